This design comes from an exercise in tuning for small area, a short achievable clock period and few clock cycles on the open sky130 flow, not from production work.
At most, simulation tests tie the RTL to the original design; equivalence was not proved.
The runs stand in the order in which they began. Some may have run side by side, so a run need not build on the results above it, and the first need not be the original design.
Not every run is shown, and edits may drop behaviour that the tests do not exercise.
No functional check of the RTL was part of runs 5 to 10.

File: flow/run.sh
#!/bin/bash
# synth_recipe.tcl (not shown) runs the flow's synth.tcl, then flattens the netlist and writes it again
# the make line also repeats each setting of config.mk as NAME=value (left out here)
make -C /OpenROAD-flow-scripts/flow DESIGN_CONFIG=/design/flow/config.mk WORK_HOME=/design/flow/orfs CLKGATE_MAP_FILE= SYNTH_SCRIPT=/design/flow/synth_recipe.tcl finish
File: flow/config.mk
export PLATFORM = sky130hd
export DESIGN_NAME = cnc_motion_core
export DESIGN_NICKNAME = cnc_motion_core
export VERILOG_FILES = /design/flow/design.v
export SDC_FILE = /design/flow/constraint.sdc
export NUM_CORES = 4
export LEC_CHECK = 0
export CAP_MARGIN = 20
export CORE_MARGIN = 2
export CORE_UTILIZATION = 30
export PLACE_DENSITY = 0.5
export SLEW_MARGIN = 20
File: flow/constraint.sdc
create_clock -name core_clock -period 16.0 [get_ports {clk}]
set_input_delay 3.2000 -clock core_clock [delete_from_list [all_inputs] [get_ports {clk}]]
set_output_delay 3.2000 -clock core_clock [all_outputs]
set_load 0.01 [all_outputs]
File: flow/design.v
module ramp_rom (
    input  wire [7:0]  addr,
    output reg  [31:0] data
);
    always @(*) begin
        case (addr)
            8'd0: data = 32'd120;
            8'd1: data = 32'd72;
            8'd2: data = 32'd56;
            8'd3: data = 32'd47;
            8'd4: data = 32'd41;
            8'd5: data = 32'd37;
            8'd6: data = 32'd34;
            8'd7: data = 32'd31;
            8'd8: data = 32'd29;
            8'd9: data = 32'd27;
            8'd10: data = 32'd25;
            8'd11: data = 32'd23;
            8'd12: data = 32'd22;
            8'd13: data = 32'd21;
            8'd14: data = 32'd20;
            8'd15: data = 32'd19;
            8'd16: data = 32'd18;
            8'd17: data = 32'd17;
            8'd18: data = 32'd16;
            8'd19: data = 32'd15;
            8'd20: data = 32'd14;
            8'd21: data = 32'd13;
            8'd22: data = 32'd12;
            8'd23: data = 32'd11;
            8'd24: data = 32'd10;
            8'd25: data = 32'd9;
            8'd26: data = 32'd8;
            8'd27: data = 32'd7;
            8'd28: data = 32'd6;
            8'd29: data = 32'd5;
            8'd30: data = 32'd4;
            8'd31: data = 32'd3;
            8'd32: data = 32'd2;
            8'd33: data = 32'd1;
            8'd34: data = 32'd0;
            8'd35: data = 32'd0;
            8'd36: data = 32'd0;
            8'd37: data = 32'd0;
            8'd38: data = 32'd0;
            8'd39: data = 32'd0;
            8'd40: data = 32'd0;
            8'd41: data = 32'd0;
            8'd42: data = 32'd0;
            8'd43: data = 32'd0;
            8'd44: data = 32'd0;
            8'd45: data = 32'd0;
            8'd46: data = 32'd0;
            8'd47: data = 32'd0;
            8'd48: data = 32'd0;
            8'd49: data = 32'd0;
            8'd50: data = 32'd0;
            8'd51: data = 32'd0;
            8'd52: data = 32'd0;
            8'd53: data = 32'd0;
            8'd54: data = 32'd0;
            8'd55: data = 32'd0;
            8'd56: data = 32'd0;
            8'd57: data = 32'd0;
            8'd58: data = 32'd0;
            8'd59: data = 32'd0;
            8'd60: data = 32'd0;
            8'd61: data = 32'd0;
            8'd62: data = 32'd0;
            8'd63: data = 32'd0;
            8'd64: data = 32'd0;
            8'd65: data = 32'd0;
            8'd66: data = 32'd0;
            8'd67: data = 32'd0;
            8'd68: data = 32'd0;
            8'd69: data = 32'd0;
            8'd70: data = 32'd0;
            8'd71: data = 32'd0;
            8'd72: data = 32'd0;
            8'd73: data = 32'd0;
            8'd74: data = 32'd0;
            8'd75: data = 32'd0;
            8'd76: data = 32'd0;
            8'd77: data = 32'd0;
            8'd78: data = 32'd0;
            8'd79: data = 32'd0;
            8'd80: data = 32'd0;
            8'd81: data = 32'd0;
            8'd82: data = 32'd0;
            8'd83: data = 32'd0;
            8'd84: data = 32'd0;
            8'd85: data = 32'd0;
            8'd86: data = 32'd0;
            8'd87: data = 32'd0;
            8'd88: data = 32'd0;
            8'd89: data = 32'd0;
            8'd90: data = 32'd0;
            8'd91: data = 32'd0;
            8'd92: data = 32'd0;
            8'd93: data = 32'd0;
            8'd94: data = 32'd0;
            8'd95: data = 32'd0;
            8'd96: data = 32'd0;
            8'd97: data = 32'd0;
            8'd98: data = 32'd0;
            8'd99: data = 32'd0;
            8'd100: data = 32'd0;
            8'd101: data = 32'd0;
            8'd102: data = 32'd0;
            8'd103: data = 32'd0;
            8'd104: data = 32'd0;
            8'd105: data = 32'd0;
            8'd106: data = 32'd0;
            8'd107: data = 32'd0;
            8'd108: data = 32'd0;
            8'd109: data = 32'd0;
            8'd110: data = 32'd0;
            8'd111: data = 32'd0;
            8'd112: data = 32'd0;
            8'd113: data = 32'd0;
            8'd114: data = 32'd0;
            8'd115: data = 32'd0;
            8'd116: data = 32'd0;
            8'd117: data = 32'd0;
            8'd118: data = 32'd0;
            8'd119: data = 32'd0;
            8'd120: data = 32'd0;
            8'd121: data = 32'd0;
            8'd122: data = 32'd0;
            8'd123: data = 32'd0;
            8'd124: data = 32'd0;
            8'd125: data = 32'd0;
            8'd126: data = 32'd0;
            8'd127: data = 32'd0;
            8'd128: data = 32'd0;
            8'd129: data = 32'd0;
            8'd130: data = 32'd0;
            8'd131: data = 32'd0;
            8'd132: data = 32'd0;
            8'd133: data = 32'd0;
            8'd134: data = 32'd0;
            8'd135: data = 32'd0;
            8'd136: data = 32'd0;
            8'd137: data = 32'd0;
            8'd138: data = 32'd0;
            8'd139: data = 32'd0;
            8'd140: data = 32'd0;
            8'd141: data = 32'd0;
            8'd142: data = 32'd0;
            8'd143: data = 32'd0;
            8'd144: data = 32'd0;
            8'd145: data = 32'd0;
            8'd146: data = 32'd0;
            8'd147: data = 32'd0;
            8'd148: data = 32'd0;
            8'd149: data = 32'd0;
            8'd150: data = 32'd0;
            8'd151: data = 32'd0;
            8'd152: data = 32'd0;
            8'd153: data = 32'd0;
            8'd154: data = 32'd0;
            8'd155: data = 32'd0;
            8'd156: data = 32'd0;
            8'd157: data = 32'd0;
            8'd158: data = 32'd0;
            8'd159: data = 32'd0;
            8'd160: data = 32'd0;
            8'd161: data = 32'd0;
            8'd162: data = 32'd0;
            8'd163: data = 32'd0;
            8'd164: data = 32'd0;
            8'd165: data = 32'd0;
            8'd166: data = 32'd0;
            8'd167: data = 32'd0;
            8'd168: data = 32'd0;
            8'd169: data = 32'd0;
            8'd170: data = 32'd0;
            8'd171: data = 32'd0;
            8'd172: data = 32'd0;
            8'd173: data = 32'd0;
            8'd174: data = 32'd0;
            8'd175: data = 32'd0;
            8'd176: data = 32'd0;
            8'd177: data = 32'd0;
            8'd178: data = 32'd0;
            8'd179: data = 32'd0;
            8'd180: data = 32'd0;
            8'd181: data = 32'd0;
            8'd182: data = 32'd0;
            8'd183: data = 32'd0;
            8'd184: data = 32'd0;
            8'd185: data = 32'd0;
            8'd186: data = 32'd0;
            8'd187: data = 32'd0;
            8'd188: data = 32'd0;
            8'd189: data = 32'd0;
            8'd190: data = 32'd0;
            8'd191: data = 32'd0;
            8'd192: data = 32'd0;
            8'd193: data = 32'd0;
            8'd194: data = 32'd0;
            8'd195: data = 32'd0;
            8'd196: data = 32'd0;
            8'd197: data = 32'd0;
            8'd198: data = 32'd0;
            8'd199: data = 32'd0;
            8'd200: data = 32'd0;
            8'd201: data = 32'd0;
            8'd202: data = 32'd0;
            8'd203: data = 32'd0;
            8'd204: data = 32'd0;
            8'd205: data = 32'd0;
            8'd206: data = 32'd0;
            8'd207: data = 32'd0;
            8'd208: data = 32'd0;
            8'd209: data = 32'd0;
            8'd210: data = 32'd0;
            8'd211: data = 32'd0;
            8'd212: data = 32'd0;
            8'd213: data = 32'd0;
            8'd214: data = 32'd0;
            8'd215: data = 32'd0;
            8'd216: data = 32'd0;
            8'd217: data = 32'd0;
            8'd218: data = 32'd0;
            8'd219: data = 32'd0;
            8'd220: data = 32'd0;
            8'd221: data = 32'd0;
            8'd222: data = 32'd0;
            8'd223: data = 32'd0;
            8'd224: data = 32'd0;
            8'd225: data = 32'd0;
            8'd226: data = 32'd0;
            8'd227: data = 32'd0;
            8'd228: data = 32'd0;
            8'd229: data = 32'd0;
            8'd230: data = 32'd0;
            8'd231: data = 32'd0;
            8'd232: data = 32'd0;
            8'd233: data = 32'd0;
            8'd234: data = 32'd0;
            8'd235: data = 32'd0;
            8'd236: data = 32'd0;
            8'd237: data = 32'd0;
            8'd238: data = 32'd0;
            8'd239: data = 32'd0;
            8'd240: data = 32'd0;
            8'd241: data = 32'd0;
            8'd242: data = 32'd0;
            8'd243: data = 32'd0;
            8'd244: data = 32'd0;
            8'd245: data = 32'd0;
            8'd246: data = 32'd0;
            8'd247: data = 32'd0;
            8'd248: data = 32'd0;
            8'd249: data = 32'd0;
            8'd250: data = 32'd0;
            8'd251: data = 32'd0;
            8'd252: data = 32'd0;
            8'd253: data = 32'd0;
            8'd254: data = 32'd0;
            8'd255: data = 32'd0;
            default: data = 32'd0;
        endcase
    end
endmodule
module ramp_axis #(
    parameter [31:0] SIGNAL_LENGTH = 32'd2
) (
    input  wire        clk,
    input  wire        rst,
    input  wire        tick,
    input  wire        poll,
    input  wire        set,
    input  wire [31:0] set_target,
    input  wire [1:0]  set_dir,       
    input  wire [31:0] set_cruise,
    output reg  [31:0] position,
    output reg  [31:0] target,
    output wire        on_target,
    output wire        step_pin,
    output reg         dir_pin
);
    reg [1:0]  direction;
    reg [31:0] cruise;
    reg [7:0]  acc_index;
    reg        pulse_high;
    reg        sched;
    reg [31:0] cnt;
    assign on_target = (position == target) && !sched;
    assign step_pin  = pulse_high;
    wire [31:0] dir_ext  = {{30{direction[1]}}, direction};
    wire [31:0] pos_next = position + dir_ext;
    wire signed [32:0] diff = $signed({target[31], target}) - $signed({pos_next[31], pos_next});
    wire [32:0] rem = diff[32] ? (~diff + 33'd1) : diff;
    wire        decel = (rem < {25'd0, acc_index});
    wire [7:0]  tbl_addr = decel ? (acc_index - 8'd1) : acc_index;
    wire [31:0] tbl_val;
    ramp_rom u_rom (
        .addr (tbl_addr),
        .data (tbl_val)
    );
    reg [31:0] ramp_delay;
    reg [7:0]  acc_next;
    always @(*) begin
        if (decel) begin
            acc_next   = acc_index - 8'd1;
            ramp_delay = tbl_val;
        end else if (tbl_val <= cruise) begin
            acc_next   = acc_index;
            ramp_delay = cruise;
        end else begin
            acc_next   = (acc_index == 8'd255) ? acc_index : acc_index + 8'd1;
            ramp_delay = tbl_val;
        end
    end
    wire at_target = (position == target);
    wire [31:0] low_gap = (ramp_delay >= 2 * SIGNAL_LENGTH) ? (ramp_delay - SIGNAL_LENGTH)
                                                            : SIGNAL_LENGTH;
    wire [31:0] cnt_now = (tick && cnt != 32'd0) ? cnt - 32'd1 : cnt;
    always @(posedge clk) begin
        if (rst) begin
            position   <= 32'd0;
            target     <= 32'd0;
            direction  <= 2'b00;
            cruise     <= 32'd0;
            acc_index  <= 8'd0;
            pulse_high <= 1'b0;
            sched      <= 1'b0;
            cnt        <= 32'd0;
            dir_pin    <= 1'b0;
        end else if (set) begin
            target     <= set_target;
            direction  <= set_dir;
            cruise     <= set_cruise;
            acc_index  <= 8'd0;
            pulse_high <= 1'b0;
            sched      <= 1'b0;
            cnt        <= 32'd0;
            if (set_dir != 2'b00)
                dir_pin <= (set_dir == 2'b01);
        end else begin
            cnt <= cnt_now;
            if (poll && !on_target) begin
                if (!sched) begin
                    position  <= pos_next;
                    acc_index <= acc_next;
                    cnt       <= ramp_delay;
                    sched     <= 1'b1;
                end else if (cnt_now == 32'd0) begin
                    if (!pulse_high) begin
                        pulse_high <= 1'b1;
                        cnt        <= SIGNAL_LENGTH;
                    end else begin
                        pulse_high <= 1'b0;
                        if (at_target) begin
                            sched <= 1'b0;
                            cnt   <= 32'd0;
                        end else begin
                            position  <= pos_next;
                            acc_index <= acc_next;
                            cnt       <= low_gap;
                        end
                    end
                end
            end
        end
    end
endmodule
module cnc_motion_core (
    input  wire        clk,
    input  wire        rst,
    input  wire        op_valid,
    output wire        op_ready,
    input  wire [1:0]  op_code,
    input  wire        op_offer,
    input  wire [8:0]  op_addr,
    input  wire [31:0] cmd_dx,
    input  wire [31:0] cmd_dy,
    input  wire [31:0] cmd_dz,
    input  wire [31:0] cmd_speed,
    output reg         rsp_valid,
    output reg         rsp_halted,
    output reg         rsp_consumed,
    output reg  [31:0] rsp_data,
    output wire [2:0]  step,
    output wire [2:0]  dir
);
    localparam [1:0] OP_TICK = 2'd0, OP_READ = 2'd2, OP_SMON = 2'd3;
    localparam [1:0] CAUSE_NONE = 2'd0, CAUSE_ZERO_SPEED = 2'd1, CAUSE_OVERFLOW = 2'd2;
    reg [127:0] q1;               
    reg [1:0]   qlen;
    reg [1:0]   rr_slot;
    reg         halted;
    reg [1:0]   fault_cause;
    reg [1:0]   fault_axis;
    reg  [2:0]  ax_tick, ax_poll, ax_set;
    reg  [31:0] set_target [0:2];
    reg  [1:0]  set_dir    [0:2];
    reg  [31:0] set_cruise [0:2];
    wire [31:0] ax_pos [0:2];
    wire [31:0] ax_tgt [0:2];
    wire [2:0]  ax_on;
    genvar g;
    generate
        for (g = 0; g < 3; g = g + 1) begin : gen_axis
            ramp_axis u_axis (
                .clk        (clk),
                .rst        (rst),
                .tick       (ax_tick[g]),
                .poll       (ax_poll[g]),
                .set        (ax_set[g]),
                .set_target (set_target[g]),
                .set_dir    (set_dir[g]),
                .set_cruise (set_cruise[g]),
                .position   (ax_pos[g]),
                .target     (ax_tgt[g]),
                .on_target  (ax_on[g]),
                .step_pin   (step[g]),
                .dir_pin    (dir[g])
            );
        end
    endgenerate
    wire all_on = &ax_on;
    wire [31:0] rd_tbl;
    ramp_rom u_rd_rom (
        .addr (op_addr[7:0]),
        .data (rd_tbl)
    );
    localparam [3:0] S_IDLE   = 4'd0,
                     S_POLL   = 4'd1,
                     S_INTAKE = 4'd2,
                     S_RETIRE = 4'd3,
                     S_FINISH = 4'd4,
                     D_CHECK  = 4'd5,
                     D_SQRT   = 4'd6,
                     D_SPD    = 4'd7,
                     D_SPDDIV = 4'd8,
                     D_CRU    = 4'd9,
                     D_CRUDIV = 4'd10,
                     D_COMMIT = 4'd11,
                     D_SQ     = 4'd12;
    reg [3:0] state;
    reg [3:0] dec_ret;           
    reg         p_offer;
    reg [127:0] p_cmd;
    reg         p_take;          
    reg         p_pop;           
    reg         p_fault;         
    reg [127:0] d_cmd;
    reg         d_fault;
    reg [1:0]   d_cause, d_axis;
    reg [31:0]  d_tgt [0:2];
    reg [31:0]  d_spd [0:2];
    reg [31:0]  d_cru [0:2];
    reg [31:0]  d_dist;
    reg [1:0]   d_i;
    reg [63:0] sq_x, sq_res, sq_bit;
    reg [63:0] sq_sum;
    reg [63:0] dv_n, dv_q;
    reg [32:0] dv_r;
    reg [31:0] dv_d;
    reg [6:0]  dv_cnt;
    wire [31:0] d_v [0:2];
    assign d_v[0] = d_cmd[31:0];
    assign d_v[1] = d_cmd[63:32];
    assign d_v[2] = d_cmd[95:64];
    wire [31:0] d_speed = d_cmd[127:96];
    wire [31:0] d_abs [0:2];
    wire [32:0] d_sum [0:2];      
    wire [2:0]  d_ovf;
    generate
        for (g = 0; g < 3; g = g + 1) begin : gen_dec
            assign d_abs[g] = d_v[g][31] ? (~d_v[g] + 32'd1) : d_v[g];
            assign d_sum[g] = {ax_pos[g][31], ax_pos[g]} + {d_v[g][31], d_v[g]};
            assign d_ovf[g] = (d_sum[g][32] != d_sum[g][31]);
        end
    endgenerate
    wire [31:0] mul_a  = (state == D_SQ) ? d_abs[d_i] : d_speed;
    wire [63:0] d_prod = mul_a * d_abs[d_i];
    wire [32:0] dv_shift = {dv_r[31:0], dv_n[63]};
    wire        dv_ge    = (dv_shift >= {1'b0, dv_d});
    wire [63:0] sq_try = sq_res + sq_bit;
    wire       is_tick = (op_code == OP_TICK);
    wire [1:0] slot    = is_tick ? rr_slot : op_addr[1:0];
    assign op_ready = (state == S_IDLE);
    wire accept = op_valid && op_ready;
    reg [31:0] rd_reg;
    always @(*) begin
        case (op_addr[3:0])
            4'd0: rd_reg = ax_pos[0];
            4'd1: rd_reg = ax_pos[1];
            4'd2: rd_reg = ax_pos[2];
            4'd3: rd_reg = ax_tgt[0];
            4'd4: rd_reg = ax_tgt[1];
            4'd5: rd_reg = ax_tgt[2];
            4'd6: rd_reg = {22'd0, qlen, 3'd0, halted, fault_cause, fault_axis};
            default: rd_reg = 32'd0;
        endcase
    end
    integer i;
    always @(*) begin
        ax_tick = 3'b000;
        ax_poll = 3'b000;
        ax_set  = 3'b000;
        if (accept && !halted && (op_code == OP_TICK || op_code == OP_SMON)) begin
            if (is_tick)
                ax_tick = 3'b111;
            if (slot != 2'd3 && qlen != 2'd0)
                ax_poll[slot] = 1'b1;
        end
        if (state == D_COMMIT && !d_fault) begin
            for (i = 0; i < 3; i = i + 1)
                ax_set[i] = (d_v[i] != 32'd0) && (d_dist != 32'd0) && (d_speed != 32'd0);
        end
        for (i = 0; i < 3; i = i + 1) begin
            set_target[i] = d_tgt[i];
            set_dir[i]    = (d_v[i] == 32'd0) ? 2'b00 : (d_v[i][31] ? 2'b11 : 2'b01);
            set_cruise[i] = d_cru[i];
        end
    end
    always @(posedge clk) begin
        if (rst) begin
            state        <= S_IDLE;
            dec_ret      <= S_IDLE;
            q1           <= 128'd0;
            qlen         <= 2'd0;
            rr_slot      <= 2'd0;
            halted       <= 1'b0;
            fault_cause  <= CAUSE_NONE;
            fault_axis   <= 2'd3;
            rsp_valid    <= 1'b0;
            rsp_halted   <= 1'b0;
            rsp_consumed <= 1'b0;
            rsp_data     <= 32'd0;
            p_offer      <= 1'b0;
            p_cmd        <= 128'd0;
            p_take       <= 1'b0;
            p_pop        <= 1'b0;
            p_fault      <= 1'b0;
            d_cmd        <= 128'd0;
            d_fault      <= 1'b0;
            d_cause      <= 2'd0;
            d_axis       <= 2'd0;
            d_dist       <= 32'd0;
            d_i          <= 2'd0;
            for (i = 0; i < 3; i = i + 1) begin
                d_tgt[i] <= 32'd0;
                d_spd[i] <= 32'd0;
                d_cru[i] <= 32'd0;
            end
            sq_x   <= 64'd0;
            sq_res <= 64'd0;
            sq_bit <= 64'd0;
            sq_sum <= 64'd0;
            dv_n   <= 64'd0;
            dv_q   <= 64'd0;
            dv_r   <= 33'd0;
            dv_d   <= 32'd0;
            dv_cnt <= 7'd0;
        end else begin
            rsp_valid <= 1'b0;
            case (state)
                S_IDLE: begin
                    if (accept) begin
                        case (op_code)
                            OP_TICK, OP_SMON: begin
                                if (!halted && is_tick)
                                    rr_slot <= rr_slot + 2'd1;
                                rsp_valid    <= 1'b1;
                                rsp_halted   <= halted;
                                rsp_consumed <= 1'b0;
                                rsp_data     <= 32'd0;
                            end
                            OP_READ: begin
                                rsp_valid    <= 1'b1;
                                rsp_halted   <= halted;
                                rsp_consumed <= 1'b0;
                                rsp_data     <= op_addr[8] ? rd_tbl : rd_reg;
                            end
                            default: begin  
                                if (halted) begin
                                    rsp_valid    <= 1'b1;
                                    rsp_halted   <= 1'b1;
                                    rsp_consumed <= 1'b0;
                                    rsp_data     <= 32'd0;
                                end else begin
                                    p_offer <= op_offer;
                                    p_cmd   <= {cmd_speed, cmd_dz, cmd_dy, cmd_dx};
                                    p_take  <= 1'b0;
                                    p_pop   <= 1'b0;
                                    p_fault <= 1'b0;
                                    state   <= S_POLL;
                                end
                            end
                        endcase
                    end
                end
                S_POLL: begin
                    if (p_offer && qlen != 2'd2) begin
                        p_take <= 1'b1;
                        if (qlen == 2'd0) begin
                            d_cmd   <= p_cmd;
                            dec_ret <= S_INTAKE;
                            state   <= D_CHECK;
                        end else begin
                            state <= S_RETIRE;
                        end
                    end else begin
                        state <= S_RETIRE;
                    end
                end
                S_INTAKE: begin
                    if (d_fault) begin
                        p_fault <= 1'b1;
                        state   <= S_FINISH;
                    end else begin
                        state <= S_RETIRE;
                    end
                end
                S_RETIRE: begin
                    if ((qlen + {1'b0, p_take}) != 2'd0 && all_on) begin
                        p_pop <= 1'b1;
                        if ((qlen + {1'b0, p_take}) == 2'd2) begin
                            d_cmd   <= (qlen == 2'd2) ? q1 : p_cmd;
                            dec_ret <= S_FINISH;
                            state   <= D_CHECK;
                        end else begin
                            state <= S_FINISH;
                        end
                    end else begin
                        state <= S_FINISH;
                    end
                end
                S_FINISH: begin
                    if (p_fault || (dec_ret == S_FINISH && p_pop && d_fault)) begin
                        halted       <= 1'b1;
                        fault_cause  <= d_cause;
                        fault_axis   <= d_axis;
                        rsp_halted   <= 1'b1;
                        rsp_consumed <= 1'b0;
                    end else begin
                        if (p_take && p_pop) begin
                            qlen <= qlen;
                        end else if (p_take) begin
                            if (qlen == 2'd1) q1 <= p_cmd;
                            qlen <= qlen + 2'd1;
                        end else if (p_pop) begin
                            qlen <= qlen - 2'd1;
                        end
                        rsp_halted   <= 1'b0;
                        rsp_consumed <= p_take;
                    end
                    rsp_valid <= 1'b1;
                    rsp_data  <= 32'd0;
                    dec_ret   <= S_IDLE;
                    d_fault   <= 1'b0;
                    state     <= S_IDLE;
                end
                D_CHECK: begin
                    d_fault <= 1'b0;
                    for (i = 0; i < 3; i = i + 1)
                        d_tgt[i] <= d_sum[i][31:0];
                    if (d_ovf != 3'b000) begin
                        d_fault <= 1'b1;
                        d_cause <= CAUSE_OVERFLOW;
                        d_axis  <= d_ovf[0] ? 2'd0 : (d_ovf[1] ? 2'd1 : 2'd2);
                        state   <= dec_ret;
                    end else begin
                        sq_sum <= 64'd0;
                        d_i    <= 2'd0;
                        state  <= D_SQ;
                    end
                end
                D_SQ: begin
                    if (d_i == 2'd3) begin
                        sq_x   <= sq_sum;
                        sq_res <= 64'd0;
                        sq_bit <= 64'h4000_0000_0000_0000;
                        state  <= D_SQRT;
                    end else begin
                        sq_sum <= sq_sum + d_prod;
                        d_i    <= d_i + 2'd1;
                    end
                end
                D_SQRT: begin
                    if (sq_bit == 64'd0) begin
                        d_dist <= sq_res[31:0];
                        d_i    <= 2'd0;
                        if (sq_res == 64'd0 || d_speed == 32'd0)
                            state <= D_COMMIT;    
                        else
                            state <= D_SPD;
                    end else begin
                        if (sq_x >= sq_try) begin
                            sq_x   <= sq_x - sq_try;
                            sq_res <= (sq_res >> 1) + sq_bit;
                        end else begin
                            sq_res <= sq_res >> 1;
                        end
                        sq_bit <= sq_bit >> 2;
                    end
                end
                D_SPD: begin
                    if (d_i == 2'd3) begin
                        d_i   <= 2'd0;
                        state <= D_CRU;
                    end else if (d_v[d_i] == 32'd0) begin
                        d_i <= d_i + 2'd1;
                    end else begin
                        dv_n   <= d_prod;
                        dv_d   <= d_dist;
                        dv_q   <= 64'd0;
                        dv_r   <= 33'd0;
                        dv_cnt <= 7'd64;
                        state  <= D_SPDDIV;
                    end
                end
                D_SPDDIV: begin
                    if (dv_cnt == 7'd0) begin
                        d_spd[d_i] <= dv_q[31:0];
                        if (dv_q == 64'd0) begin
                            d_fault <= 1'b1;
                            d_cause <= CAUSE_ZERO_SPEED;
                            d_axis  <= d_i;
                            state   <= dec_ret;
                        end else begin
                            d_i   <= d_i + 2'd1;
                            state <= D_SPD;
                        end
                    end else begin
                        dv_r   <= dv_ge ? (dv_shift - {1'b0, dv_d}) : dv_shift;
                        dv_q   <= {dv_q[62:0], dv_ge};
                        dv_n   <= {dv_n[62:0], 1'b0};
                        dv_cnt <= dv_cnt - 7'd1;
                    end
                end
                D_CRU: begin
                    if (d_i == 2'd3) begin
                        state <= D_COMMIT;
                    end else if (d_v[d_i] == 32'd0) begin
                        d_i <= d_i + 2'd1;
                    end else begin
                        dv_n   <= 64'd1_000_000;
                        dv_d   <= d_spd[d_i];
                        dv_q   <= 64'd0;
                        dv_r   <= 33'd0;
                        dv_cnt <= 7'd64;
                        state  <= D_CRUDIV;
                    end
                end
                D_CRUDIV: begin
                    if (dv_cnt == 7'd0) begin
                        d_cru[d_i] <= dv_q[31:0];
                        d_i        <= d_i + 2'd1;
                        state      <= D_CRU;
                    end else begin
                        dv_r   <= dv_ge ? (dv_shift - {1'b0, dv_d}) : dv_shift;
                        dv_q   <= {dv_q[62:0], dv_ge};
                        dv_n   <= {dv_n[62:0], 1'b0};
                        dv_cnt <= dv_cnt - 7'd1;
                    end
                end
                D_COMMIT: begin
                    state <= dec_ret;
                end
                default: state <= S_IDLE;
            endcase
        end
    end
endmodule
==> impl_metrics.yaml, run 1 <==
drt:
  routed_via_density: 5.424
  sum_of_met2_wire_segment_lengths_after_detailed_routing_mm: 236.2
  met3WireLength_mm: 46.31
  drt_first_pass_iters: 9
  drt_iter0_markers: 13060
  detailroute.via_count: 127400
  routed_wl_mm: 556.3
  drc: 0
  top_routing_layer_used: "met5"
  wire_per_inst_um: 23.69
  detail-route-antenna-nets: 0
  wirelength_met1_mm: 250.8
cells_and_area:
  layout.cells.most_common: "sky130_fd_sc_hd__nand2_1"
  final_layout_size_suffix_gt1_share_pct: 6.534
  area_added_between_synthesis_and_finish_pct: 11.46
  filler_cell_count: 49130
  final_nets: 19030
  mostFrequentLayoutCells: "sky130_fd_sc_hd__nand2_1 (2867), sky130_fd_sc_hd__nor2_1 (1444), sky130_fd_sc_hd__dfxtp_1 (1420), sky130_fd_sc_hd__inv_1 (1363), sky130_fd_sc_hd__a21oi_1 (1316)"
cts:
  latest_clock_arrival_within_the_worst_skew_pair_ns: 0.97
  cts_num_sinks: 1645
  cts_buffer_depth: 4
  cts_buffers: 204
  htree_num_levels: 4
  cts_hold_buf: 0
  cts.root.buffer_cell: "sky130_fd_sc_hd__clkbuf_16"
  cts_tree: "built"
  cts.clk_slew.worst_paths_ns: 0.06
synthesis:
  syn-cell-area_sq_um: 139600
  seq_area_frac_synth_pct: 25.19
  ys_warn_count: 11
  asyncSetResetFlopFracSynth_pct: 0
  synth_flop_cell: "sky130_fd_sc_hd__dfxtp_1"
  synth_area_leader_cell: "sky130_fd_sc_hd__dfxtp_1"
  post_synth_main_area_contributors: "sky130_fd_sc_hd__dfxtp_1 (20%), sky130_fd_sc_hd__fa_1 (13%), sky130_fd_sc_hd__nand2_1 (7.7%)"
  post_synth_inst_count: 17370
  synth.top_cell.area_share_pct: 20.37
  avgSynthCellArea_sq_um: 8.040
  synth.lib_cells_used.distinct: 167
  synth_fp_nets: 19270
  synth_edf_count: 224
  ys_seq_elements: 1645
setup_path:
  critPathLaunchType: "flop"
  crit_arrival_ns: 15.86
  timing.critical_path.required_ns: 16.82
  worst_r2r_path_depth: 52
  timing.rr.end: "sq_sum[60]"
  endpoint_kind: "flop"
  max_stage_delay_ns: 0.79
  crit_type: "reg2reg"
  worst_path_max_delay_cell: "sky130_fd_sc_hd__o21ai_2"
  cp_common_cell: "sky130_fd_sc_hd__fa_1"
  worst_r2r_startpoint: "d_cmd[66]"
  worst-path-max-fanout: 17
  setup_slack_of_the_most_critical_reg_to_reg_path_ns: 0.96
sta:
  slew_headroom_pct: 19.56
  max_slew.worst_pin.slew_ns: 1.183
  setup-tns-final_ns: 0
  grt_setup_unrepaired: "no"
  final_period_minus_worst_setup_slack_ns: 15.04
  timing.final.setup_violations: 0
  fmaxAchievable_mhz: 66.50
  hold_viol_final: 0
  timing.final.crit_share_pct: 93.99
  drv_slew: 0
  whs_ns: 0.4071
  finClkSkew_ns: 0.1099
global_routing:
  via_count_of_the_first_global_routing_pass: 121100
  grt_util_all_layers_pct: 22.86
  global_route_wire_length_before_repair_mm: 819.4
  grt_overflow: 0
  pin_count_of_the_biggest_net_entering_global_routing: 181
  antenna_found_initial: 32
outcome:
  outcome: "complete, no violations"
floorplanning:
  pin_count: 185
  std_cell_rows: 250
  die_span_in_y_um: 686.2
  design.core.area_sq_um: 463600
  fp.dieArea_sq_um: 470900
  chipWidth_um: 686.2
  floorplan.initialDensity_pct: 30.12
min_path:
  number_of_cells_traversed_by_the_worst_hold_path: 2
  worstHoldPathType: "reg2reg"
  hold_path.startpoint: "d_tgt[1][10]"
  min_delay_worst_endpoint: "gen_axis[1].u_axis.target[10]"
place:
  detailed_place_hpwl_mm: 424.2
  routabilityCongestion: 0.9482
  port_buffers: 184
run:
  timing.max_cap.violations: 0
-- worst max-delay path, delay by kind of cell (launching register included) --
kind | cells | cell delay (ns)
buffers and inverters | 6 | 0.54
AO/OA/AOI/OAI | 18 | 4.98
adder cells (fa/ha/maj) | 10 | 4.85
XOR/XNOR | 3 | 0.43
AND/OR/NAND/NOR | 15 | 3.71
flip-flops | 1 | 0.37
-- stage by stage --
stage	setup WS [ns]	std cells	utilization [%]	cell area (sq um)
after floorplan	2.470	17370	-	139600
after global placement	1.071	23090	32.07	148700
after detailed placement	0.9629	23100	32.08	148700
after CTS	0.8919	23470	33.56	155600
after global routing	0.1029	23470	33.56	155600
final	0.9622	23490	33.57	155600
-- registers in the layout, indices dropped and copies added (netlist names), 24 cells and up, named ones only --
name	count
gen_axis.u_axis.acc_index	24
dv_q	64
sq_sum	64
gen_axis.u_axis.cnt	96
dv_r	32
rsp_data	32
sq_bit	32
sq_res	64
gen_axis.u_axis.target	96
dv_n	64
p_cmd	128
d_dist	32
d_tgt	96
d_cmd	128
d_spd	128
sq_x	64
q1	128
gen_axis.u_axis.position	96
dv_d	32
gen_axis.u_axis.cruise	96
d_cru	96
-- synth_stat cells (all sizes together), types with 34 or more instances --
cell type / count
a211oi: 201
a21boi: 60
a21o: 204
a21oi: 1348
a222oi: 48
a22oi: 262
a311oi: 152
a31o: 43
a31oi: 179
and2: 140
and3: 268
and4: 34
buf: 79
clkbuf: 913
dfxtp: 1421
edfxtp: 224
fa: 908
ha: 854
inv: 1366
mux2i: 186
nand2: 2878
nand2b: 136
nand3: 404
nand4: 130
nor2: 1462
nor2b: 156
nor3: 341
nor4: 160
o211ai: 107
o21a: 99
o21ai: 614
o21bai: 102
o22ai: 60
o31ai: 70
or2: 69
or3: 135
or4: 49
xnor2: 634
xor2: 254
-- area by class of cell --
| class | instances | area (sq um) | area share, % |
|---|---|---|---|
| Tap cell | 6174 | 7725 | 4.964 |
| Multi-Input combinational cell | 13360 | 96030 | 61.71 |
| Clock buffer | 291 | 5891 | 3.785 |
| Antenna cell | 20 | 50.05 | 0.03216 |
| Clock inverter | 79 | 960.9 | 0.6174 |
| Sequential cell | 1645 | 35180 | 22.60 |
| Inverter | 1371 | 5146 | 3.307 |
| Timing Repair Buffer | 549 | 4649 | 2.987 |
-- cell families (layout without fill, tap and decap cells) --
group,Yosys count,count (layout),synth area share [%]
compound gates,3963,3963,18.64
xor+xnor,894,894,5.714
fa+ha+maj,1776,1776,20.77
buf+inv,2363,2290,6.529
flops,1645,1645,25.19
mux,237,237,2.020
other cells,0,20,0
simple gates,6488,6488,21.13
-- worst max-delay path by stage --
stage                          from    endpoint  slack, ns  cells after the start
after floorplan           d_cmd[34]  sq_sum[60]       2.47                     53
after global placement    d_cmd[34]  sq_sum[60]       1.07                     52
after detailed placement  d_cmd[66]  sq_sum[60]       0.96                     56
after CTS                 d_cmd[66]  sq_sum[60]       0.89                     56
after global routing      d_cmd[35]  sq_sum[60]       0.10                     54
final                     d_cmd[66]  sq_sum[60]       0.96                     52
-- routing by layer --
layer | vias to the layer above | global-route usage, %
met4 | 8 | 8.258
met2 | 4649 | 34.45
met5 | - | 0
li1 | 59460 | -
met1 | 62460 | 32.32
met3 | 832 | 4.408
-- timing repair --
action,in CTS,in global routing
resized for setup,0,1
setup endpoints to repair,0,2
setup buffers,0,0
Testbench counts, summed over its fixed seeds: cycles 738,266.
Power of run 1 is not shown: the default activity estimate is doubtful for this run.
==> run 2: changes to the inputs <==
==> flow/design.v (replaced) <==
module ramp_rom (
    input  wire [7:0] addr,
    output reg  [6:0] t,
    output wire [6:0] g
);
    always @(*) begin
        case (addr)
            8'd0:  t = 7'd120;
            8'd1:  t = 7'd72;
            8'd2:  t = 7'd56;
            8'd3:  t = 7'd47;
            8'd4:  t = 7'd41;
            8'd5:  t = 7'd37;
            8'd6:  t = 7'd34;
            8'd7:  t = 7'd31;
            8'd8:  t = 7'd29;
            8'd9:  t = 7'd27;
            8'd10: t = 7'd25;
            8'd11: t = 7'd23;
            8'd12: t = 7'd22;
            8'd13: t = 7'd21;
            default: t = (addr < 8'd34) ? (7'd34 - addr[6:0]) : 7'd0;
        endcase
    end
    assign g = (t >= 7'd4) ? (t - 7'd2) : 7'd2;
endmodule
module ramp_axis (
    input  wire        clk,
    input  wire        rst,
    input  wire        tick,         
    input  wire        poll,         
    input  wire        wr_rem,       
    input  wire [31:0] rem_in,
    input  wire        commit,       
    input  wire        commit_dir,
    input  wire        commit_pend,
    input  wire        wr_cru,
    input  wire [19:0] cru_in,
    input  wire        wb,           
    input  wire        wb_hi,        
    input  wire [19:0] wb_cnt,       
    output reg  [31:0] pos,
    output reg  [31:0] rem,
    output reg  [19:0] cru,
    output reg  [19:0] cnt,
    output reg         sched,
    output reg         pend,
    output reg         pulse,
    output reg         dirp,
    output wire        on,
    output wire        due
);
    reg [5:0] acc;
    assign on  = (rem == 32'd0) && !sched;
    assign due = pend && sched && (cnt[19:1] == 19'd0);
    wire        at_tgt  = (rem == 32'd0);
    wire [19:0] cnt_now = (tick && cnt != 20'd0) ? cnt - 20'd1 : cnt;
    wire        fire    = sched && (cnt_now == 20'd0);
    wire        decel   = (rem[31:6] == 26'd0) && (rem[5:0] <= acc);
    wire [6:0]  t_acc, g_acc, g_dec, t_unused;
    ramp_rom u_rom_a (.addr({2'b00, acc}),         .t(t_acc),    .g(g_acc));
    ramp_rom u_rom_d (.addr({2'b00, acc - 6'd1}),  .t(t_unused), .g(g_dec));
    wire        cru_ok  = ({13'd0, t_acc} <= cru);
    wire [19:0] cru_gap = (cru[19:2] != 18'd0) ? (cru - 20'd2) : 20'd2;
    wire        prim_hi = !pend && (cru >= 20'd120);
    wire [31:0] pos_nx  = dirp ? pos + 32'd1 : pos - 32'd1;
    always @(posedge clk) begin
        if (rst) begin
            pos   <= 32'd0;
            rem   <= 32'd0;
            cru   <= 20'd0;
            cnt   <= 20'd0;
            acc   <= 6'd0;
            sched <= 1'b0;
            pend  <= 1'b0;
            pulse <= 1'b0;
            dirp  <= 1'b0;
        end else begin
            if (wr_rem) rem <= rem_in;
            if (wr_cru) cru <= cru_in;
            if (commit) begin
                dirp  <= commit_dir;
                acc   <= 6'd0;
                pulse <= 1'b0;
                sched <= 1'b0;
                cnt   <= 20'd0;
                pend  <= commit_pend;
            end else if (wb) begin
                cru  <= cru_in;
                pend <= 1'b0;
                if (sched) begin
                    if (wb_hi) cnt <= wb_cnt;
                    else       acc <= 6'd1;
                end
            end else begin
                cnt <= cnt_now;
                if (poll && !on) begin
                    if (!sched) begin
                        pos   <= pos_nx;
                        rem   <= rem - 32'd1;
                        sched <= 1'b1;
                        cnt   <= prim_hi ? cru : 20'd120;
                        acc   <= (pend || prim_hi) ? 6'd0 : 6'd1;
                    end else if (fire) begin
                        if (!pulse) begin
                            pulse <= 1'b1;
                            cnt   <= 20'd2;
                        end else begin
                            pulse <= 1'b0;
                            if (at_tgt) begin
                                sched <= 1'b0;
                                cnt   <= 20'd0;
                            end else begin
                                pos <= pos_nx;
                                rem <= rem - 32'd1;
                                if (decel) begin
                                    acc <= acc - 6'd1;
                                    cnt <= {13'd0, g_dec};
                                end else if (cru_ok) begin
                                    cnt <= cru_gap;
                                end else begin
                                    acc <= acc + 6'd1;
                                    cnt <= {13'd0, g_acc};
                                end
                            end
                        end
                    end
                end
            end
        end
    end
endmodule
module cnc_motion_core (
    input  wire        clk,
    input  wire        rst,
    input  wire        op_valid,
    output wire        op_ready,
    input  wire [1:0]  op_code,
    input  wire        op_offer,
    input  wire [8:0]  op_addr,
    input  wire [31:0] cmd_dx,
    input  wire [31:0] cmd_dy,
    input  wire [31:0] cmd_dz,
    input  wire [31:0] cmd_speed,
    output reg         rsp_valid,
    output wire        rsp_halted,
    output reg         rsp_consumed,
    output reg  [31:0] rsp_data,
    output wire [2:0]  step,
    output wire [2:0]  dir
);
    localparam [1:0] OP_TICK = 2'd0, OP_POLL = 2'd1, OP_READ = 2'd2, OP_SMON = 2'd3;
    reg [127:0] q1;               
    reg [1:0]   qlen;
    reg [1:0]   rr_slot;
    reg         halted;
    reg [1:0]   fault_cause;
    reg [1:0]   fault_axis;
    assign rsp_halted = halted;
    reg  [2:0]  ax_tick, ax_poll;
    reg  [2:0]  ax_wr_rem, ax_commit, ax_wr_cru, ax_wb;
    reg  [31:0] rem_in;
    reg  [19:0] cru_in;
    reg         commit_pend;
    wire [31:0] ax_pos [0:2];
    wire [31:0] ax_rem [0:2];
    wire [19:0] ax_cru [0:2];
    wire [19:0] ax_cnt [0:2];
    wire [2:0]  ax_sched, ax_pend, ax_on, ax_due;
    wire [2:0]  ax_dirp;
    wire [34:0] sum;              
    reg         wb_hi;
    genvar g;
    generate
        for (g = 0; g < 3; g = g + 1) begin : gen_axis
            ramp_axis u_axis (
                .clk         (clk),
                .rst         (rst),
                .tick        (ax_tick[g]),
                .poll        (ax_poll[g]),
                .wr_rem      (ax_wr_rem[g]),
                .rem_in      (rem_in),
                .commit      (ax_commit[g]),
                .commit_dir  (~q1[32*g+31]),
                .commit_pend (commit_pend),
                .wr_cru      (ax_wr_cru[g]),
                .cru_in      (cru_in),
                .wb          (ax_wb[g]),
                .wb_hi       (wb_hi),
                .wb_cnt      (sum[19:0]),
                .pos         (ax_pos[g]),
                .rem         (ax_rem[g]),
                .cru         (ax_cru[g]),
                .cnt         (ax_cnt[g]),
                .sched       (ax_sched[g]),
                .pend        (ax_pend[g]),
                .pulse       (step[g]),
                .dirp        (ax_dirp[g]),
                .on          (ax_on[g]),
                .due         (ax_due[g])
            );
        end
    endgenerate
    assign dir = ax_dirp;
    wire all_on = &ax_on;
    localparam [4:0] D_IDLE = 5'd0,
                     D_OVF  = 5'd1,    
                     D_ABS  = 5'd2,    
                     D_CHK  = 5'd3,    
                     D_SQ   = 5'd4,    
                     D_SQRT = 5'd5,    
                     D_DONE = 5'd6,    
                     A_INIT = 5'd7,    
                     A_MUL  = 5'd8,    
                     A_DIV  = 5'd9,    
                     A_WB   = 5'd10,
                     B_INIT = 5'd11,   
                     B_DIV  = 5'd12,   
                     B_W1   = 5'd13,
                     B_W2   = 5'd14,
                     D_END  = 5'd15;   
    reg [4:0]  dst;
    reg [1:0]  dax;               
    reg [5:0]  dj;                
    reg [5:0]  kp;                
    reg [5:0]  ks;                
    reg [33:0] dh;                
    reg [31:0] dl;                
    reg [32:0] ds;                
    reg [31:0] dd;                
    reg [2:0]  mov;               
    reg        fast;              
    reg        p_take;            
    reg        p_intake;          
    reg        rt;                
    reg [1:0]  rt_ax;
    wire [31:0] q_v [0:2];
    assign q_v[0] = q1[31:0];
    assign q_v[1] = q1[63:32];
    assign q_v[2] = q1[95:64];
    wire [31:0] q_s = q1[127:96];
    function [5:0] blen;
        input [31:0] x;
        integer k;
        begin
            blen = 6'd0;
            for (k = 0; k < 32; k = k + 1)
                if (x[k]) blen = k + 1;
        end
    endfunction
    wire [31:0] rem_or = ax_rem[0] | ax_rem[1] | ax_rem[2];
    wire [5:0]  kv     = blen(rem_or);
    wire [5:0]  kq     = blen(q_s);
    wire [31:0] rem_d = ax_rem[dax];
    wire [31:0] pos_d = ax_pos[dax];
    wire [31:0] v_d   = q_v[dax];
    wire        sq_bit = rem_d[dj[4:0]];
    reg  [34:0] opa, opb;
    reg         cin;
    assign sum = opa + opb + {34'd0, cin};
    wire [34:0] div_a  = {dh, dl[31]};
    wire [65:0] hl     = {dh, dl};
    wire [34:0] sq_a   = {ds, hl[65:64]};
    always @(*) begin
        opa = {1'b0, dh};
        opb = {3'd0, rem_d};
        cin = 1'b0;
        if (rt) begin
            opa = {{3{ax_pos[rt_ax][31]}}, ax_pos[rt_ax]};
            opb = ax_dirp[rt_ax] ? {3'd0, ax_rem[rt_ax]} : ~{3'd0, ax_rem[rt_ax]};
            cin = ~ax_dirp[rt_ax];
        end else begin
            case (dst)
                D_OVF: begin
                    opa = {{3{pos_d[31]}}, pos_d};
                    opb = {{3{v_d[31]}}, v_d};
                end
                D_ABS: begin
                    opa = 35'd0;
                    opb = {3'd0, v_d ^ {32{v_d[31]}}};
                    cin = v_d[31];
                end
                D_SQRT: begin
                    opa = sq_a;
                    opb = ~{1'b0, dd, 2'b01};
                    cin = 1'b1;
                end
                A_MUL: begin
                    opa = {1'b0, dh};
                    opb = {3'd0, rem_d};
                    cin = ax_sched[dax];
                end
                A_DIV: begin
                    opa = div_a;
                    opb = ~{3'd0, dd};
                    cin = 1'b1;
                end
                B_DIV: begin
                    opa = div_a;
                    opb = ~{15'd0, ax_cru[dax]};
                    cin = 1'b1;
                end
                B_W1: begin
                    opa = {15'd0, dl[19:0]};
                    opb = ~35'd120;
                    cin = 1'b1;
                end
                B_W2: begin
                    opa = {1'b0, dh};
                    opb = {15'd0, ax_cnt[dax]};
                end
                default: begin
                    opa = {1'b0, dh};
                    opb = {3'd0, rem_d};
                end
            endcase
        end
    end
    wire sum_neg = sum[34];
    wire fast_ok = (ks >= kp + 6'd2);
    function [1:0] next_mov;
        input [2:0] m;
        input [1:0] a;
        input       first;
        begin
            if (first) begin
                next_mov = m[0] ? 2'd0 : m[1] ? 2'd1 : m[2] ? 2'd2 : 2'd3;
            end else begin
                case (a)
                    2'd0: next_mov = m[1] ? 2'd1 : m[2] ? 2'd2 : 2'd3;
                    2'd1: next_mov = m[2] ? 2'd2 : 2'd3;
                    default: next_mov = 2'd3;
                endcase
            end
        end
    endfunction
    wire stall = (|ax_due) || (dst == B_W2);
    wire busy  = rt || (dst != D_IDLE && !fast);
    assign op_ready = !busy && !stall;
    wire accept = op_valid && op_ready;
    wire is_tick = (op_code == OP_TICK);
    wire is_smon = (op_code == OP_SMON);
    wire [1:0] slot = is_tick ? rr_slot : op_addr[1:0];
    wire run_op  = accept && !halted;
    wire       take     = op_offer && (qlen != 2'd2);
    wire [1:0] ql1      = qlen + {1'b0, take};
    wire       need_dec = (take && qlen == 2'd0) || (ql1 == 2'd2 && all_on);
    wire [6:0]  rom_t, rom_g;
    ramp_rom u_rd_rom (.addr(op_addr[7:0]), .t(rom_t), .g(rom_g));
    reg  [31:0] rd_val;
    always @(*) begin
        case (op_addr[3:0])
            4'd0: rd_val = ax_pos[0];
            4'd1: rd_val = ax_pos[1];
            4'd2: rd_val = ax_pos[2];
            4'd6: rd_val = {22'd0, qlen, 3'd0, halted, fault_cause, fault_axis};
            default: rd_val = 32'd0;
        endcase
        if (op_addr[8]) rd_val = {25'd0, rom_t};
    end
    wire rd_tgt = !op_addr[8] && (op_addr[3:0] == 4'd3 || op_addr[3:0] == 4'd4 ||
                                  op_addr[3:0] == 4'd5);
    reg clr_rem;
    wire pause = rt;              
    integer i;
    always @(*) begin
        ax_tick   = 3'b000;
        ax_poll   = 3'b000;
        ax_wr_rem = 3'b000;
        ax_commit = 3'b000;
        ax_wr_cru = 3'b000;
        ax_wb     = 3'b000;
        rem_in    = sum[31:0];
        cru_in    = (dst == A_WB) ? ((dl[31:20] != 12'd0) ? 20'hfffff : dl[19:0]) : dl[19:0];
        commit_pend = (dst == D_DONE);
        wb_hi     = !dh[33];
        if (run_op && (is_tick || is_smon)) begin
            if (is_tick) ax_tick = 3'b111;
            if (slot != 2'd3 && qlen != 2'd0) ax_poll[slot] = 1'b1;
        end
        if (!pause) begin
            case (dst)
                D_ABS: ax_wr_rem[dax] = 1'b1;
                D_DONE: if (fast_ok) ax_commit = mov;
                A_WB:  ax_wr_cru[dax] = 1'b1;
                B_W2:  ax_wb[dax] = 1'b1;
                D_END: ax_commit = mov;
                default: ;
            endcase
        end
        if (clr_rem) begin
            ax_wr_rem = 3'b111;
            rem_in    = 32'd0;
        end
    end
    always @(posedge clk) begin
        if (rst) begin
            q1           <= 128'd0;
            qlen         <= 2'd0;
            rr_slot      <= 2'd0;
            halted       <= 1'b0;
            fault_cause  <= 2'd0;
            fault_axis   <= 2'd3;
            rsp_valid    <= 1'b0;
            rsp_consumed <= 1'b0;
            rsp_data     <= 32'd0;
            dst          <= D_IDLE;
            dax          <= 2'd0;
            dj           <= 6'd0;
            kp           <= 6'd0;
            ks           <= 6'd0;
            dh           <= 34'd0;
            dl           <= 32'd0;
            ds           <= 33'd0;
            dd           <= 32'd0;
            mov          <= 3'd0;
            fast         <= 1'b0;
            p_take       <= 1'b0;
            p_intake     <= 1'b0;
            rt           <= 1'b0;
            rt_ax        <= 2'd0;
        end else begin
            rsp_valid <= 1'b0;
            if (accept) begin
                rsp_consumed <= 1'b0;
                rsp_data     <= 32'd0;
                case (op_code)
                    OP_TICK, OP_SMON: begin
                        if (!halted && is_tick) rr_slot <= rr_slot + 2'd1;
                        rsp_valid <= 1'b1;
                    end
                    OP_READ: begin
                        if (rd_tgt) begin
                            rt    <= 1'b1;
                            rt_ax <= op_addr[1:0] + 2'd1;
                        end else begin
                            rsp_valid <= 1'b1;
                            rsp_data  <= rd_val;
                        end
                    end
                    default: begin  
                        if (halted) begin
                            rsp_valid <= 1'b1;
                        end else begin
                            if (take) q1 <= {cmd_speed, cmd_dz, cmd_dy, cmd_dx};
                            if (need_dec) begin
                                p_take   <= take;
                                p_intake <= (qlen == 2'd0);
                                dst      <= D_OVF;
                                dax      <= 2'd0;
                                fast     <= 1'b0;
                            end else begin
                                qlen <= (ql1 != 2'd0 && all_on) ? ql1 - 2'd1 : ql1;
                                rsp_consumed <= take;
                                rsp_valid    <= 1'b1;
                            end
                        end
                    end
                endcase
            end
            if (rt) begin
                rt        <= 1'b0;
                rsp_valid <= 1'b1;
                rsp_data  <= sum[31:0];
            end
            if (!pause) begin
                case (dst)
                    D_IDLE: ;
                    D_OVF: begin
                        if (sum[32] != sum[31]) begin
                            halted      <= 1'b1;
                            fault_cause <= 2'd2;
                            fault_axis  <= dax;
                            rsp_valid   <= 1'b1;
                            dst         <= D_IDLE;
                        end else if (dax == 2'd2) begin
                            dax <= 2'd0;
                            dst <= D_ABS;
                        end else begin
                            dax <= dax + 2'd1;
                        end
                    end
                    D_ABS: begin
                        if (dax == 2'd2) begin
                            dax <= 2'd0;
                            dst <= D_CHK;
                        end else begin
                            dax <= dax + 2'd1;
                        end
                    end
                    D_CHK: begin
                        mov <= {ax_rem[2] != 32'd0, ax_rem[1] != 32'd0, ax_rem[0] != 32'd0};
                        ks  <= kq;
                        kp  <= kv + {5'd0, kv[0]};
                        dh  <= 34'd0;
                        dl  <= 32'd0;
                        dj  <= 6'd0;
                        dax <= 2'd0;
                        if (kv == 6'd0 || kq == 6'd0) begin
                            rsp_valid    <= 1'b1;
                            rsp_consumed <= p_take;
                            qlen         <= p_intake ? 2'd0 : 2'd1;
                            dst          <= D_IDLE;
                        end else begin
                            dst <= D_SQ;
                        end
                    end
                    D_SQ: begin
                        if (dax == 2'd2) begin
                            {dh, dl} <= {(sq_bit ? sum[33:0] : dh), dl} >> 1;
                            dax <= 2'd0;
                            if (dj + 6'd1 == kp) begin
                                dj  <= 6'd17 + {1'b0, kp[5:1]};
                                ds  <= 33'd0;
                                dd  <= 32'd0;
                                dst <= D_SQRT;
                            end else begin
                                dj <= dj + 6'd1;
                            end
                        end else begin
                            if (sq_bit) dh <= sum[33:0];
                            dax <= dax + 2'd1;
                        end
                    end
                    D_SQRT: begin
                        if (!sum_neg) begin
                            ds <= sum[32:0];
                            dd <= {dd[30:0], 1'b1};
                        end else begin
                            ds <= sq_a[32:0];
                            dd <= {dd[30:0], 1'b0};
                        end
                        {dh, dl} <= {hl[63:0], 2'b00};
                        dj <= dj - 6'd1;
                        if (dj == 6'd1) dst <= D_DONE;
                    end
                    D_DONE: begin
                        ds  <= {1'b0, q_s};
                        fast <= fast_ok;
                        dst <= A_INIT;
                        dax <= 2'd0;
                        dj  <= 6'd0;
                        if (fast_ok) begin
                            rsp_valid    <= 1'b1;
                            rsp_consumed <= p_take;
                            qlen         <= 2'd1;
                        end
                    end
                    A_INIT: begin
                        if (next_mov(mov, dax, dj == 6'd0) == 2'd3) begin
                            dst <= B_INIT;
                            dj  <= 6'd0;
                        end else begin
                            dax <= next_mov(mov, dax, dj == 6'd0);
                            dh  <= 34'd0;
                            dl  <= ds[31:0];
                            dj  <= ks;
                            dst <= A_MUL;
                        end
                    end
                    A_MUL: begin
                        {dh, dl} <= {(dl[0] ? sum[33:0] : dh), dl} >> 1;
                        dj <= dj - 6'd1;
                        if (dj == 6'd1) begin
                            dj  <= ks;
                            dst <= A_DIV;
                        end
                    end
                    A_DIV: begin
                        if (!sum_neg) begin
                            dh <= sum[33:0];
                            dl <= {dl[30:0], 1'b1};
                        end else begin
                            dh <= div_a[33:0];
                            dl <= {dl[30:0], 1'b0};
                        end
                        dj <= dj - 6'd1;
                        if (dj == 6'd1) dst <= A_WB;
                    end
                    A_WB: begin
                        if (dl == 32'd0) begin
                            halted      <= 1'b1;
                            fault_cause <= 2'd1;
                            fault_axis  <= dax;
                            rsp_valid   <= 1'b1;
                            dst         <= D_IDLE;
                        end else begin
                            dj  <= 6'd63;
                            dst <= A_INIT;
                        end
                    end
                    B_INIT: begin
                        if (next_mov(mov, dax, dj == 6'd0) == 2'd3) begin
                            if (fast) begin
                                dst  <= D_IDLE;
                                fast <= 1'b0;
                            end else begin
                                dst <= D_END;
                            end
                        end else begin
                            dax <= next_mov(mov, dax, dj == 6'd0);
                            dh  <= 34'd0;
                            dl  <= 32'd1_000_000 << 12;
                            dj  <= 6'd20;
                            dst <= B_DIV;
                        end
                    end
                    B_DIV: begin
                        if (!sum_neg) begin
                            dh <= sum[33:0];
                            dl <= {dl[30:0], 1'b1};
                        end else begin
                            dh <= div_a[33:0];
                            dl <= {dl[30:0], 1'b0};
                        end
                        dj <= dj - 6'd1;
                        if (dj == 6'd1) dst <= B_W1;
                    end
                    B_W1: begin
                        dh  <= sum[33:0];       
                        dst <= B_W2;
                    end
                    B_W2: begin
                        dj  <= 6'd63;
                        dst <= B_INIT;
                    end
                    D_END: begin
                        rsp_valid    <= 1'b1;
                        rsp_consumed <= p_take;
                        qlen         <= 2'd1;
                        dst          <= D_IDLE;
                    end
                    default: dst <= D_IDLE;
                endcase
            end
        end
    end
    always @(*) begin
        clr_rem = 1'b0;
        if (!pause) begin
            if (dst == D_OVF && sum[32] != sum[31]) clr_rem = 1'b1;
            if (dst == D_CHK && (kv == 6'd0 || kq == 6'd0)) clr_rem = 1'b1;
            if (dst == A_WB && dl == 32'd0) clr_rem = 1'b1;
        end
    end
endmodule
==> run 2 against run 1 <==
  * Core utilization increased by 0.59 points
  * Design area shrank 59%
  * Critical endpoint is now dh[24]
  * Highest routed layer unchanged
  * Synthesized area decreased by 60%
  * Die area fell by 60%
  * Wire length down 48%
==> impl_metrics.yaml, run 2 <==
synthesis:
  seq_area_frac_synth_pct: 24.23
  asyncSetResetFlopFracSynth_pct: 0
  syn-cell-area_sq_um: 55930
  synth.top_cell.area_share_pct: 24.23
  synth_area_leader_cell: "sky130_fd_sc_hd__dfxtp_1"
  ys_seq_elements: 677
  synthTopCellsByCount: "sky130_fd_sc_hd__nand2_1 (1116), sky130_fd_sc_hd__nor2_1 (849), sky130_fd_sc_hd__a21oi_1 (836)"
  synth.lib_cells_used.distinct: 99
  synth_fp_nets: 8324
  post_synth_main_area_contributors: "sky130_fd_sc_hd__dfxtp_1 (24%), sky130_fd_sc_hd__nand2_1 (7.5%), sky130_fd_sc_hd__a21oi_1 (7.5%)"
  synth_flop_cell: "sky130_fd_sc_hd__dfxtp_1"
  avgSynthCellArea_sq_um: 7.044
  ys_warn_count: 3
  synth_most_common_cell: "sky130_fd_sc_hd__nand2_1"
  post_synth_inst_count: 7940
  synth_edf_count: 0
cts:
  postCtsSetupRepairBufs: 0
  cts_num_sinks: 677
  cts_hold_buf: 0
  ctsResizeCount: 0
  cts.clk_slew.worst_paths_ns: 0.07
  cts_tree: "built"
  latest_clock_arrival_within_the_worst_skew_pair_ns: 0.76
  htree_num_levels: 3
  cts_buffers: 88
  cts_buffer_depth: 3
  cts.root.buffer_cell: "sky130_fd_sc_hd__clkbuf_16"
drt:
  detailroute.via_count: 63790
  wire_per_inst_um: 28.29
  drc: 0
  drt_iter0_markers: 8799
  drt_first_pass_iters: 10
  routed_via_density: 6.205
  detail-route-antenna-nets: 0
  routed_wl_mm: 290.8
floorplanning:
  pin_count: 185
  std_cell_rows: 158
  floorplan.initialDensity_pct: 30.16
  chipWidth_um: 435.8
  fp.dieArea_sq_um: 189900
  die_span_in_y_um: 435.8
  design.core.area_sq_um: 185400
sta:
  fmaxAchievable_mhz: 107.5
  final_period_minus_worst_setup_slack_ns: 9.299
  hold_viol_final: 0
  slew_headroom_pct: 9.863
  drv_slew: 0
  setup-tns-final_ns: 0
  timing.final.crit_share_pct: 58.12
  timing.final.setup_violations: 0
  max_slew.worst_pin.slew_ns: 1.342
  grt_setup_unrepaired: "no"
  finClkSkew_ns: 0.05887
cells_and_area:
  regMostFlops: "q1"
  largest_reg_flops: 128
  mostFrequentLayoutCells: "sky130_fd_sc_hd__nand2_1 (1113), sky130_fd_sc_hd__nor2_1 (835), sky130_fd_sc_hd__a21oi_1 (832), sky130_fd_sc_hd__dfxtp_1 (675), sky130_fd_sc_hd__o21ai_0 (524)"
  layout.cells.most_common: "sky130_fd_sc_hd__nand2_1"
  area_added_between_synthesis_and_finish_pct: 13.25
  finish.utilization_pct: 34.16
  reg_top3: "q1 (128), gen_axis.u_axis.pos (96), gen_axis.u_axis.rem (96)"
  final_nets: 8100
  final_layout_size_suffix_gt1_share_pct: 7.127
setup_path:
  crit_arrival_ns: 9.87
  worst_r2r_path_depth: 23
  endpoint_kind: "flop"
  critPathLaunchType: "flop"
  timing.rr.end: "dh[24]"
  setup_slack_of_the_most_critical_reg_to_reg_path_ns: 6.70
  worst_r2r_startpoint: "dst[3]"
  worst-path-max-fanout: 47
  timing.critical_path.required_ns: 16.57
  crit_type: "reg2reg"
min_path:
  number_of_cells_traversed_by_the_worst_hold_path: 2
  worstHoldPathType: "reg2reg"
  min_delay_worst_endpoint: "q1[17]"
  hold_path.startpoint: "q1[17]"
place:
  detailed_place_hpwl_mm: 215.9
  routabilityCongestion: 1.056
  port_buffers: 184
run:
  timing.max_cap.violations: 0
global_routing:
  pin_count_of_the_biggest_net_entering_global_routing: 188
  global_route_wire_length_before_repair_mm: 416.6
  via_count_of_the_first_global_routing_pass: 58340
  antenna_found_initial: 20
  grt_overflow: 0
  grt_util_all_layers_pct: 29.05
outcome:
  outcome: "complete, no violations"
## run 2: cell types whose count changed in the layout (fill, tap and decap cells not counted), moves of 609 or more
cell	before	now
sky130_fd_sc_hd__nand2_1	2867	1113
sky130_fd_sc_hd__dfxtp_1	1420	675
sky130_fd_sc_hd__fa_1	908	3
sky130_fd_sc_hd__nor2_1	1444	835
sky130_fd_sc_hd__inv_1	1363	161
sky130_fd_sc_hd__ha_1	850	231
## run 2: cells by family after synthesis
group           synth area share, %
compound gates                31.81
xor+xnor                      5.543
fa+ha+maj                     5.458
mux                           3.749
buf+inv                       5.711
flops                         24.23
simple gates                  23.50
## run 2: worst max path at each step
stage | from | endpoint | slack, ns
final | dst[3] | dh[24] | 6.70
after global routing | dax[1] | dh[22] | 6.13
after CTS | dst[3] | dh[24] | 6.99
after detailed placement | op_code[0] | gen_axis[2].u_axis.rem[31] | 6.87
after global placement | op_code[0] | gen_axis[2].u_axis.rem[31] | 7.00
after floorplan | dax[1] | dh[32] | 8.65
## run 2: area by class of cell
class                      instances  area (sq um)
timing repair buffer             352          3166
clock inverter                    35         516.7
sequential                       677         13560
multi-input combinational       6434         39710
tap                             2480          3103
antenna                           14         35.03
inverter                         163         611.8
clock buffer                     126          2648
fill                           20060        122100
## run 2: metal layers
layer / vias to the layer above / wire length [um] / GRT usage [%]
li1: 28810 / - / -
met1: 30800 / 119800 / 38.12
met2: 3498 / 124300 / 43.60
met3: 679 / 27570 / 6.222
met4: 12 / 19030 / 17.17
met5: - / 82 / 0
## run 2: critical path, stage by stage, from the launching register on
cell                       delay, ns
sky130_fd_sc_hd__dfxtp_1        0.71
sky130_fd_sc_hd__nand2_1        0.44
sky130_fd_sc_hd__a221o_1        0.44
sky130_fd_sc_hd__buf_4          0.26
sky130_fd_sc_hd__nand2_1        0.74
sky130_fd_sc_hd__nand2_1        0.54
sky130_fd_sc_hd__nor4_1         0.86
sky130_fd_sc_hd__a21oi_1        0.09
sky130_fd_sc_hd__nand2_1        0.10
sky130_fd_sc_hd__o21ai_0        0.10
sky130_fd_sc_hd__ha_1           0.43
sky130_fd_sc_hd__a21o_1         0.22
sky130_fd_sc_hd__a21o_1         0.16
sky130_fd_sc_hd__a21oi_1        0.21
sky130_fd_sc_hd__o211ai_1       0.14
sky130_fd_sc_hd__a21oi_1        0.24
sky130_fd_sc_hd__a21oi_1        0.18
sky130_fd_sc_hd__o41ai_1        0.64
sky130_fd_sc_hd__o21ai_0        0.32
sky130_fd_sc_hd__nor2_4         0.72
sky130_fd_sc_hd__buf_4          0.70
sky130_fd_sc_hd__mux2_2         0.41
sky130_fd_sc_hd__a221oi_1       0.26
sky130_fd_sc_hd__a211oi_1       0.08
## run 2: metrics by stage
stage | hold WS [ns] | worst slack [ns] | instance area [sq um] | cells
after floorplan | 0.4324 | 8.654 | 55930 | 7940
after global placement | 0.4401 | 7.002 | 60050 | 10110
after detailed placement | 0.4438 | 6.871 | 60120 | 10110
after CTS | 0.4524 | 6.995 | 63280 | 10270
after global routing | 0.4694 | 6.130 | 63310 | 10270
final | 0.4506 | 6.701 | 63350 | 10280
Testbench counts for the RTL of run 2, summed over its fixed seeds: cycles 498,298.
Power of run 2 is not shown: the default activity estimate is doubtful for this run.
==> run 3: changes to the inputs <==
==> flow/design.v (replaced) <==
module ramp_rom (
    input  wire [7:0] addr,
    output reg  [6:0] t
);
    always @(*) begin
        case (addr)
            8'd0:  t = 7'd120;
            8'd1:  t = 7'd72;
            8'd2:  t = 7'd56;
            8'd3:  t = 7'd47;
            8'd4:  t = 7'd41;
            8'd5:  t = 7'd37;
            8'd6:  t = 7'd34;
            8'd7:  t = 7'd31;
            8'd8:  t = 7'd29;
            8'd9:  t = 7'd27;
            8'd10: t = 7'd25;
            8'd11: t = 7'd23;
            8'd12: t = 7'd22;
            8'd13: t = 7'd21;
            default: t = (addr < 8'd34) ? (7'd34 - addr[6:0]) : 7'd0;
        endcase
    end
endmodule
module ramp_axis (
    input  wire        tick,        
    input  wire [31:0] pos,
    input  wire [31:0] rem,
    input  wire [19:0] cru,
    input  wire [19:0] cnt,
    input  wire [5:0]  acc,
    input  wire        pulse,
    input  wire        sched,
    input  wire        pend,
    input  wire        dirp,
    output wire [31:0] n_pos,
    output wire [31:0] n_rem,
    output reg  [19:0] n_cnt,
    output reg  [5:0]  n_acc,
    output reg         n_pulse,
    output reg         n_sched
);
    wire        at_tgt  = (rem == 32'd0);
    wire        cnt_z   = (cnt[19:1] == 19'd0) && (tick || !cnt[0]);
    wire [19:0] cnt_now = (tick && cnt != 20'd0) ? cnt - 20'd1 : cnt;
    wire        fire    = sched && cnt_z;
    wire        decel = (rem[31:6] == 26'd0) && (rem[5:0] <= acc);
    wire [5:0]  accm1 = acc - 6'd1;
    wire [6:0]  tv;
    ramp_rom u_rom (.addr({2'b00, decel ? accm1 : acc}), .t(tv));
    wire        cru_ok = !pend && ({13'd0, tv} <= cru);
    wire [19:0] d      = (!decel && cru_ok) ? cru : {13'd0, tv};
    wire [19:0] gap    = (d[19:2] != 18'd0) ? d - 20'd2 : 20'd2;
    wire prime = !sched && !at_tgt;
    wire fall  = fire && pulse && !at_tgt;
    wire stp   = prime || fall;
    assign n_pos = stp ? (dirp ? pos + 32'd1 : pos - 32'd1) : pos;
    assign n_rem = stp ? rem - 32'd1 : rem;
    always @(*) begin
        n_cnt   = cnt_now;
        n_acc   = acc;
        n_pulse = pulse;
        n_sched = sched;
        if (stp)
            n_acc = decel ? accm1 : ((cru_ok || pend) ? acc : acc + 6'd1);
        if (prime) begin
            n_sched = 1'b1;
            n_cnt   = d;
        end else if (fire) begin
            if (!pulse) begin
                n_pulse = 1'b1;
                n_cnt   = 20'd2;
            end else begin
                n_pulse = 1'b0;
                if (at_tgt) begin
                    n_sched = 1'b0;
                    n_cnt   = 20'd0;
                end else begin
                    n_cnt = gap;
                end
            end
        end
    end
endmodule
module cnc_motion_core (
    input  wire        clk,
    input  wire        rst,
    input  wire        op_valid,
    output wire        op_ready,
    input  wire [1:0]  op_code,
    input  wire        op_offer,
    input  wire [8:0]  op_addr,
    input  wire [31:0] cmd_dx,
    input  wire [31:0] cmd_dy,
    input  wire [31:0] cmd_dz,
    input  wire [31:0] cmd_speed,
    output reg         rsp_valid,
    output wire        rsp_halted,
    output reg         rsp_consumed,
    output reg  [31:0] rsp_data,
    output wire [2:0]  step,
    output wire [2:0]  dir
);
    localparam [1:0] OP_TICK = 2'd0, OP_POLL = 2'd1, OP_READ = 2'd2, OP_SMON = 2'd3;
    reg [127:0] q1;               
    reg [1:0]   qlen;
    reg [1:0]   rr_slot;
    reg         halted;
    reg [1:0]   fault_cause;
    reg [1:0]   fault_axis;
    assign rsp_halted = halted;
    reg [31:0] pos   [0:2];
    reg [31:0] rem   [0:2];       
    reg [19:0] cru   [0:2];
    reg [19:0] cnt   [0:2];
    reg [5:0]  acc   [0:2];
    reg [2:0]  pulse, sched, pend, dirp;
    assign step = pulse;
    assign dir  = dirp;
    wire [2:0] ax_on;
    genvar g;
    generate
        for (g = 0; g < 3; g = g + 1) begin : gen_on
            assign ax_on[g] = (rem[g] == 32'd0) && !sched[g];
        end
    endgenerate
    wire all_on = &ax_on;
    reg        smon_p;            
    reg [1:0]  smon_slot;
    wire [1:0] ps = smon_p ? smon_slot : rr_slot;
    wire [1:0] pa = (ps == 2'd3) ? 2'd0 : ps;
    wire [31:0] n_pos, n_rem;
    wire [19:0] n_cnt;
    wire [5:0]  n_acc;
    wire        n_pulse, n_sched;
    ramp_axis u_poll (
        .tick    (!smon_p),
        .pos     (pos[pa]),
        .rem     (rem[pa]),
        .cru     (cru[pa]),
        .cnt     (cnt[pa]),
        .acc     (acc[pa]),
        .pulse   (pulse[pa]),
        .sched   (sched[pa]),
        .pend    (pend[pa]),
        .dirp    (dirp[pa]),
        .n_pos   (n_pos),
        .n_rem   (n_rem),
        .n_cnt   (n_cnt),
        .n_acc   (n_acc),
        .n_pulse (n_pulse),
        .n_sched (n_sched)
    );
    wire poll_live = (qlen != 2'd0) && (ps != 2'd3);
    wire pend_due  = poll_live && pend[pa] && sched[pa] &&
                     (cnt[pa][19:1] == 19'd0) && (!smon_p || !cnt[pa][0]);
    localparam [4:0] D_IDLE = 5'd0,
                     D_LD   = 5'd1,    
                     D_ABS  = 5'd2,    
                     D_OVF  = 5'd3,    
                     D_CHK  = 5'd4,    
                     D_SQ   = 5'd5,    
                     D_SQX  = 5'd6,
                     D_SQRT = 5'd7,    
                     D_DONE = 5'd8,    
                     A_INIT = 5'd9,    
                     A_MUL  = 5'd10,   
                     A_DIV  = 5'd11,   
                     A_WB   = 5'd12,
                     B_INIT = 5'd13,   
                     B_DIV  = 5'd14,   
                     B_W1   = 5'd15,
                     B_W2A  = 5'd16,
                     B_W2   = 5'd17,
                     D_END  = 5'd18;   
    reg [4:0]  dst;
    reg [1:0]  dax;
    reg [5:0]  dj;
    reg [5:0]  kp;                
    reg [5:0]  ks;                
    reg [2:0]  mov;               
    reg        fast;              
    reg        p_take;
    reg        p_intake;
    reg        sqb;               
    reg [34:0] dh;                
    reg [34:0] db;                
    reg        dc;                
    reg [31:0] dl;                
    reg [33:0] dsr;               
    reg [31:0] dd;                
    reg        rt;                
    reg [1:0]  rt_ax;
    wire [34:0] ms  = dh + db + {34'd0, dc};
    wire        msn = ms[34];
    wire [1:0]  xi   = rt ? rt_ax : dax;
    reg         xa_pos, xinv, xsx, xcin;
    wire [31:0] x_pos = pos[xi];
    wire [31:0] x_rem = rem[xi];
    wire [32:0] xa = xa_pos ? {x_pos[31], x_pos} : 33'd0;
    wire [32:0] xb = {xsx & x_rem[31], x_rem} ^ {33{xinv}};
    wire [32:0] xs = xa + xb + {32'd0, xcin};
    wire [31:0] q_v [0:2];
    assign q_v[0] = q1[31:0];
    assign q_v[1] = q1[63:32];
    assign q_v[2] = q1[95:64];
    wire [31:0] q_s = q1[127:96];
    always @(*) begin
        xa_pos = 1'b0;
        xinv   = 1'b0;
        xsx    = 1'b0;
        xcin   = 1'b0;
        if (rt) begin
            xa_pos = 1'b1;
            xinv   = !dirp[rt_ax];
            xcin   = xinv;
        end else if (dst == D_ABS) begin
            xsx  = 1'b1;
            xinv = x_rem[31];
            xcin = xinv;
        end else if (dst == D_OVF) begin
            xa_pos = 1'b1;
            xinv   = q_v[dax][31];
            xcin   = xinv;
        end else if (dst == A_INIT) begin
            xcin   = sched[dax];
        end
    end
    function [5:0] blen;
        input [31:0] x;
        integer k;
        begin
            blen = 6'd0;
            for (k = 0; k < 32; k = k + 1)
                if (x[k]) blen = k + 1;
        end
    endfunction
    wire [5:0] kv = blen(rem[0] | rem[1] | rem[2]);
    wire [5:0] kq = blen(q_s);
    wire fast_ok  = (ks >= kp + 6'd2);    
    wire [1:0] sq_nax = (dax == 2'd2) ? 2'd0 : dax + 2'd1;
    wire [5:0] sq_nj  = (dax == 2'd2) ? dj + 6'd1 : dj;
    wire stall_wb = (dst == B_W1) || (dst == B_W2A) || (dst == B_W2);
    wire busy = rt || smon_p || (dst != D_IDLE && !fast);
    assign op_ready = !busy && !stall_wb && !pend_due;
    wire accept  = op_valid && op_ready;
    wire run_op  = accept && !halted;
    wire do_tick = run_op && (op_code == OP_TICK);
    wire tick_poll = do_tick && poll_live;
    wire smon_go   = smon_p && !pend_due && !stall_wb;
    wire smon_poll = smon_go && poll_live;
    wire       take     = op_offer && (qlen != 2'd2);
    wire [1:0] ql1      = qlen + {1'b0, take};
    wire       need_dec = (take && qlen == 2'd0) || (ql1 == 2'd2 && all_on);
    wire [6:0]  rom_t;
    ramp_rom u_rd_rom (.addr(op_addr[7:0]), .t(rom_t));
    reg  [31:0] rd_val;
    always @(*) begin
        case (op_addr[3:0])
            4'd0: rd_val = pos[0];
            4'd1: rd_val = pos[1];
            4'd2: rd_val = pos[2];
            4'd6: rd_val = {22'd0, qlen, 3'd0, halted, fault_cause, fault_axis};
            default: rd_val = 32'd0;
        endcase
        if (op_addr[8]) rd_val = {25'd0, rom_t};
    end
    wire rd_tgt = !op_addr[8] && (op_addr[3:0] == 4'd3 || op_addr[3:0] == 4'd4 ||
                                  op_addr[3:0] == 4'd5);
    wire pause = rt;
    reg  [2:0] w_rem_x, w_rem_q, w_commit, w_cru, w_wb;
    reg        clr_rem;
    reg  [19:0] cru_in;
    always @(*) begin
        w_rem_x  = 3'b000;
        w_rem_q  = 3'b000;
        w_commit = 3'b000;
        w_cru    = 3'b000;
        w_wb     = 3'b000;
        clr_rem  = 1'b0;
        cru_in   = (dl[31:20] != 12'd0) ? 20'hfffff : dl[19:0];
        if (!pause) begin
            case (dst)
                D_LD:   w_rem_q = 3'b111;
                D_ABS:  w_rem_x[dax] = 1'b1;
                D_OVF:  clr_rem = (xs[32] != xs[31]);
                D_CHK:  clr_rem = (kv == 6'd0 || kq == 6'd0);
                D_DONE: if (fast_ok) w_commit = mov;
                A_WB:   begin w_cru[dax] = 1'b1; clr_rem = (dl == 32'd0); end
                B_W2:   w_wb[dax] = 1'b1;
                D_END:  w_commit = mov;
                default: ;
            endcase
        end
    end
    integer a;
    always @(posedge clk) begin
        if (rst) begin
            for (a = 0; a < 3; a = a + 1) begin
                pos[a] <= 32'd0;
                rem[a] <= 32'd0;
                cru[a] <= 20'd0;
                cnt[a] <= 20'd0;
                acc[a] <= 6'd0;
            end
            pulse <= 3'b000;
            sched <= 3'b000;
            pend  <= 3'b000;
            dirp  <= 3'b000;
        end else begin
            for (a = 0; a < 3; a = a + 1) begin
                if ((tick_poll || smon_poll) && pa == a) begin
                    pos[a]   <= n_pos;
                    rem[a]   <= n_rem;
                    cnt[a]   <= n_cnt;
                    acc[a]   <= n_acc;
                    pulse[a] <= n_pulse;
                    sched[a] <= n_sched;
                end else if (do_tick && cnt[a] != 20'd0) begin
                    cnt[a] <= cnt[a] - 20'd1;
                end
                if (w_rem_q[a]) rem[a] <= q_v[a];
                if (w_rem_x[a]) rem[a] <= xs[31:0];
                if (clr_rem)    rem[a] <= 32'd0;
                if (w_cru[a])   cru[a] <= cru_in;
                if (w_commit[a]) begin
                    dirp[a]  <= !q_v[a][31];
                    acc[a]   <= 6'd0;
                    pulse[a] <= 1'b0;
                    sched[a] <= 1'b0;
                    cnt[a]   <= 20'd0;
                    pend[a]  <= (dst == D_DONE);
                end
                if (w_wb[a]) begin
                    cru[a]  <= dl[19:0];
                    pend[a] <= 1'b0;
                    if (sched[a]) begin
                        if (!dh[34]) cnt[a] <= ms[19:0];
                        else         acc[a] <= 6'd1;
                    end
                end
            end
        end
    end
    always @(posedge clk) begin
        if (rst) begin
            q1           <= 128'd0;
            qlen         <= 2'd0;
            rr_slot      <= 2'd0;
            halted       <= 1'b0;
            fault_cause  <= 2'd0;
            fault_axis   <= 2'd3;
            rsp_valid    <= 1'b0;
            rsp_consumed <= 1'b0;
            rsp_data     <= 32'd0;
            smon_p       <= 1'b0;
            smon_slot    <= 2'd0;
            rt           <= 1'b0;
            rt_ax        <= 2'd0;
            dst          <= D_IDLE;
            dax          <= 2'd0;
            dj           <= 6'd0;
            kp           <= 6'd0;
            ks           <= 6'd0;
            mov          <= 3'd0;
            fast         <= 1'b0;
            p_take       <= 1'b0;
            p_intake     <= 1'b0;
            sqb          <= 1'b0;
            dh           <= 35'd0;
            db           <= 35'd0;
            dc           <= 1'b0;
            dl           <= 32'd0;
            dsr          <= 34'd0;
            dd           <= 32'd0;
        end else begin
            rsp_valid <= 1'b0;
            if (accept) begin
                rsp_consumed <= 1'b0;
                rsp_data     <= 32'd0;
                case (op_code)
                    OP_TICK: begin
                        if (!halted) rr_slot <= rr_slot + 2'd1;
                        rsp_valid <= 1'b1;
                    end
                    OP_SMON: begin
                        if (halted || qlen == 2'd0 || op_addr[1:0] == 2'd3) begin
                            rsp_valid <= 1'b1;
                        end else begin
                            smon_p    <= 1'b1;
                            smon_slot <= op_addr[1:0];
                        end
                    end
                    OP_READ: begin
                        if (rd_tgt) begin
                            rt    <= 1'b1;
                            rt_ax <= op_addr[1:0] + 2'd1;
                        end else begin
                            rsp_valid <= 1'b1;
                            rsp_data  <= rd_val;
                        end
                    end
                    default: begin  
                        if (halted) begin
                            rsp_valid <= 1'b1;
                        end else begin
                            if (take) q1 <= {cmd_speed, cmd_dz, cmd_dy, cmd_dx};
                            if (need_dec) begin
                                p_take   <= take;
                                p_intake <= (qlen == 2'd0);
                                dst      <= D_LD;
                                fast     <= 1'b0;
                            end else begin
                                qlen <= (ql1 != 2'd0 && all_on) ? ql1 - 2'd1 : ql1;
                                rsp_consumed <= take;
                                rsp_valid    <= 1'b1;
                            end
                        end
                    end
                endcase
            end
            if (smon_go) begin
                smon_p    <= 1'b0;
                rsp_valid <= 1'b1;
            end
            if (rt) begin
                rt        <= 1'b0;
                rsp_valid <= 1'b1;
                rsp_data  <= xs[31:0];
            end
            if (!pause) begin
                case (dst)
                    D_IDLE: ;
                    D_LD: begin
                        dax <= 2'd0;
                        dst <= D_ABS;
                    end
                    D_ABS: begin
                        if (dax == 2'd2) begin
                            dax <= 2'd0;
                            dst <= D_OVF;
                        end else begin
                            dax <= dax + 2'd1;
                        end
                    end
                    D_OVF: begin
                        if (xs[32] != xs[31]) begin
                            halted      <= 1'b1;
                            fault_cause <= 2'd2;
                            fault_axis  <= dax;
                            rsp_valid   <= 1'b1;
                            dst         <= D_IDLE;
                        end else if (dax == 2'd2) begin
                            dax <= 2'd0;
                            dst <= D_CHK;
                        end else begin
                            dax <= dax + 2'd1;
                        end
                    end
                    D_CHK: begin
                        mov <= {rem[2] != 32'd0, rem[1] != 32'd0, rem[0] != 32'd0};
                        ks  <= kq;
                        kp  <= kv + {5'd0, kv[0]};
                        dh  <= 35'd0;
                        dl  <= 32'd0;
                        dc  <= 1'b0;
                        db  <= {3'd0, xs[31:0]};
                        sqb <= xs[0];
                        dj  <= 6'd0;
                        dax <= 2'd0;
                        if (kv == 6'd0 || kq == 6'd0) begin
                            rsp_valid    <= 1'b1;
                            rsp_consumed <= p_take;
                            qlen         <= p_intake ? 2'd0 : 2'd1;
                            dst          <= D_IDLE;
                        end else begin
                            dst <= D_SQ;
                        end
                    end
                    D_SQ: begin
                        if (dax == 2'd2)
                            {dh[33:0], dl} <= {(sqb ? ms[33:0] : dh[33:0]), dl} >> 1;
                        else if (sqb)
                            dh <= ms;
                        dax <= sq_nax;
                        dj  <= sq_nj;
                        db  <= {3'd0, rem[sq_nax]};
                        sqb <= rem[sq_nax][sq_nj[4:0]];
                        if (dax == 2'd2 && dj + 6'd1 == kp)
                            dst <= D_SQX;
                    end
                    D_SQX: begin
                        dsr <= {dh[31:0], dl[31:30]};
                        dl  <= {dl[29:0], 2'b00};
                        dh  <= {33'd0, dh[33:32]};
                        db  <= ~35'd1;
                        dc  <= 1'b1;
                        dj  <= 6'd17 + {1'b0, kp[5:1]};
                        dst <= D_SQRT;
                    end
                    D_SQRT: begin
                        dh  <= {(msn ? dh[32:0] : ms[32:0]), dsr[33:32]};
                        dsr <= {dsr[31:0], dl[31:30]};
                        dl  <= {dl[29:0], 2'b00};
                        db  <= {db[33:2], msn, 2'b10};
                        dj  <= dj - 6'd1;
                        if (dj == 6'd1) dst <= D_DONE;
                    end
                    D_DONE: begin
                        dd   <= ~db[33:2];
                        dsr  <= {2'd0, q_s};
                        fast <= fast_ok;
                        dst  <= A_INIT;
                        dax  <= 2'd0;
                        if (fast_ok) begin
                            rsp_valid    <= 1'b1;
                            rsp_consumed <= p_take;
                            qlen         <= 2'd1;
                        end
                    end
                    A_INIT: begin
                        if (dax == 2'd3) begin
                            dax <= 2'd0;
                            dst <= B_INIT;
                        end else if (!mov[dax]) begin
                            dax <= dax + 2'd1;
                        end else begin
                            db  <= {3'd0, xs[31:0]};
                            dc  <= 1'b0;
                            dh  <= 35'd0;
                            dl  <= dsr[31:0];
                            dj  <= ks;
                            dst <= A_MUL;
                        end
                    end
                    A_MUL: begin
                        if (dj == 6'd1) begin
                            {dh[33:0], dl} <= {(dl[0] ? ms[33:0] : dh[33:0]), dl} >> 1;
                            dst <= A_DIV;
                        end else begin
                            {dh[33:0], dl} <= {(dl[0] ? ms[33:0] : dh[33:0]), dl} >> 1;
                        end
                        dj <= dj - 6'd1;
                    end
                    A_DIV: begin
                        if (dj == 6'd0) begin
                            dh  <= {dh[33:0], dl[31]};
                            dl  <= {dl[30:0], 1'b0};
                            db  <= ~{3'd0, dd};
                            dc  <= 1'b1;
                            dj  <= ks;
                        end else begin
                            dh <= {(msn ? dh[33:0] : ms[33:0]), dl[31]};
                            dl <= {dl[30:0], !msn};
                            dj <= dj - 6'd1;
                            if (dj == 6'd1) dst <= A_WB;
                        end
                    end
                    A_WB: begin
                        if (dl == 32'd0) begin
                            halted      <= 1'b1;
                            fault_cause <= 2'd1;
                            fault_axis  <= dax;
                            rsp_valid   <= 1'b1;
                            dst         <= D_IDLE;
                        end else begin
                            dax <= dax + 2'd1;
                            dst <= A_INIT;
                        end
                    end
                    B_INIT: begin
                        if (dax == 2'd3) begin
                            if (fast) begin
                                dst  <= D_IDLE;
                                fast <= 1'b0;
                            end else begin
                                dst <= D_END;
                            end
                        end else if (!mov[dax]) begin
                            dax <= dax + 2'd1;
                        end else begin
                            dh  <= 35'd1;
                            dl  <= 32'hE848_0000;
                            db  <= ~{15'd0, cru[dax]};
                            dc  <= 1'b1;
                            dj  <= 6'd20;
                            dst <= B_DIV;
                        end
                    end
                    B_DIV: begin
                        dh <= {(msn ? dh[33:0] : ms[33:0]), dl[31]};
                        dl <= {dl[30:0], !msn};
                        dj <= dj - 6'd1;
                        if (dj == 6'd1) dst <= B_W1;
                    end
                    B_W1: begin
                        dh  <= {15'd0, dl[19:0]};
                        db  <= ~35'd120;
                        dc  <= 1'b1;
                        dst <= B_W2A;
                    end
                    B_W2A: begin
                        dh  <= ms;                   
                        db  <= {15'd0, cnt[dax]};
                        dc  <= 1'b0;
                        dst <= B_W2;
                    end
                    B_W2: begin
                        dax <= dax + 2'd1;
                        dst <= B_INIT;
                    end
                    D_END: begin
                        rsp_valid    <= 1'b1;
                        rsp_consumed <= p_take;
                        qlen         <= 2'd1;
                        dst          <= D_IDLE;
                    end
                    default: dst <= D_IDLE;
                endcase
            end
        end
    end
endmodule
==> run 3 against run 2 <==
  * Still clean on timing, DRC and antenna
  * Sequential share of layout area is 3.7 points higher
  * Wire length is 15% lower
  * Setup slack worse by 2.9 ns
  * Fmax is 24% lower
  * Critical path depth is 16 higher
  * Clock-buffer cell count is 2 higher
  * Via count is 13% lower
  * Highest routed layer unchanged
==> impl_metrics.yaml, run 3 <==
cts:
  cts_buffer_depth: 3
  cts_tree: "built"
  ctsResizeCount: 0
  latest_clock_arrival_within_the_worst_skew_pair_ns: 0.77
  postCtsSetupRepairBufs: 0
  cts.clk_slew.worst_paths_ns: 0.07
  cts_hold_buf: 0
  cts_num_sinks: 719
  cts_buffers: 92
  cts.root.buffer_cell: "sky130_fd_sc_hd__clkbuf_16"
  htree_num_levels: 3
sta:
  finClkSkew_ns: 0.05095
  fmaxAchievable_mhz: 82.12
  timing.final.crit_share_pct: 76.10
  hold_viol_final: 0
  timing.final.setup_violations: 0
  setup-tns-final_ns: 0
  final_period_minus_worst_setup_slack_ns: 12.18
  slew_headroom_pct: 19.40
  max_slew.worst_pin.slew_ns: 1.205
  whs_ns: 0.4509
  drv_slew: 0
  grt_setup_unrepaired: "no"
outcome:
  outcome: "complete, no violations"
synthesis:
  ys_warn_count: 13
  post_synth_inst_count: 6972
  synthTopCellsByCount: "sky130_fd_sc_hd__nor2_1 (1028), sky130_fd_sc_hd__nand2_1 (781), sky130_fd_sc_hd__a21oi_1 (739)"
  ys_seq_elements: 719
  seq_area_frac_synth_pct: 28.56
  synth_edf_count: 0
  syn-cell-area_sq_um: 50390
  synth_area_leader_cell: "sky130_fd_sc_hd__dfxtp_1"
  avgSynthCellArea_sq_um: 7.228
  synth.lib_cells_used.distinct: 105
  post_synth_main_area_contributors: "sky130_fd_sc_hd__dfxtp_1 (29%), sky130_fd_sc_hd__nor2_1 (7.7%), sky130_fd_sc_hd__a21oi_1 (7.3%)"
  asyncSetResetFlopFracSynth_pct: 0
  synth.top_cell.area_share_pct: 28.56
  synth_most_common_cell: "sky130_fd_sc_hd__nor2_1"
  synth_fp_nets: 7277
  synth_flop_cell: "sky130_fd_sc_hd__dfxtp_1"
cells_and_area:
  regMostFlops: "q1"
  mostFrequentLayoutCells: "sky130_fd_sc_hd__nor2_1 (1016), sky130_fd_sc_hd__nand2_1 (775), sky130_fd_sc_hd__a21oi_1 (739), sky130_fd_sc_hd__dfxtp_1 (717), sky130_fd_sc_hd__o21ai_0 (381)"
  final_layout_size_suffix_gt1_share_pct: 6.797
  reg_top3: "q1 (128), pos (96), rem (96)"
  area_added_between_synthesis_and_finish_pct: 13.99
  final_nets: 7174
  finish.utilization_pct: 34.39
  largest_reg_flops: 128
  layout.cells.most_common: "sky130_fd_sc_hd__nor2_1"
  final_cell_count_no_fill: 9153
floorplanning:
  chipWidth_um: 413.8
  pin_count: 185
  floorplan.initialDensity_pct: 30.17
  die_span_in_y_um: 413.8
  std_cell_rows: 150
  fp.dieArea_sq_um: 171300
  design.core.area_sq_um: 167000
setup_path:
  timing.rr.end: "cnt[0][11]"
  critPathLaunchType: "flop"
  timing.critical_path.required_ns: 16.68
  crit_arrival_ns: 12.85
  max_stage_delay_ns: 0.88
  crit_type: "reg2reg"
  setup_slack_of_the_most_critical_reg_to_reg_path_ns: 3.82
  worst-path-max-fanout: 67
  worst_r2r_startpoint: "smon_p"
  endpoint_kind: "flop"
  worst_path_max_delay_cell: "sky130_fd_sc_hd__o211ai_1"
  worst_r2r_path_depth: 39
global_routing:
  grt_overflow: 0
  via_count_of_the_first_global_routing_pass: 50910
  pin_count_of_the_biggest_net_entering_global_routing: 86
  antenna_found_initial: 9
  global_route_wire_length_before_repair_mm: 358.0
  grt_util_all_layers_pct: 27.78
drt:
  routed_via_density: 6.067
  drt_first_pass_iters: 8
  detail-route-antenna-nets: 0
  routed_wl_mm: 247.6
  drt_iter0_markers: 6941
  wire_per_inst_um: 27.05
  drc: 0
  detailroute.via_count: 55530
place:
  detailed_place_hpwl_mm: 180.5
  routabilityCongestion: 0.9806
  port_buffers: 184
  total_placed_cells_including_tap_cells: 8978
min_path:
  hold_path.startpoint: "q1[36]"
  number_of_cells_traversed_by_the_worst_hold_path: 2
  min_delay_worst_endpoint: "q1[36]"
  worstHoldPathType: "reg2reg"
run:
  timing.max_cap.violations: 0
## run 3: layout make-up
type | instances | area, sq um
fill | 17950 | 109600
clock buffer | 128 | 2599
clock inverter | 41 | 469.2
antenna | 5 | 12.51
multi-input combinational | 5582 | 33630
timing repair buffer | 355 | 3131
sequential | 719 | 14400
inverter | 119 | 446.7
tap | 2204 | 2758
## run 3: per-stage QoR
stage,area [sq um],worst slack (ns)
after floorplan,50390,6.536
after global routing,57430,2.961
final,57440,3.823
after global placement,54330,4.131
after detailed placement,54350,3.958
after CTS,57420,3.952
## run 3: cells by family after synthesis
family                   after synthesis  synth area share [%]
adder cells (fa/ha/maj)              162                 4.097
AND/OR/NAND/NOR                     2594                 22.54
AO/OA/AOI/OAI                       2428                 31.80
flip-flops                           719                 28.56
XOR/XNOR                             253                 4.425
multiplexers                         145                 3.315
buffers and inverters                671                 5.256
## run 3: worst max-delay path by stage
stage,startpoint,endpoint,slack [ns],depth (start not counted)
2_1_floorplan,smon_p,cnt[0][15],6.54,47
3_5_place_dp,smon_p,cnt[2][11],3.96,40
4_1_cts,smon_p,cnt[2][11],3.95,40
6_report,smon_p,cnt[0][11],3.82,39
3_3_place_gp,smon_p,cnt[2][11],4.13,39
5_1_grt,smon_p,cnt[1][15],2.96,40
## run 3: critical path: cells and delay by family (launching register included)
family / cells / cell delay (ns)
compound gates: 16 / 4.66
simple gates: 10 / 2.40
fa+ha+maj: 5 / 1.95
buf+inv: 6 / 1.64
xor+xnor: 1 / 0.55
flops: 1 / 0.47
mux: 1 / 0.39
## run 3: metal layers
layer  track usage, %  vias to the layer above  wire length [um]
li1                 -                    25430                 -
met1            37.07                    26700            104800
met2            42.82                     2837            108300
met3            5.229                      546             21030
met4            13.45                       10             13310
met5                0                        -               110
Testbench counts for the RTL of run 3, summed over its fixed seeds: cycles 513,437.
Power of run 3 is not shown: the default activity estimate is doubtful for this run.
==> run 4: changes to the inputs <==
==> flow/design.v (replaced) <==
module ramp_rom (
    input  wire [7:0] addr,
    output reg  [6:0] t
);
    always @(*) begin
        case (addr)
            8'd0: t = 7'd120;
            8'd1: t = 7'd72;
            8'd2: t = 7'd56;
            8'd3: t = 7'd47;
            8'd4: t = 7'd41;
            8'd5: t = 7'd37;
            8'd6: t = 7'd34;
            8'd7: t = 7'd31;
            8'd8: t = 7'd29;
            8'd9: t = 7'd27;
            8'd10: t = 7'd25;
            8'd11: t = 7'd23;
            8'd12: t = 7'd22;
            8'd13: t = 7'd21;
            8'd14: t = 7'd20;
            8'd15: t = 7'd19;
            8'd16: t = 7'd18;
            8'd17: t = 7'd17;
            8'd18: t = 7'd16;
            8'd19: t = 7'd15;
            8'd20: t = 7'd14;
            8'd21: t = 7'd13;
            8'd22: t = 7'd12;
            8'd23: t = 7'd11;
            8'd24: t = 7'd10;
            8'd25: t = 7'd9;
            8'd26: t = 7'd8;
            8'd27: t = 7'd7;
            8'd28: t = 7'd6;
            8'd29: t = 7'd5;
            8'd30: t = 7'd4;
            8'd31: t = 7'd3;
            8'd32: t = 7'd2;
            8'd33: t = 7'd1;
            default: t = 7'd0;
        endcase
    end
endmodule
module ramp_tab (
    input  wire [5:0] k,
    output reg  [6:0] t,
    output reg  [6:0] g,
    output reg  [6:0] gd
);
    always @(*) begin
        case (k)
            6'd0: begin t = 7'd120; g = 7'd120; gd = 7'd4; end
            6'd1: begin t = 7'd72; g = 7'd72; gd = 7'd120; end
            6'd2: begin t = 7'd56; g = 7'd56; gd = 7'd72; end
            6'd3: begin t = 7'd47; g = 7'd47; gd = 7'd56; end
            6'd4: begin t = 7'd41; g = 7'd41; gd = 7'd47; end
            6'd5: begin t = 7'd37; g = 7'd37; gd = 7'd41; end
            6'd6: begin t = 7'd34; g = 7'd34; gd = 7'd37; end
            6'd7: begin t = 7'd31; g = 7'd31; gd = 7'd34; end
            6'd8: begin t = 7'd29; g = 7'd29; gd = 7'd31; end
            6'd9: begin t = 7'd27; g = 7'd27; gd = 7'd29; end
            6'd10: begin t = 7'd25; g = 7'd25; gd = 7'd27; end
            6'd11: begin t = 7'd23; g = 7'd23; gd = 7'd25; end
            6'd12: begin t = 7'd22; g = 7'd22; gd = 7'd23; end
            6'd13: begin t = 7'd21; g = 7'd21; gd = 7'd22; end
            6'd14: begin t = 7'd20; g = 7'd20; gd = 7'd21; end
            6'd15: begin t = 7'd19; g = 7'd19; gd = 7'd20; end
            6'd16: begin t = 7'd18; g = 7'd18; gd = 7'd19; end
            6'd17: begin t = 7'd17; g = 7'd17; gd = 7'd18; end
            6'd18: begin t = 7'd16; g = 7'd16; gd = 7'd17; end
            6'd19: begin t = 7'd15; g = 7'd15; gd = 7'd16; end
            6'd20: begin t = 7'd14; g = 7'd14; gd = 7'd15; end
            6'd21: begin t = 7'd13; g = 7'd13; gd = 7'd14; end
            6'd22: begin t = 7'd12; g = 7'd12; gd = 7'd13; end
            6'd23: begin t = 7'd11; g = 7'd11; gd = 7'd12; end
            6'd24: begin t = 7'd10; g = 7'd10; gd = 7'd11; end
            6'd25: begin t = 7'd9; g = 7'd9; gd = 7'd10; end
            6'd26: begin t = 7'd8; g = 7'd8; gd = 7'd9; end
            6'd27: begin t = 7'd7; g = 7'd7; gd = 7'd8; end
            6'd28: begin t = 7'd6; g = 7'd6; gd = 7'd7; end
            6'd29: begin t = 7'd5; g = 7'd5; gd = 7'd6; end
            6'd30: begin t = 7'd4; g = 7'd4; gd = 7'd5; end
            6'd31: begin t = 7'd3; g = 7'd4; gd = 7'd4; end
            6'd32: begin t = 7'd2; g = 7'd4; gd = 7'd4; end
            6'd33: begin t = 7'd1; g = 7'd4; gd = 7'd4; end
            6'd34: begin t = 7'd0; g = 7'd4; gd = 7'd4; end
            default: begin t = 7'd0; g = 7'd4; gd = 7'd4; end
        endcase
    end
endmodule
module ramp_axis (
    input  wire        tick,        
    input  wire [31:0] pos,
    input  wire [31:0] rem,
    input  wire [19:0] cru,
    input  wire [19:0] cnt,
    input  wire [5:0]  acc,
    input  wire        pulse,
    input  wire        sched,
    input  wire        lo,
    input  wire        pend,
    input  wire        dirp,
    output wire        due,         
    output wire [31:0] n_pos,
    output wire [31:0] n_rem,
    output reg  [19:0] n_cnt,
    output reg  [5:0]  n_acc,
    output reg         n_pulse,
    output reg         n_sched,
    output reg         n_lo
);
    wire        at_tgt  = (rem == 32'd0);
    wire [19:0] cnt_now = (tick && cnt != 20'd0) ? cnt - 20'd1 : cnt;
    wire        due0    = (cnt[19:1] == 19'd0) && (tick || !cnt[0]);
    wire        due2    = (cnt[19:2] == 18'd0) && (tick || cnt[1:0] != 2'd3);
    assign      due     = sched && (lo ? due2 : due0);
    wire        decel = (rem[31:6] == 26'd0) && (rem[5:0] <= acc);
    wire [6:0]  tv, gv, gdv;
    ramp_tab u_tab (.k(acc), .t(tv), .g(gv), .gd(gdv));
    wire        cru_ok = ({13'd0, tv} <= cru);
    wire [19:0] cru4   = (cru[19:2] == 18'd0) ? 20'd4 : cru;
    wire [19:0] dfall  = decel ? {13'd0, gdv} : (cru_ok ? cru4 : {13'd0, gv});
    wire        prim_hi = !pend && (cru >= 20'd120);
    wire prime = !sched && !at_tgt;
    wire fall  = due && pulse && !at_tgt;
    wire stp   = prime || fall;
    assign n_pos = stp ? (dirp ? pos + 32'd1 : pos - 32'd1) : pos;
    assign n_rem = stp ? rem - 32'd1 : rem;
    always @(*) begin
        n_cnt   = cnt_now;
        n_acc   = acc;
        n_pulse = pulse;
        n_sched = sched;
        n_lo    = lo;
        if (prime) begin
            n_sched = 1'b1;
            n_lo    = 1'b0;
            n_cnt   = prim_hi ? cru : 20'd120;
            n_acc   = (pend || prim_hi) ? 6'd0 : 6'd1;
        end else if (due) begin
            if (!pulse) begin
                n_pulse = 1'b1;
                n_lo    = 1'b0;
                n_cnt   = 20'd2;
            end else if (at_tgt) begin
                n_pulse = 1'b0;
                n_sched = 1'b0;
                n_lo    = 1'b0;
                n_cnt   = 20'd0;
            end else begin
                n_pulse = 1'b0;
                n_lo    = 1'b1;
                n_cnt   = dfall;
                n_acc   = decel ? acc - 6'd1 : (cru_ok ? acc : acc + 6'd1);
            end
        end
    end
endmodule
module cnc_motion_core (
    input  wire        clk,
    input  wire        rst,
    input  wire        op_valid,
    output wire        op_ready,
    input  wire [1:0]  op_code,
    input  wire        op_offer,
    input  wire [8:0]  op_addr,
    input  wire [31:0] cmd_dx,
    input  wire [31:0] cmd_dy,
    input  wire [31:0] cmd_dz,
    input  wire [31:0] cmd_speed,
    output reg         rsp_valid,
    output wire        rsp_halted,
    output reg         rsp_consumed,
    output reg  [31:0] rsp_data,
    output wire [2:0]  step,
    output wire [2:0]  dir
);
    localparam [1:0] OP_TICK = 2'd0, OP_POLL = 2'd1, OP_READ = 2'd2, OP_SMON = 2'd3;
    localparam [4:0] D_IDLE = 5'd0,
                     D_LD   = 5'd1,    
                     D_ABS  = 5'd2,    
                     D_OVF  = 5'd3,    
                     D_OVC  = 5'd4,
                     D_CHK  = 5'd5,    
                     D_SQ   = 5'd6,    
                     D_SQX  = 5'd7,
                     D_SQA  = 5'd8,    
                     D_SQB  = 5'd9,
                     D_DONE = 5'd10,   
                     A_INIT = 5'd11,   
                     A_MUL  = 5'd12,   
                     A_DIV  = 5'd13,   
                     A_WB   = 5'd14,
                     B_INIT = 5'd15,   
                     B_DIV  = 5'd16,   
                     B_W1   = 5'd17,
                     B_W2A  = 5'd18,
                     B_W2   = 5'd19,
                     D_END  = 5'd20;   
    reg [127:0] q1;               
    reg [1:0]   qlen;
    reg [1:0]   rr_slot;
    reg         halted;
    reg [1:0]   fault_cause;
    reg [1:0]   fault_axis;
    reg         rdy;              
    reg [2:0]   ra_oh;            
    reg [31:0] pos   [0:2];
    reg [31:0] rem   [0:2];       
    reg [19:0] cru   [0:2];
    reg [19:0] cnt   [0:2];
    reg [5:0]  acc   [0:2];
    reg [2:0]  pulse, sched, pend, dirp, lo;
    reg [4:0]  dst;
    reg [1:0]  dax;
    reg [5:0]  dj;
    reg [5:0]  kp;                
    reg [5:0]  ks;                
    reg [2:0]  mov;               
    reg        fast;              
    reg        p_take;
    reg        p_intake;
    reg        ovf_r;
    reg [1:0]  ovf_ax;
    reg [34:0] dh;                
    reg [34:0] db;                
    reg        ben, bsub;         
    reg        sqf;               
    reg [31:0] dl;                
    reg [33:0] dsr;               
    reg [31:0] dd;                
    reg        rt;                
    reg [1:0]  rt_ax;
    reg        smon_p;            
    reg [1:0]  smon_slot;
    assign rsp_halted = halted;
    assign op_ready   = rdy;
    assign step = pulse;
    assign dir  = dirp;
    wire [2:0] ax_on;
    wire [2:0] ax_pdue;           
    genvar g;
    generate
        for (g = 0; g < 3; g = g + 1) begin : gen_ax
            assign ax_on[g]   = (rem[g] == 32'd0) && !sched[g];
            assign ax_pdue[g] = pend[g] && sched[g] && (cnt[g][19:2] == 18'd0) &&
                                (cnt[g][1:0] != 2'd3);
        end
    endgenerate
    wire all_on = &ax_on;
    wire pdue   = |ax_pdue;
    function [31:0] sel32;
        input [2:0] oh;
        input [31:0] a0, a1, a2;
        begin
            sel32 = ({32{oh[0]}} & a0) | ({32{oh[1]}} & a1) | ({32{oh[2]}} & a2);
        end
    endfunction
    wire [31:0] r_pos   = sel32(ra_oh, pos[0], pos[1], pos[2]);
    wire [31:0] r_rem   = sel32(ra_oh, rem[0], rem[1], rem[2]);
    wire [19:0] r_cru   = sel32(ra_oh, {12'd0, cru[0]}, {12'd0, cru[1]}, {12'd0, cru[2]});
    wire [19:0] r_cnt   = sel32(ra_oh, {12'd0, cnt[0]}, {12'd0, cnt[1]}, {12'd0, cnt[2]});
    wire [5:0]  r_acc   = sel32(ra_oh, {26'd0, acc[0]}, {26'd0, acc[1]}, {26'd0, acc[2]});
    wire        r_pulse = |(ra_oh & pulse);
    wire        r_sched = |(ra_oh & sched);
    wire        r_lo    = |(ra_oh & lo);
    wire        r_pend  = |(ra_oh & pend);
    wire        r_dirp  = |(ra_oh & dirp);
    wire [31:0] n_pos, n_rem;
    wire [19:0] n_cnt;
    wire [5:0]  n_acc;
    wire        n_pulse, n_sched, n_lo, p_due;
    ramp_axis u_poll (
        .tick    (!smon_p),
        .pos     (r_pos),
        .rem     (r_rem),
        .cru     (r_cru),
        .cnt     (r_cnt),
        .acc     (r_acc),
        .pulse   (r_pulse),
        .sched   (r_sched),
        .lo      (r_lo),
        .pend    (r_pend),
        .dirp    (r_dirp),
        .due     (p_due),
        .n_pos   (n_pos),
        .n_rem   (n_rem),
        .n_cnt   (n_cnt),
        .n_acc   (n_acc),
        .n_pulse (n_pulse),
        .n_sched (n_sched),
        .n_lo    (n_lo)
    );
    wire [31:0] q_v [0:2];
    assign q_v[0] = q1[31:0];
    assign q_v[1] = q1[63:32];
    assign q_v[2] = q1[95:64];
    wire [31:0] q_s = q1[127:96];
    reg         xa_pos, xinv, xsx, xcin;
    always @(*) begin
        xa_pos = 1'b0;
        xinv   = 1'b0;
        xsx    = 1'b0;
        xcin   = 1'b0;
        if (rt) begin
            xa_pos = 1'b1;
            xinv   = !r_dirp;
            xcin   = xinv;
        end else if (dst == D_ABS) begin
            xsx  = 1'b1;
            xinv = r_rem[31];
            xcin = xinv;
        end else if (dst == D_OVF) begin
            xa_pos = 1'b1;
            xinv   = q_v[dax][31];
            xcin   = xinv;
        end else if (dst == A_INIT) begin
            xcin   = r_sched;
        end
    end
    wire [32:0] xa = xa_pos ? {r_pos[31], r_pos} : 33'd0;
    wire [32:0] xb = {xsx & r_rem[31], r_rem} ^ {33{xinv}};
    wire [32:0] xs = xa + xb + {32'd0, xcin};
    wire        ovf = (xs[32] != xs[31]);
    wire [34:0] bop = (db & {35{ben}}) ^ {35{bsub}};
    wire [34:0] ms  = dh + bop + {34'd0, bsub};
    wire        msn = ms[34];
    function [5:0] blen;
        input [31:0] x;
        integer k;
        begin
            blen = 6'd0;
            for (k = 0; k < 32; k = k + 1)
                if (x[k]) blen = k + 1;
        end
    endfunction
    wire [5:0] kv   = blen(rem[0] | rem[1] | rem[2]);
    wire [5:0] kq   = blen(q_s);
    wire fast_ok    = (ks >= kp + 6'd2);    
    wire drop       = (kv == 6'd0 || kq == 6'd0);
    wire spd_zero   = (dl == 32'd0);
    wire [1:0] sq_nax = (dax == 2'd2) ? 2'd0 : dax + 2'd1;
    wire [5:0] sq_nj  = (dax == 2'd2) ? dj + 6'd1 : dj;
    wire accept  = op_valid && rdy;
    wire run_op  = accept && !halted;
    wire do_tick = run_op && (op_code == OP_TICK);
    wire [1:0] ps = smon_p ? smon_slot : rr_slot;
    wire poll_live = (qlen != 2'd0) && (ps != 2'd3);
    wire own_c = rt || dst == D_ABS || dst == D_OVF || dst == D_CHK || dst == D_SQ ||
                 ((dst == A_INIT || dst == B_INIT) && dax != 2'd3 && mov[dax]) ||
                 dst == B_W1 || dst == B_W2A || dst == B_W2;
    wire smon_go   = smon_p && !own_c && !pdue;
    wire tick_poll = do_tick && poll_live;
    wire smon_poll = smon_go && poll_live;
    wire poll_wr   = tick_poll || smon_poll;
    wire       take     = op_offer && (qlen != 2'd2);
    wire [1:0] ql1      = qlen + {1'b0, take};
    wire       need_dec = (take && qlen == 2'd0) || (ql1 == 2'd2 && all_on);
    wire [6:0]  rom_t;
    ramp_rom u_rd_rom (.addr(op_addr[7:0]), .t(rom_t));
    reg  [31:0] rd_val;
    always @(*) begin
        case (op_addr[3:0])
            4'd0: rd_val = pos[0];
            4'd1: rd_val = pos[1];
            4'd2: rd_val = pos[2];
            4'd6: rd_val = {22'd0, qlen, 3'd0, halted, fault_cause, fault_axis};
            default: rd_val = 32'd0;
        endcase
        if (op_addr[8]) rd_val = {25'd0, rom_t};
    end
    wire rd_tgt = !op_addr[8] && (op_addr[3:0] == 4'd3 || op_addr[3:0] == 4'd4 ||
                                  op_addr[3:0] == 4'd5);
    reg [4:0] dst_n;
    reg [1:0] dax_n, rr_n, qlen_n, smon_slot_n, rt_ax_n, cause_n, faxis_n;
    reg [2:0] mov_n;
    reg       rt_n, smon_p_n, fast_n, halted_n, rsp_valid_n;
    always @(*) begin
        dst_n       = dst;
        dax_n       = dax;
        rr_n        = rr_slot;
        qlen_n      = qlen;
        smon_slot_n = smon_slot;
        rt_ax_n     = rt_ax;
        cause_n     = fault_cause;
        faxis_n     = fault_axis;
        mov_n       = mov;
        rt_n        = 1'b0;
        smon_p_n    = smon_p;
        fast_n      = fast;
        halted_n    = halted;
        rsp_valid_n = 1'b0;
        if (accept) begin
            case (op_code)
                OP_TICK: begin
                    if (!halted) rr_n = rr_slot + 2'd1;
                    rsp_valid_n = 1'b1;
                end
                OP_SMON: begin
                    smon_slot_n = op_addr[1:0];
                    if (halted || qlen == 2'd0 || op_addr[1:0] == 2'd3)
                        rsp_valid_n = 1'b1;
                    else
                        smon_p_n = 1'b1;
                end
                OP_READ: begin
                    rt_ax_n = op_addr[1:0] + 2'd1;
                    if (rd_tgt) rt_n = 1'b1;
                    else        rsp_valid_n = 1'b1;
                end
                default: begin  
                    if (halted) begin
                        rsp_valid_n = 1'b1;
                    end else if (need_dec) begin
                        dst_n  = D_LD;
                        fast_n = 1'b0;
                    end else begin
                        qlen_n      = (ql1 != 2'd0 && all_on) ? ql1 - 2'd1 : ql1;
                        rsp_valid_n = 1'b1;
                    end
                end
            endcase
        end
        if (smon_go) begin
            smon_p_n    = 1'b0;
            rsp_valid_n = 1'b1;
        end
        if (rt) rsp_valid_n = 1'b1;
        if (!rt) begin
            case (dst)
                D_LD:  begin dst_n = D_ABS; dax_n = 2'd0; end
                D_ABS: begin
                    dax_n = (dax == 2'd2) ? 2'd0 : dax + 2'd1;
                    if (dax == 2'd2) dst_n = D_OVF;
                end
                D_OVF: begin
                    dax_n = (dax == 2'd2) ? 2'd0 : dax + 2'd1;
                    if (dax == 2'd2) dst_n = D_OVC;
                end
                D_OVC: begin
                    if (ovf_r) begin
                        halted_n    = 1'b1;
                        cause_n     = 2'd2;
                        faxis_n     = ovf_ax;
                        rsp_valid_n = 1'b1;
                        dst_n       = D_IDLE;
                    end else begin
                        dst_n = D_CHK;
                    end
                end
                D_CHK: begin
                    mov_n = {rem[2] != 32'd0, rem[1] != 32'd0, rem[0] != 32'd0};
                    dax_n = 2'd0;
                    if (drop) begin
                        rsp_valid_n = 1'b1;
                        qlen_n      = p_intake ? 2'd0 : 2'd1;
                        dst_n       = D_IDLE;
                    end else begin
                        dst_n = D_SQ;
                    end
                end
                D_SQ: begin
                    dax_n = sq_nax;
                    if (dax == 2'd2 && dj + 6'd1 == kp) dst_n = D_SQX;
                end
                D_SQX: dst_n = D_SQA;
                D_SQA: dst_n = D_SQB;
                D_SQB: dst_n = (dj == 6'd1) ? D_DONE : D_SQA;
                D_DONE: begin
                    fast_n = fast_ok;
                    dst_n  = A_INIT;
                    dax_n  = 2'd0;
                    if (fast_ok) begin
                        rsp_valid_n = 1'b1;
                        qlen_n      = 2'd1;
                    end
                end
                A_INIT: begin
                    if (dax == 2'd3) begin
                        dst_n = B_INIT;
                        dax_n = 2'd0;
                    end else if (mov[dax]) begin
                        dst_n = A_MUL;
                    end else begin
                        dax_n = dax + 2'd1;
                    end
                end
                A_MUL: if (dj == 6'd1) dst_n = A_DIV;
                A_DIV: if (dj == 6'd1) dst_n = A_WB;
                A_WB: begin
                    if (spd_zero) begin
                        halted_n    = 1'b1;
                        cause_n     = 2'd1;
                        faxis_n     = dax;
                        rsp_valid_n = 1'b1;
                        dst_n       = D_IDLE;
                    end else begin
                        dst_n = A_INIT;
                        dax_n = dax + 2'd1;
                    end
                end
                B_INIT: begin
                    if (dax == 2'd3) begin
                        if (fast) begin
                            dst_n  = D_IDLE;
                            fast_n = 1'b0;
                        end else begin
                            dst_n = D_END;
                        end
                    end else if (mov[dax]) begin
                        dst_n = B_DIV;
                    end else begin
                        dax_n = dax + 2'd1;
                    end
                end
                B_DIV: if (dj == 6'd1) dst_n = B_W1;
                B_W1:  dst_n = B_W2A;
                B_W2A: dst_n = B_W2;
                B_W2: begin
                    dst_n = B_INIT;
                    dax_n = dax + 2'd1;
                end
                D_END: begin
                    rsp_valid_n = 1'b1;
                    qlen_n      = 2'd1;
                    dst_n       = D_IDLE;
                end
                default: ;
            endcase
        end
    end
    wire steal_n = ((dst_n == A_INIT || dst_n == B_INIT) && dax_n != 2'd3 && mov_n[dax_n]) ||
                   dst_n == B_W1 || dst_n == B_W2A || dst_n == B_W2;
    wire own_n   = rt_n || dst_n == D_ABS || dst_n == D_OVF || dst_n == D_CHK ||
                   dst_n == D_SQ || steal_n;
    wire [1:0] sqn_n = (dax_n == 2'd2) ? 2'd0 : dax_n + 2'd1;
    wire [1:0] xi_n  = rt_n ? rt_ax_n : (dst_n == D_SQ) ? sqn_n : dax_n;
    wire [1:0] ps_n  = smon_p_n ? smon_slot_n : rr_n;
    wire [1:0] ra_n  = own_n ? xi_n : ((ps_n == 2'd3) ? 2'd0 : ps_n);
    wire busy_n  = rt_n || smon_p_n || (dst_n != D_IDLE && !fast_n);
    wire rdy_n   = !busy_n && !steal_n && !pdue;
    always @(posedge clk) begin
        if (rst) begin
            dst         <= D_IDLE;
            rr_slot     <= 2'd0;
            qlen        <= 2'd0;
            rt          <= 1'b0;
            smon_p      <= 1'b0;
            fast        <= 1'b0;
            halted      <= 1'b0;
            fault_cause <= 2'd0;
            fault_axis  <= 2'd3;
            rsp_valid   <= 1'b0;
            rdy         <= 1'b1;
            ra_oh       <= 3'b001;
        end else begin
            dst         <= dst_n;
            rr_slot     <= rr_n;
            qlen        <= qlen_n;
            rt          <= rt_n;
            smon_p      <= smon_p_n;
            fast        <= fast_n;
            halted      <= halted_n;
            fault_cause <= cause_n;
            fault_axis  <= faxis_n;
            rsp_valid   <= rsp_valid_n;
            rdy         <= rdy_n;
            ra_oh       <= {ra_n == 2'd2, ra_n == 2'd1, ra_n == 2'd0};
        end
        dax       <= dax_n;
        smon_slot <= smon_slot_n;
        rt_ax     <= rt_ax_n;
        mov       <= mov_n;
    end
    wire pause = rt;
    wire [2:0] w_sel = ra_oh;
    wire [19:0] spd_sat = (dl[31:20] != 12'd0) ? 20'hfffff : dl[19:0];
    wire clr_rem = !pause && ((dst == D_OVC && ovf_r) || (dst == D_CHK && drop) ||
                              (dst == A_WB && spd_zero));
    wire commit  = !pause && ((dst == D_DONE && fast_ok) || dst == D_END);
    integer a;
    always @(posedge clk) begin
        for (a = 0; a < 3; a = a + 1) begin
            if (rst) begin
                pos[a]   <= 32'd0;
                rem[a]   <= 32'd0;
                pulse[a] <= 1'b0;
                sched[a] <= 1'b0;
                pend[a]  <= 1'b0;
                dirp[a]  <= 1'b0;
            end else begin
                if (poll_wr && w_sel[a]) begin
                    pos[a]   <= n_pos;
                    rem[a]   <= n_rem;
                    pulse[a] <= n_pulse;
                    sched[a] <= n_sched;
                end
                if (!pause && dst == D_LD)                rem[a] <= q_v[a];
                if (!pause && dst == D_ABS && dax == a)   rem[a] <= xs[31:0];
                if (clr_rem)                              rem[a] <= 32'd0;
                if (commit && mov[a]) begin
                    dirp[a]  <= !q_v[a][31];
                    pulse[a] <= 1'b0;
                    sched[a] <= 1'b0;
                    pend[a]  <= (dst == D_DONE);
                end
                if (!pause && dst == B_W2 && dax == a) pend[a] <= 1'b0;
            end
        end
    end
    always @(posedge clk) begin
        for (a = 0; a < 3; a = a + 1) begin
            if (poll_wr && w_sel[a]) begin
                cnt[a] <= n_cnt;
                acc[a] <= n_acc;
                lo[a]  <= n_lo;
            end else if (do_tick && cnt[a] != 20'd0) begin
                cnt[a] <= cnt[a] - 20'd1;
            end
            if (!pause && dst == A_WB && dax == a) cru[a] <= spd_sat;
            if (commit && mov[a]) begin
                acc[a] <= 6'd0;
                cnt[a] <= 20'd0;
            end
            if (!pause && dst == B_W2 && dax == a) begin
                cru[a] <= dl[19:0];
                if (sched[a]) begin
                    if (!dh[34]) cnt[a] <= ms[19:0];
                    else         acc[a] <= 6'd1;
                end
            end
        end
    end
    always @(posedge clk) begin
        if (accept) begin
            rsp_consumed <= 1'b0;
            rsp_data     <= (op_code == OP_READ) ? rd_val : 32'd0;
            if (op_code == OP_POLL) begin
                if (!halted && take) q1 <= {cmd_speed, cmd_dz, cmd_dy, cmd_dx};
                if (!halted && !need_dec) rsp_consumed <= take;
                p_take   <= take;
                p_intake <= (qlen == 2'd0);
            end
        end
        if (rt) rsp_data <= xs[31:0];
        if (!pause) begin
            case (dst)
                D_ABS: ovf_r <= 1'b0;
                D_OVF: if (!ovf_r && ovf) begin
                    ovf_r  <= 1'b1;
                    ovf_ax <= dax;
                end
                D_CHK: begin
                    ks   <= kq;
                    kp   <= kv + {5'd0, kv[0]};
                    dh   <= 35'd0;
                    dl   <= 32'd0;
                    db   <= {3'd0, r_rem};
                    ben  <= r_rem[0];
                    bsub <= 1'b0;
                    dj   <= 6'd0;
                    if (drop) rsp_consumed <= p_take;
                end
                D_SQ: begin
                    if (dax == 2'd2)
                        {dh[33:0], dl} <= {ms[33:0], dl} >> 1;
                    else
                        dh <= ms;
                    dj  <= sq_nj;
                    db  <= {3'd0, r_rem};
                    ben <= r_rem[sq_nj[4:0]];
                end
                D_SQX: begin
                    dsr  <= {dh[31:0], dl[31:30]};
                    dl   <= {dl[29:0], 2'b00};
                    dh   <= {33'd0, dh[33:32]};
                    db   <= 35'd1;
                    ben  <= 1'b1;
                    bsub <= 1'b1;
                    dj   <= 6'd17 + {1'b0, kp[5:1]};
                end
                D_SQA: sqf <= msn;
                D_SQB: begin
                    dh  <= {(sqf ? dh[32:0] : ms[32:0]), dsr[33:32]};
                    dsr <= {dsr[31:0], dl[31:30]};
                    dl  <= {dl[29:0], 2'b00};
                    db  <= {db[33:2], !sqf, 2'b01};
                    dj  <= dj - 6'd1;
                end
                D_DONE: begin
                    dd  <= db[33:2];
                    dsr <= {2'd0, q_s};
                    if (fast_ok) rsp_consumed <= p_take;
                end
                A_INIT: begin
                    db   <= {3'd0, xs[31:0]};
                    bsub <= 1'b0;
                    ben  <= dsr[0];
                    dh   <= 35'd0;
                    dl   <= dsr[31:0];
                    dj   <= ks;
                end
                A_MUL: begin
                    {dh[33:0], dl} <= {ms[33:0], dl} >> 1;
                    ben <= dl[1];
                    dj  <= dj - 6'd1;
                end
                A_DIV: begin
                    if (dj == 6'd0) begin
                        dh   <= {dh[33:0], dl[31]};
                        dl   <= {dl[30:0], 1'b0};
                        db   <= {3'd0, dd};
                        ben  <= 1'b1;
                        bsub <= 1'b1;
                        dj   <= ks;
                    end else begin
                        dh   <= {ms[33:0], dl[31]};
                        dl   <= {dl[30:0], !msn};
                        bsub <= !msn;
                        dj   <= dj - 6'd1;
                    end
                end
                B_INIT: begin
                    dh   <= 35'd1;
                    dl   <= 32'hE848_0000;
                    db   <= {15'd0, r_cru};
                    ben  <= 1'b1;
                    bsub <= 1'b1;
                    dj   <= 6'd20;
                end
                B_DIV: begin
                    dh   <= {ms[33:0], dl[31]};
                    dl   <= {dl[30:0], !msn};
                    bsub <= !msn;
                    dj   <= dj - 6'd1;
                end
                B_W1: begin
                    dh   <= {15'd0, dl[19:0]};
                    db   <= 35'd120;
                    bsub <= 1'b1;
                end
                B_W2A: begin
                    dh   <= ms;                   
                    db   <= {15'd0, r_cnt};
                    bsub <= 1'b0;
                end
                D_END: rsp_consumed <= p_take;
                default: ;
            endcase
        end
    end
endmodule
==> run 4 against run 3 <==
  * Fmax rose by 71%
  * Synthesized cell count fell by 22%
  * Clock skew rose by 0.020 ns
  * Largest cell class unchanged
  * Non-clock buffer count fell by 1
  * Via count fell by 17%
  * Still clean on timing, DRC and antenna
  * Setup slack improved by 5.1 ns
  * Highest routed layer unchanged
  * Synthesized area fell by 7.0%
  * Core utilization rose by 0.56 points
  * Critical path depth fell by 19
  * Clock-buffer cell count fell by 14
  * Register-to-register slack improved by 5.1 ns
==> impl_metrics.yaml, run 4 <==
synthesis:
  ys_warn_count: 9
  synth_fp_nets: 5711
  synth_area_leader_cell: "sky130_fd_sc_hd__edfxtp_1"
  avgSynthCellArea_sq_um: 8.670
  post_synth_main_area_contributors: "sky130_fd_sc_hd__edfxtp_1 (27%), sky130_fd_sc_hd__dfxtp_1 (13%), sky130_fd_sc_hd__nand2_1 (5.3%)"
  synth_edf_count: 416
  asyncSetResetFlopFracSynth_pct: 0
  synth_flop_cell: "sky130_fd_sc_hd__edfxtp_1"
  seq_area_frac_synth_pct: 40.06
  synth.lib_cells_used.distinct: 110
  synth_most_common_cell: "sky130_fd_sc_hd__nand2_1"
  synth.top_cell.area_share_pct: 26.65
  syn-cell-area_sq_um: 46870
  ys_seq_elements: 730
  synthTopCellsByCount: "sky130_fd_sc_hd__nand2_1 (666), sky130_fd_sc_hd__nor2_1 (532), sky130_fd_sc_hd__edfxtp_1 (416)"
  post_synth_inst_count: 5406
sta:
  max_slew.worst_pin.slew_ns: 1.248
  final_period_minus_worst_setup_slack_ns: 7.122
  timing.final.setup_violations: 0
  grt_setup_unrepaired: "no"
  hold_viol_final: 0
  drv_slew: 0
  setup-tns-final_ns: 0
  fmaxAchievable_mhz: 140.4
  finClkSkew_ns: 0.07129
  timing.final.crit_share_pct: 44.51
  slew_headroom_pct: 16.22
cells_and_area:
  regMostFlops: "q1"
  reg_top3: "q1 (128), pos (96), rem (96)"
  layout.cells.most_common: "sky130_fd_sc_hd__nand2_1"
  multiInputGateArea_sq_um: 26510
  mostFrequentLayoutCells: "sky130_fd_sc_hd__nand2_1 (665), sky130_fd_sc_hd__nor2_1 (527), sky130_fd_sc_hd__edfxtp_1 (416), sky130_fd_sc_hd__a21oi_1 (362), sky130_fd_sc_hd__o21ai_0 (331)"
  filler_cell_count: 16040
  final_layout_size_suffix_gt1_share_pct: 7.803
  final_nets: 5793
  largest_reg_flops: 128
  area_added_between_synthesis_and_finish_pct: 16.05
  stdcell_area_sq_um: 54390
  layout.area.seq_sq_um: 18790
setup_path:
  crit_type: "reg2reg"
  crit_arrival_ns: 7.53
  worst_r2r_startpoint: "dst[1]"
  worst-path-max-fanout: 31
  critPathLaunchType: "flop"
  timing.critical_path.from: "dst[1]"
  timing.critical_path.required_ns: 16.41
  endpoint_kind: "flop"
drt:
  drt_iter0_markers: 6312
  detailroute.via_count: 46140
  routed_via_density: 6.054
  wire_per_inst_um: 28.25
  drt_first_pass_iters: 9
  detail-route-antenna-nets: 0
  routed_wl_mm: 215.3
  drc: 0
global_routing:
  grt_util_all_layers_pct: 26.07
  via_count_of_the_first_global_routing_pass: 42830
  global_route_wire_length_before_repair_mm: 307.5
  pin_count_of_the_biggest_net_entering_global_routing: 85
  grt_overflow: 0
  antenna_found_initial: 12
min_path:
  hold_path.startpoint: "acc[1][1]"
  worstHoldPathType: "reg2reg"
cts:
  cts_tree: "built"
  htree_num_levels: 3
  latest_clock_arrival_within_the_worst_skew_pair_ns: 0.76
  postCtsSetupRepairBufs: 0
  cts_num_sinks: 730
  cts.clk_slew.worst_paths_ns: 0.07
  cts_buffer_depth: 3
  cts_buffers: 87
  cts_hold_buf: 0
  cts.root.buffer_cell: "sky130_fd_sc_hd__clkbuf_16"
  ctsResizeCount: 0
place:
  detailed_place.area_sq_um: 51430
  detailed_place_hpwl_mm: 155.1
  port_buffers: 184
  routabilityCongestion: 1.019
floorplanning:
  die_span_in_y_um: 399.3
  pin_count: 185
  std_cell_rows: 145
  fp.dieArea_sq_um: 159400
  chipWidth_um: 399.3
  design.core.area_sq_um: 155700
  floorplan.initialDensity_pct: 30.11
outcome:
  outcome: "complete, no violations"
run:
  timing.max_cap.violations: 0
==> run 4: path summary, 6_finish.rpt <==
check | endpoint | depth (start not counted) | slack, ns
setup / recovery | ovf_r | 20 | 8.88
setup reg to reg | ovf_r | 20 | 8.88
hold / removal | acc[1][1] | 2 | 0.46
hold reg to reg | acc[1][1] | 2 | 0.46
==> run 4: cell type report <==
class / count / share of cell area (%)
clock buffer: 114 / 4.318
timing repair buffer: 354 / 5.737
inverter: 121 / 0.8350
clock inverter: 49 / 1.088
multi-input combinational: 4194 / 48.73
antenna: 2 / 0.009201
tap: 2058 / 4.734
sequential: 730 / 34.55
==> run 4: critical path: stages (launching register included) <==
cell,delay [ns]
sky130_fd_sc_hd__dfxtp_1,0.30
sky130_fd_sc_hd__buf_4,0.32
sky130_fd_sc_hd__clkinv_1,0.35
sky130_fd_sc_hd__nor3_1,0.63
sky130_fd_sc_hd__a21oi_1,0.18
sky130_fd_sc_hd__a21o_1,0.26
sky130_fd_sc_hd__a21boi_4,0.15
sky130_fd_sc_hd__buf_4,0.29
sky130_fd_sc_hd__xor2_1,0.24
sky130_fd_sc_hd__fa_1,0.49
sky130_fd_sc_hd__a211oi_1,0.30
sky130_fd_sc_hd__o21ai_0,0.19
sky130_fd_sc_hd__a2111oi_0,0.69
sky130_fd_sc_hd__o21ai_0,0.29
sky130_fd_sc_hd__nand4_1,0.23
sky130_fd_sc_hd__a21o_1,0.17
sky130_fd_sc_hd__a21oi_1,0.10
sky130_fd_sc_hd__o211ai_1,0.55
sky130_fd_sc_hd__xnor2_1,0.28
sky130_fd_sc_hd__nor4b_1,0.58
sky130_fd_sc_hd__or2_2,0.22
==> run 4: kinds of logic (layout without fill, tap and decap cells) <==
logic type,after synthesis,in the layout,synth area share (%)
buf+inv,482,638,4.052
fa+ha+maj,162,162,4.389
compound gates,1718,1718,25.42
simple gates,1977,1977,19.56
other cells,0,2,0
flops,730,730,40.06
xor+xnor,280,280,5.280
mux,57,57,1.233
==> run 4: through the flow <==
step                      utilization (%)  setup slack [ns]  hold WS [ns]  cells
after floorplan                         -             8.537        0.4352   5406
after global placement              33.01             8.619        0.4428   7453
after detailed placement            33.04             8.520        0.4529   7457
after CTS                           34.93             8.933        0.4609   7620
after global routing                34.94             8.474        0.4800   7620
final                               34.94             8.878        0.4624   7622
==> run 4: per-layer routing <==
| layer | GRT usage [%] | routed length [um] | part of all wire, % |
|---|---|---|---|
| met1 | 36.58 | 92550 | 43 |
| met2 | 39.19 | 92980 | 43 |
| met3 | 4.948 | 20100 | 9.3 |
| met4 | 10.45 | 9663 | 4.5 |
| met5 | 0 | 52 | 0.024 |
Testbench counts for the RTL of run 4, summed over its fixed seeds: cycles 520,233.
Power of run 4 is not shown: the default activity estimate is doubtful for this run.
==> run 5: changes to the inputs <==
--- a/flow/design.v
+++ b/flow/design.v
@@ -356,5 +356,9 @@
     wire poll_wr   = tick_poll || smon_poll;
-    wire       take     = op_offer && (qlen != 2'd2);
-    wire [1:0] ql1      = qlen + {1'b0, take};
-    wire       need_dec = (take && qlen == 2'd0) || (ql1 == 2'd2 && all_on);
+    wire       q0       = (qlen == 2'd0);
+    wire       q1n      = (qlen == 2'd1);
+    wire       q2       = (qlen == 2'd2);
+    wire       take     = op_offer && !q2;
+    wire       need_dec = op_offer ? (q0 || all_on) : (q2 && all_on);
+    wire [1:0] qlen_p   = op_offer ? (q0 ? 2'd1 : (q1n && !all_on) ? 2'd2 : qlen)
+                                   : (all_on && !q0) ? qlen - 2'd1 : qlen;
     wire [6:0]  rom_t;
@@ -377,3 +381,4 @@
     reg [2:0] mov_n;
-    reg       rt_n, smon_p_n, fast_n, halted_n, rsp_valid_n;
+    reg       rt_n, smon_p_n, fast_n, halted_n, rsp_valid_n, dec_go;
+    reg [4:0] dst_dn;             
     always @(*) begin
@@ -393,2 +398,3 @@
         rsp_valid_n = 1'b0;
+        dec_go      = 1'b0;
         if (accept) begin
@@ -415,6 +421,5 @@
                     end else if (need_dec) begin
-                        dst_n  = D_LD;
-                        fast_n = 1'b0;
+                        dec_go = 1'b1;
                     end else begin
-                        qlen_n      = (ql1 != 2'd0 && all_on) ? ql1 - 2'd1 : ql1;
+                        qlen_n      = qlen_p;
                         rsp_valid_n = 1'b1;
@@ -531,12 +536,14 @@
         end
+        dst_dn = dst_n;
+        if (dec_go) dst_n = D_LD;
     end
-    wire steal_n = ((dst_n == A_INIT || dst_n == B_INIT) && dax_n != 2'd3 && mov_n[dax_n]) ||
-                   dst_n == B_W1 || dst_n == B_W2A || dst_n == B_W2;
-    wire own_n   = rt_n || dst_n == D_ABS || dst_n == D_OVF || dst_n == D_CHK ||
-                   dst_n == D_SQ || steal_n;
+    wire steal_n = ((dst_dn == A_INIT || dst_dn == B_INIT) && dax_n != 2'd3 && mov_n[dax_n]) ||
+                   dst_dn == B_W1 || dst_dn == B_W2A || dst_dn == B_W2;
+    wire own_n   = rt_n || dst_dn == D_ABS || dst_dn == D_OVF || dst_dn == D_CHK ||
+                   dst_dn == D_SQ || steal_n;
     wire [1:0] sqn_n = (dax_n == 2'd2) ? 2'd0 : dax_n + 2'd1;
-    wire [1:0] xi_n  = rt_n ? rt_ax_n : (dst_n == D_SQ) ? sqn_n : dax_n;
+    wire [1:0] xi_n  = rt_n ? rt_ax_n : (dst_dn == D_SQ) ? sqn_n : dax_n;
     wire [1:0] ps_n  = smon_p_n ? smon_slot_n : rr_n;
     wire [1:0] ra_n  = own_n ? xi_n : ((ps_n == 2'd3) ? 2'd0 : ps_n);
-    wire busy_n  = rt_n || smon_p_n || (dst_n != D_IDLE && !fast_n);
+    wire busy_n  = rt_n || smon_p_n || dec_go || (dst_dn != D_IDLE && !fast_n);
     wire rdy_n   = !busy_n && !steal_n && !pdue;
==> run 5 against run 4 <==
  * Synthesized area is 0.73% lower
  * Die area is 0.73% lower
  * Critical path depth is 10 lower
  * Clock-buffer cell count is 2 higher
  * Fmax is 4.6% lower
  * Sequential share of layout area is 0.31 points higher
  * Non-clock buffer count is 6 higher
  * Critical path type is now in2reg
==> impl_metrics.yaml, run 5 <==
sta:
  timing.final.crit_share_pct: 46.65
  grt_setup_unrepaired: "no"
  setup-tns-final_ns: 0
  finClkSkew_ns: 0.03174
  max_slew.worst_pin.slew_ns: 1.266
  timing.final.setup_violations: 0
  slew_headroom_pct: 15.01
  drv_slew: 0
  final_critical_path_setup_slack_ns: 8.536
  whs_ns: 0.4535
  fmaxAchievable_mhz: 134.0
  final_period_minus_worst_setup_slack_ns: 7.464
  hold_viol_final: 0
place:
  routabilityCongestion: 0.9614
  detailed_place_hpwl_mm: 148.7
  port_buffers: 184
  total_placed_cells_including_tap_cells: 7318
  dp_slack_ns: 7.984
cells_and_area:
  layout.cells.most_common: "sky130_fd_sc_hd__nand2_1"
  layout.area.seq_sq_um: 18790
  area_added_between_synthesis_and_finish_pct: 15.86
  reg_top3: "q1 (128), pos (96), rem (96)"
  filler_cell_count: 15900
  multiInputGateArea_sq_um: 26100
  final_nets: 5670
  regMostFlops: "q1"
  final_cell_count_no_fill: 7488
  final_layout_size_suffix_gt1_share_pct: 7.757
  mostFrequentLayoutCells: "sky130_fd_sc_hd__nand2_1 (687), sky130_fd_sc_hd__nor2_1 (446), sky130_fd_sc_hd__edfxtp_1 (416), sky130_fd_sc_hd__a21oi_1 (356), sky130_fd_sc_hd__dfxtp_1 (310)"
  largest_reg_flops: 128
setup_path:
  critPathLaunchType: "primary input"
  crit_arrival_ns: 8.06
  timing.critical_path.required_ns: 16.60
  crit_path_end: "cnt[2][19]"
  timing.critical_path.from: "op_valid"
  crit_type: "in2reg"
  worst-path-max-fanout: 53
  setup_slack_of_the_most_critical_reg_to_reg_path_ns: 9.18
  worst_r2r_startpoint: "ra_oh[1]"
  timing.rr.end: "db[28]"
  endpoint_kind: "flop"
  worst_r2r_path_depth: 18
drt:
  drt_iter0_markers: 6222
  detail-route-antenna-nets: 0
  routed_wl_mm: 206.8
  routed_via_density: 6.039
  wire_per_inst_um: 27.62
  detailroute.via_count: 45220
  drt_first_pass_iters: 14
  drc: 0
outcome:
  outcome: "complete, no violations"
global_routing:
  global_route_wire_length_before_repair_mm: 300.0
  via_count_of_the_first_global_routing_pass: 42720
  grt_overflow: 0
  grt_util_all_layers_pct: 25.31
  antenna_found_initial: 15
  pin_count_of_the_biggest_net_entering_global_routing: 92
synthesis:
  synth.lib_cells_used.distinct: 105
  synth_edf_count: 416
  ys_warn_count: 9
  syn-cell-area_sq_um: 46530
  synth.top_cell.area_share_pct: 26.85
  synthTopCellsByCount: "sky130_fd_sc_hd__nand2_1 (687), sky130_fd_sc_hd__nor2_1 (458), sky130_fd_sc_hd__edfxtp_1 (416)"
  post_synth_inst_count: 5280
  avgSynthCellArea_sq_um: 8.812
  ys_seq_elements: 730
  post_synth_main_area_contributors: "sky130_fd_sc_hd__edfxtp_1 (27%), sky130_fd_sc_hd__dfxtp_1 (14%), sky130_fd_sc_hd__nand2_1 (5.5%)"
  synth_area_leader_cell: "sky130_fd_sc_hd__edfxtp_1"
  synth_fp_nets: 5585
  synth_flop_cell: "sky130_fd_sc_hd__edfxtp_1"
  synth_most_common_cell: "sky130_fd_sc_hd__nand2_1"
  asyncSetResetFlopFracSynth_pct: 0
  seq_area_frac_synth_pct: 40.36
cts:
  ctsResizeCount: 0
  postCtsSetupRepairBufs: 0
  cts_hold_buf: 0
  cts.root.buffer_cell: "sky130_fd_sc_hd__clkbuf_16"
  cts_tree: "built"
  cts_buffers: 87
  cts_num_sinks: 730
  cts.clk_slew.worst_paths_ns: 0.06
  cts_buffer_depth: 3
  latest_clock_arrival_within_the_worst_skew_pair_ns: 0.72
  htree_num_levels: 3
floorplanning:
  fp.dieArea_sq_um: 158300
  die_span_in_y_um: 397.8
  floorplan.initialDensity_pct: 30.20
  std_cell_rows: 144
  chipWidth_um: 397.8
  design.core.area_sq_um: 154000
  pin_count: 185
run:
  timing.max_cap.violations: 0
min_path:
  hold_path.startpoint: "acc[2][4]"
  worstHoldPathType: "reg2reg"
## run 5: how the worst min path moves through the flow
stage | to | slack [ns] | cells after the start
floorplan | acc[2][4] | 0.43 | 2
detailed placement | acc[2][4] | 0.45 | 2
CTS | acc[2][4] | 0.46 | 2
global placement | acc[1][4] | 0.44 | 2
finish | acc[2][4] | 0.45 | 2
global route | acc[1][4] | 0.49 | 2
## run 5: cell type report
type | instances | area share, %
tap | 2044 | 4.744
sequential | 730 | 34.86
antenna | 4 | 0.01857
inverter | 120 | 0.8402
clock buffer | 116 | 4.373
clock inverter | 48 | 0.8820
timing repair buffer | 360 | 5.868
multi-input combinational | 4066 | 48.42
## run 5: per-layer routing
metal	track usage, %	share of wire (%)	up-vias
met4	11.44	4.8	8
met3	4.075	8.7	441
li1	-	-	20290
met2	38.67	44	2403
met5	0	0.027	-
met1	34.94	43	22080
## run 5: stage by stage
step                      utilization (%)  instance area [sq um]
final                               34.99                  53910
after global routing                34.99                  53900
after CTS                           34.95                  53840
after detailed placement            33.11                  51010
after global placement              33.10                  51000
after floorplan                         -                  46530
## run 5: cell families after synthesis
family / after synthesis / share of synthesized area [%]
DFF: 730 / 40.36
xor gates and xnor gates: 283 / 5.327
buffers and inverters: 484 / 4.149
muxes: 58 / 1.323
and+or+nand+nor: 1862 / 18.65
adders and majority gates: 162 / 4.421
AOI/OAI and AO/OA: 1701 / 25.77
## run 5: worst max-delay path, stage by stage
cell                              delay, ns
sky130_fd_sc_hd__clkdlybuf4s50_1       0.68
sky130_fd_sc_hd__nand2_1               0.25
sky130_fd_sc_hd__or4_1                 0.69
sky130_fd_sc_hd__o21ai_0               0.43
sky130_fd_sc_hd__nand3_4               0.65
sky130_fd_sc_hd__inv_2                 0.71
sky130_fd_sc_hd__buf_4                 0.78
sky130_fd_sc_hd__nor2_1                0.24
sky130_fd_sc_hd__a31oi_1               0.22
sky130_fd_sc_hd__o21ai_0               0.10
Power of run 5 is not shown: the default activity estimate is doubtful for this run.
==> run 6: changes to the inputs <==
==> flow/flow/run.sh (new file) <==
#!/bin/bash
# The standard layout (standard.sh, standard synthesis included),
# with ORFS's timing repair asked to aim for a larger setup slack than the
# default, so that it works on paths that already meet the clock.
set -euo pipefail
bash standard.sh SETUP_SLACK_MARGIN=10 finish > flow_make.log 2>&1
==> flow/standard.sh (new file) <==
#!/bin/bash
# synth_recipe.tcl (not shown) runs the flow's synth.tcl, then flattens the netlist and writes it again
# the make line also repeats each setting of config.mk as NAME=value (left out here)
make -C /OpenROAD-flow-scripts/flow DESIGN_CONFIG=/design/flow/config.mk WORK_HOME=/design/flow/orfs CLKGATE_MAP_FILE= SYNTH_SCRIPT=/design/flow/synth_recipe.tcl "${@:-finish}"
removed: flow/run.sh
==> run 6 against run 5 <==
  * Synthesized cell count stayed put
  * Sequential share of layout area is 0.42 points lower
  * Synthesized area stayed put
  * Sequential cell count stayed put
  * Hold slack hardly changed
  * Fmax is 25% higher
  * Register-to-register slack better by 1.0 ns
  * Clock-buffer cell count is 6 lower
  * First-iteration DRC count is 5.3% higher
  * Highest routed layer unchanged
==> impl_metrics.yaml, run 6 <==
cts:
  cts_buffer_depth: 3
  cts_num_sinks: 730
  htree_num_levels: 3
  cts.root.buffer_cell: "sky130_fd_sc_hd__clkbuf_16"
  cts.clk_slew.worst_paths_ns: 0.07
  latest_clock_arrival_within_the_worst_skew_pair_ns: 0.73
  cts_hold_buf: 0
  cts_tree: "built"
  cts_buffers: 85
min_path:
  min_delay_worst_endpoint: "acc[2][4]"
  hold_path.startpoint: "acc[2][4]"
  number_of_cells_traversed_by_the_worst_hold_path: 2
  worstHoldPathType: "reg2reg"
setup_path:
  worst_r2r_startpoint: "dst[1]"
  setup_slack_of_the_most_critical_reg_to_reg_path_ns: 10.18
  cp_common_cell: "sky130_fd_sc_hd__nand2_1"
  timing.rr.end: "ovf_ax[0]"
  timing.critical_path.required_ns: 16.61
  worst_r2r_path_depth: 18
  critPathLaunchType: "primary input"
  endpoint_kind: "flop"
  crit_type: "in2reg"
  crit_chain: "clkdlybuf4s50_1, nand2_1, or4_4, a21oi_1, nand3_1, nor3_2, nor3b_1, xnor2_1, nand2_1, a32o_1"
  crit_arrival_ns: 6.60
  worst_path_max_delay_cell: "sky130_fd_sc_hd__clkdlybuf4s50_1"
  worst-path-max-fanout: 8
  max_stage_delay_ns: 0.66
cells_and_area:
  multiInputGateArea_sq_um: 26380
  stdcell_area_sq_um: 54580
  largest_reg_flops: 128
  reg_top3: "q1 (128), pos (96), rem (96)"
  layout.cells.most_common: "sky130_fd_sc_hd__nand2_1"
  mostFrequentLayoutCells: "sky130_fd_sc_hd__nand2_1 (685), sky130_fd_sc_hd__nor2_1 (447), sky130_fd_sc_hd__edfxtp_1 (416), sky130_fd_sc_hd__a21oi_1 (354), sky130_fd_sc_hd__dfxtp_1 (308)"
  layout.area.seq_sq_um: 18790
  filler_cell_count: 15880
  regMostFlops: "q1"
  final_layout_size_suffix_gt1_share_pct: 8.848
  finish.utilization_pct: 35.43
  area_added_between_synthesis_and_finish_pct: 17.30
  final_nets: 5693
sta:
  setup-tns-final_ns: 0
  final_period_minus_worst_setup_slack_ns: 5.983
  timing.final.setup_violations: 0
  hold_viol_final: 0
  slew_headroom_pct: 16.50
  drv_slew: 0
  finClkSkew_ns: 0.04848
  timing.final.crit_share_pct: 37.40
  max_slew.worst_pin.slew_ns: 1.253
  grt_setup_unrepaired: "yes"
  fmaxAchievable_mhz: 167.1
global_routing:
  via_count_of_the_first_global_routing_pass: 42700
  pin_count_of_the_biggest_net_entering_global_routing: 117
  grt_util_all_layers_pct: 25.52
  antenna_found_initial: 12
  global_route_wire_length_before_repair_mm: 301.6
  grt_overflow: 0
synthesis:
  post_synth_inst_count: 5280
  synth_fp_nets: 5585
  ys_seq_elements: 730
  avgSynthCellArea_sq_um: 8.812
  synth_area_leader_cell: "sky130_fd_sc_hd__edfxtp_1"
  syn-cell-area_sq_um: 46530
  synth_most_common_cell: "sky130_fd_sc_hd__nand2_1"
  synthTopCellsByCount: "sky130_fd_sc_hd__nand2_1 (687), sky130_fd_sc_hd__nor2_1 (458), sky130_fd_sc_hd__edfxtp_1 (416)"
  asyncSetResetFlopFracSynth_pct: 0
  post_synth_main_area_contributors: "sky130_fd_sc_hd__edfxtp_1 (27%), sky130_fd_sc_hd__dfxtp_1 (14%), sky130_fd_sc_hd__nand2_1 (5.5%)"
  synth.top_cell.area_share_pct: 26.85
  synth_flop_cell: "sky130_fd_sc_hd__edfxtp_1"
  synth_edf_count: 416
  ys_warn_count: 9
  seq_area_frac_synth_pct: 40.36
  synth.lib_cells_used.distinct: 105
drt:
  detailroute.via_count: 45640
  drc: 0
  drt_iter0_markers: 6550
  routed_wl_mm: 210.0
  detail-route-antenna-nets: 0
  routed_via_density: 6.080
  wire_per_inst_um: 27.97
  drt_first_pass_iters: 9
place:
  detailed_place.area_sq_um: 51040
  routabilityCongestion: 0.9460
  detailed_place_hpwl_mm: 147.8
  port_buffers: 184
outcome:
  outcome: "complete, no violations"
floorplanning:
  floorplan.initialDensity_pct: 30.20
  std_cell_rows: 144
  design.core.area_sq_um: 154000
  chipWidth_um: 397.8
  pin_count: 185
  die_span_in_y_um: 397.8
  fp.dieArea_sq_um: 158300
run:
  timing.max_cap.violations: 0
run 6: cell counts after synthesis:
No cell type changed its count.
run 6: cell families after synthesis:
logic type / count (synthesis) / share of synthesized area, %
flip-flops: 730 / 40.36
adder cells (fa/ha/maj): 162 / 4.421
multiplexers: 58 / 1.323
AND/OR/NAND/NOR: 1862 / 18.65
AO/OA/AOI/OAI: 1701 / 25.77
buffers and inverters: 484 / 4.149
XOR/XNOR: 283 / 5.327
run 6: worst max path at each step:
| stage | from | end | slack [ns] | depth (start not counted) |
|---|---|---|---|---|
| 6_report | op_valid | cnt[1][16] | 10.02 | 10 |
| 2_1_floorplan | op_valid | rsp_consumed | 10.08 | 7 |
| 3_5_place_dp | op_valid | sched[0] | 7.88 | 9 |
| 4_1_cts | dst[1] | db[30] | 10.00 | 23 |
| 5_1_grt | op_valid | cnt[1][16] | 9.94 | 10 |
| 3_3_place_gp | op_valid | rem[2][22] | 7.94 | 11 |
run 6: layout make-up:
cell class	count	share of cell area, %
clock buffer	110	4.278
clock inverter	48	1.034
timing repair buffer	380	6.341
tap	2044	4.686
multi-input combinational	4071	48.33
sequential	730	34.43
inverter	120	0.8758
antenna	4	0.01834
run 6: metrics by stage:
stage          instances  hold slack (ns)  setup WS [ns]
2_1_floorplan       5280           0.4320          10.08
3_3_place_gp        7310           0.4395          7.935
3_5_place_dp        7315           0.4448          7.881
4_1_cts             7492           0.4525          10.00
5_1_grt             7503           0.4623          9.943
6_report            7507           0.4530          10.02
run 6: timing repair:
item,4_1_cts,5_1_grt
endpoints found under the setup margin,278,111
resized for setup,33,42
gates cloned,5,1
setup buffers,14,7
pin swaps,8,4
run 6: layer usage:
metal,vias to the layer above,routed length (um),GRT usage (%)
li1,20350,-,-
met1,22330,89420,35.24
met2,2501,92610,39.41
met3,454,18310,3.723
met4,4,9627,11.30
met5,-,26,0
run 6: critical path: cells and delay by family:
| family | cells | cell delay [ns] |
|---|---|---|
| AO/OA/AOI/OAI | 2 | 0.69 |
| buffers and inverters | 1 | 0.66 |
| XOR/XNOR | 1 | 0.15 |
| AND/OR/NAND/NOR | 6 | 1.89 |
Power of run 6 is not shown: the default activity estimate is doubtful for this run.
==> run 7: changes to the inputs <==
--- a/flow/design.v
+++ b/flow/design.v
@@ -299,24 +299,4 @@
     wire [31:0] q_s = q1[127:96];
-    reg         xa_pos, xinv, xsx, xcin;
-    always @(*) begin
-        xa_pos = 1'b0;
-        xinv   = 1'b0;
-        xsx    = 1'b0;
-        xcin   = 1'b0;
-        if (rt) begin
-            xa_pos = 1'b1;
-            xinv   = !r_dirp;
-            xcin   = xinv;
-        end else if (dst == D_ABS) begin
-            xsx  = 1'b1;
-            xinv = r_rem[31];
-            xcin = xinv;
-        end else if (dst == D_OVF) begin
-            xa_pos = 1'b1;
-            xinv   = q_v[dax][31];
-            xcin   = xinv;
-        end else if (dst == A_INIT) begin
-            xcin   = r_sched;
-        end
-    end
+    reg         xa_pos, xinv, xsx, xainit;
+    wire        xcin = xinv | (xainit & r_sched);
     wire [32:0] xa = xa_pos ? {r_pos[31], r_pos} : 33'd0;
@@ -547,2 +527,7 @@
     wire [1:0] ra_n  = own_n ? xi_n : ((ps_n == 2'd3) ? 2'd0 : ps_n);
+    wire xa_pos_n = rt_n || dst_dn == D_OVF;
+    wire xinv_n   = rt_n ? !dirp[rt_ax_n] :
+                    (dst_dn == D_ABS || dst_dn == D_OVF) ? q_v[dax_n][31] : 1'b0;
+    wire xsx_n    = !rt_n && dst_dn == D_ABS;
+    wire xainit_n = !rt_n && dst_dn == A_INIT;
     wire busy_n  = rt_n || smon_p_n || dec_go || (dst_dn != D_IDLE && !fast_n);
@@ -578,2 +563,6 @@
         dax       <= dax_n;
+        xa_pos    <= xa_pos_n;
+        xinv      <= xinv_n;
+        xsx       <= xsx_n;
+        xainit    <= xainit_n;
         smon_slot <= smon_slot_n;
==> run 7 against run 6 <==
  * Via count decreased by 0.45%
  * Clock-buffer cell count is 11 higher
  * First-iteration DRC count is 11% lower
  * Die area down 0.63%
  * Fmax grew 2.3%
  * Non-clock buffer count decreased by 11
  * Critical endpoint is now rem[0][12]
==> impl_metrics.yaml, run 7 <==
outcome:
  outcome: "complete, no violations"
sta:
  setup-tns-final_ns: 0
  drv_slew: 0
  max_slew.worst_pin.slew_ns: 1.279
  hold_viol_final: 0
  slew_headroom_pct: 14.41
  grt_setup_unrepaired: "no"
  finClkSkew_ns: 0.05554
  fmaxAchievable_mhz: 171.0
  timing.final.crit_share_pct: 36.56
  timing.final.setup_violations: 0
  final_period_minus_worst_setup_slack_ns: 5.849
  whs_ns: 0.4594
drt:
  routed_wl_mm: 212.8
  drt_iter0_markers: 5850
  wire_per_inst_um: 28.38
  drt_first_pass_iters: 11
  routed_via_density: 6.058
  detailroute.via_count: 45440
  detail-route-antenna-nets: 0
  drc: 0
floorplanning:
  floorplan.initialDensity_pct: 30.12
  std_cell_rows: 144
  die_span_in_y_um: 396.6
  design.core.area_sq_um: 153500
  fp.dieArea_sq_um: 157300
  pin_count: 185
  chipWidth_um: 396.6
place:
  port_buffers: 184
  routabilityCongestion: 0.9797
  detailed_place_hpwl_mm: 156.2
cts:
  cts_buffer_depth: 3
  cts_buffers: 91
  cts.clk_slew.worst_paths_ns: 0.06
  cts.root.buffer_cell: "sky130_fd_sc_hd__clkbuf_16"
  cts_hold_buf: 0
  latest_clock_arrival_within_the_worst_skew_pair_ns: 0.76
  cts_num_sinks: 734
  cts_tree: "built"
  htree_num_levels: 3
synthesis:
  synth_most_common_cell: "sky130_fd_sc_hd__nand2_1"
  ys_warn_count: 9
  seq_area_frac_synth_pct: 40.79
  ys_seq_elements: 734
  synth_area_leader_cell: "sky130_fd_sc_hd__edfxtp_1"
  synth.top_cell.area_share_pct: 27.02
  avgSynthCellArea_sq_um: 8.794
  synth_edf_count: 416
  synthTopCellsByCount: "sky130_fd_sc_hd__nand2_1 (662), sky130_fd_sc_hd__nor2_1 (467), sky130_fd_sc_hd__edfxtp_1 (416)"
  asyncSetResetFlopFracSynth_pct: 0
  post_synth_inst_count: 5257
  post_synth_main_area_contributors: "sky130_fd_sc_hd__edfxtp_1 (27%), sky130_fd_sc_hd__dfxtp_1 (14%), sky130_fd_sc_hd__nand2_1 (5.4%)"
  synth.lib_cells_used.distinct: 97
  syn-cell-area_sq_um: 46230
  synth_fp_nets: 5567
  synth_flop_cell: "sky130_fd_sc_hd__edfxtp_1"
cells_and_area:
  regMostFlops: "q1"
  area_added_between_synthesis_and_finish_pct: 17.11
  layout.cells.most_common: "sky130_fd_sc_hd__nand2_1"
  final_nets: 5686
  reg_top3: "q1 (128), pos (96), rem (96)"
  final_layout_size_suffix_gt1_share_pct: 8.196
  largest_reg_flops: 128
  filler_cell_count: 15900
  finish.utilization_pct: 35.27
  layout.area.seq_sq_um: 18870
  multiInputGateArea_sq_um: 25920
  mostFrequentLayoutCells: "sky130_fd_sc_hd__nand2_1 (658), sky130_fd_sc_hd__nor2_1 (456), sky130_fd_sc_hd__edfxtp_1 (416), sky130_fd_sc_hd__a21oi_1 (341), sky130_fd_sc_hd__o21ai_0 (335)"
setup_path:
  timing.critical_path.required_ns: 16.61
  crit_type: "reg2reg"
  worst_path_max_delay_cell: "sky130_fd_sc_hd__or4_1"
  worst-path-max-fanout: 43
  crit_chain: "nor3_1, o31ai_1, a2111oi_0, o41ai_1, a2111oi_0, o41ai_1, a2111oi_0, o41a_1, o21ai_0, nor2_1, inv_1, ha_1, nand3_1, or4_1, o21ai_2, nand2_1, a21oi_2, or2_2, buf_6, nor2_4, a22o_1"
  worst_path_dominant_cell_family: "compound AO/OA/AOI/OAI gates"
  max_stage_delay_ns: 0.61
  endpoint_kind: "flop"
  cp_common_cell: "sky130_fd_sc_hd__a2111oi_0"
  critPathLaunchType: "flop"
  crit_arrival_ns: 6.46
  path_buf_inv: 2
global_routing:
  antenna_found_initial: 2
  grt_overflow: 0
  grt_util_all_layers_pct: 26.04
  pin_count_of_the_biggest_net_entering_global_routing: 79
  global_route_wire_length_before_repair_mm: 304.1
  via_count_of_the_first_global_routing_pass: 42030
run:
  timing.max_cap.violations: 0
min_path:
  worstHoldPathType: "reg2reg"
[run 7: cell count changes in the layout (fill, tap and decap cells not counted), sizes merged, moves of 18 or more]
cell    delta
xnor2     -18
nor2b     +24
o21ai     +40
a22oi     +52
a211oi    -35
nand2     -27
a222oi    -33
[run 7: tightest hold or removal path, delay by kind of cell (launching register included)]
| family | cells | cell delay, ns |
|---|---|---|
| and+or+nand+nor | 1 | 0.05 |
| AOI/OAI and AO/OA | 1 | 0.05 |
| DFF | 1 | 0.31 |
[run 7: metrics by stage]
| step | std cells | cell area (sq um) | setup WS, ns |
|---|---|---|---|
| after floorplan | 5257 | 46260 | 8.470 |
| after global placement | 7299 | 50690 | 8.569 |
| after detailed placement | 7302 | 50720 | 8.548 |
| after CTS | 7475 | 53830 | 9.959 |
| after global routing | 7498 | 54140 | 10.01 |
| final | 7500 | 54140 | 10.15 |
[run 7: path summary, 6_finish.rpt]
check	startpoint	endpoint	slack, ns	cells past startpoint
max	rem[0][1]	rem[0][12]	10.15	21
min	acc[1][2]	acc[1][2]	0.46	2
max reg2reg	rem[0][1]	rem[0][12]	10.15	21
min reg2reg	acc[1][2]	acc[1][2]	0.46	2
[run 7: per-layer routing]
layer  vias up  part of all wire, %  track usage [%]  wire, um
li1      20210                    -                -         -
met1     22410                   43            36.57     92010
met2      2440                   43            39.09     91940
met3       379                  9.5            5.388     20280
met4         2                  4.0            9.750      8534
met5         -                0.038                0        80
[run 7: cell type report]
class	count	area share (%)
Clock buffer	121	4.564
Timing Repair Buffer	369	6.069
Timing Repair inverter	1	0.009244
Antenna cell	2	0.009244
Tap cell	2044	4.724
Clock inverter	50	0.9937
Multi-Input combinational cell	4057	47.88
Sequential cell	734	34.86
Inverter	122	0.8897
[run 7: cells by family after synthesis]
| logic type | count (synthesis) | synth area share, % |
|---|---|---|
| muxes | 40 | 0.8742 |
| adders and majority gates | 167 | 4.585 |
| and+or+nand+nor | 1857 | 18.77 |
| AOI/OAI and AO/OA | 1711 | 25.61 |
| xor gates and xnor gates | 281 | 5.353 |
| buffers and inverters | 467 | 4.016 |
| DFF | 734 | 40.79 |
[run 7: repair_timing]
action,4_1_cts,5_1_grt
cloned,0,2
resized for setup,18,27
setup buffers,2,20
setup endpoints to repair,230,124
pin swaps,1,12
Power of run 7 is not shown: the default activity estimate is doubtful for this run.
==> run 8: changes to the inputs <==
--- a/flow/flow/run.sh
+++ b/flow/flow/run.sh
@@ -5,2 +5,2 @@
 set -euo pipefail
-bash standard.sh SETUP_SLACK_MARGIN=10 finish > flow_make.log 2>&1
+bash standard.sh SETUP_SLACK_MARGIN=12 finish > flow_make.log 2>&1
==> run 8 against run 7 <==
  * Still clean on timing, DRC and antenna
  * Wire length is 17% higher
  * Synthesized area is the same
  * Synthesized cell count unchanged
  * Fmax increased by 20%
  * Global-route usage increased by 3.5 points
  * Clock-buffer cell count fell by 6
  * Non-clock buffer count increased by 654
  * Core utilization grew 9.5 points
  * Sequential cell count is the same
  * Sequential share of layout area shrank 7.3 points
  * Critical path depth decreased by 2
  * Cell count grew 8.8%
==> impl_metrics.yaml, run 8 <==
outcome:
  outcome: "complete, no violations"
floorplanning:
  std_cell_rows: 144
  die_span_in_y_um: 396.6
  fp.dieArea_sq_um: 157300
  design.core.area_sq_um: 153500
  chipWidth_um: 396.6
  pin_count: 185
  floorplan.initialDensity_pct: 30.12
sta:
  final_critical_path_setup_slack_ns: 11.12
  timing.final.crit_share_pct: 30.49
  slew_headroom_pct: 6.086
  drv_slew: 0
  whs_ns: 0.4634
  setup-tns-final_ns: 0
  timing.final.setup_violations: 0
  final_period_minus_worst_setup_slack_ns: 4.878
  finClkSkew_ns: 0.07692
  grt_setup_unrepaired: "yes"
  hold_viol_final: 0
  max_slew.worst_pin.slew_ns: 1.398
  fmaxAchievable_mhz: 205.0
global_routing:
  grt_overflow: 0
  antenna_found_initial: 6
  pin_count_of_the_biggest_net_entering_global_routing: 58
  via_count_of_the_first_global_routing_pass: 47080
  grt_util_all_layers_pct: 29.59
  global_route_wire_length_before_repair_mm: 342.1
place:
  detailed_place_hpwl_mm: 153.8
  port_buffers: 184
  detailed_place.area_sq_um: 50950
  dp_slack_ns: 8.780
  routabilityCongestion: 1.012
cells_and_area:
  antennaDiodeCount: 0
  stdcell_area_sq_um: 68720
  mostFrequentLayoutCells: "sky130_fd_sc_hd__nand2_1 (577), sky130_fd_sc_hd__buf_4 (425), sky130_fd_sc_hd__edfxtp_1 (416), sky130_fd_sc_hd__nor2_1 (344), sky130_fd_sc_hd__dfxtp_1 (299)"
  final_nets: 6350
  area_added_between_synthesis_and_finish_pct: 48.64
  reg_top3: "q1 (128), pos (96), rem (96)"
  layout.cells.most_common: "sky130_fd_sc_hd__nand2_1"
  regMostFlops: "q1"
  final_layout_size_suffix_gt1_share_pct: 31.89
  largest_reg_flops: 128
synthesis:
  avgSynthCellArea_sq_um: 8.794
  asyncSetResetFlopFracSynth_pct: 0
  synth_most_common_cell: "sky130_fd_sc_hd__nand2_1"
  synth.lib_cells_used.distinct: 97
  synth_area_leader_cell: "sky130_fd_sc_hd__edfxtp_1"
  ys_seq_elements: 734
  synth_edf_count: 416
  synth_flop_cell: "sky130_fd_sc_hd__edfxtp_1"
  seq_area_frac_synth_pct: 40.79
  post_synth_inst_count: 5257
  synth.top_cell.area_share_pct: 27.02
  post_synth_main_area_contributors: "sky130_fd_sc_hd__edfxtp_1 (27%), sky130_fd_sc_hd__dfxtp_1 (14%), sky130_fd_sc_hd__nand2_1 (5.4%)"
  syn-cell-area_sq_um: 46230
  synth_fp_nets: 5567
  ys_warn_count: 9
  synthTopCellsByCount: "sky130_fd_sc_hd__nand2_1 (662), sky130_fd_sc_hd__nor2_1 (467), sky130_fd_sc_hd__edfxtp_1 (416)"
drt:
  drc: 0
  detail-route-antenna-nets: 0
  wire_per_inst_um: 30.49
  drt_first_pass_iters: 13
  routed_via_density: 6.205
  routed_wl_mm: 248.7
  drt_iter0_markers: 7458
  detailroute.via_count: 50620
setup_path:
  worst_path_dominant_cell_family: "compound AO/OA/AOI/OAI gates"
  worst-path-max-fanout: 6
  crit_chain: "o31ai_4, a2111oi_4, o41ai_2, a2111oi_2, o41ai_2, a2111oi_2, o41a_1, o21ai_2, nor2_2, inv_1, ha_2, nand3_2, or4_4, o21a_4, a21boi_4, o221a_4, a31oi_4, or4b_4, o311ai_4"
  timing.critical_path.required_ns: 16.58
  critPathLaunchType: "flop"
  path_buf_inv: 1
  endpoint_kind: "flop"
  crit_type: "reg2reg"
  crit_arrival_ns: 5.46
  max_stage_delay_ns: 0.59
  worst_path_max_delay_cell: "sky130_fd_sc_hd__or4b_4"
cts:
  cts.clk_slew.worst_paths_ns: 0.06
  latest_clock_arrival_within_the_worst_skew_pair_ns: 0.77
  cts_num_sinks: 734
  cts.root.buffer_cell: "sky130_fd_sc_hd__clkbuf_16"
  cts_tree: "built"
  cts_buffer_depth: 3
  htree_num_levels: 3
  cts_buffers: 91
min_path:
  worstHoldPathType: "reg2reg"
run:
  timing.max_cap.violations: 0
## run 8: cell types whose count changed in the layout (fill, tap and decap cells not counted), moves of 62 or more
cell	previous run	this run
sky130_fd_sc_hd__buf_16	0	85
sky130_fd_sc_hd__buf_12	3	97
sky130_fd_sc_hd__buf_4	174	425
sky130_fd_sc_hd__nor2_1	456	344
sky130_fd_sc_hd__a21oi_1	341	235
sky130_fd_sc_hd__o21ai_2	4	66
sky130_fd_sc_hd__nor2_4	5	88
sky130_fd_sc_hd__o21ai_0	335	191
sky130_fd_sc_hd__o21ai_1	13	83
sky130_fd_sc_hd__buf_6	4	197
sky130_fd_sc_hd__nand2_1	658	577
sky130_fd_sc_hd__a21oi_2	2	94
## run 8: cells by family (layout without fill, tap and decap cells)
kind of cell    after synthesis  in the layout  share of synthesized area [%]
simple gates               1857           1867                          18.77
compound gates             1711           1711                          25.61
flops                       734            734                          40.79
buf+inv                     467           1314                          4.016
xor+xnor                    281            281                          5.353
fa+ha+maj                   167            167                          4.585
mux                          40             40                         0.8742
## run 8: routing by layer
metal	up-vias	track usage [%]	routed length (um)
met5	-	0	61
met4	8	19.05	20500
met3	827	7.057	27140
met2	3203	44.18	105700
met1	24930	38.15	95340
li1	21650	-	-
## run 8: path summary, 6_finish.rpt
path / start / endpoint / slack, ns / cells after the start
worst max-delay path: rem[1][0] / ra_oh[0] / 11.12 / 19
worst min-delay path: acc[0][1] / acc[0][1] / 0.46 / 2
worst max register to register: rem[1][0] / ra_oh[0] / 11.12 / 19
worst min register to register: acc[0][1] / acc[0][1] / 0.46 / 2
## run 8: layout make-up
| class | instances | area, sq um |
|---|---|---|
| Clock buffer | 115 | 2459 |
| Timing Repair Buffer | 1023 | 12210 |
| Tap cell | 2044 | 2557 |
| Clock inverter | 52 | 613.1 |
| Sequential cell | 734 | 18920 |
| Fill cell | 14390 | 84790 |
| Multi-Input combinational cell | 4066 | 31380 |
| Timing Repair inverter | 2 | 35.03 |
| Inverter | 122 | 551.8 |
## run 8: worst reg2reg max path: cells and delay by family, from the launching register on
family,cells,cell delay (ns)
AND/OR/NAND/NOR,4,1.27
adder cells (fa/ha/maj),1,0.16
buffers and inverters,1,0.06
flip-flops,1,0.38
AO/OA/AOI/OAI,13,2.84
## run 8: per-stage QoR
| stage | std cells | utilization, % |
|---|---|---|
| 6_report | 8158 | 44.77 |
| 5_1_grt | 8158 | 44.77 |
| 4_1_cts | 8003 | 42.15 |
| 3_5_place_dp | 7295 | 33.19 |
| 3_3_place_gp | 7293 | 33.18 |
| 2_1_floorplan | 5257 | - |
## run 8: repair_timing
item,4_1_cts,5_1_grt
endpoints found under the setup margin,607,572
gates cloned,90,13
hold buffers,0,0
setup buffers,451,139
gates resized for setup,1329,581
pin swaps,335,333
hold endpoints to repair,0,0
Power of run 8 is not shown: the default activity estimate is doubtful for this run.
==> run 9: changes to the inputs <==
--- a/flow/flow/run.sh
+++ b/flow/flow/run.sh
@@ -5,2 +5,2 @@
 set -euo pipefail
-bash standard.sh SETUP_SLACK_MARGIN=12 finish > flow_make.log 2>&1
+bash standard.sh 'BUFFER_PORTS_ARGS=-buffer_cell sky130_fd_sc_hd__buf_4' SETUP_SLACK_MARGIN=10 finish > flow_make.log 2>&1
==> run 9 against run 8 <==
  * First-iteration DRC count decreased by 15%
  * Clock skew decreased by 0.023 ns
  * Via count decreased by 10%
  * Cell count decreased by 8.1%
  * Setup slack got worse by 0.89 ns
  * Hold slack got worse by 0.0033 ns
  * Wire length decreased by 16%
  * Highest routed layer unchanged
  * Sequential cell count unchanged
  * Still clean on timing, DRC and antenna
==> impl_metrics.yaml, run 9 <==
setup_path:
  path_buf_inv: 2
  worst_path_dominant_cell_family: "compound AO/OA/AOI/OAI gates"
  timing.critical_path.required_ns: 16.38
  max_stage_delay_ns: 0.82
  critPathLaunchType: "flop"
  worst_r2r_startpoint: "ra_oh[0]"
  worst-path-max-fanout: 60
  crit_arrival_ns: 6.16
  worst_path_max_delay_cell: "sky130_fd_sc_hd__xor2_1"
  worst_r2r_path_depth: 15
  timing.rr.end: "ovf_ax[0]"
  crit_type: "reg2reg"
  cp_common_cell: "sky130_fd_sc_hd__xor2_1"
  setup_slack_of_the_most_critical_reg_to_reg_path_ns: 10.23
  endpoint_kind: "flop"
  crit_chain: "buf_6, a222oi_1, buf_4, xnor2_1, ha_1, a21oi_1, o21a_1, nor3_1, nor4_1, o31a_1, o21ai_0, a21o_1, xor2_1, xor2_1, nor2_1"
cts:
  cts_hold_buf: 0
  latest_clock_arrival_within_the_worst_skew_pair_ns: 0.75
  htree_num_levels: 3
  cts_tree: "built"
  cts_buffer_depth: 3
  cts_buffers: 90
  cts.clk_slew.worst_paths_ns: 0.06
  cts.root.buffer_cell: "sky130_fd_sc_hd__clkbuf_16"
  cts_num_sinks: 734
floorplanning:
  chipWidth_um: 396.6
  pin_count: 185
  floorplan.initialDensity_pct: 30.12
  std_cell_rows: 144
  fp.dieArea_sq_um: 157300
  design.core.area_sq_um: 153500
  die_span_in_y_um: 396.6
synthesis:
  synth_flop_cell: "sky130_fd_sc_hd__edfxtp_1"
  seq_area_frac_synth_pct: 40.79
  syn-cell-area_sq_um: 46230
  ys_warn_count: 9
  asyncSetResetFlopFracSynth_pct: 0
  avgSynthCellArea_sq_um: 8.794
  post_synth_main_area_contributors: "sky130_fd_sc_hd__edfxtp_1 (27%), sky130_fd_sc_hd__dfxtp_1 (14%), sky130_fd_sc_hd__nand2_1 (5.4%)"
  synth_most_common_cell: "sky130_fd_sc_hd__nand2_1"
  ys_seq_elements: 734
  post_synth_inst_count: 5257
  synth.top_cell.area_share_pct: 27.02
  synthTopCellsByCount: "sky130_fd_sc_hd__nand2_1 (662), sky130_fd_sc_hd__nor2_1 (467), sky130_fd_sc_hd__edfxtp_1 (416)"
  synth_fp_nets: 5567
  synth_area_leader_cell: "sky130_fd_sc_hd__edfxtp_1"
  synth_edf_count: 416
  synth.lib_cells_used.distinct: 97
drt:
  drc: 0
  detail-route-antenna-nets: 0
  drt_first_pass_iters: 10
  routed_wl_mm: 209.3
  drt_iter0_markers: 6345
  routed_via_density: 6.063
  detailroute.via_count: 45460
  wire_per_inst_um: 27.91
sta:
  setup-tns-final_ns: 0
  timing.final.setup_violations: 0
  final_period_minus_worst_setup_slack_ns: 5.772
  grt_setup_unrepaired: "yes"
  hold_viol_final: 0
  slew_headroom_pct: 13.78
  drv_slew: 0
  finClkSkew_ns: 0.05412
  timing.final.crit_share_pct: 36.07
  fmaxAchievable_mhz: 173.3
  max_slew.worst_pin.slew_ns: 1.293
min_path:
  number_of_cells_traversed_by_the_worst_hold_path: 2
  hold_path.startpoint: "acc[1][2]"
  min_delay_worst_endpoint: "acc[1][2]"
  worstHoldPathType: "reg2reg"
cells_and_area:
  final_layout_size_suffix_gt1_share_pct: 11.49
  area_added_between_synthesis_and_finish_pct: 16.50
  reg_top3: "q1 (128), pos (96), rem (96)"
  mostFrequentLayoutCells: "sky130_fd_sc_hd__nand2_1 (659), sky130_fd_sc_hd__nor2_1 (456), sky130_fd_sc_hd__edfxtp_1 (416), sky130_fd_sc_hd__buf_4 (360), sky130_fd_sc_hd__a21oi_1 (341)"
  final_cell_count_no_fill: 7498
  layout.cells.most_common: "sky130_fd_sc_hd__nand2_1"
  largest_reg_flops: 128
  final_nets: 5684
  regMostFlops: "q1"
global_routing:
  antenna_found_initial: 12
  via_count_of_the_first_global_routing_pass: 42110
  grt_overflow: 0
  pin_count_of_the_biggest_net_entering_global_routing: 129
  global_route_wire_length_before_repair_mm: 299.8
  grt_util_all_layers_pct: 25.64
place:
  port_buffers: 184
  detailed_place_hpwl_mm: 152.3
  routabilityCongestion: 1.017
  total_placed_cells_including_tap_cells: 7302
outcome:
  outcome: "complete, no violations"
run:
  timing.max_cap.violations: 0
-- run 9: cell counts after synthesis --
Identical to the previous run, type by type.
-- run 9: cell families after synthesis --
kind of cell	after synthesis	synth area share (%)
flip-flops	734	40.79
AO/OA/AOI/OAI	1711	25.61
buffers and inverters	467	4.016
adder cells (fa/ha/maj)	167	4.585
AND/OR/NAND/NOR	1857	18.77
XOR/XNOR	281	5.353
multiplexers	40	0.8742
-- run 9: final cells by class --
cell class	count	area, sq um
clock buffers	114	2424
repair inverters	1	5.005
flip-flops and latches	734	18870
inverters	122	467.9
clock inverters	54	845.8
multi-input cells	4056	25870
repair buffers	369	2809
fillers	15870	99650
diodes	4	10.01
well taps	2044	2557
-- run 9: how the worst max path moves through the flow --
stage	startpoint	end	slack [ns]	cells after the start
3_3_place_gp	op_code[1]	rem[2][1]	9.08	10
2_1_floorplan	op_valid	rsp_consumed	8.47	5
4_1_cts	ra_oh[2]	cnt[2][11]	10.02	22
3_5_place_dp	op_code[1]	rem[2][1]	8.93	10
5_1_grt	ra_oh[0]	rem[1][28]	9.97	17
6_report	ra_oh[0]	ovf_ax[0]	10.23	15
-- run 9: what timing repair did --
action	in CTS	in global routing
pin swaps	3	11
endpoints found under the setup margin	89	111
gates resized for setup	7	19
setup buffers	6	16
cloned	0	1
-- run 9: per-stage QoR --
stage / instance area (sq um) / setup slack [ns] / utilization, % / hold WS [ns]
global route: 53850 / 9.973 / 35.08 / 0.4889
floorplan: 46260 / 8.470 / - / 0.4363
detailed placement: 50290 / 8.934 / 32.76 / 0.4483
global placement: 50240 / 9.082 / 32.73 / 0.4439
CTS: 53640 / 10.02 / 34.94 / 0.4558
finish: 53860 / 10.23 / 35.09 / 0.4601
-- run 9: per-layer routing --
| metal | part of all wire, % | track usage (%) |
|---|---|---|
| met2 | 43 | 38.18 |
| met3 | 9.9 | 5.441 |
| met1 | 43 | 35.76 |
| met5 | 0.070 | 0.4926 |
| met4 | 4.6 | 10.62 |
-- run 9: tightest hold or removal path, stage by stage (launching register included) --
cell	delay, ns
sky130_fd_sc_hd__dfxtp_1	0.31
sky130_fd_sc_hd__nand2_1	0.05
sky130_fd_sc_hd__a21oi_1	0.05
Power of run 9 is not shown: the default activity estimate is doubtful for this run.
==> run 10: changes to the inputs <==
--- a/flow/flow/run.sh
+++ b/flow/flow/run.sh
@@ -5,2 +5,2 @@
 set -euo pipefail
-bash standard.sh 'BUFFER_PORTS_ARGS=-buffer_cell sky130_fd_sc_hd__buf_4' SETUP_SLACK_MARGIN=10 finish > flow_make.log 2>&1
+bash standard.sh SETUP_SLACK_MARGIN=11 finish > flow_make.log 2>&1
==> run 10 against run 9 <==
  * Synthesized area unchanged
  * Non-clock buffer count increased by 118
  * Setup slack improved by 0.79 ns
  * Die area unchanged
  * Fmax increased by 16%
  * Design area increased by 4.3%
  * Clock skew increased by 0.029 ns
  * Register-to-register slack improved by 0.80 ns
  * Wire length increased by 3.8%
==> impl_metrics.yaml, run 10 <==
outcome:
  outcome: "complete, no violations"
global_routing:
  grt_util_all_layers_pct: 26.32
  globalRoute.busiestLayer: "met2"
  pin_count_of_the_biggest_net_entering_global_routing: 79
  via_count_of_the_first_global_routing_pass: 42490
  antenna_found_initial: 6
  use_met1_pct: 35.79
  global_route_wire_length_before_repair_mm: 306.7
  use_met3_pct: 6.093
  grtUsageMet2_pct: 40.24
  grt_overflow: 0
synthesis:
  synth_edf_count: 416
  synth-simple-area-share_pct: 18.77
  synth-compound-area-share_pct: 25.61
  ys_warn_count: 9
  synth_flop_cell: "sky130_fd_sc_hd__edfxtp_1"
  synth_most_common_cell: "sky130_fd_sc_hd__nand2_1"
  fraction_of_synthesized_area_in_multiplexers_pct: 0.8742
  synth_area_leader_cell: "sky130_fd_sc_hd__edfxtp_1"
  post_synth_inst_count: 5257
  synth_xor_xnor_area_share_pct: 5.353
  synth_fa_ha_area_share_pct: 4.585
  synth.top_cell.area_share_pct: 27.02
  avgSynthCellArea_sq_um: 8.794
  synth_fp_nets: 5567
  seq_area_frac_synth_pct: 40.79
  syn-cell-area_sq_um: 46230
  synth_comb_area_leader: "compound AO/OA/AOI/OAI gates"
  synthTopCellsByCount: "sky130_fd_sc_hd__nand2_1 (662), sky130_fd_sc_hd__nor2_1 (467), sky130_fd_sc_hd__edfxtp_1 (416)"
  post_synth_main_area_contributors: "sky130_fd_sc_hd__edfxtp_1 (27%), sky130_fd_sc_hd__dfxtp_1 (14%), sky130_fd_sc_hd__nand2_1 (5.4%)"
  asyncSetResetFlopFracSynth_pct: 0
  synth.lib_cells_used.distinct: 97
  ys_seq_elements: 734
setup_path:
  endpoint_kind: "flop"
  worst_r2r_path_depth: 20
  crit_path_end: "cnt[1][19]"
  cp_common_cell: "sky130_fd_sc_hd__o21ai_1"
  timing.critical_path.required_ns: 16.55
  timing.critical_path.from: "op_code[0]"
  worst_path_max_delay_cell: "sky130_fd_sc_hd__or4_4"
  max_stage_delay_ns: 0.61
  crit_type: "in2reg"
  setup_slack_of_the_most_critical_reg_to_reg_path_ns: 11.03
  crit_chain: "buf_2, or4_4, a31oi_4, buf_6, nand2_8, or3_4, nor3_4, xnor2_1, a21oi_1, o21ai_1, o21ai_1"
  critPathLaunchType: "primary input"
  worst-path-max-fanout: 7
  timing.rr.end: "ra_oh[0]"
  crit_arrival_ns: 5.53
  worst_r2r_startpoint: "rem[0][0]"
cells_and_area:
  final_layout_size_suffix_gt1_share_pct: 12.12
  area_added_between_synthesis_and_finish_pct: 21.52
  reg_top3: "q1 (128), pos (96), rem (96)"
  antennaDiodeCount: 0
  filler_cell_count: 15640
  layout.cells.most_common: "sky130_fd_sc_hd__nand2_1"
  final_nets: 5803
  regMostFlops: "q1"
  final_cell_count_no_fill: 7612
  mostFrequentLayoutCells: "sky130_fd_sc_hd__nand2_1 (647), sky130_fd_sc_hd__nor2_1 (449), sky130_fd_sc_hd__edfxtp_1 (416), sky130_fd_sc_hd__a21oi_1 (338), sky130_fd_sc_hd__o21ai_0 (327)"
  largest_reg_flops: 128
cts:
  cts.root.buffer_cell: "sky130_fd_sc_hd__clkbuf_16"
  cts_buffer_depth: 3
  cts.clk_slew.worst_paths_ns: 0.06
  cts_num_sinks: 734
  cts_buffers: 88
  latest_clock_arrival_within_the_worst_skew_pair_ns: 0.75
  cts_tree: "built"
  htree_num_levels: 3
drt:
  detail-route-antenna-nets: 0
  wire_per_inst_um: 28.54
  drt_first_pass_iters: 13
  routed_wl_mm: 217.3
  routed_via_density: 6.051
  detailroute.via_count: 46060
  drt_iter0_markers: 6332
  drc: 0
place:
  total_placed_cells_including_tap_cells: 7311
  port_buffers: 184
  detailed_place_hpwl_mm: 154.9
  dp_slack_ns: 8.161
  routabilityCongestion: 0.9837
sta:
  grt_setup_unrepaired: "yes"
  timing.final.setup_violations: 0
  max_slew.worst_pin.slew_ns: 1.212
  drv_slew: 0
  timing.final.crit_share_pct: 31.14
  finClkSkew_ns: 0.08334
  slew_headroom_pct: 18.32
  hold_viol_final: 0
  setup-tns-final_ns: 0
  fmaxAchievable_mhz: 200.7
  final_period_minus_worst_setup_slack_ns: 4.982
  final_critical_path_setup_slack_ns: 11.02
min_path:
  number_of_cells_traversed_by_the_worst_hold_path: 2
  worstHoldPathType: "reg2reg"
floorplanning:
  std_cell_rows: 144
  chipWidth_um: 396.6
  fp.dieArea_sq_um: 157300
  design.core.area_sq_um: 153500
  floorplan.initialDensity_pct: 30.12
  die_span_in_y_um: 396.6
  pin_count: 185
run:
  timing.max_cap.violations: 0
[run 10: worst min path at each step]
stage / start / to
after floorplan: acc[2][1] / acc[2][1]
after global placement: acc[1][2] / acc[1][2]
after detailed placement: acc[1][1] / acc[1][1]
after CTS: acc[0][1] / acc[0][1]
after global routing: acc[0][1] / acc[0][1]
final: acc[0][1] / acc[0][1]
[run 10: cell families (layout without fill, tap and decap cells)]
group / Yosys count / count (layout)
flops: 734 / 734
simple gates: 1857 / 1859
mux: 40 / 40
buf+inv: 467 / 776
xor+xnor: 281 / 281
compound gates: 1711 / 1711
fa+ha+maj: 167 / 167
[run 10: critical path, delay by kind of cell]
kind | cells | cell delay, ns
AOI/OAI and AO/OA | 4 | 0.49
xor gates and xnor gates | 1 | 0.16
buffers and inverters | 2 | 0.29
and+or+nand+nor | 4 | 1.38
[run 10: cell type report]
class,count,area (sq um),area share (%)
clock buffers,114,2333,4.153
inverters,122,510.5,0.9086
flip-flops and latches,734,18880,33.61
clock inverters,51,574.3,1.022
repair inverters,2,13.76,0.02450
repair buffers,487,4579,8.151
well taps,2044,2557,4.552
multi-input cells,4058,26730,47.58
[run 10: through the flow]
step	hold slack, ns	area [sq um]	util, %
4_1_cts	0.4590	55240	35.98
2_1_floorplan	0.4363	46360	-
3_5_place_dp	0.4501	50880	33.15
3_3_place_gp	0.4438	50810	33.10
6_report	0.4573	56180	36.60
5_1_grt	0.4739	56180	36.60
[run 10: repair_timing]
action | in CTS | in global routing
setup buffers | 85 | 39
resized for setup | 144 | 127
cloned | 9 | 3
setup endpoints to repair | 476 | 249
pin swaps | 42 | 53
hold buffers | 0 | 0
[run 10: routing by layer]
layer | wire length (um) | up-vias
li1 | - | 20460
met1 | 91910 | 22690
met2 | 95160 | 2493
met3 | 20840 | 417
met4 | 9354 | 4
met5 | 17 | -
Power of run 10 is not shown: the default activity estimate is doubtful for this run.
==> run 11: changes to the inputs <==
--- a/flow/design.v
+++ b/flow/design.v
@@ -187,2 +187,3 @@
                      D_SQX  = 5'd7,
+                     D_SQZ  = 5'd22,   
                      D_SQA  = 5'd8,    
@@ -190,2 +191,3 @@
                      D_DONE = 5'd10,   
+                     D_KV   = 5'd21,   
                      A_INIT = 5'd11,   
@@ -320,3 +322,3 @@
     wire fast_ok    = (ks >= kp + 6'd2);    
-    wire drop       = (kv == 6'd0 || kq == 6'd0);
+    wire drop       = (kp == 6'd0 || ks == 6'd0);    
     wire spd_zero   = (dl == 32'd0);
@@ -433,5 +435,6 @@
                     end else begin
-                        dst_n = D_CHK;
+                        dst_n = D_KV;
                     end
                 end
+                D_KV:  dst_n = D_CHK;
                 D_CHK: begin
@@ -451,3 +454,4 @@
                 end
-                D_SQX: dst_n = D_SQA;
+                D_SQX: dst_n = D_SQZ;
+                D_SQZ: if (dj == kp + 6'd1) dst_n = D_SQA;
                 D_SQA: dst_n = D_SQB;
@@ -631,7 +635,9 @@
     always @(posedge clk) begin
+        if (!q2 && !(dst != D_IDLE && !fast))
+            q1 <= {cmd_speed, cmd_dz, cmd_dy, cmd_dx};
+        rsp_data <= rt ? xs[31:0] :
+                    (op_valid && op_code == OP_READ) ? rd_val : 32'd0;
         if (accept) begin
             rsp_consumed <= 1'b0;
-            rsp_data     <= (op_code == OP_READ) ? rd_val : 32'd0;
             if (op_code == OP_POLL) begin
-                if (!halted && take) q1 <= {cmd_speed, cmd_dz, cmd_dy, cmd_dx};
                 if (!halted && !need_dec) rsp_consumed <= take;
@@ -641,3 +647,2 @@
         end
-        if (rt) rsp_data <= xs[31:0];
         if (!pause) begin
@@ -649,5 +654,7 @@
                 end
-                D_CHK: begin
+                D_KV: begin
                     ks   <= kq;
                     kp   <= kv + {5'd0, kv[0]};
+                end
+                D_CHK: begin
                     dh   <= 35'd0;
@@ -678,2 +685,8 @@
                 end
+                D_SQZ: if (dj != kp + 6'd1) begin
+                    dh  <= {33'd0, dsr[33:32]};
+                    dsr <= {dsr[31:0], dl[31:30]};
+                    dl  <= {dl[29:0], 2'b00};
+                    dj  <= dj - 6'd1;
+                end
                 D_SQA: sqf <= msn;
--- a/flow/flow/run.sh
+++ b/flow/flow/run.sh
@@ -5,2 +5,2 @@
 set -euo pipefail
-bash standard.sh SETUP_SLACK_MARGIN=11 finish > flow_make.log 2>&1
+bash standard.sh 'BUFFER_PORTS_ARGS=-buffer_cell sky130_fd_sc_hd__buf_4' SETUP_SLACK_MARGIN=11.5 finish > flow_make.log 2>&1
==> run 11 against run 10 <==
  * Setup slack gained 0.19 ns
  * Cell count grew 1.6%
  * Wire length grew 4.9%
  * Critical path depth is 1 lower
  * Synthesized cell count about the same
  * Clock skew fell by 0.048 ns
  * Global-route usage up 1.1 points
  * Largest cell class unchanged
  * Critical endpoint is now cnt[2][18]
  * Register-to-register slack better by 0.32 ns
  * Fmax up 4.1%
  * Clock-buffer cell count rose by 4
  * Non-clock buffer count is 137 higher
==> impl_metrics.yaml, run 11 <==
setup_path:
  timing.critical_path.from: "op_code[1]"
  worst_r2r_path_depth: 17
  setup_slack_of_the_most_critical_reg_to_reg_path_ns: 11.35
  crit_type: "in2reg"
  timing.rr.end: "db[30]"
  worst_r2r_startpoint: "ra_oh[0]"
  crit_path_end: "cnt[2][18]"
  crit_arrival_ns: 5.44
  worst-path-max-fanout: 4
  critPathLaunchType: "primary input"
  endpoint_kind: "flop"
  timing.critical_path.required_ns: 16.66
sta:
  max_slew.worst_pin.slew_ns: 1.238
  setup-tns-final_ns: 0
  final_period_minus_worst_setup_slack_ns: 4.787
  finClkSkew_ns: 0.03558
  timing.final.setup_violations: 0
  grt_setup_unrepaired: "yes"
  slew_headroom_pct: 17.19
  timing.final.crit_share_pct: 29.92
  drv_slew: 0
  hold_viol_final: 0
  fmaxAchievable_mhz: 208.9
drt:
  detailroute.via_count: 48120
  met3WireLength_mm: 27.00
  wire_per_inst_um: 29.45
  detail-route-antenna-nets: 0
  drc: 0
  top_routing_layer_used: "met5"
  routed_wl_mm: 227.9
  routed_via_density: 6.220
  drt_iter0_markers: 7986
  drt_first_pass_iters: 13
  wirelength_met1_mm: 96.07
  sum_of_met2_wire_segment_lengths_after_detailed_routing_mm: 95.16
place:
  routabilityCongestion: 1.000
  detailed_place_hpwl_mm: 153.2
  port_buffers: 184
floorplanning:
  die_span_in_y_um: 396.5
  floorplan.initialDensity_pct: 30.10
  fp.dieArea_sq_um: 157200
  pin_count: 185
  std_cell_rows: 144
  chipWidth_um: 396.5
  design.core.area_sq_um: 153500
cts:
  cts.root.buffer_cell: "sky130_fd_sc_hd__clkbuf_16"
  cts.clk_slew.worst_paths_ns: 0.06
  cts_tree: "built"
  latest_clock_arrival_within_the_worst_skew_pair_ns: 0.73
  cts_buffer_depth: 3
  cts_buffers: 91
  htree_num_levels: 3
  cts_num_sinks: 734
cells_and_area:
  largest_reg_flops: 128
  final_layout_size_suffix_gt1_share_pct: 20.78
  layout.cells.most_common: "sky130_fd_sc_hd__nand2_1"
  area_added_between_synthesis_and_finish_pct: 27.07
  reg_top3: "q1 (128), pos (96), rem (96)"
  final_nets: 5921
  mostFrequentLayoutCells: "sky130_fd_sc_hd__nand2_1 (564), sky130_fd_sc_hd__buf_4 (548), sky130_fd_sc_hd__nor2_1 (414), sky130_fd_sc_hd__edfxtp_1 (384), sky130_fd_sc_hd__dfxtp_1 (337)"
  regMostFlops: "q1"
  finish.utilization_pct: 38.25
synthesis:
  syn-cell-area_sq_um: 46210
  ys_warn_count: 9
  synth.lib_cells_used.distinct: 101
  post_synth_inst_count: 5252
  ys_seq_elements: 734
  avgSynthCellArea_sq_um: 8.798
  synth.top_cell.area_share_pct: 24.95
  seq_area_frac_synth_pct: 40.12
  synth_edf_count: 384
  synth_most_common_cell: "sky130_fd_sc_hd__nand2_1"
  synth_fp_nets: 5560
  asyncSetResetFlopFracSynth_pct: 0
  post_synth_main_area_contributors: "sky130_fd_sc_hd__edfxtp_1 (25%), sky130_fd_sc_hd__dfxtp_1 (15%), sky130_fd_sc_hd__nand2_1 (4.8%)"
  synth_flop_cell: "sky130_fd_sc_hd__edfxtp_1"
  synth_area_leader_cell: "sky130_fd_sc_hd__edfxtp_1"
  synthTopCellsByCount: "sky130_fd_sc_hd__nand2_1 (588), sky130_fd_sc_hd__nor2_1 (447), sky130_fd_sc_hd__edfxtp_1 (384)"
global_routing:
  antenna_found_initial: 9
  via_count_of_the_first_global_routing_pass: 44360
  grt_overflow: 0
  global_route_wire_length_before_repair_mm: 319.6
  pin_count_of_the_biggest_net_entering_global_routing: 80
  grt_util_all_layers_pct: 27.44
run:
  timing.max_cap.violations: 0
min_path:
  worstHoldPathType: "reg2reg"
outcome:
  outcome: "complete, no violations"
-- run 11: cell count changes after synthesis, moves of 20 or more --
cell	delta
sky130_fd_sc_hd__a211oi_1	+26
sky130_fd_sc_hd__a222oi_1	+67
sky130_fd_sc_hd__a22oi_1	-94
sky130_fd_sc_hd__a31oi_1	+34
sky130_fd_sc_hd__clkbuf_1	+27
sky130_fd_sc_hd__dfxtp_1	+32
sky130_fd_sc_hd__edfxtp_1	-32
sky130_fd_sc_hd__inv_1	+33
sky130_fd_sc_hd__nand2_1	-74
sky130_fd_sc_hd__nor2_1	-20
sky130_fd_sc_hd__nor3_1	+37
sky130_fd_sc_hd__o211ai_1	-36
sky130_fd_sc_hd__o221ai_1	+39
-- run 11: worst max-delay path, cell delays in order --
cell	delay (ns)
sky130_fd_sc_hd__buf_8	0.10
sky130_fd_sc_hd__or4_4	0.61
sky130_fd_sc_hd__a31oi_4	0.24
sky130_fd_sc_hd__nand3_4	0.12
sky130_fd_sc_hd__or4_4	0.46
sky130_fd_sc_hd__nor3_4	0.14
sky130_fd_sc_hd__xor2_1	0.16
sky130_fd_sc_hd__nor2_1	0.05
sky130_fd_sc_hd__a2111o_1	0.29
sky130_fd_sc_hd__o21ai_1	0.07
-- run 11: cell families after synthesis --
group,Yosys count,synth area share [%]
adders and majority gates,165,4.533
buffers and inverters,517,4.313
muxes,62,1.449
AOI/OAI and AO/OA,1688,25.69
DFF,734,40.12
xor gates and xnor gates,291,5.532
and+or+nand+nor,1795,18.36
-- run 11: metrics by stage --
step	cell area [sq um]	std cells	setup WS [ns]	hold slack (ns)
6_report	58720	7737	11.21	0.4609
5_1_grt	58710	7733	11.13	0.4850
4_1_cts	56580	7606	11.25	0.4548
3_5_place_dp	51060	7283	9.130	0.4478
3_3_place_gp	51050	7282	9.196	0.4320
2_1_floorplan	47490	5252	9.886	0.4178
-- run 11: per-layer routing --
| layer | track usage [%] | vias to the layer above |
|---|---|---|
| met5 | 0 | - |
| met4 | 10.78 | 6 |
| met2 | 39.69 | 3033 |
| li1 | - | 20840 |
| met1 | 38.84 | 23750 |
| met3 | 6.889 | 496 |
-- run 11: area by class of cell --
cell class	count	area [sq um]
diodes	5	12.51
clock buffers	118	2541
clock inverters	50	515.5
fillers	15500	94790
inverters	154	656.9
multi-input cells	4006	28170
flip-flops and latches	734	18580
well taps	2044	2557
repair buffers	624	5668
repair inverters	2	16.27
-- run 11: worst min path at each step --
stage | from | end | slack (ns) | cells past startpoint
after detailed placement | acc[0][1] | acc[0][1] | 0.45 | 2
final | acc[0][4] | acc[0][4] | 0.46 | 2
after global routing | acc[2][2] | acc[2][2] | 0.48 | 2
after global placement | p_take | rsp_consumed | 0.43 | 2
after CTS | acc[0][1] | acc[0][1] | 0.45 | 2
after floorplan | p_take | rsp_consumed | 0.42 | 2
-- run 11: what timing repair did --
| item | CTS | global route |
|---|---|---|
| setup endpoints to repair | 368 | 262 |
| gates cloned | 18 | 7 |
| pin swaps | 71 | 100 |
| gates resized for setup | 184 | 196 |
| setup buffers | 137 | 116 |
| hold buffers | 0 | 0 |
Testbench counts for the RTL of run 11, summed over its fixed seeds: cycles 517,048.
Power of run 11 is not shown: the default activity estimate is doubtful for this run.
==> run 12: changes to the inputs <==
--- a/flow/flow/run.sh
+++ b/flow/flow/run.sh
@@ -5,2 +5,2 @@
 set -euo pipefail
-bash standard.sh 'BUFFER_PORTS_ARGS=-buffer_cell sky130_fd_sc_hd__buf_4' SETUP_SLACK_MARGIN=11.5 finish > flow_make.log 2>&1
+bash standard.sh 'BUFFER_PORTS_ARGS=-buffer_cell sky130_fd_sc_hd__buf_4' SETUP_SLACK_MARGIN=11 finish > flow_make.log 2>&1
==> run 12 against run 11 <==
  * Die area did not move
  * Design area fell by 6.9%
  * Sequential cell count did not move
  * Synthesized area did not move
  * Wire length fell by 8.4%
  * Hold slack got worse by 0.0072 ns
  * Setup slack got worse by 0.21 ns
  * Critical path depth rose by 1
==> impl_metrics.yaml, run 12 <==
drt:
  routed_wl_mm: 208.7
  routed_via_density: 6.081
  wire_per_inst_um: 27.76
  drt_first_pass_iters: 11
  drt_iter0_markers: 6829
  detailroute.via_count: 45710
  drc: 0
  detail-route-antenna-nets: 0
outcome:
  outcome: "complete, no violations"
synthesis:
  synth.top_cell.area_share_pct: 24.95
  ys_warn_count: 9
  synth-simple-area-share_pct: 18.36
  ys_seq_elements: 734
  synth_fa_ha_area_share_pct: 4.533
  post_synth_inst_count: 5252
  synth_flop_cell: "sky130_fd_sc_hd__edfxtp_1"
  synth.lib_cells_used.distinct: 101
  synth_edf_count: 384
  seq_area_frac_synth_pct: 40.12
  synth_comb_area_leader: "compound AO/OA/AOI/OAI gates"
  synth-compound-area-share_pct: 25.69
  asyncSetResetFlopFracSynth_pct: 0
  post_synth_main_area_contributors: "sky130_fd_sc_hd__edfxtp_1 (25%), sky130_fd_sc_hd__dfxtp_1 (15%), sky130_fd_sc_hd__nand2_1 (4.8%)"
  fraction_of_synthesized_area_in_multiplexers_pct: 1.449
  synth_fp_nets: 5560
  synth_xor_xnor_area_share_pct: 5.532
  synth_area_leader_cell: "sky130_fd_sc_hd__edfxtp_1"
  synthTopCellsByCount: "sky130_fd_sc_hd__nand2_1 (588), sky130_fd_sc_hd__nor2_1 (447), sky130_fd_sc_hd__edfxtp_1 (384)"
  synth_most_common_cell: "sky130_fd_sc_hd__nand2_1"
  syn-cell-area_sq_um: 46210
  avgSynthCellArea_sq_um: 8.798
global_routing:
  pin_count_of_the_biggest_net_entering_global_routing: 79
  grt_util_all_layers_pct: 25.48
  grt_overflow: 0
  antenna_found_initial: 10
  via_count_of_the_first_global_routing_pass: 42920
  global_route_wire_length_before_repair_mm: 300.4
setup_path:
  critPathLaunchType: "primary input"
  crit_type: "in2reg"
  worst-path-max-fanout: 5
  endpoint_kind: "flop"
  timing.critical_path.required_ns: 16.65
  crit_arrival_ns: 5.65
cells_and_area:
  mostFrequentLayoutCells: "sky130_fd_sc_hd__nand2_1 (577), sky130_fd_sc_hd__nor2_1 (435), sky130_fd_sc_hd__buf_4 (387), sky130_fd_sc_hd__edfxtp_1 (384), sky130_fd_sc_hd__dfxtp_1 (345)"
  final_nets: 5700
  regMostFlops: "q1"
  layout.cells.most_common: "sky130_fd_sc_hd__nand2_1"
  final_layout_size_suffix_gt1_share_pct: 13.91
  reg_top3: "q1 (128), pos (96), rem (96)"
  area_added_between_synthesis_and_finish_pct: 18.27
  largest_reg_flops: 128
sta:
  setup-tns-final_ns: 0
  finClkSkew_ns: 0.07233
  fmaxAchievable_mhz: 200.1
  timing.final.crit_share_pct: 31.23
  final_period_minus_worst_setup_slack_ns: 4.996
  hold_viol_final: 0
  timing.final.setup_violations: 0
  max_slew.worst_pin.slew_ns: 1.261
  slew_headroom_pct: 15.93
  drv_slew: 0
  grt_setup_unrepaired: "yes"
floorplanning:
  std_cell_rows: 144
  die_span_in_y_um: 396.5
  pin_count: 185
  design.core.area_sq_um: 153500
  chipWidth_um: 396.5
  floorplan.initialDensity_pct: 30.10
  fp.dieArea_sq_um: 157200
cts:
  cts_buffer_depth: 3
  cts_tree: "built"
  latest_clock_arrival_within_the_worst_skew_pair_ns: 0.74
  cts_hold_buf: 0
  cts_buffers: 93
  cts.root.buffer_cell: "sky130_fd_sc_hd__clkbuf_16"
  htree_num_levels: 3
  cts_num_sinks: 734
  cts.clk_slew.worst_paths_ns: 0.06
run:
  timing.max_cap.violations: 0
place:
  routabilityCongestion: 0.9754
  detailed_place_hpwl_mm: 147.6
  port_buffers: 184
min_path:
  worstHoldPathType: "reg2reg"
[run 12: worst paths after layout]
check            from           end  slack [ns]  depth (start not counted)
min            p_take  rsp_consumed        0.45                          2
max reg2reg  ra_oh[0]        db[24]       11.06                         12
min reg2reg    p_take  rsp_consumed        0.45                          2
max          op_valid    cnt[2][18]       11.00                         11
[run 12: cells by family after synthesis]
group,Yosys count
xor gates and xnor gates,291
DFF,734
AOI/OAI and AO/OA,1688
and+or+nand+nor,1795
muxes,62
adders and majority gates,165
buffers and inverters,517
[run 12: cell type report]
type                            count  area [sq um]
Antenna cell                        1         2.502
Clock buffer                      123          2521
Clock inverter                     51         636.9
Fill cell                       15710         98860
Inverter                          154         591.8
Multi-Input combinational cell   4001         26530
Sequential cell                   734         18550
Tap cell                         2044          2557
Timing Repair Buffer              407          3248
Timing Repair inverter              1         5.005
[run 12: layer usage]
| layer | GRT usage [%] | share of wire (%) | up-vias |
|---|---|---|---|
| li1 | - | - | 20340 |
| met5 | 0 | 0.018 | - |
| met2 | 38.70 | 43 | 2674 |
| met3 | 4.703 | 9.2 | 541 |
| met1 | 33.60 | 41 | 22150 |
| met4 | 15.23 | 6.9 | 6 |
[run 12: worst max-delay path: stages]
cell	delay [ns]
sky130_fd_sc_hd__buf_4	0.11
sky130_fd_sc_hd__nand2_2	0.11
sky130_fd_sc_hd__or4_4	0.59
sky130_fd_sc_hd__a31oi_4	0.28
sky130_fd_sc_hd__nand3_4	0.17
sky130_fd_sc_hd__or4_4	0.48
sky130_fd_sc_hd__nor3_2	0.15
sky130_fd_sc_hd__xor2_1	0.16
sky130_fd_sc_hd__nor2_1	0.05
sky130_fd_sc_hd__a2111o_1	0.28
sky130_fd_sc_hd__o21ai_0	0.07
[run 12: per-stage QoR]
step / utilization [%] / cell area [sq um] / hold slack, ns / cells / worst slack, ns
floorplan: - / 46510 / 0.4178 / 5252 / 9.886
global placement: 32.84 / 50420 / 0.4289 / 7278 / 9.340
detailed placement: 32.87 / 50460 / 0.4467 / 7280 / 9.328
CTS: 35.38 / 54310 / 0.4604 / 7495 / 11.00
global route: 35.60 / 54650 / 0.4848 / 7515 / 10.91
finish: 35.60 / 54650 / 0.4537 / 7516 / 11.00
[run 12: timing repair]
action / 4_1_cts / 5_1_grt
setup buffers: 40 / 16
setup endpoints to repair: 292 / 123
pin swaps: 16 / 8
cloned: 1 / 0
resized for setup: 69 / 36
Power of run 12 is not shown: the default activity estimate is doubtful for this run.
==> run 13: changes to the inputs <==
--- a/flow/config.mk
+++ b/flow/config.mk
@@ -9,4 +9,4 @@
 export CORE_MARGIN = 2
-export CORE_UTILIZATION = 30
-export PLACE_DENSITY = 0.5
+export CORE_UTILIZATION = 45
+export PLACE_DENSITY = 0.65
 export SLEW_MARGIN = 20
==> run 13 against run 12 <==
  * Critical path type unchanged
  * Clock-buffer cell count is 14 lower
  * Via count is 0.86% higher
  * Synthesized area stayed put
  * Design area is 2.2% lower
  * Sequential share of layout area is 0.78 points higher
  * Cell count is 9.3% lower
  * Critical path depth is 1 lower
  * Fmax is 0.37% lower
  * Highest routed layer is now met4
==> impl_metrics.yaml, run 13 <==
outcome:
  outcome: "complete, no violations"
cells_and_area:
  mostFrequentLayoutCells: "sky130_fd_sc_hd__nand2_1 (577), sky130_fd_sc_hd__nor2_1 (437), sky130_fd_sc_hd__edfxtp_1 (384), sky130_fd_sc_hd__buf_4 (381), sky130_fd_sc_hd__dfxtp_1 (345)"
  finish.utilization_pct: 52.51
  filler_cell_count: 9434
  area_added_between_synthesis_and_finish_pct: 15.62
  final_layout_size_suffix_gt1_share_pct: 13.42
  reg_top3: "q1 (128), pos (96), rem (96)"
  largest_reg_flops: 128
  layout.area.seq_sq_um: 18550
  layout.cells.most_common: "sky130_fd_sc_hd__nand2_1"
  multiInputGateArea_sq_um: 26510
  final_nets: 5687
  regMostFlops: "q1"
  stdcell_area_sq_um: 53430
drt:
  detailroute.via_count: 46100
  detail-route-antenna-nets: 0
  drc: 0
  wire_per_inst_um: 28.55
  routed_wl_mm: 194.7
  drt_first_pass_iters: 11
  drt_iter0_markers: 7713
  routed_via_density: 6.762
synthesis:
  post_synth_main_area_contributors: "sky130_fd_sc_hd__edfxtp_1 (25%), sky130_fd_sc_hd__dfxtp_1 (15%), sky130_fd_sc_hd__nand2_1 (4.8%)"
  syn-cell-area_sq_um: 46210
  ys_seq_elements: 734
  synth_flop_cell: "sky130_fd_sc_hd__edfxtp_1"
  synth_area_leader_cell: "sky130_fd_sc_hd__edfxtp_1"
  seq_area_frac_synth_pct: 40.12
  asyncSetResetFlopFracSynth_pct: 0
  avgSynthCellArea_sq_um: 8.798
  ys_warn_count: 9
  synth.top_cell.area_share_pct: 24.95
  synthTopCellsByCount: "sky130_fd_sc_hd__nand2_1 (588), sky130_fd_sc_hd__nor2_1 (447), sky130_fd_sc_hd__edfxtp_1 (384)"
  synth.lib_cells_used.distinct: 101
  post_synth_inst_count: 5252
  synth_edf_count: 384
  synth_most_common_cell: "sky130_fd_sc_hd__nand2_1"
  synth_fp_nets: 5560
sta:
  finClkSkew_ns: 0.03638
  setup-tns-final_ns: 0
  fmaxAchievable_mhz: 199.4
  max_slew.worst_pin.slew_ns: 1.260
  timing.final.setup_violations: 0
  final_period_minus_worst_setup_slack_ns: 5.015
  drv_slew: 0
  timing.final.crit_share_pct: 31.34
  grt_setup_unrepaired: "yes"
  slew_headroom_pct: 15.43
  hold_viol_final: 0
run:
  timing.max_cap.violations: 0
place:
  port_buffers: 184
  routabilityCongestion: 1.046
  detailed_place.area_sq_um: 49480
  detailed_place_hpwl_mm: 136.1
cts:
  latest_clock_arrival_within_the_worst_skew_pair_ns: 0.71
  cts_num_sinks: 734
  htree_num_levels: 3
  cts_tree: "built"
  cts_buffer_depth: 3
  cts.clk_slew.worst_paths_ns: 0.06
  cts_buffers: 84
  cts.root.buffer_cell: "sky130_fd_sc_hd__clkbuf_16"
min_path:
  number_of_cells_traversed_by_the_worst_hold_path: 2
  worstHoldPathType: "reg2reg"
floorplanning:
  design.core.area_sq_um: 101700
  die_span_in_y_um: 324.4
  fp.dieArea_sq_um: 105300
  floorplan.initialDensity_pct: 45.42
  chipWidth_um: 324.4
  pin_count: 185
  std_cell_rows: 117
global_routing:
  pin_count_of_the_biggest_net_entering_global_routing: 79
  via_count_of_the_first_global_routing_pass: 42830
  global_route_wire_length_before_repair_mm: 283.1
  antenna_found_initial: 4
  grt_overflow: 0
  grt_util_all_layers_pct: 35.31
setup_path:
  critPathLaunchType: "primary input"
  crit_type: "in2reg"
  endpoint_kind: "flop"
  cp_common_cell: "sky130_fd_sc_hd__or4_4"
  crit_arrival_ns: 5.63
  worst-path-max-fanout: 6
  max_stage_delay_ns: 0.66
  worst_r2r_path_depth: 13
  worst_path_max_delay_cell: "sky130_fd_sc_hd__or4_4"
  timing.critical_path.required_ns: 16.61
  crit_chain: "buf_4, or4_4, a31oi_4, nand3_4, or4_4, nor3_2, xor2_1, nor2_1, a2111o_1, o21ai_0"
[run 13: cell types whose count changed in the layout (fill, tap and decap cells not counted), sizes merged, moves of 2 or more]
cell,before,now
clkbuf,124,113
clkinv,35,27
buf,406,396
bufbuf,0,2
bufinv,10,7
inv,153,158
[run 13: final timing paths]
check	start	to	slack, ns
worst min register to register	p_take	rsp_consumed	0.46
worst max register to register	ra_oh[0]	db[24]	11.09
worst min-delay path	p_take	rsp_consumed	0.46
worst max-delay path	op_code[0]	cnt[2][18]	10.99
[run 13: kinds of logic (layout without fill, tap and decap cells)]
group,Yosys count,in the layout,share of synthesized area [%]
other,0,2,0
xor gates and xnor gates,291,291,5.532
AOI/OAI and AO/OA,1688,1688,25.69
DFF,734,734,40.12
muxes,62,62,1.449
buffers and inverters,517,712,4.313
and+or+nand+nor,1795,1796,18.36
adders and majority gates,165,165,4.533
[run 13: cell type report]
class / instances / share of cell area (%)
multi-input combinational: 4002 / 49.62
sequential: 734 / 34.72
timing repair buffer: 402 / 6.133
clock buffer: 109 / 4.232
tap: 1368 / 3.204
inverter: 154 / 1.117
clock inverter: 46 / 0.9532
timing repair inverter: 1 / 0.009368
antenna: 2 / 0.009368
[run 13: layer usage]
layer / wire length, um / part of all wire (%) / vias up / track usage [%]
met4: 14350 / 7.4 / 0 / 21.99
met1: 73120 / 38 / 21890 / 45.28
met2: 83430 / 43 / 3167 / 52.88
li1: - / - / 20360 / -
met5: 0 / 0 / - / 0
met3: 23760 / 12 / 676 / 9.404
[run 13: what timing repair did]
action,CTS,global route
hold buffers,0,0
setup buffers,37,21
pin swaps,18,17
setup endpoints to repair,309,169
gates resized for setup,76,37
gates cloned,4,2
[run 13: through the flow]
stage	setup slack (ns)	std cells	hold WS [ns]
2_1_floorplan	9.886	5252	0.4178
3_3_place_gp	9.503	6593	0.4277
6_report	10.99	6818	0.4555
4_1_cts	10.97	6789	0.4535
5_1_grt	10.95	6816	0.4671
3_5_place_dp	9.415	6593	0.4397
[run 13: worst max-delay path: cells and delay by family]
family	cells	cell delay (ns)
AO/OA/AOI/OAI	3	0.61
XOR/XNOR	1	0.17
buffers and inverters	1	0.14
AND/OR/NAND/NOR	5	1.50
Power of run 13 is not shown: the default activity estimate is doubtful for this run.
==> run 14: changes to the inputs <==
--- a/flow/design.v
+++ b/flow/design.v
@@ -244,2 +244,4 @@
     wire [2:0] ax_pdue;           
+    wire [3:0] ax_quiet;
+    assign ax_quiet[3] = 1'b1;
     genvar g;
@@ -250,2 +252,5 @@
                                 (cnt[g][1:0] != 2'd3);
+            assign ax_quiet[g] = ax_on[g] ||
+                                 (sched[g] && !(lo[g] ? (cnt[g][19:2] == 18'd0 && cnt[g][1:0] != 2'd3)
+                                                      : (cnt[g] == 20'd0)));
         end
@@ -389,3 +394,3 @@
                     smon_slot_n = op_addr[1:0];
-                    if (halted || qlen == 2'd0 || op_addr[1:0] == 2'd3)
+                    if (halted || qlen == 2'd0 || ax_quiet[op_addr[1:0]])
                         rsp_valid_n = 1'b1;
==> run 14 against run 13 <==
  * Hold slack better by 0.0037 ns
  * Sequential cell count stayed put
  * Critical path depth is 1 lower
  * Clock skew is 0.015 ns lower
  * Wire length is 4.2% higher
  * Critical endpoint is now rem[0][10]
  * Largest cell class unchanged
==> impl_metrics.yaml, run 14 <==
outcome:
  outcome: "complete, no violations"
global_routing:
  global_route_wire_length_before_repair_mm: 290.8
  antenna_found_initial: 12
  grt_util_all_layers_pct: 36.35
  grt_overflow: 0
  via_count_of_the_first_global_routing_pass: 42740
  pin_count_of_the_biggest_net_entering_global_routing: 76
setup_path:
  worst_r2r_path_depth: 17
  worst-path-max-fanout: 21
  endpoint_kind: "flop"
  crit_arrival_ns: 5.65
  crit_type: "in2reg"
  timing.critical_path.required_ns: 16.60
  critPathLaunchType: "primary input"
cts:
  latest_clock_arrival_within_the_worst_skew_pair_ns: 0.70
  cts_buffers: 85
  cts_hold_buf: 0
  cts_num_sinks: 734
  htree_num_levels: 3
  cts_buffer_depth: 3
  cts.root.buffer_cell: "sky130_fd_sc_hd__clkbuf_16"
  cts_tree: "built"
  cts.clk_slew.worst_paths_ns: 0.06
synthesis:
  synth.top_cell.area_share_pct: 24.72
  synth_flop_cell: "sky130_fd_sc_hd__edfxtp_1"
  avgSynthCellArea_sq_um: 8.748
  synth_most_common_cell: "sky130_fd_sc_hd__nand2_1"
  synth.lib_cells_used.distinct: 110
  post_synth_main_area_contributors: "sky130_fd_sc_hd__edfxtp_1 (25%), sky130_fd_sc_hd__dfxtp_1 (15%), sky130_fd_sc_hd__nand2_1 (5.1%)"
  synthTopCellsByCount: "sky130_fd_sc_hd__nand2_1 (639), sky130_fd_sc_hd__nor2_1 (478), sky130_fd_sc_hd__edfxtp_1 (384)"
  ys_warn_count: 9
  asyncSetResetFlopFracSynth_pct: 0
  ys_seq_elements: 734
  seq_area_frac_synth_pct: 39.74
  synth_fp_nets: 5641
  post_synth_inst_count: 5333
  synth_area_leader_cell: "sky130_fd_sc_hd__edfxtp_1"
  syn-cell-area_sq_um: 46650
  synth_edf_count: 384
sta:
  timing.final.setup_violations: 0
  fmaxAchievable_mhz: 198.3
  drv_slew: 0
  max_slew.worst_pin.slew_ns: 1.238
  final_period_minus_worst_setup_slack_ns: 5.043
  slew_headroom_pct: 16.84
  grt_setup_unrepaired: "yes"
  hold_viol_final: 0
  finClkSkew_ns: 0.02181
  setup-tns-final_ns: 0
  timing.final.crit_share_pct: 31.52
drt:
  drc: 0
  detail-route-antenna-nets: 0
  drt_iter0_markers: 8299
  routed_wl_mm: 202.8
  drt_first_pass_iters: 13
  detailroute.via_count: 47440
  routed_via_density: 6.858
  wire_per_inst_um: 29.32
cells_and_area:
  final_layout_size_suffix_gt1_share_pct: 13.18
  layout.cells.most_common: "sky130_fd_sc_hd__nand2_1"
  area_added_between_synthesis_and_finish_pct: 15.18
  largest_reg_flops: 128
  reg_top3: "q1 (128), pos (96), rem (96)"
  regMostFlops: "q1"
  mostFrequentLayoutCells: "sky130_fd_sc_hd__nand2_1 (630), sky130_fd_sc_hd__nor2_1 (463), sky130_fd_sc_hd__edfxtp_1 (384), sky130_fd_sc_hd__buf_4 (381), sky130_fd_sc_hd__dfxtp_1 (345)"
  final_nets: 5772
min_path:
  number_of_cells_traversed_by_the_worst_hold_path: 2
  worstHoldPathType: "reg2reg"
place:
  routabilityCongestion: 1.034
  port_buffers: 184
  detailed_place_hpwl_mm: 143.7
floorplanning:
  design.core.area_sq_um: 103200
  pin_count: 185
  chipWidth_um: 326.0
  std_cell_rows: 118
  die_span_in_y_um: 326.0
  fp.dieArea_sq_um: 106300
  floorplan.initialDensity_pct: 45.20
run:
  timing.max_cap.violations: 0
[run 14: cell count changes after synthesis, sizes merged, moves of 31 or more]
| cell | before | now |
|---|---|---|
| nand2 | 590 | 641 |
| clkbuf | 306 | 264 |
| buf | 57 | 97 |
| nor2 | 450 | 481 |
| nor3 | 161 | 130 |
[run 14: critical path: stages]
cell and delay, ns:
sky130_fd_sc_hd__buf_4 0.14, sky130_fd_sc_hd__nand2_8 0.07, sky130_fd_sc_hd__nor4_4 0.40, sky130_fd_sc_hd__a21oi_2 0.12, sky130_fd_sc_hd__or2_2 0.39, sky130_fd_sc_hd__inv_4 0.30, sky130_fd_sc_hd__o21ai_1 0.40, sky130_fd_sc_hd__or2_2 0.43
sky130_fd_sc_hd__o22ai_1 0.18
[run 14: cell families after synthesis]
group	Yosys count	synth area share, %
AOI/OAI and AO/OA	1703	25.69
xor gates and xnor gates	279	5.300
adders and majority gates	165	4.490
buffers and inverters	517	4.447
DFF	734	39.74
muxes	58	1.287
and+or+nand+nor	1877	19.05
[run 14: path summary, 6_finish.rpt]
| path | start | end | slack [ns] |
|---|---|---|---|
| setup reg to reg | ra_oh[2] | rsp_data[10] | 11.01 |
| setup / recovery | op_valid | rem[0][10] | 10.96 |
| hold reg to reg | acc[0][4] | acc[0][4] | 0.46 |
| hold / removal | acc[0][4] | acc[0][4] | 0.46 |
[run 14: cell type report]
class,instances,area [sq um]
Clock inverter,46,550.5
Clock buffer,109,2257
Multi-Input combinational cell,4082,26750
Inverter,156,608.1
Tap cell,1380,1727
Timing Repair Buffer,403,3268
Fill cell,9574,49470
Antenna cell,5,12.51
Sequential cell,734,18550
Timing Repair inverter,2,10.01
[run 14: per-layer routing]
layer | vias to the layer above | routed length (um) | track usage (%)
met4 | 14 | 11150 | 16.83
met2 | 3458 | 83830 | 52.07
met3 | 617 | 28860 | 11.21
met1 | 22810 | 78850 | 49.89
li1 | 20540 | - | -
met5 | - | 103 | 0
[run 14: repair_timing]
action	CTS	global route
gates cloned	2	2
pin swaps	7	26
setup buffers	13	49
gates resized for setup	57	52
endpoints found under the setup margin	246	151
hold endpoints to repair	0	0
[run 14: per-stage QoR]
| step | instance area [sq um] | instances | hold WS (ns) | util [%] | setup WS, ns |
|---|---|---|---|---|---|
| CTS | 52990 | 6859 | 0.4577 | 51.35 | 11.00 |
| global route | 53720 | 6912 | 0.4878 | 52.05 | 10.94 |
| detailed placement | 49780 | 6689 | 0.4504 | 48.24 | 9.581 |
| floorplan | 46820 | 5333 | 0.4364 | - | 10.73 |
| finish | 53730 | 6917 | 0.4592 | 52.07 | 10.96 |
| global placement | 49740 | 6687 | 0.4429 | 48.20 | 9.645 |
Testbench counts for the RTL of run 14, summed over its fixed seeds: cycles 504,258.
Power of run 14 is not shown: the default activity estimate is doubtful for this run.
==> run 15: changes to the inputs <==
--- a/flow/config.mk
+++ b/flow/config.mk
@@ -9,4 +9,4 @@
 export CORE_MARGIN = 2
-export CORE_UTILIZATION = 45
-export PLACE_DENSITY = 0.65
+export CORE_UTILIZATION = 55
+export PLACE_DENSITY = 0.75
 export SLEW_MARGIN = 20
==> run 15 against run 14 <==
  * Critical endpoint is now rem[1][31]
  * Hold slack hardly changed
  * Setup slack got worse by 0.050 ns
  * Non-clock buffer count shrank 11
  * Still clean on timing, DRC and antenna
  * Fmax is 0.97% lower
  * Critical path depth grew 1
  * Cell count is 3.8% lower
  * Sequential cell count did not move
  * Register-to-register slack worse by 0.05 ns
==> impl_metrics.yaml, run 15 <==
outcome:
  outcome: "complete, no violations"
global_routing:
  pin_count_of_the_biggest_net_entering_global_routing: 94
  via_count_of_the_first_global_routing_pass: 43880
  grt_util_all_layers_pct: 43.58
  global_route_wire_length_before_repair_mm: 284.5
  antenna_found_initial: 5
  grt_overflow: 0
sta:
  max_slew.worst_pin.slew_ns: 1.204
  timing.final.crit_share_pct: 31.83
  grt_setup_unrepaired: "yes"
  fmaxAchievable_mhz: 196.4
  drv_slew: 0
  setup-tns-final_ns: 0
  hold_viol_final: 0
  final_critical_path_setup_slack_ns: 10.91
  timing.final.setup_violations: 0
  slew_headroom_pct: 19.44
  whs_ns: 0.4596
  finClkSkew_ns: 0.04203
  final_period_minus_worst_setup_slack_ns: 5.093
cts:
  cts_hold_buf: 0
  cts_buffers: 83
  htree_num_levels: 3
  cts.clk_slew.worst_paths_ns: 0.06
  latest_clock_arrival_within_the_worst_skew_pair_ns: 0.68
  cts_num_sinks: 734
  cts.root.buffer_cell: "sky130_fd_sc_hd__clkbuf_16"
  cts_buffer_depth: 3
  cts_tree: "built"
synthesis:
  synth_area_leader_cell: "sky130_fd_sc_hd__edfxtp_1"
  synth.top_cell.area_share_pct: 24.72
  post_synth_main_area_contributors: "sky130_fd_sc_hd__edfxtp_1 (25%), sky130_fd_sc_hd__dfxtp_1 (15%), sky130_fd_sc_hd__nand2_1 (5.1%)"
  syn-cell-area_sq_um: 46650
  ys_warn_count: 9
  synth_fp_nets: 5641
  synthTopCellsByCount: "sky130_fd_sc_hd__nand2_1 (639), sky130_fd_sc_hd__nor2_1 (478), sky130_fd_sc_hd__edfxtp_1 (384)"
  seq_area_frac_synth_pct: 39.74
  synth.lib_cells_used.distinct: 110
  synth_edf_count: 384
  asyncSetResetFlopFracSynth_pct: 0
  post_synth_inst_count: 5333
  ys_seq_elements: 734
  avgSynthCellArea_sq_um: 8.748
  synth_flop_cell: "sky130_fd_sc_hd__edfxtp_1"
  synth_most_common_cell: "sky130_fd_sc_hd__nand2_1"
floorplanning:
  fp.dieArea_sq_um: 87170
  chipWidth_um: 295.2
  std_cell_rows: 106
  pin_count: 185
  die_span_in_y_um: 295.2
  design.core.area_sq_um: 83820
  floorplan.initialDensity_pct: 55.66
setup_path:
  max_stage_delay_ns: 0.85
  critPathLaunchType: "primary input"
  crit_arrival_ns: 5.67
  worst_path_dominant_cell_family: "simple AND/OR/NAND/NOR gates"
  setup_slack_of_the_most_critical_reg_to_reg_path_ns: 10.96
  timing.critical_path.required_ns: 16.57
  worst_path_max_delay_cell: "sky130_fd_sc_hd__nor3_1"
  path_buf_inv: 3
  crit_chain: "buf_4, nand2_8, nor4_4, a21oi_2, or2_2, inv_4, buf_16, nor3_1, a211oi_1, a211oi_1"
  crit_type: "in2reg"
  cp_common_cell: "sky130_fd_sc_hd__a211oi_1"
  endpoint_kind: "flop"
  worst-path-max-fanout: 32
drt:
  drt_first_pass_iters: 14
  drt_iter0_markers: 9226
  routed_via_density: 7.219
  routed_wl_mm: 197.5
  detail-route-antenna-nets: 0
  detailroute.via_count: 48050
  drc: 0
  wire_per_inst_um: 29.67
cells_and_area:
  layout.cells.most_common: "sky130_fd_sc_hd__nand2_1"
  filler_cell_count: 7169
  area_added_between_synthesis_and_finish_pct: 14.27
  final_nets: 5759
  largest_reg_flops: 128
  reg_top3: "q1 (128), pos (96), rem (96)"
  stdcell_area_sq_um: 53310
  regMostFlops: "q1"
  mostFrequentLayoutCells: "sky130_fd_sc_hd__nand2_1 (631), sky130_fd_sc_hd__nor2_1 (463), sky130_fd_sc_hd__edfxtp_1 (384), sky130_fd_sc_hd__buf_4 (367), sky130_fd_sc_hd__dfxtp_1 (345)"
  final_layout_size_suffix_gt1_share_pct: 12.84
place:
  detailed_place.area_sq_um: 49420
  detailed_place_hpwl_mm: 135.5
  port_buffers: 184
  routabilityCongestion: 1.044
  dp_slack_ns: 9.422
min_path:
  worstHoldPathType: "reg2reg"
run:
  timing.max_cap.violations: 0
run 15: cell counts after synthesis:
Identical to the previous run, type by type.
run 15: path summary, 6_finish.rpt:
kind | start | endpoint | depth (start not counted)
worst max register to register | ra_oh[0] | acc[0][5] | 14
worst min register to register | acc[0][4] | acc[0][4] | 2
worst min-delay path | acc[0][4] | acc[0][4] | 2
worst max-delay path | op_valid | rem[1][31] | 10
run 15: final cells by class:
class	instances	area [sq um]	share of cell area, %
diodes	2	5.005	0.009388
well taps	1134	1419	2.662
repair inverters	2	10.01	0.01878
multi-input cells	4082	26730	50.14
inverters	156	609.3	1.143
flip-flops and latches	734	18550	34.80
clock buffers	113	2261	4.241
repair buffers	392	3286	6.163
clock inverters	41	439.2	0.8238
run 15: layer usage:
| metal | part of all wire [%] | wire length (um) | global-route usage, % | vias to the layer above |
|---|---|---|---|---|
| met3 | 16 | 31410 | 15.25 | 849 |
| li1 | - | - | - | 20470 |
| met5 | 0.11 | 214 | 1.386 | - |
| met2 | 40 | 79930 | 61.74 | 4009 |
| met4 | 6.5 | 12930 | 23.52 | 8 |
| met1 | 37 | 73000 | 57.96 | 22710 |
run 15: kinds of logic (layout without fill, tap and decap cells):
kind of cell,count (synthesis),count (layout),share of synthesized area (%)
buffers and inverters,517,704,4.447
other,0,2,0
adders and majority gates,165,165,4.490
and+or+nand+nor,1877,1877,19.05
AOI/OAI and AO/OA,1703,1703,25.69
muxes,58,58,1.287
xor gates and xnor gates,279,279,5.300
DFF,734,734,39.74
run 15: metrics by stage:
stage / cells / util, %
after floorplan: 5333 / -
after detailed placement: 6438 / 58.96
after global routing: 6654 / 63.59
after CTS: 6614 / 62.86
final: 6656 / 63.60
after global placement: 6438 / 58.95
run 15: tightest hold or removal path: cells and delay by family (launching register included):
| family | cells | cell delay [ns] |
|---|---|---|
| flip-flops | 1 | 0.31 |
| AO/OA/AOI/OAI | 1 | 0.05 |
| AND/OR/NAND/NOR | 1 | 0.05 |
run 15: what timing repair did:
action | 4_1_cts | 5_1_grt
resized for setup | 56 | 44
setup endpoints to repair | 316 | 147
gates cloned | 4 | 4
pin swaps | 9 | 18
hold endpoints to repair | 0 | 0
setup buffers | 18 | 35
Power of run 15 is not shown: the default activity estimate is doubtful for this run.
==> run 16: changes to the inputs <==
--- a/flow/config.mk
+++ b/flow/config.mk
@@ -9,4 +9,6 @@
 export CORE_MARGIN = 2
-export CORE_UTILIZATION = 55
-export PLACE_DENSITY = 0.75
+export CORE_UTILIZATION = 45
+export CTS_CLUSTER_DIAMETER = 80
+export CTS_CLUSTER_SIZE = 30
+export PLACE_DENSITY = 0.65
 export SLEW_MARGIN = 20
==> run 16 against run 15 <==
  * Clock skew grew 0.0070 ns
  * Die area grew 22%
  * Register-to-register slack gained 0.02 ns
  * Setup slack gained 0.073 ns
  * Cell count grew 2.9%
  * Critical path depth grew 5
  * Via count shrank 2.1%
  * Hold slack gained 0.0061 ns
  * Sequential share of layout area grew 0.44 points
  * Synthesized area is the same
  * Fmax grew 1.5%
  * Highest routed layer unchanged
==> impl_metrics.yaml, run 16 <==
drt:
  routed_via_density: 6.865
  detailroute.via_count: 47030
  routed_wl_mm: 201.7
  drt_iter0_markers: 7907
  wire_per_inst_um: 29.44
  drc: 0
  detail-route-antenna-nets: 0
  drt_first_pass_iters: 15
cells_and_area:
  final_layout_size_suffix_gt1_share_pct: 12.61
  reg_top3: "q1 (128), pos (96), rem (96)"
  layout.cells.most_common: "sky130_fd_sc_hd__nand2_1"
  regMostFlops: "q1"
  final_nets: 5738
  area_added_between_synthesis_and_finish_pct: 12.85
  filler_cell_count: 9682
  finish.utilization_pct: 51.01
  mostFrequentLayoutCells: "sky130_fd_sc_hd__nand2_1 (630), sky130_fd_sc_hd__nor2_1 (462), sky130_fd_sc_hd__buf_4 (385), sky130_fd_sc_hd__edfxtp_1 (384), sky130_fd_sc_hd__dfxtp_1 (345)"
  stdcell_area_sq_um: 52650
  final_cell_count_no_fill: 6851
  largest_reg_flops: 128
synthesis:
  synth_area_leader_cell: "sky130_fd_sc_hd__edfxtp_1"
  seq_area_frac_synth_pct: 39.74
  post_synth_inst_count: 5333
  synth_most_common_cell: "sky130_fd_sc_hd__nand2_1"
  post_synth_main_area_contributors: "sky130_fd_sc_hd__edfxtp_1 (25%), sky130_fd_sc_hd__dfxtp_1 (15%), sky130_fd_sc_hd__nand2_1 (5.1%)"
  synth_fp_nets: 5641
  synthTopCellsByCount: "sky130_fd_sc_hd__nand2_1 (639), sky130_fd_sc_hd__nor2_1 (478), sky130_fd_sc_hd__edfxtp_1 (384)"
  avgSynthCellArea_sq_um: 8.748
  synth.top_cell.area_share_pct: 24.72
  synth_flop_cell: "sky130_fd_sc_hd__edfxtp_1"
  synth_edf_count: 384
  syn-cell-area_sq_um: 46650
  synth.lib_cells_used.distinct: 110
  asyncSetResetFlopFracSynth_pct: 0
  ys_seq_elements: 734
  ys_warn_count: 9
setup_path:
  endpoint_kind: "flop"
  timing.critical_path.required_ns: 16.52
  worst-path-max-fanout: 50
  critPathLaunchType: "flop"
  timing.critical_path.from: "ra_oh[0]"
  crit_arrival_ns: 5.54
  crit_type: "reg2reg"
  worst_r2r_startpoint: "ra_oh[0]"
global_routing:
  pin_count_of_the_biggest_net_entering_global_routing: 76
  antenna_found_initial: 10
  via_count_of_the_first_global_routing_pass: 42380
  globalRoute.busiestLayer: "met2"
  grt_overflow: 0
  use_met1_pct: 49.78
  grt_util_all_layers_pct: 36.04
  grtUsageMet2_pct: 51.99
  global_route_wire_length_before_repair_mm: 288.8
  use_met3_pct: 10.35
place:
  port_buffers: 184
  total_placed_cells_including_tap_cells: 6689
  routabilityCongestion: 1.034
  detailed_place.area_sq_um: 49780
  detailed_place_hpwl_mm: 143.7
sta:
  max_slew.worst_pin.slew_ns: 1.237
  grt_setup_unrepaired: "yes"
  slew_headroom_pct: 16.93
  finClkSkew_ns: 0.04903
  timing.final.crit_share_pct: 31.37
  drv_slew: 0
  timing.final.setup_violations: 0
  hold_viol_final: 0
  final_period_minus_worst_setup_slack_ns: 5.020
  fmaxAchievable_mhz: 199.2
  setup-tns-final_ns: 0
cts:
  cts_buffer_depth: 3
  htree_num_levels: 2
  latest_clock_arrival_within_the_worst_skew_pair_ns: 0.70
  cts.root.buffer_cell: "sky130_fd_sc_hd__clkbuf_16"
  cts_num_sinks: 734
  cts_tree: "built"
  cts_hold_buf: 0
  cts.clk_slew.worst_paths_ns: 0.12
  cts_buffers: 44
floorplanning:
  pin_count: 185
  design.core.area_sq_um: 103200
  std_cell_rows: 118
  die_span_in_y_um: 326.0
  fp.dieArea_sq_um: 106300
  floorplan.initialDensity_pct: 45.20
  chipWidth_um: 326.0
run:
  timing.max_cap.violations: 0
min_path:
  hold_path.startpoint: "acc[0][4]"
  worstHoldPathType: "reg2reg"
outcome:
  outcome: "complete, no violations"
[run 16: cell type report]
| class | instances | area (sq um) | share of cell area, % |
|---|---|---|---|
| diodes | 6 | 15.01 | 0.02852 |
| clock buffers | 45 | 1126 | 2.139 |
| clock inverters | 36 | 503.0 | 0.9554 |
| inverters | 156 | 608.1 | 1.155 |
| multi-input cells | 4082 | 26750 | 50.82 |
| flip-flops and latches | 734 | 18550 | 35.24 |
| well taps | 1380 | 1727 | 3.280 |
| repair buffers | 410 | 3352 | 6.367 |
| repair inverters | 2 | 10.01 | 0.01901 |
[run 16: kinds of logic after synthesis]
| kind of cell | after synthesis | synth area share (%) |
|---|---|---|
| AO/OA/AOI/OAI | 1703 | 25.69 |
| XOR/XNOR | 279 | 5.300 |
| adder cells (fa/ha/maj) | 165 | 4.490 |
| buffers and inverters | 517 | 4.447 |
| flip-flops | 734 | 39.74 |
| multiplexers | 58 | 1.287 |
| AND/OR/NAND/NOR | 1877 | 19.05 |
[run 16: metrics by stage]
stage          setup slack, ns  hold WS (ns)
2_1_floorplan            10.73        0.4364
3_3_place_gp             9.645        0.4429
3_5_place_dp             9.581        0.4504
4_1_cts                  11.00        0.4646
5_1_grt                  10.92        0.4885
6_report                 10.98        0.4657
[run 16: worst max-delay path, cell delays in order, from the launching register on]
cell	delay (ns)
sky130_fd_sc_hd__dfxtp_4	0.43
sky130_fd_sc_hd__buf_4	0.16
sky130_fd_sc_hd__buf_4	0.13
sky130_fd_sc_hd__a222oi_1	0.81
sky130_fd_sc_hd__and4_1	0.58
sky130_fd_sc_hd__nand3_2	0.21
sky130_fd_sc_hd__clkinv_1	0.24
sky130_fd_sc_hd__ha_1	0.33
sky130_fd_sc_hd__nor2_1	0.19
sky130_fd_sc_hd__nor2_4	0.12
sky130_fd_sc_hd__clkbuf_8	0.36
sky130_fd_sc_hd__nand3_2	0.28
sky130_fd_sc_hd__or3_1	0.38
sky130_fd_sc_hd__nand3_1	0.25
sky130_fd_sc_hd__a21boi_0	0.25
sky130_fd_sc_hd__o22ai_1	0.10
[run 16: worst paths after layout]
path / to / slack, ns / depth (start not counted)
setup / recovery: rem[0][10] / 10.98 / 15
hold / removal: acc[0][4] / 0.47 / 2
setup reg to reg: rem[0][10] / 10.98 / 15
hold reg to reg: acc[0][4] / 0.47 / 2
[run 16: repair_timing]
item                       4_1_cts  5_1_grt
setup endpoints to repair      250      145
cloned                           2        2
setup buffers                   19       50
gates resized for setup         57       52
pin swaps                        8       20
[run 16: per-layer routing]
metal / up-vias / share of wire [%]
met3: 600 / 13
met1: 22760 / 40
met5: - / 0.028
met2: 3205 / 41
met4: 8 / 5.6
li1: 20460 / -
Power of run 16 is not shown: the default activity estimate is doubtful for this run.
==> run 17: changes to the inputs <==
--- a/flow/config.mk
+++ b/flow/config.mk
@@ -7,2 +7,3 @@
 export LEC_CHECK = 0
+export ABC_AREA = 1
 export CAP_MARGIN = 20
@@ -10,4 +11,2 @@
 export CORE_UTILIZATION = 45
-export CTS_CLUSTER_DIAMETER = 80
-export CTS_CLUSTER_SIZE = 30
 export PLACE_DENSITY = 0.65
==> run 17 against run 16 <==
  * Still clean on timing, DRC and antenna
  * Wire length down 2.4%
  * Clock-buffer cell count up 65
  * Non-clock buffer count down 106
  * Clock skew down 0.0093 ns
  * Hold slack worse by 0.0089 ns
  * Sequential share of layout area down 1.2 points
  * Critical path depth up 5
  * Register-to-register slack better by 0.12 ns
  * Largest cell class unchanged
  * Highest routed layer is now met4
==> impl_metrics.yaml, run 17 <==
sta:
  grt_setup_unrepaired: "yes"
  fmaxAchievable_mhz: 195.9
  final_critical_path_setup_slack_ns: 10.90
  drv_slew: 0
  final_period_minus_worst_setup_slack_ns: 5.105
  timing.final.crit_share_pct: 31.90
  hold_viol_final: 0
  setup-tns-final_ns: 0
  max_slew.worst_pin.slew_ns: 1.144
  timing.final.setup_violations: 0
  finClkSkew_ns: 0.03972
  slew_headroom_pct: 23.72
setup_path:
  critPathLaunchType: "primary input"
  setup_slack_of_the_most_critical_reg_to_reg_path_ns: 11.10
  crit_arrival_ns: 5.64
  timing.critical_path.required_ns: 16.54
  crit_type: "in2reg"
  worst_r2r_path_depth: 23
  worst_r2r_startpoint: "ra_oh[1]"
  worst-path-max-fanout: 5
  worst_path_max_delay_cell: "sky130_fd_sc_hd__o31ai_2"
  timing.critical_path.from: "op_code[1]"
  timing.rr.end: "db[30]"
  crit_chain: "buf_8, nor2_4, nand3_4, inv_6, buf_6, nand2_8, inv_4, nand3_4, nor2_4, nand2_2, nor2_2, nand2_2, nor3_4, nand3_2, nor2_4, nand2_2, o31ai_2, nand3_1, nand3_1, o21ai_1"
  endpoint_kind: "flop"
  max_stage_delay_ns: 0.25
cells_and_area:
  reg_top3: "q1 (128), pos (96), rem (96)"
  area_added_between_synthesis_and_finish_pct: 14.19
  filler_cell_count: 10160
  regMostFlops: "q1"
  largest_reg_flops: 128
  finish.utilization_pct: 51.77
  mostFrequentLayoutCells: "sky130_fd_sc_hd__nand2_1 (1433), sky130_fd_sc_hd__inv_1 (613), sky130_fd_sc_hd__o21ai_0 (585), sky130_fd_sc_hd__a21oi_1 (560), sky130_fd_sc_hd__nor2_1 (494)"
  final_nets: 6804
  final_layout_size_suffix_gt1_share_pct: 11.31
  layout.cells.most_common: "sky130_fd_sc_hd__nand2_1"
synthesis:
  fraction_of_synthesized_area_in_multiplexers_pct: 0.2779
  asyncSetResetFlopFracSynth_pct: 0
  synth.lib_cells_used.distinct: 85
  synth.top_cell.area_share_pct: 24.16
  ys_warn_count: 9
  ys_seq_elements: 734
  synth_fp_nets: 6703
  avgSynthCellArea_sq_um: 7.463
  synth_xor_xnor_area_share_pct: 3.725
  post_synth_inst_count: 6395
  syn-cell-area_sq_um: 47720
  synthTopCellsByCount: "sky130_fd_sc_hd__nand2_1 (1450), sky130_fd_sc_hd__inv_1 (625), sky130_fd_sc_hd__o21ai_0 (593)"
  post_synth_main_area_contributors: "sky130_fd_sc_hd__edfxtp_1 (24%), sky130_fd_sc_hd__dfxtp_1 (15%), sky130_fd_sc_hd__nand2_1 (11%)"
  synth_comb_area_leader: "simple AND/OR/NAND/NOR gates"
  synth_most_common_cell: "sky130_fd_sc_hd__nand2_1"
  seq_area_frac_synth_pct: 38.84
  synth-simple-area-share_pct: 23.00
  synth_area_leader_cell: "sky130_fd_sc_hd__edfxtp_1"
  synth_flop_cell: "sky130_fd_sc_hd__edfxtp_1"
  synth_edf_count: 384
  synth_fa_ha_area_share_pct: 4.389
  synth-compound-area-share_pct: 21.42
cts:
  cts_hold_buf: 0
  cts_buffer_depth: 3
  cts_tree: "built"
  cts.clk_slew.worst_paths_ns: 0.07
  cts.root.buffer_cell: "sky130_fd_sc_hd__clkbuf_16"
  latest_clock_arrival_within_the_worst_skew_pair_ns: 0.71
  cts_buffers: 86
  cts_num_sinks: 734
  htree_num_levels: 3
drt:
  sum_of_met2_wire_segment_lengths_after_detailed_routing_mm: 82.49
  routed_via_density: 6.145
  met3WireLength_mm: 23.89
  wirelength_met1_mm: 80.77
  top_routing_layer_used: "met4"
  routed_wl_mm: 196.9
  drc: 0
  drt_first_pass_iters: 9
  detailroute.via_count: 48920
  detail-route-antenna-nets: 0
  drt_iter0_markers: 6936
  wire_per_inst_um: 24.73
global_routing:
  antenna_found_initial: 2
  via_count_of_the_first_global_routing_pass: 44040
  global_route_wire_length_before_repair_mm: 283.6
  grt_overflow: 0
  pin_count_of_the_biggest_net_entering_global_routing: 81
  grt_util_all_layers_pct: 34.48
min_path:
  number_of_cells_traversed_by_the_worst_hold_path: 1
  hold_path.startpoint: "p_take"
  min_delay_worst_endpoint: "rsp_consumed"
  worstHoldPathType: "reg2reg"
outcome:
  outcome: "complete, no violations"
floorplanning:
  std_cell_rows: 119
  floorplan.initialDensity_pct: 45.34
  design.core.area_sq_um: 105300
  chipWidth_um: 329.7
  fp.dieArea_sq_um: 108700
  pin_count: 185
  die_span_in_y_um: 329.7
run:
  timing.max_cap.violations: 0
place:
  dp_slack_ns: 9.355
  detailed_place_hpwl_mm: 138.6
  routabilityCongestion: 1.023
  port_buffers: 184
==> run 17: cell types whose count changed after synthesis, sizes merged, moves of 41 or more <==
cell     change
nand3      +165
xor2        +81
nand2b     -106
a222oi     -186
a21oi      +233
inv        +528
a211oi      -99
clkbuf      -55
xnor2      -156
o2111ai     +41
nand2      +825
o21ai      +317
and2        -59
nor2        +72
==> run 17: stage by stage <==
| step | hold slack [ns] | cells | instance area (sq um) |
|---|---|---|---|
| global placement | 0.4522 | 7745 | 50210 |
| global route | 0.4905 | 7961 | 54490 |
| CTS | 0.4636 | 7932 | 53830 |
| floorplan | 0.4426 | 6395 | 47800 |
| detailed placement | 0.4602 | 7748 | 50260 |
| finish | 0.4569 | 7962 | 54500 |
==> run 17: cell families (layout without fill, tap and decap cells) <==
logic type      count (synthesis)  in the layout
mux                            13             13
xor+xnor                      203            203
buf+inv                       987           1156
compound gates               1737           1737
fa+ha+maj                     165            165
simple gates                 2556           2560
flops                         734            734
other cells                     0              3
==> run 17: repair_timing <==
| action | CTS | global route |
|---|---|---|
| pin swaps | 11 | 30 |
| hold endpoints to repair | 0 | 0 |
| gates cloned | 3 | 7 |
| setup buffers | 21 | 20 |
| setup endpoints to repair | 225 | 205 |
| resized for setup | 63 | 89 |
==> run 17: final cells by class <==
type / instances / area [sq um] / area share, %
Timing Repair Buffer: 304 / 2631 / 4.828
Inverter: 692 / 2681 / 4.920
Clock inverter: 50 / 609.3 / 1.118
Tap cell: 1391 / 1740 / 3.194
Sequential cell: 734 / 18550 / 34.04
Multi-Input combinational cell: 4678 / 25890 / 47.51
Clock buffer: 110 / 2386 / 4.378
Antenna cell: 3 / 7.507 / 0.01378
==> run 17: worst max path at each step <==
stage                 endpoint  slack [ns]  cells after the start
floorplan           cnt[1][19]       10.80                     23
global placement    rem[1][30]        9.44                     13
detailed placement  rem[1][30]        9.35                     13
CTS                 cnt[0][19]       10.93                     20
global route        cnt[0][19]       10.78                     20
finish              cnt[0][19]       10.90                     20
==> run 17: critical path, delay by kind of cell <==
family / cells / cell delay, ns
buf+inv: 4 / 0.42
compound gates: 2 / 0.32
simple gates: 14 / 1.70
==> run 17: metal layers <==
layer	vias to the layer above	track usage [%]
li1	22200	-
met1	23100	48.70
met2	3146	50.31
met3	485	7.933
met4	0	14.87
met5	-	0
Power of run 17 is not shown: the default activity estimate is doubtful for this run.
==> run 18: changes to the inputs <==
--- a/flow/design.v
+++ b/flow/design.v
@@ -338,3 +338,3 @@
                  ((dst == A_INIT || dst == B_INIT) && dax != 2'd3 && mov[dax]) ||
-                 dst == B_W1 || dst == B_W2A || dst == B_W2;
+                 dst == B_W2A || dst == B_W2;
     wire smon_go   = smon_p && !own_c && !pdue;
@@ -358,2 +358,5 @@
             4'd2: rd_val = pos[2];
+            4'd3: rd_val = pos[0];
+            4'd4: rd_val = pos[1];
+            4'd5: rd_val = pos[2];
             4'd6: rd_val = {22'd0, qlen, 3'd0, halted, fault_cause, fault_axis};
@@ -363,4 +366,6 @@
     end
-    wire rd_tgt = !op_addr[8] && (op_addr[3:0] == 4'd3 || op_addr[3:0] == 4'd4 ||
-                                  op_addr[3:0] == 4'd5);
+    wire [2:0] rem_nz = {rem[2] != 32'd0, rem[1] != 32'd0, rem[0] != 32'd0};
+    wire rd_tgt = !op_addr[8] && ((op_addr[3:0] == 4'd3 && rem_nz[0]) ||
+                                  (op_addr[3:0] == 4'd4 && rem_nz[1]) ||
+                                  (op_addr[3:0] == 4'd5 && rem_nz[2]));
     reg [4:0] dst_n;
@@ -529,3 +534,3 @@
     wire steal_n = ((dst_dn == A_INIT || dst_dn == B_INIT) && dax_n != 2'd3 && mov_n[dax_n]) ||
-                   dst_dn == B_W1 || dst_dn == B_W2A || dst_dn == B_W2;
+                   dst_dn == B_W2A || dst_dn == B_W2;
     wire own_n   = rt_n || dst_dn == D_ABS || dst_dn == D_OVF || dst_dn == D_CHK ||
--- a/flow/config.mk
+++ b/flow/config.mk
@@ -7,3 +7,2 @@
 export LEC_CHECK = 0
-export ABC_AREA = 1
 export CAP_MARGIN = 20
@@ -11,2 +10,4 @@
 export CORE_UTILIZATION = 45
+export CTS_CLUSTER_DIAMETER = 60
+export CTS_CLUSTER_SIZE = 20
 export PLACE_DENSITY = 0.65
==> run 18 against run 17 <==
  * Synthesized cell count shrank 17%
  * Critical endpoint is now cnt[1][16]
  * Global-route usage grew 0.61 points
  * Critical path type unchanged
  * Wire length shrank 0.88%
==> impl_metrics.yaml, run 18 <==
sta:
  max_slew.worst_pin.slew_ns: 1.300
  drv_slew: 0
  timing.final.setup_violations: 0
  fmaxAchievable_mhz: 197.1
  final_period_minus_worst_setup_slack_ns: 5.073
  timing.final.crit_share_pct: 31.71
  grt_setup_unrepaired: "yes"
  final_critical_path_setup_slack_ns: 10.93
  slew_headroom_pct: 13.03
  finClkSkew_ns: 0.03896
  setup-tns-final_ns: 0
  hold_viol_final: 0
synthesis:
  seq_area_frac_synth_pct: 39.78
  synth.lib_cells_used.distinct: 119
  ys_warn_count: 9
  post_synth_main_area_contributors: "sky130_fd_sc_hd__edfxtp_1 (25%), sky130_fd_sc_hd__dfxtp_1 (15%), sky130_fd_sc_hd__nand2_1 (5.8%)"
  asyncSetResetFlopFracSynth_pct: 0
  synth.top_cell.area_share_pct: 24.74
  avgSynthCellArea_sq_um: 8.756
  synthTopCellsByCount: "sky130_fd_sc_hd__nand2_1 (719), sky130_fd_sc_hd__nor2_1 (418), sky130_fd_sc_hd__edfxtp_1 (384)"
  post_synth_inst_count: 5322
  ys_seq_elements: 734
  synth_comb_area_leader: "compound AO/OA/AOI/OAI gates"
  synth_most_common_cell: "sky130_fd_sc_hd__nand2_1"
  synth_xor_xnor_area_share_pct: 5.163
  fraction_of_synthesized_area_in_multiplexers_pct: 1.552
  synth_area_leader_cell: "sky130_fd_sc_hd__edfxtp_1"
  synth_edf_count: 384
  synth-compound-area-share_pct: 25.27
  synth_fa_ha_area_share_pct: 4.495
  synth-simple-area-share_pct: 19.55
  synth_fp_nets: 5630
  syn-cell-area_sq_um: 46600
  synth_flop_cell: "sky130_fd_sc_hd__edfxtp_1"
drt:
  wire_per_inst_um: 28.18
  drt_first_pass_iters: 12
  routed_via_density: 6.733
  detailroute.via_count: 46620
  routed_wl_mm: 195.1
  drt_iter0_markers: 8368
  drc: 0
  detail-route-antenna-nets: 0
cts:
  cts_num_sinks: 734
  cts_buffer_depth: 3
  cts_hold_buf: 0
  cts.clk_slew.worst_paths_ns: 0.08
  htree_num_levels: 3
  cts_buffers: 78
  cts_tree: "built"
  cts.root.buffer_cell: "sky130_fd_sc_hd__clkbuf_16"
  latest_clock_arrival_within_the_worst_skew_pair_ns: 0.70
floorplanning:
  design.core.area_sq_um: 103100
  fp.dieArea_sq_um: 106100
  pin_count: 185
  die_span_in_y_um: 325.8
  std_cell_rows: 118
  chipWidth_um: 325.8
  floorplan.initialDensity_pct: 45.22
setup_path:
  path_buf_inv: 1
  max_stage_delay_ns: 0.56
  critPathLaunchType: "primary input"
  crit_chain: "buf_8, or4_4, a41o_4, or3_4, nor4_4, nand2_2, nor4_2, xor2_1, o21ai_0, o22ai_1"
  crit_type: "in2reg"
  worst_path_max_delay_cell: "sky130_fd_sc_hd__or4_4"
  worst-path-max-fanout: 4
  endpoint_kind: "flop"
  setup_slack_of_the_most_critical_reg_to_reg_path_ns: 11.07
  timing.critical_path.required_ns: 16.59
  crit_arrival_ns: 5.66
  worst_path_dominant_cell_family: "simple AND/OR/NAND/NOR gates"
cells_and_area:
  final_layout_size_suffix_gt1_share_pct: 14.68
  reg_top3: "q1 (128), pos (96), rem (96)"
  largest_reg_flops: 128
  layout.cells.most_common: "sky130_fd_sc_hd__nand2_1"
  finish.utilization_pct: 52.38
  stdcell_area_sq_um: 53980
  layout.area.seq_sq_um: 18550
  multiInputGateArea_sq_um: 26900
  final_nets: 5781
  filler_cell_count: 9622
  mostFrequentLayoutCells: "sky130_fd_sc_hd__nand2_1 (706), sky130_fd_sc_hd__nor2_1 (401), sky130_fd_sc_hd__buf_4 (399), sky130_fd_sc_hd__edfxtp_1 (384), sky130_fd_sc_hd__dfxtp_1 (344)"
  regMostFlops: "q1"
  area_added_between_synthesis_and_finish_pct: 15.83
global_routing:
  grt_util_all_layers_pct: 35.09
  pin_count_of_the_biggest_net_entering_global_routing: 80
  via_count_of_the_first_global_routing_pass: 42660
  grt_overflow: 0
  antenna_found_initial: 7
  global_route_wire_length_before_repair_mm: 283.6
outcome:
  outcome: "complete, no violations"
place:
  port_buffers: 184
  detailed_place_hpwl_mm: 138.2
  routabilityCongestion: 1.016
  dp_slack_ns: 9.630
  detailed_place.area_sq_um: 50070
run:
  timing.max_cap.violations: 0
min_path:
  worstHoldPathType: "reg2reg"
## run 18: changes by cell type after synthesis, moves of 147 or more
cell | before | now
sky130_fd_sc_hd__a21oi_1 | 568 | 305
sky130_fd_sc_hd__o21ai_0 | 593 | 312
sky130_fd_sc_hd__a222oi_1 | 0 | 179
sky130_fd_sc_hd__nand3_1 | 262 | 115
sky130_fd_sc_hd__inv_1 | 625 | 119
sky130_fd_sc_hd__nand2_1 | 1450 | 719
## run 18: layer usage
metal,up-vias,GRT usage (%),routed length (um)
met4,8,16.06,10520
met1,22200,48.41,76790
met5,-,0.7542,52
met3,564,9.950,26960
met2,3283,50.66,80820
li1,20570,-,-
## run 18: final cells by class
class / instances / share of cell area [%]
clock inverter: 59 / 1.375
sequential: 734 / 34.37
inverter: 127 / 0.9689
clock buffer: 86 / 3.769
multi-input combinational: 4103 / 49.84
antenna: 6 / 0.02782
tap: 1380 / 3.199
timing repair buffer: 429 / 6.451
## run 18: through the flow
step                      instances  hold slack, ns
final                          6924          0.4612
after global routing           6918          0.4849
after CTS                      6882          0.4611
after detailed placement       6697          0.4506
after global placement         6695          0.4387
after floorplan                5322          0.4320
## run 18: worst paths after layout
check                      start        endpoint  depth (start not counted)
setup / recovery      op_code[0]      cnt[1][16]                         10
hold / removal    fault_cause[1]  fault_cause[1]                          2
setup reg to reg        ra_oh[0]          db[29]                         14
hold reg to reg   fault_cause[1]  fault_cause[1]                          2
## run 18: what timing repair did
action                                  in CTS  in global routing
setup buffers                               40                 33
gates resized for setup                     60                 48
pin swaps                                   23                 24
endpoints found under the setup margin     304                142
cloned                                       0                  3
## run 18: worst reg2reg max path: stages, from the launching register on
cell	delay, ns
sky130_fd_sc_hd__dfxtp_4	0.42
sky130_fd_sc_hd__buf_12	0.22
sky130_fd_sc_hd__a222oi_1	0.81
sky130_fd_sc_hd__xnor2_1	0.19
sky130_fd_sc_hd__ha_1	0.40
sky130_fd_sc_hd__a21oi_1	0.22
sky130_fd_sc_hd__o21ai_0	0.11
sky130_fd_sc_hd__a2111o_1	0.40
sky130_fd_sc_hd__a21oi_1	0.27
sky130_fd_sc_hd__nor4_1	0.14
sky130_fd_sc_hd__o21ai_1	0.31
sky130_fd_sc_hd__a21boi_1	0.18
sky130_fd_sc_hd__a311oi_2	0.57
sky130_fd_sc_hd__buf_4	0.29
sky130_fd_sc_hd__o221ai_1	0.13
## run 18: cell families (layout without fill, tap and decap cells)
group                      Yosys count  in the layout
adders and majority gates          165            165
xor gates and xnor gates           273            273
AOI/OAI and AO/OA                 1680           1680
other                                0              6
DFF                                734            734
muxes                               68             68
buffers and inverters              485            701
and+or+nand+nor                   1917           1917
Testbench counts for the RTL of run 18, summed over its fixed seeds: cycles 502,958.
Power of run 18 is not shown: the default activity estimate is doubtful for this run.
==> run 19: changes to the inputs <==
--- a/flow/config.mk
+++ b/flow/config.mk
@@ -10,4 +10,2 @@
 export CORE_UTILIZATION = 45
-export CTS_CLUSTER_DIAMETER = 60
-export CTS_CLUSTER_SIZE = 20
 export PLACE_DENSITY = 0.65
==> run 19 against run 18 <==
  * Register-to-register slack worse by 0.03 ns
  * Critical endpoint unchanged
  * Largest cell class unchanged
  * Hold slack better by 0.0017 ns
  * Non-clock buffer count is 1 higher
==> impl_metrics.yaml, run 19 <==
cells_and_area:
  area_added_between_synthesis_and_finish_pct: 16.27
  antennaDiodeCount: 0
  largest_reg_flops: 128
  mostFrequentLayoutCells: "sky130_fd_sc_hd__nand2_1 (706), sky130_fd_sc_hd__nor2_1 (399), sky130_fd_sc_hd__buf_4 (398), sky130_fd_sc_hd__edfxtp_1 (384), sky130_fd_sc_hd__dfxtp_1 (344)"
  final_layout_size_suffix_gt1_share_pct: 14.51
  layout.cells.most_common: "sky130_fd_sc_hd__nand2_1"
  reg_top3: "q1 (128), pos (96), rem (96)"
  layout.area.seq_sq_um: 18550
  multiInputGateArea_sq_um: 26900
  filler_cell_count: 9581
  regMostFlops: "q1"
  final_nets: 5790
cts:
  cts_tree: "built"
  cts.root.buffer_cell: "sky130_fd_sc_hd__clkbuf_16"
  cts.clk_slew.worst_paths_ns: 0.06
  latest_clock_arrival_within_the_worst_skew_pair_ns: 0.70
  cts_buffer_depth: 3
  cts_num_sinks: 734
  cts_hold_buf: 0
  cts_buffers: 86
  htree_num_levels: 3
drt:
  detailroute.via_count: 46550
  detail-route-antenna-nets: 0
  drt_first_pass_iters: 14
  wire_per_inst_um: 28.18
  drt_iter0_markers: 8492
  drc: 0
  routed_via_density: 6.713
  routed_wl_mm: 195.4
setup_path:
  timing.rr.end: "rem[1][23]"
  crit_chain: "buf_8, or4_4, a41o_4, or3_4, nor4_4, nand2_2, nor4_2, xor2_1, o21ai_0, o22ai_1"
  crit_type: "in2reg"
  worst-path-max-fanout: 4
  worst_r2r_startpoint: "ra_oh[1]"
  worst_path_dominant_cell_family: "simple AND/OR/NAND/NOR gates"
  timing.critical_path.required_ns: 16.59
  path_buf_inv: 1
  worst_r2r_path_depth: 19
  critPathLaunchType: "primary input"
  endpoint_kind: "flop"
  max_stage_delay_ns: 0.56
  setup_slack_of_the_most_critical_reg_to_reg_path_ns: 11.04
  worst_path_max_delay_cell: "sky130_fd_sc_hd__or4_4"
  crit_arrival_ns: 5.68
synthesis:
  ys_warn_count: 9
  synth_fp_nets: 5630
  seq_area_frac_synth_pct: 39.78
  post_synth_inst_count: 5322
  ys_seq_elements: 734
  post_synth_main_area_contributors: "sky130_fd_sc_hd__edfxtp_1 (25%), sky130_fd_sc_hd__dfxtp_1 (15%), sky130_fd_sc_hd__nand2_1 (5.8%)"
  asyncSetResetFlopFracSynth_pct: 0
  synth_flop_cell: "sky130_fd_sc_hd__edfxtp_1"
  synth_edf_count: 384
  synth.lib_cells_used.distinct: 119
  syn-cell-area_sq_um: 46600
  synth_area_leader_cell: "sky130_fd_sc_hd__edfxtp_1"
  synthTopCellsByCount: "sky130_fd_sc_hd__nand2_1 (719), sky130_fd_sc_hd__nor2_1 (418), sky130_fd_sc_hd__edfxtp_1 (384)"
  synth_most_common_cell: "sky130_fd_sc_hd__nand2_1"
  avgSynthCellArea_sq_um: 8.756
  synth.top_cell.area_share_pct: 24.74
min_path:
  worstHoldPathType: "reg2reg"
  number_of_cells_traversed_by_the_worst_hold_path: 2
  hold_path.startpoint: "fault_cause[1]"
  min_delay_worst_endpoint: "fault_cause[1]"
floorplanning:
  chipWidth_um: 325.8
  fp.dieArea_sq_um: 106100
  design.core.area_sq_um: 103100
  die_span_in_y_um: 325.8
  std_cell_rows: 118
  floorplan.initialDensity_pct: 45.22
  pin_count: 185
global_routing:
  global_route_wire_length_before_repair_mm: 283.9
  pin_count_of_the_biggest_net_entering_global_routing: 80
  via_count_of_the_first_global_routing_pass: 42630
  grt_overflow: 0
  grt_util_all_layers_pct: 35.15
  antenna_found_initial: 7
place:
  detailed_place_hpwl_mm: 138.2
  port_buffers: 184
  routabilityCongestion: 1.016
sta:
  setup-tns-final_ns: 0
  drv_slew: 0
  finClkSkew_ns: 0.03206
  final_period_minus_worst_setup_slack_ns: 5.086
  fmaxAchievable_mhz: 196.6
  grt_setup_unrepaired: "yes"
  max_slew.worst_pin.slew_ns: 1.269
  slew_headroom_pct: 15.12
  timing.final.crit_share_pct: 31.79
  hold_viol_final: 0
  timing.final.setup_violations: 0
run:
  timing.max_cap.violations: 0
outcome:
  outcome: "complete, no violations"
==> run 19: cell types whose count changed in the layout (fill, tap and decap cells not counted), moves of 5 or more <==
cell	previous run	this run
sky130_fd_sc_hd__clkbuf_16	81	88
sky130_fd_sc_hd__inv_8	12	0
sky130_fd_sc_hd__clkinv_8	15	3
sky130_fd_sc_hd__inv_6	12	3
sky130_fd_sc_hd__diode_2	6	0
sky130_fd_sc_hd__clkinv_2	2	17
sky130_fd_sc_hd__bufinv_16	2	13
sky130_fd_sc_hd__clkbuf_1	5	17
sky130_fd_sc_hd__clkinv_1	4	13
sky130_fd_sc_hd__inv_12	5	0
==> run 19: metrics by stage <==
step / std cells / setup WS, ns / hold slack (ns) / utilization, % / cell area [sq um]
after global placement: 6695 / 9.682 / 0.4387 / 48.54 / 50020
after detailed placement: 6697 / 9.630 / 0.4506 / 48.59 / 50070
after CTS: 6897 / 10.88 / 0.4601 / 52.05 / 53640
after floorplan: 5322 / 9.936 / 0.4320 / - / 47080
after global routing: 6934 / 10.88 / 0.4829 / 52.58 / 54180
final: 6934 / 10.91 / 0.4629 / 52.58 / 54180
==> run 19: how the worst max path moves through the flow <==
| stage | start | to | slack (ns) | cells after the start |
|---|---|---|---|---|
| global placement | op_valid | cnt[2][1] | 9.68 | 10 |
| global route | op_code[0] | cnt[1][14] | 10.88 | 10 |
| detailed placement | op_valid | cnt[2][1] | 9.63 | 10 |
| CTS | op_code[0] | cnt[1][14] | 10.88 | 10 |
| finish | op_code[0] | cnt[1][16] | 10.91 | 10 |
| floorplan | ra_oh[0] | pos[0][14] | 9.94 | 16 |
==> run 19: timing repair <==
item / 4_1_cts / 5_1_grt
hold endpoints to repair: 0 / 0
resized for setup: 57 / 50
setup buffers: 39 / 34
pin swaps: 23 / 23
endpoints found under the setup margin: 303 / 146
cloned: 1 / 3
==> run 19: kinds of logic (layout without fill, tap and decap cells) <==
kind of cell / count (synthesis) / in the layout / share of synthesized area, %
muxes: 68 / 68 / 1.552
DFF: 734 / 734 / 39.78
and+or+nand+nor: 1917 / 1917 / 19.55
adders and majority gates: 165 / 165 / 4.495
xor gates and xnor gates: 273 / 273 / 5.163
AOI/OAI and AO/OA: 1680 / 1680 / 25.27
buffers and inverters: 485 / 717 / 4.183
==> run 19: layout make-up <==
cell class	instances	area share, %
flip-flops and latches	734	34.24
multi-input cells	4103	49.65
clock inverters	55	1.275
inverters	127	0.9652
clock buffers	105	4.161
repair buffers	430	6.523
well taps	1380	3.187
==> run 19: worst reg2reg max path, stage by stage (launching register included) <==
cell                        delay, ns
sky130_fd_sc_hd__dfxtp_4         0.43
sky130_fd_sc_hd__buf_12          0.23
sky130_fd_sc_hd__a222oi_1        0.35
sky130_fd_sc_hd__buf_4           0.22
sky130_fd_sc_hd__inv_1           0.09
sky130_fd_sc_hd__ha_1            0.20
sky130_fd_sc_hd__or2_2           0.29
sky130_fd_sc_hd__a32oi_1         0.20
sky130_fd_sc_hd__and3_2          0.28
sky130_fd_sc_hd__nand3_4         0.23
sky130_fd_sc_hd__clkinv_4        0.21
sky130_fd_sc_hd__ha_1            0.21
sky130_fd_sc_hd__nand2b_1        0.28
sky130_fd_sc_hd__and2_2          0.33
sky130_fd_sc_hd__nand4_1         0.31
sky130_fd_sc_hd__nor2_1          0.22
sky130_fd_sc_hd__xor2_1          0.37
sky130_fd_sc_hd__o211ai_1        0.14
sky130_fd_sc_hd__o2111ai_1       0.13
sky130_fd_sc_hd__o21ai_0         0.11
==> run 19: metal layers <==
layer  track usage [%]  wire [um]  vias up
met1             48.77      77770    22170
met3             10.08      26430      583
met5            0.5324        131        -
met4             16.17      10360       10
li1                  -          -    20580
met2             50.30      80680     3213
Power of run 19 is not shown: the default activity estimate is doubtful for this run.
==> run 20: changes to the inputs <==
--- a/flow/config.mk
+++ b/flow/config.mk
@@ -10,2 +10,4 @@
 export CORE_UTILIZATION = 45
+export CTS_CLUSTER_DIAMETER = 70
+export CTS_CLUSTER_SIZE = 25
 export PLACE_DENSITY = 0.65
==> run 20 against run 19 <==
  * Critical endpoint unchanged
  * Critical path depth unchanged
  * Non-clock buffer count decreased by 4
  * Highest routed layer unchanged
  * Synthesized cell count unchanged
  * Design area decreased by 1.6%
  * Die area unchanged
  * Clock-buffer cell count decreased by 46
  * Sequential share of layout area increased by 0.56 points
  * Clock skew increased by 0.0098 ns
  * Wire length decreased by 0.55%
==> impl_metrics.yaml, run 20 <==
place:
  port_buffers: 184
  total_placed_cells_including_tap_cells: 6697
  detailed_place_hpwl_mm: 138.2
  routabilityCongestion: 1.016
floorplanning:
  floorplan.initialDensity_pct: 45.22
  fp.dieArea_sq_um: 106100
  design.core.area_sq_um: 103100
  chipWidth_um: 325.8
  die_span_in_y_um: 325.8
  std_cell_rows: 118
  pin_count: 185
cts:
  cts_buffer_depth: 3
  latest_clock_arrival_within_the_worst_skew_pair_ns: 0.71
  cts_num_sinks: 734
  cts_buffers: 56
  htree_num_levels: 2
  cts.root.buffer_cell: "sky130_fd_sc_hd__clkbuf_16"
  cts.clk_slew.worst_paths_ns: 0.09
  cts_hold_buf: 0
  cts_tree: "built"
sta:
  slew_headroom_pct: 16.00
  fmaxAchievable_mhz: 199.6
  grt_setup_unrepaired: "yes"
  drv_slew: 0
  hold_viol_final: 0
  finClkSkew_ns: 0.04191
  timing.final.crit_share_pct: 31.32
  timing.final.setup_violations: 0
  max_slew.worst_pin.slew_ns: 1.256
  final_period_minus_worst_setup_slack_ns: 5.011
  setup-tns-final_ns: 0
global_routing:
  antenna_found_initial: 8
  grt_overflow: 0
  pin_count_of_the_biggest_net_entering_global_routing: 80
  global_route_wire_length_before_repair_mm: 282.2
  grt_util_all_layers_pct: 34.87
  via_count_of_the_first_global_routing_pass: 42350
setup_path:
  worst-path-max-fanout: 4
  path_buf_inv: 1
  worst_path_max_delay_cell: "sky130_fd_sc_hd__or4_4"
  max_stage_delay_ns: 0.56
  worst_path_dominant_cell_family: "simple AND/OR/NAND/NOR gates"
  setup_slack_of_the_most_critical_reg_to_reg_path_ns: 11.03
  endpoint_kind: "flop"
  critPathLaunchType: "primary input"
  worst_r2r_startpoint: "ra_oh[0]"
  crit_arrival_ns: 5.62
  timing.rr.end: "ovf_ax[1]"
  crit_chain: "buf_8, or4_4, a41o_4, or3_4, nor4_4, nand2_2, nor4_2, xor2_1, o21ai_0, o22ai_1"
  crit_type: "in2reg"
  timing.critical_path.required_ns: 16.61
  worst_r2r_path_depth: 14
cells_and_area:
  final_cell_count_no_fill: 6875
  final_layout_size_suffix_gt1_share_pct: 14.18
  reg_top3: "q1 (128), pos (96), rem (96)"
  largest_reg_flops: 128
  layout.cells.most_common: "sky130_fd_sc_hd__nand2_1"
  mostFrequentLayoutCells: "sky130_fd_sc_hd__nand2_1 (705), sky130_fd_sc_hd__nor2_1 (399), sky130_fd_sc_hd__buf_4 (395), sky130_fd_sc_hd__edfxtp_1 (384), sky130_fd_sc_hd__dfxtp_1 (344)"
  area_added_between_synthesis_and_finish_pct: 14.39
  final_nets: 5756
  regMostFlops: "q1"
min_path:
  hold_path.startpoint: "fault_cause[1]"
  worstHoldPathType: "reg2reg"
  number_of_cells_traversed_by_the_worst_hold_path: 2
  min_delay_worst_endpoint: "fault_cause[1]"
drt:
  wire_per_inst_um: 28.26
  drt_first_pass_iters: 14
  routed_wl_mm: 194.3
  routed_via_density: 6.746
  detail-route-antenna-nets: 0
  drt_iter0_markers: 8529
  drc: 0
  detailroute.via_count: 46380
synthesis:
  synth_flop_cell: "sky130_fd_sc_hd__edfxtp_1"
  post_synth_main_area_contributors: "sky130_fd_sc_hd__edfxtp_1 (25%), sky130_fd_sc_hd__dfxtp_1 (15%), sky130_fd_sc_hd__nand2_1 (5.8%)"
  avgSynthCellArea_sq_um: 8.756
  ys_seq_elements: 734
  ys_warn_count: 9
  synth_area_leader_cell: "sky130_fd_sc_hd__edfxtp_1"
  synth.lib_cells_used.distinct: 119
  asyncSetResetFlopFracSynth_pct: 0
  synth_edf_count: 384
  syn-cell-area_sq_um: 46600
  synth_fp_nets: 5630
  seq_area_frac_synth_pct: 39.78
  synth_most_common_cell: "sky130_fd_sc_hd__nand2_1"
  synthTopCellsByCount: "sky130_fd_sc_hd__nand2_1 (719), sky130_fd_sc_hd__nor2_1 (418), sky130_fd_sc_hd__edfxtp_1 (384)"
  post_synth_inst_count: 5322
  synth.top_cell.area_share_pct: 24.74
run:
  timing.max_cap.violations: 0
outcome:
  outcome: "complete, no violations"
run 20: cell count changes in the layout (fill, tap and decap cells not counted), sizes merged:
| cell | previous run | this run |
|---|---|---|
| buf | 425 | 422 |
| bufbuf | 1 | 0 |
| bufinv | 13 | 2 |
| clkbuf | 108 | 62 |
| clkinv | 39 | 22 |
| clkinvlp | 7 | 5 |
| diode | 0 | 2 |
| inv | 123 | 142 |
run 20: metrics by stage:
stage	util, %	cell area [sq um]	hold WS (ns)	worst slack [ns]
3_3_place_gp	48.54	50020	0.4387	9.682
4_1_cts	51.20	52760	0.4622	10.88
2_1_floorplan	-	47080	0.4320	9.936
6_report	51.73	53300	0.4636	10.99
5_1_grt	51.72	53300	0.4861	10.88
3_5_place_dp	48.59	50070	0.4506	9.630
run 20: per-layer routing:
layer  vias up  GRT usage, %  part of all wire [%]  wire length (um)
met4        14         16.13                   5.5             10720
met1     22070         48.78                    40             77200
li1      20500             -                     -                 -
met3       596         9.353                    14             26230
met5         -        0.9317                  0.12               228
met2      3195         49.85                    41             79920
run 20: how the worst max path moves through the flow:
stage               slack, ns         end  depth (start not counted)        from
floorplan                9.94  pos[0][14]                         16    ra_oh[0]
global placement         9.68   cnt[2][1]                         10    op_valid
detailed placement       9.63   cnt[2][1]                         10    op_valid
CTS                     10.88  cnt[1][14]                         10  op_code[0]
global route            10.88  cnt[1][14]                         11    op_valid
finish                  10.99  cnt[1][16]                         10  op_code[0]
run 20: cell type report:
cell class,count,area [sq um]
antenna,2,5.005
clock buffer,59,1444
clock inverter,44,664.4
fill,9658,49750
inverter,127,523.0
multi-input combinational,4103,26930
sequential,734,18550
tap,1380,1727
timing repair buffer,426,3456
run 20: kinds of logic (layout without fill, tap and decap cells):
| family | after synthesis | in the layout | share of synthesized area (%) |
|---|---|---|---|
| mux | 68 | 68 | 1.552 |
| compound gates | 1680 | 1680 | 25.27 |
| other cells | 0 | 2 | 0 |
| xor+xnor | 273 | 273 | 5.163 |
| buf+inv | 485 | 656 | 4.183 |
| simple gates | 1917 | 1917 | 19.55 |
| fa+ha+maj | 165 | 165 | 4.495 |
| flops | 734 | 734 | 39.78 |
run 20: worst reg2reg max path, delay by kind of cell, from the launching register on:
kind	cells	cell delay, ns
AOI/OAI and AO/OA	6	1.89
and+or+nand+nor	3	0.92
xor gates and xnor gates	2	0.66
adders and majority gates	1	0.44
DFF	1	0.43
buffers and inverters	2	0.38
run 20: timing repair:
action / in CTS / in global routing
gates cloned: 0 / 3
pin swaps: 23 / 24
setup buffers: 39 / 31
endpoints found under the hold margin: 0 / 0
setup endpoints to repair: 301 / 151
gates resized for setup: 56 / 54
Power of run 20 is not shown: the default activity estimate is doubtful for this run.
==> run 21: changes to the inputs <==
--- a/flow/config.mk
+++ b/flow/config.mk
@@ -10,4 +10,4 @@
 export CORE_UTILIZATION = 45
-export CTS_CLUSTER_DIAMETER = 70
-export CTS_CLUSTER_SIZE = 25
+export CTS_CLUSTER_DIAMETER = 80
+export CTS_CLUSTER_SIZE = 30
 export PLACE_DENSITY = 0.65
==> run 21 against run 20 <==
  * Still clean on timing, DRC and antenna
  * Core utilization shrank 0.39 points
  * Sequential cell count is the same
  * Critical path depth grew 5
  * Hold slack gained 0.0043 ns
  * First-iteration DRC count shrank 5.3%
  * Design area shrank 0.76%
  * Synthesized area is the same
  * Cell count shrank 0.26%
  * Via count shrank 0.30%
  * Synthesized cell count is the same
  * Critical path type is now reg2reg
  * Highest routed layer unchanged
==> impl_metrics.yaml, run 21 <==
min_path:
  number_of_cells_traversed_by_the_worst_hold_path: 2
  worstHoldPathType: "reg2reg"
  min_delay_worst_endpoint: "fault_cause[1]"
  hold_path.startpoint: "fault_cause[1]"
drt:
  wire_per_inst_um: 28.35
  drt_first_pass_iters: 12
  detailroute.via_count: 46240
  detail-route-antenna-nets: 0
  drt_iter0_markers: 8073
  routed_wl_mm: 194.4
  drc: 0
  routed_via_density: 6.743
cts:
  cts_tree: "built"
  cts_buffers: 44
  latest_clock_arrival_within_the_worst_skew_pair_ns: 0.71
  cts_num_sinks: 734
  htree_num_levels: 2
  cts_hold_buf: 0
  cts.clk_slew.worst_paths_ns: 0.11
  cts_buffer_depth: 3
  cts.root.buffer_cell: "sky130_fd_sc_hd__clkbuf_16"
run:
  timing.max_cap.violations: 0
setup_path:
  worst_r2r_startpoint: "ra_oh[2]"
  worst_r2r_path_depth: 15
  timing.rr.end: "db[29]"
  cp_common_cell: "sky130_fd_sc_hd__nor4_1"
  endpoint_kind: "flop"
  setup_slack_of_the_most_critical_reg_to_reg_path_ns: 10.98
  worst_path_dominant_cell_family: "compound AO/OA/AOI/OAI gates"
  crit_arrival_ns: 5.45
  max_stage_delay_ns: 0.74
  path_buf_inv: 2
  worst_path_max_delay_cell: "sky130_fd_sc_hd__a222oi_1"
  critPathLaunchType: "flop"
  crit_type: "reg2reg"
  worst-path-max-fanout: 42
  crit_chain: "buf_12, a222oi_1, xnor2_1, ha_1, nand4_1, o21ai_0, a2111o_1, a21oi_1, nor4_1, o21ai_1, a21boi_1, nor4_1, a311oi_2, buf_4, o221ai_1"
  timing.critical_path.required_ns: 16.43
floorplanning:
  fp.dieArea_sq_um: 106100
  std_cell_rows: 118
  chipWidth_um: 325.8
  floorplan.initialDensity_pct: 45.22
  design.core.area_sq_um: 103100
  die_span_in_y_um: 325.8
  pin_count: 185
place:
  port_buffers: 184
  detailed_place_hpwl_mm: 138.2
  routabilityCongestion: 1.016
sta:
  fmaxAchievable_mhz: 199.2
  timing.final.setup_violations: 0
  grt_setup_unrepaired: "yes"
  timing.final.crit_share_pct: 31.37
  slew_headroom_pct: 12.35
  final_period_minus_worst_setup_slack_ns: 5.020
  hold_viol_final: 0
  setup-tns-final_ns: 0
  finClkSkew_ns: 0.04927
  drv_slew: 0
  max_slew.worst_pin.slew_ns: 1.310
synthesis:
  asyncSetResetFlopFracSynth_pct: 0
  synth_flop_cell: "sky130_fd_sc_hd__edfxtp_1"
  seq_area_frac_synth_pct: 39.78
  ys_warn_count: 9
  synth.lib_cells_used.distinct: 119
  synth.top_cell.area_share_pct: 24.74
  synth_most_common_cell: "sky130_fd_sc_hd__nand2_1"
  synth_edf_count: 384
  synthTopCellsByCount: "sky130_fd_sc_hd__nand2_1 (719), sky130_fd_sc_hd__nor2_1 (418), sky130_fd_sc_hd__edfxtp_1 (384)"
  avgSynthCellArea_sq_um: 8.756
  post_synth_inst_count: 5322
  syn-cell-area_sq_um: 46600
  synth_fp_nets: 5630
  ys_seq_elements: 734
  synth_area_leader_cell: "sky130_fd_sc_hd__edfxtp_1"
  post_synth_main_area_contributors: "sky130_fd_sc_hd__edfxtp_1 (25%), sky130_fd_sc_hd__dfxtp_1 (15%), sky130_fd_sc_hd__nand2_1 (5.8%)"
cells_and_area:
  final_layout_size_suffix_gt1_share_pct: 13.86
  mostFrequentLayoutCells: "sky130_fd_sc_hd__nand2_1 (705), sky130_fd_sc_hd__nor2_1 (400), sky130_fd_sc_hd__buf_4 (399), sky130_fd_sc_hd__edfxtp_1 (384), sky130_fd_sc_hd__dfxtp_1 (344)"
  area_added_between_synthesis_and_finish_pct: 13.51
  reg_top3: "q1 (128), pos (96), rem (96)"
  largest_reg_flops: 128
  final_nets: 5749
  filler_cell_count: 9715
  regMostFlops: "q1"
  layout.cells.most_common: "sky130_fd_sc_hd__nand2_1"
global_routing:
  via_count_of_the_first_global_routing_pass: 42200
  grt_overflow: 0
  pin_count_of_the_biggest_net_entering_global_routing: 80
  grt_util_all_layers_pct: 34.85
  global_route_wire_length_before_repair_mm: 281.9
  antenna_found_initial: 5
outcome:
  outcome: "complete, no violations"
## run 21: cell counts after synthesis
No cell type changed its count.
## run 21: worst max path at each step
stage                     cells after the start         end  startpoint  slack, ns
after floorplan                              16  pos[0][14]    ra_oh[0]       9.94
after global placement                       10   cnt[2][1]    op_valid       9.68
after detailed placement                     10   cnt[2][1]    op_valid       9.63
after CTS                                    10  cnt[1][14]  op_code[0]      10.87
after global routing                         11  cnt[1][14]    op_valid      10.89
final                                        15      db[29]    ra_oh[2]      10.98
## run 21: metrics by stage
step | area [sq um] | hold slack [ns] | utilization, % | cells | worst slack [ns]
final | 52900 | 0.4678 | 51.33 | 6857 | 10.98
after global routing | 52900 | 0.4893 | 51.33 | 6856 | 10.89
after CTS | 52310 | 0.4654 | 50.76 | 6814 | 10.87
after detailed placement | 50070 | 0.4506 | 48.59 | 6697 | 9.630
after global placement | 50020 | 0.4387 | 48.54 | 6695 | 9.682
after floorplan | 47080 | 0.4320 | - | 5322 | 9.936
## run 21: kinds of logic (layout without fill, tap and decap cells)
logic type | Yosys count | count (layout) | synth area share (%)
AO/OA/AOI/OAI | 1680 | 1680 | 25.27
buffers and inverters | 485 | 639 | 4.183
XOR/XNOR | 273 | 273 | 5.163
adder cells (fa/ha/maj) | 165 | 165 | 4.495
flip-flops | 734 | 734 | 39.78
AND/OR/NAND/NOR | 1917 | 1917 | 19.55
multiplexers | 68 | 68 | 1.552
other | 0 | 1 | 0
## run 21: worst register-to-register path: cells and delay by family (launching register included)
family                     cells  cell delay (ns)
AOI/OAI and AO/OA              8             2.40
and+or+nand+nor                3             0.76
buffers and inverters          2             0.50
adders and majority gates      1             0.44
DFF                            1             0.43
xor gates and xnor gates       1             0.23
## run 21: what timing repair did
item / in CTS / in global routing
setup buffers: 36 / 38
setup endpoints to repair: 301 / 173
gates cloned: 0 / 3
pin swaps: 20 / 27
resized for setup: 59 / 52
## run 21: final cells by class
| class | instances | area, sq um | share of cell area (%) |
|---|---|---|---|
| clock inverters | 37 | 560.5 | 1.060 |
| multi-input cells | 4103 | 26920 | 50.90 |
| flip-flops and latches | 734 | 18550 | 35.07 |
| well taps | 1380 | 1727 | 3.264 |
| inverters | 127 | 523.0 | 0.9887 |
| repair buffers | 431 | 3507 | 6.630 |
| diodes | 1 | 2.502 | 0.004731 |
| clock buffers | 44 | 1101 | 2.081 |
## run 21: layer usage
layer	GRT usage, %	vias to the layer above	wire length, um
li1	-	20460	-
met1	48.51	22090	76950
met2	50.19	3162	80680
met3	9.792	518	26760
met4	15.41	4	9978
met5	0	-	33
Power of run 21 is not shown: the default activity estimate is doubtful for this run.

## port drivers added, routing unchanged
No port has a modelled driver above. Below, the same layouts with a new extraction and two added sets of constraints.
Step 1 (the two cells are an assumption about what drives the block):
set clk [get_ports {clk}]
set_driving_cell -lib_cell sky130_fd_sc_hd__clkbuf_16 $clk
set_driving_cell -lib_cell sky130_fd_sc_hd__buf_2 [delete_from_list [all_inputs] $clk]
Step 2 adds t to the input delays and takes it off the output delays; t is the mean of the earliest and latest rising clock arrival at the registers after step 1. Input paths then give back, and output paths get back, about the clock's delay inside the block.
Three values: ideal, step 1, step 2; two values: the first two.
run | t (ns) | slack for setup (ns) | latest minus earliest clock arrival (ns)
run 1 | 1.042 | 0.962 / 0.962 / 0.962 | 0.113 / 0.113
run 2 | 0.816 | 6.701 / 6.701 / 6.701 | 0.059 / 0.059
run 3 | 0.825 | 3.823 / 3.823 / 3.823 | 0.051 / 0.051
run 4 | 0.799 | 8.878 / 8.878 / 8.478 | 0.072 / 0.072
run 5 | 0.786 | 8.536 / 8.588 / 7.802 | 0.032 / 0.032
run 6 | 0.782 | 10.016 / 10.054 / 9.273 | 0.048 / 0.049
run 7 | 0.812 | 10.151 / 10.151 / 9.396 | 0.056 / 0.055
run 8 | 0.804 | 11.122 / 11.094 / 10.290 | 0.078 / 0.077
run 9 | 0.811 | 10.228 / 10.228 / 9.490 | 0.054 / 0.054
run 10 | 0.787 | 11.018 / 10.971 / 10.280 | 0.084 / 0.084
run 11 | 0.800 | 11.213 / 11.252 / 10.452 | 0.040 / 0.040
run 12 | 0.785 | 11.004 / 11.052 / 10.267 | 0.074 / 0.074
run 13 | 0.764 | 10.985 / 11.025 / 10.261 | 0.036 / 0.036
run 14 | 0.764 | 10.957 / 10.952 / 10.188 | 0.022 / 0.021
run 15 | 0.733 | 10.907 / 10.949 / 10.216 | 0.043 / 0.042
run 16 | 0.754 | 10.980 / 10.980 / 10.230 | 0.050 / 0.049
run 17 | 0.754 | 10.895 / 10.924 / 10.170 | 0.042 / 0.042
run 18 | 0.752 | 10.927 / 10.947 / 10.195 | 0.041 / 0.040
run 19 | 0.747 | 10.914 / 10.934 / 10.187 | 0.032 / 0.032
run 20 | 0.758 | 10.989 / 11.015 / 10.257 | 0.042 / 0.042
run 21 | 0.762 | 10.980 / 10.980 / 10.256 | 0.049 / 0.050
After both steps setup and hold are still met in every run listed. For run 8, which loses most, drivers alone change the setup slack by -0.028 ns; drivers and shift together by -0.832 ns.
